Background: an optimization exercise with open tools, aiming at small area, a short achievable clock period and few clock cycles per item. Do not read the settings as production practice.
RTL that was checked went through simulation tests only; none was proved equivalent to the original.
Runs are listed by start time; runs that overlapped did not see each other's results, and the first one shown may already differ from the original design.
The series may have gaps, and a smaller design here may also do less where the tests do not look.
For runs 1, 3 to 15, 18 to 22, 24 and 25, only the layout was checked, not whether the RTL still works.

==> design.v <==
module harp_clockdec (
    input  wire        clk,
    input  wire        rst,               
    input  wire [23:0] cfg_sample_rate,   
    input  wire [15:0] cfg_baud,          
    input  wire        in_valid,
    output wire        in_ready,
    input  wire [31:0] in_time,           
    input  wire        in_state,          
    output reg         out_valid,
    output reg  [31:0] out_local,         
    output reg  [31:0] out_value,         
    output reg  [1:0]  out_status         
);
    localparam [1:0] ST_OK       = 2'd0;
    localparam [1:0] ST_NONASC   = 2'd1;
    localparam [1:0] ST_SHORT    = 2'd2;
    localparam [2:0] S_IDLE = 3'd0;
    localparam [2:0] S_MUL  = 3'd1;
    localparam [2:0] S_DIV  = 3'd2;
    localparam [2:0] S_RND  = 3'd3;
    localparam [2:0] S_EXP  = 3'd4;
    reg [2:0]  state;
    reg        have_prev;
    reg [31:0] prev_time;
    reg        prev_state;
    reg        in_range;     
    reg [31:0] bc_local;
    reg        bc_fault;     
    reg [5:0]  bc_len;       
    reg [38:0] bc_bits;      
    reg        iv_neg;
    reg [31:0] iv_mag;       
    reg        iv_level;
    reg [47:0] iv_prod;      
    reg [23:0] div_rem;
    reg [15:0] div_quo;
    reg [4:0]  div_cnt;
    reg [15:0] exp_cnt;      
    assign in_ready = (state == S_IDLE);
    wire        accept = in_valid && in_ready;
    wire [32:0] delta    = {1'b0, in_time} - {1'b0, prev_time};
    wire        delta_neg = delta[32];
    wire [31:0] delta_mag = delta_neg ? (~delta[31:0] + 32'd1) : delta[31:0];
    wire        boundary = !delta_neg && ({delta[31:0], 1'b0} > {9'd0, cfg_sample_rate});
    wire [31:0] bc_value = {bc_bits[38:31], bc_bits[28:21], bc_bits[18:11], bc_bits[8:1]};
    wire [24:0] div_try  = {div_rem, iv_prod[15]} - {1'b0, cfg_sample_rate};
    wire        div_fits = !div_try[24];
    wire [24:0] rem2     = {div_rem, 1'b0};
    wire        rnd_up   = (rem2 > {1'b0, cfg_sample_rate}) ||
                           ((rem2 == {1'b0, cfg_sample_rate}) && div_quo[0]);
    wire [15:0] k_rounded = div_quo + {15'd0, rnd_up};
    always @(posedge clk) begin
        if (rst) begin
            state      <= S_IDLE;
            have_prev  <= 1'b0;
            prev_time  <= 32'd0;
            prev_state <= 1'b0;
            in_range   <= 1'b0;
            bc_local   <= 32'd0;
            bc_fault   <= 1'b0;
            bc_len     <= 6'd0;
            bc_bits    <= 39'd0;
            iv_neg     <= 1'b0;
            iv_mag     <= 32'd0;
            iv_level   <= 1'b0;
            iv_prod    <= 48'd0;
            div_rem    <= 24'd0;
            div_quo    <= 16'd0;
            div_cnt    <= 5'd0;
            exp_cnt    <= 16'd0;
            out_valid  <= 1'b0;
            out_local  <= 32'd0;
            out_value  <= 32'd0;
            out_status <= ST_OK;
        end else begin
            out_valid <= 1'b0;
            case (state)
                S_IDLE: begin
                    if (accept) begin
                        have_prev  <= 1'b1;
                        prev_time  <= in_time;
                        prev_state <= in_state;
                        if (have_prev) begin
                            if (boundary) begin
                                if (in_range) begin
                                    out_valid <= 1'b1;
                                    out_local <= bc_local;
                                    if (bc_fault) begin
                                        out_value  <= 32'd0;
                                        out_status <= ST_NONASC;
                                    end else if (bc_len < 6'd39) begin
                                        out_value  <= 32'd0;
                                        out_status <= ST_SHORT;
                                    end else begin
                                        out_value  <= bc_value;
                                        out_status <= ST_OK;
                                    end
                                end
                                in_range <= 1'b1;
                                bc_local <= in_time;
                                bc_fault <= 1'b0;
                                bc_len   <= 6'd0;
                                bc_bits  <= 39'd0;
                            end else if (in_range && !bc_fault) begin
                                iv_neg   <= delta_neg;
                                iv_mag   <= delta_mag;
                                iv_level <= prev_state;
                                state    <= S_MUL;
                            end
                        end
                    end
                end
                S_MUL: begin
                    iv_prod <= iv_mag * cfg_baud;
                    state   <= S_DIV;
                    div_cnt <= 5'd0;
                end
                S_DIV: begin
                    if (div_cnt == 5'd0 && iv_neg) begin
                        if ({iv_prod, 1'b0} > {25'd0, cfg_sample_rate})
                            bc_fault <= 1'b1;
                        state <= S_IDLE;
                    end else begin
                        if (div_cnt == 5'd0) begin
                            div_rem <= iv_prod[39:16];
                            div_quo <= 16'd0;
                            div_cnt <= 5'd1;
                        end else begin
                            div_rem <= div_fits ? div_try[23:0] : {div_rem[22:0], iv_prod[15]};
                            div_quo <= {div_quo[14:0], div_fits};
                            iv_prod <= {iv_prod[46:0], 1'b0};
                            div_cnt <= div_cnt + 5'd1;
                            if (div_cnt == 5'd16)
                                state <= S_RND;
                        end
                    end
                end
                S_RND: begin
                    exp_cnt <= k_rounded;
                    if (k_rounded == 16'd0 || bc_len == 6'd39)
                        state <= S_IDLE;
                    else
                        state <= S_EXP;
                end
                S_EXP: begin
                    if (bc_len < 6'd39) begin
                        bc_bits[bc_len] <= iv_level;
                        bc_len <= bc_len + 6'd1;
                    end
                    exp_cnt <= exp_cnt - 16'd1;
                    if (exp_cnt == 16'd1 || bc_len >= 6'd38)
                        state <= S_IDLE;
                end
                default: state <= S_IDLE;
            endcase
        end
    end
endmodule
==> run.sh <==
#!/bin/bash
# synth_recipe.tcl (not shown) runs the flow's synth.tcl, then flattens the netlist and writes it again
# the make line also repeats each setting of config.mk as NAME=value (left out here)
make -C /OpenROAD-flow-scripts/flow DESIGN_CONFIG=/design/flow/config.mk WORK_HOME=/design/flow/orfs CLKGATE_MAP_FILE= SYNTH_SCRIPT=/design/flow/synth_recipe.tcl finish
==> config.mk <==
export PLATFORM = sky130hd
export DESIGN_NAME = harp_clockdec
export DESIGN_NICKNAME = harp_clockdec
export VERILOG_FILES = /design/flow/design.v
export SDC_FILE = /design/flow/constraint.sdc
export NUM_CORES = 4
export LEC_CHECK = 0
export CAP_MARGIN = 20
export CORE_MARGIN = 2
export CORE_UTILIZATION = 40
export SLEW_MARGIN = 20
==> constraint.sdc <==
create_clock -name core_clock -period 10.0 [get_ports {clk}]
set_input_delay 2.0000 -clock core_clock [delete_from_list [all_inputs] [get_ports {clk}]]
set_output_delay 2.0000 -clock core_clock [all_outputs]
set_load 0.01 [all_outputs]
==> flow_metrics.env, run 1 <==
export IMPL_status="timing/DRC/antenna clean"
export IMPL_cpMostUsedCell="fa_1"
export IMPL_fmax_mhz=108
export IMPL_cpMaxStageDelayCell="a2111oi_0"
export IMPL_drc=0
export IMPL_cts_max_level=2
export IMPL_slew_headroom=0.266
export IMPL_initial_utilization=0.403
export IMPL_grt_total_usage=0.217
export IMPL_gp_congestion=0.900
export IMPL_startpoint_type="input port"
export IMPL_synthXorXnorAreaFrac=0.0301
export IMPL_synth_enable_flop_cells=0
export IMPL_die_h_um=299
export IMPL_worstSetupPathType="in2reg"
export IMPL_grt_pass1_vias=28900
export IMPL_core_um2=86500
export IMPL_vias_per_cell=5.33
export IMPL_num_vias=29100
export IMPL_dpl_hpwl_um=74600
export IMPL_globalRouteOverflowTotal=0
export IMPL_synthAdderAreaFrac=0.326
export IMPL_fin_crit_ns=9.29
export IMPL_ys_seq_area_frac=0.183
export IMPL_path_max_fanout=19
export IMPL_endpoint_kind="flip-flop"
export IMPL_cts_sinks=319
export IMPL_synth_comb_area_leader="adder cells"
export IMPL_synthMuxAreaShare=0.0191
export IMPL_clock_skew_ns=0.0246
export IMPL_grt_busiest_layer="met2"
export IMPL_hold_slack_ns=0.443
export IMPL_synth_flop_cell="dfxtp_1"
export IMPL_crit_path_max_incr_delay_ns=0.74
export IMPL_ios=144
export IMPL_cp_arrival_ns=9.73
export IMPL_netlist_cell_type_count=86
export IMPL_final_fill_count=8679
export IMPL_drt_iter0_drc=1558
export IMPL_fin_nets=5022
export IMPL_final_antenna_net_count=0
export IMPL_synth_compound_area_frac=0.161
export IMPL_setup_violations=0
export IMPL_grt_max_degree=113
export IMPL_antenna_found_initial=1
export IMPL_synth_simple_area_share=0.194
export IMPL_ys_async_sr_fraction=0
export IMPL_die_area_um2=89400
export IMPL_cts_setup_buffers=0
export IMPL_rsz0062_at_grt="false"
export IMPL_synth_seq_cells=319
export IMPL_required_ns=10.44
export IMPL_maxCapViolCount=0
export IMPL_final_util=0.446
export IMPL_cts_root_buf="clkbuf_16"
export IMPL_io_buffers=143
export IMPL_hold_viol_final=0
export IMPL_grt_pass1_wl_um=158000
export IMPL_yosysWarnings=1
export IMPL_cts_resized=0
export IMPL_timing_critical_path_buf_inv=6
export IMPL_worstMarginPinSlew_ns=1.10
export IMPL_drive_above_1_share=0.0406
export IMPL_clk_pin_slew_ns=0.06
export IMPL_drt_wl_total_um=95400
export IMPL_fin_tns_setup_ns=0
export IMPL_timing_max_transition_violations_final=0
export IMPL_num_rows=108
export IMPL_grt_util_met1=0.317
export IMPL_syn_area_per_cell_um2=8.13
export IMPL_clockBufferDepth=3
export IMPL_ctsHoldBuffers=0
export IMPL_hold_path_class="reg2reg"
export IMPL_syn_cell_area_um2=34800
export IMPL_layout_cells_non_filler=5470
export IMPL_synth_fp_nets=5011
export IMPL_netlist_instances=4281
export IMPL_use_met3=0.0307
export IMPL_area_growth_synth_to_final_pct=10.8
export IMPL_cts_buffers=35
export IMPL_first_pass_iters=7
export IMPL_critPathTopFamily="adder cells"
export IMPL_n_antenna_cell=0
export IMPL_clkLatencyLatePin_ns=0.53
export IMPL_cts_tree="built"
export IMPL_grt_met2_usage=0.339
export IMPL_post_route_period_util=0.929
export IMPL_die_w_um=299
export IMPL_wl_per_cell_um=17.4
export IMPL_numPlacedInstances=5410
[worst register-to-register path, cell delays in order (launching register included)]
cell and delay, ns:
dfxtp_1 0.95, and2_1 0.28, fa_1 0.42, inv_1 0.09
fa_1 0.43, fa_1 0.54, inv_1 0.05, fa_1 0.46
fa_1 0.55, inv_1 0.07, fa_1 0.54, inv_1 0.04
ha_1 0.37, a21o_1 0.19, a21o_1 0.19, a2111oi_0 0.57
o41ai_1 0.22, o21ai_0 0.42, a31oi_1 0.19, buf_4 0.18
and2_1 0.17, a221oi_1 0.31, xnor2_1 0.16, nand2_1 0.07
a311oi_1 0.27
[placed cells by master, fill, tap and decap left out, types with 20 or more instances in the layout]
master,synthesis,final
clkdlybuf4s50_1,0,141
buf_4,2,67
a22o_1,28,28
a21oi_1,296,295
o21a_1,29,29
o21ai_0,161,161
nand2_1,643,642
nor2b_1,28,28
clkbuf_16,0,37
nor2_1,288,287
a311oi_1,21,21
inv_1,555,555
a211oi_1,54,54
fa_1,420,420
xnor2_1,71,70
nand3_1,80,79
nor3_1,43,42
and3_1,25,25
ha_1,234,234
or3_1,20,20
and2_1,223,222
dfxtp_1,319,319
a31oi_1,35,35
xor2_1,45,45
mux2i_1,62,62
nand4_1,24,24
a21o_1,68,68
[per-layer routing]
layer	part of all wire	routed length, um	up-vias
met5	0	0	-
met4	0.024	2320	0
met3	0.058	5540	130
met2	0.44	42300	749
met1	0.47	45300	14200
li1	-	-	14100
[synthesized netlist by cell type, types with 12 or more instances]
| library cell | number | area share |
|---|---|---|
| nor3_1 | 43 | 0.0062 |
| o21a_1 | 29 | 0.0063 |
| nor4_1 | 19 | 0.0034 |
| dfxtp_1 | 319 | 0.18 |
| nand2b_1 | 18 | 0.0032 |
| and3_1 | 25 | 0.0045 |
| buf_2 | 22 | 0.0032 |
| o21bai_1 | 15 | 0.0032 |
| a21o_1 | 68 | 0.015 |
| a31oi_1 | 35 | 0.0063 |
| o211ai_1 | 16 | 0.0034 |
| and2_1 | 223 | 0.040 |
| clkbuf_1 | 203 | 0.022 |
| inv_1 | 555 | 0.060 |
| mux2i_1 | 62 | 0.018 |
| o21ai_0 | 161 | 0.023 |
| nand4_1 | 24 | 0.0043 |
| xor2_1 | 45 | 0.011 |
| or3_1 | 20 | 0.0036 |
| o21ai_1 | 12 | 0.0017 |
| nand3_1 | 80 | 0.011 |
| a21oi_1 | 296 | 0.043 |
| a311oi_1 | 21 | 0.0053 |
| nor2b_1 | 28 | 0.0050 |
| nand3b_1 | 13 | 0.0028 |
| nor2_1 | 288 | 0.031 |
| a22o_1 | 28 | 0.0070 |
| a211oi_1 | 54 | 0.012 |
| a221oi_1 | 12 | 0.0030 |
| ha_1 | 234 | 0.084 |
| fa_1 | 420 | 0.24 |
| xnor2_1 | 71 | 0.018 |
| nand2_1 | 643 | 0.069 |
[sequential cells by signal, indices dropped and copies added (netlist names), 2 cells and up]
signal / count
iv_prod: 48
bc_bits: 32
bc_local: 32
iv_mag: 32
out_local: 32
out_value: 32
prev_time: 32
div_rem: 24
div_quo: 16
exp_cnt: 16
bc_len: 6
div_cnt: 5
state: 3
out_status: 2
[per-stage QoR]
stage | area, um2 | worst slack [ns]
final | 38600 | 0.712
after global routing | 38600 | 0.250
after CTS | 38600 | 0.749
after detailed placement | 37300 | 0.226
after global placement | 37300 | 0.371
after floorplan | 34800 | 1.65
[cell type report]
cell class	count	area (um2)	share of cell area
multi-input combinational	3170	25500	0.660
sequential	319	6390	0.166
inverter	555	2080	0.0540
timing repair buffer	211	1950	0.0506
tap	1155	1450	0.0375
clock buffer	46	1000	0.0259
clock inverter	14	240	0.00623
[final timing paths]
check	startpoint	to	slack [ns]	cells past startpoint
setup / recovery	cfg_baud[11]	iv_prod[47]	0.71	25
hold / removal	bc_local[8]	out_local[8]	0.44	2
setup reg to reg	iv_mag[14]	iv_prod[38]	2.17	24
hold reg to reg	bc_local[8]	out_local[8]	0.44	2
[cells by family (layout without fill, tap and decap cells)]
kind of cell,Yosys count,after routing
xor+xnor,118,118
simple gates,1461,1461
flops,319,319
compound gates,871,871
mux,66,66
buf+inv,792,826
fa+ha+maj,654,654
Power of run 1 is not shown: the default activity estimate is doubtful for this run.
==> run 2, diff against run 1 <==
==> design.v (replaced) <==
module harp_clockdec (
    input  wire        clk,
    input  wire        rst,               
    input  wire [23:0] cfg_sample_rate,   
    input  wire [15:0] cfg_baud,          
    input  wire        in_valid,
    output wire        in_ready,
    input  wire [31:0] in_time,           
    input  wire        in_state,          
    output reg         out_valid,
    output wire [31:0] out_local,         
    output wire [31:0] out_value,         
    output wire [1:0]  out_status         
);
    wire [23:0] sr   = cfg_sample_rate;
    wire [15:0] baud = cfg_baud;
    reg        rdy;
    reg        have_prev;
    reg [31:0] prev_time;
    reg        prev_state;
    reg        in_range;
    assign in_ready = rdy;
    wire accept = in_valid && rdy;
    wire [32:0] d_pos = {1'b0, in_time} - {1'b0, prev_time};
    wire [31:0] d_neg = prev_time - in_time;
    wire        neg   = d_pos[32];
    wire [31:0] mag   = neg ? d_neg : d_pos[31:0];
    wire        boundary = !neg && (d_pos[31:0] > {9'd0, sr[23:1]});
    wire        s0_tok = accept && have_prev;
    wire        s0_bnd = s0_tok && boundary;
    wire        s0_cls = s0_bnd && in_range;
    reg        r1_iv, r1_bnd, r1_cls, r1_neg, r1_big, r1_lvl;
    reg [22:0] r1_m;
    wire [39:0] m_prod = r1_m * baud + {17'd0, sr[23:1]};
    reg        r2_iv, r2_bnd, r2_cls, r2_neg, r2_big, r2_lvl;
    reg [39:0] r2_M;
    wire        s2_sat = r2_big || (r2_M[39:6] >= {10'd0, sr});
    wire [25:0] s2_d5  = {1'b0, r2_M[29:5]} - {2'b0, sr};
    wire        s2_q5  = !s2_d5[25];
    wire [29:0] s2_r5  = {s2_q5 ? s2_d5[24:0] : r2_M[29:5], r2_M[4:0]};
    wire [25:0] s2_d4  = {1'b0, s2_r5[28:4]} - {2'b0, sr};
    wire        s2_q4  = !s2_d4[25];
    wire [28:0] s2_r4  = {s2_q4 ? s2_d4[24:0] : s2_r5[28:4], s2_r5[3:0]};
    wire [25:0] s2_d3  = {1'b0, s2_r4[27:3]} - {2'b0, sr};
    wire        s2_q3  = !s2_d3[25];
    wire [27:0] s2_r3  = {s2_q3 ? s2_d3[24:0] : s2_r4[27:3], s2_r4[2:0]};
    reg        r3_iv, r3_bnd, r3_cls, r3_neg, r3_sat, r3_lvl;
    reg [2:0]  r3_q;
    reg [26:0] r3_r;
    wire [25:0] s3_d2  = {1'b0, r3_r[26:2]} - {2'b0, sr};
    wire        s3_q2  = !s3_d2[25];
    wire [25:0] s3_r2  = {s3_q2 ? s3_d2[24:0] : r3_r[26:2], r3_r[1:0]};
    wire [25:0] s3_d1  = {1'b0, s3_r2[25:1]} - {2'b0, sr};
    wire        s3_q1  = !s3_d1[25];
    wire [24:0] s3_r1  = {s3_q1 ? s3_d1[24:0] : s3_r2[25:1], s3_r2[0]};
    wire [25:0] s3_d0  = {1'b0, s3_r1[24:0]} - {2'b0, sr};
    wire        s3_q0  = !s3_d0[25];
    wire [23:0] s3_r0  = s3_d0[23:0];
    wire        s3_tie = !sr[0] && (s3_r0 == 24'd0) && s3_q0;   
    wire [5:0]  s3_q   = {r3_q, s3_q2, s3_q1, s3_q0};
    wire [5:0]  s3_k   = r3_sat ? 6'd63 : {s3_q[5:1], s3_q[0] & !s3_tie};
    reg        r4_iv, r4_bnd, r4_cls, r4_neg, r4_lvl;
    reg [5:0]  r4_k;
    reg        clr;          
    reg [5:0]  bc_len;       
    reg        bc_fault;
    reg [31:0] bc_val;       
    wire [5:0]  base_len = clr ? 6'd0 : bc_len;
    wire [6:0]  end_len  = {1'b0, base_len} + {1'b0, r4_k};
    wire        wr       = r4_iv && !r4_neg;
    wire        base_fault_n = (clr ? 1'b0 : bc_fault) || (r4_k != 6'd0);
    reg  [31:0] val_next;
    integer n;
    always @(*) begin
        for (n = 0; n < 32; n = n + 1) begin
            if (wr && ({1'b0, base_len} <= (1 + 10 * (n / 8) + (n % 8))) &&
                      (end_len > (1 + 10 * (n / 8) + (n % 8))))
                val_next[n] = r4_lvl;
            else
                val_next[n] = bc_val[n];
        end
    end
    reg [31:0] bc_local;     
    reg [31:0] cl_local;     
    reg        cl_busy;      
    reg        pend;         
    assign out_local  = cl_local;
    assign out_status = bc_fault ? 2'd1 : (bc_len != 6'd39) ? 2'd2 : 2'd0;
    assign out_value  = (!bc_fault && bc_len == 6'd39) ? bc_val : 32'd0;
    wire move_now = (r1_bnd && r1_cls && (!cl_busy || out_valid)) || (pend && out_valid);
    always @(posedge clk) begin
        if (rst) begin
            rdy        <= 1'b1;
            have_prev  <= 1'b0;
            in_range   <= 1'b0;
            r1_iv <= 1'b0; r1_bnd <= 1'b0;
            r2_iv <= 1'b0; r2_bnd <= 1'b0;
            r3_iv <= 1'b0; r3_bnd <= 1'b0;
            r4_iv <= 1'b0; r4_bnd <= 1'b0;
            clr        <= 1'b0;
            out_valid  <= 1'b0;
            cl_busy    <= 1'b0;
            pend       <= 1'b0;
        end else begin
            if (accept) begin
                have_prev <= 1'b1;
                if (have_prev && boundary)
                    in_range <= 1'b1;
            end
            r1_iv  <= s0_tok && !boundary;
            r1_bnd <= s0_bnd;
            r2_iv  <= r1_iv;  r2_bnd <= r1_bnd;
            r3_iv  <= r2_iv;  r3_bnd <= r2_bnd;
            r4_iv  <= r3_iv;  r4_bnd <= r3_bnd;
            clr       <= r4_bnd;
            out_valid <= r4_bnd && r4_cls;
            if (s0_cls && (r1_cls || cl_busy || pend))
                rdy <= 1'b0;
            else if (!rdy && !(pend && !out_valid) && !(r1_bnd && r1_cls && !move_now))
                rdy <= 1'b1;
            if (r1_bnd && r1_cls && !move_now)
                pend <= 1'b1;
            else if (pend && out_valid)
                pend <= 1'b0;
            if (move_now)
                cl_busy <= 1'b1;
            else if (out_valid)
                cl_busy <= 1'b0;
        end
    end
    always @(posedge clk) begin
        if (accept) begin
            prev_time  <= in_time;
            prev_state <= in_state;
        end
        r1_cls <= s0_cls;
        r1_neg <= neg;
        r1_big <= |mag[31:23];
        r1_m   <= mag[22:0];
        r1_lvl <= prev_state;
        r2_cls <= r1_cls; r2_neg <= r1_neg; r2_big <= r1_big; r2_lvl <= r1_lvl;
        r2_M   <= m_prod;
        if (r1_bnd && !r1_cls)
            bc_local <= prev_time;
        if (move_now) begin
            cl_local <= bc_local;
            bc_local <= prev_time;
        end
        r3_cls <= r2_cls; r3_neg <= r2_neg; r3_lvl <= r2_lvl;
        r3_sat <= s2_sat;
        r3_q   <= {s2_q5, s2_q4, s2_q3};
        r3_r   <= s2_r3[26:0];
        r4_cls <= r3_cls; r4_neg <= r3_neg; r4_lvl <= r3_lvl;
        r4_k   <= s3_k;
        bc_val <= val_next;
        if (r4_iv && r4_neg)
            bc_fault <= base_fault_n;
        else
            bc_fault <= clr ? 1'b0 : bc_fault;
        if (wr)
            bc_len <= (end_len > 7'd39) ? 6'd39 : end_len[5:0];
        else
            bc_len <= base_len;
    end
endmodule
==> run 2 against run 1 <==
Effect of this change:
- routed wire length is 1.6% higher
- design area hardly changed
- synthesized cell count is 14% lower
- global-route usage is 1.1 points higher
- die area is 5.7% lower
- non-clock buffer count is 250 higher
- area after synthesis is 5.8% lower
- register-to-register slack better by 0.02 ns
- first-iteration DRC count is 11% higher
- worst hold slack worse by 0.12 ns
- critical path depth is 12 higher
==> flow_metrics.env, run 2 <==
export IMPL_crit_path_max_incr_delay_ns=0.45
export IMPL_worstMarginPinSlew_ns=1.06
export IMPL_netlist_cell_type_count=91
export IMPL_largest_reg_flops=40
export IMPL_synth_fp_nets=4461
export IMPL_required_ns=10.49
export IMPL_gp_congestion=0.978
export IMPL_drt_iter0_drc=1729
export IMPL_synth_area_leader_cell="fa_1"
export IMPL_grt_total_usage=0.228
export IMPL_timing_critical_path_buf_inv=6
export IMPL_regToRegSetupSlack_ns=2.19
export IMPL_synth_enable_flop_cells=129
export IMPL_antenna_found_initial=3
export IMPL_drc=0
export IMPL_synthAdderAreaFrac=0.342
export IMPL_grt_pass1_vias=27700
export IMPL_place_ws_ns=-0.384
export IMPL_cts_max_level=1
export IMPL_fmax_mhz=106
export IMPL_startpoint_type="input port"
export IMPL_clockBufferDepth=3
export IMPL_reg2reg_depth=32
export IMPL_ctsHoldBuffers=0
export IMPL_cp_arrival_ns=9.95
export IMPL_num_rows=105
export IMPL_cpMaxStageDelayCell="clkdlybuf4s50_1"
export IMPL_dpl_hpwl_um=78300
export IMPL_worstSetupPathType="in2reg"
export IMPL_hold_end="r4_lvl"
export IMPL_num_vias=27500
export IMPL_die_h_um=290
export IMPL_area_growth_synth_to_final_pct=17.5
export IMPL_r2r_end="r3_r[14]"
export IMPL_final_cell_mix="494 x inv_1, 443 x nand2_1, 377 x ha_1"
export IMPL_ys_top_cells_by_count="495 x inv_1, 443 x nand2_1, 377 x ha_1, 325 x fa_1, 203 x a21oi_1"
export IMPL_endpoint_kind="flip-flop"
export IMPL_die_area_um2=84400
export IMPL_grt_pass1_wl_um=153000
export IMPL_final_antenna_net_count=0
export IMPL_hold_path_class="reg2reg"
export IMPL_fin_crit_ns=9.46
export IMPL_clock_skew_ns=0.0418
export IMPL_wl_per_cell_um=18.8
export IMPL_ys_async_sr_fraction=0
export IMPL_regMostFlops="r2_M"
export IMPL_final_util=0.472
export IMPL_setup_violations=0
export IMPL_synthMuxAreaShare=0.0275
export IMPL_core_um2=81700
export IMPL_synth_most_common_cell="inv_1"
export IMPL_synth_compound_area_frac=0.150
export IMPL_vias_per_cell=5.34
export IMPL_post_route_period_util=0.946
export IMPL_r2r_start="r2_M[6]"
export IMPL_critPathTopFamily="compound AO/OA/AOI/OAI gates"
export IMPL_cpMostUsedCell="buf_4"
export IMPL_cts_root_buf="clkbuf_16"
export IMPL_netlist_instances=3683
export IMPL_synth_simple_area_share=0.157
export IMPL_synth_flop_cell="dfxtp_1"
export IMPL_synth_top_area_share=0.198
export IMPL_syn_cell_area_um2=32800
export IMPL_hold_viol_final=0
export IMPL_ios=144
export IMPL_synth_seq_cells=265
export IMPL_fin_nets=4832
export IMPL_synth_comb_area_leader="adder cells"
export IMPL_slew_headroom=0.286
export IMPL_syn_area_per_cell_um2=8.91
export IMPL_yosysWarnings=1
export IMPL_yosys_top_cells_area="fa_1 20%, ha_1 14%, edfxtp_1 12%"
export IMPL_grt_max_degree=40
export IMPL_maxCapViolCount=0
export IMPL_cts_tree="built"
export IMPL_clkLatencyLatePin_ns=0.60
export IMPL_timing_max_transition_violations_final=0
export IMPL_io_buffers=143
export IMPL_fin_ws_ns=0.541
export IMPL_initial_utilization=0.402
export IMPL_clk_pin_slew_ns=0.07
export IMPL_status="timing/DRC/antenna clean"
export IMPL_final_common_cell="inv_1"
export IMPL_first_pass_iters=6
export IMPL_globalRouteOverflowTotal=0
export IMPL_path_max_fanout=9
export IMPL_cp_startpoint="cfg_sample_rate[8]"
export IMPL_synthXorXnorAreaFrac=0.0510
export IMPL_whs_path_depth=0
export IMPL_drive_above_1_share=0.118
export IMPL_hp_start="r3_lvl"
export IMPL_die_w_um=290
export IMPL_ys_seq_area_frac=0.201
export IMPL_cts_sinks=265
export IMPL_drt_wl_total_um=96900
export IMPL_cts_buffers=29
==> run 2: changes by cell type after synthesis, sizes merged, moves of 47 or more <==
cell,delta
and2,-67
edfxtp,+129
inv,-58
a21oi,-88
nor2,-114
xnor2,+62
fa,-95
clkbuf,-102
nand3,-47
mux2,+55
dfxtp,-183
nand2,-200
ha,+143
==> run 2: layout make-up <==
class,count,area [um2]
diodes,3,7.51
inverters,497,1870
flip-flops and latches,265,6600
repair buffers,461,3840
clock buffers,35,778
multi-input cells,2800,24000
well taps,1070,1340
clock inverters,19,171
fillers,8016,43200
==> run 2: how the worst max path moves through the flow <==
stage / to / cells after the start
after global placement: r4_k[0] / 36
after global routing: r4_k[0] / 38
after detailed placement: r4_k[0] / 36
final: r4_k[0] / 37
after floorplan: r3_r[10] / 36
after CTS: r4_k[0] / 36
==> run 2: worst reg2reg max path: cells and delay by family, from the launching register on <==
family	cells	cell delay (ns)
flops	1	0.46
compound gates	19	3.76
fa+ha+maj	3	0.92
buf+inv	3	0.54
simple gates	4	0.93
mux	3	1.08
==> run 2: timing repair <==
item | 4_1_cts | 5_1_grt
setup buffers | 0 | 2
endpoints found under the hold margin | 0 | 0
resized for setup | 0 | 15
setup endpoints to repair | 0 | 25
==> run 2: cell families after synthesis <==
kind of cell | Yosys count
xor+xnor | 191
compound gates | 751
buf+inv | 618
flops | 265
fa+ha+maj | 702
mux | 76
simple gates | 1080
==> run 2: routing by layer <==
metal / share of wire / global-route usage
met4: 0.038 / 0.0805
met2: 0.49 / 0.401
met3: 0.045 / 0.0232
met1: 0.43 / 0.292
met5: 0 / 0
==> run 2: per-stage QoR <==
| stage | instance area (um2) | setup TNS, ns | std cells | hold WS [ns] |
|---|---|---|---|---|
| 2_1_floorplan | 32800 | 0 | 3683 | 0.310 |
| 3_3_place_gp | 37500 | -1.01 | 5091 | 0.310 |
| 3_5_place_dp | 37500 | -3.14 | 5091 | 0.313 |
| 4_1_cts | 38500 | 0 | 5145 | 0.326 |
| 5_1_grt | 38600 | -0.0410 | 5150 | 0.328 |
| 6_report | 38600 | 0 | 5150 | 0.326 |
Testbench counts for the RTL of run 2, summed over its fixed seeds: cycles 7,511, transitions 7,479.
Power of run 2 is left out: the tool's default activity adds up to more than one toggle a clock period on the data nets, which glitch-free logic cannot reach.
==> run 3, diff against run 2 <==
==> design.v (replaced) <==
module harp_clockdec (
    input  wire        clk,
    input  wire        rst,               
    input  wire [23:0] cfg_sample_rate,   
    input  wire [15:0] cfg_baud,          
    input  wire        in_valid,
    output wire        in_ready,
    input  wire [31:0] in_time,           
    input  wire        in_state,          
    output reg         out_valid,
    output wire [31:0] out_local,         
    output wire [31:0] out_value,         
    output wire [1:0]  out_status         
);
    wire [23:0] sr   = cfg_sample_rate;
    wire [15:0] baud = cfg_baud;
    reg [11:0] G;
    reg [4:0]  u;
    reg        rdy_pre, rdy_slow, rdy_cls;
    reg        have_prev;
    reg [31:0] prev_time;
    reg        prev_state;
    reg        in_range;
    assign in_ready = rdy_pre && rdy_slow && rdy_cls;
    wire accept = in_valid && in_ready;
    wire [32:0] d_pos = {1'b0, in_time} - {1'b0, prev_time};
    wire [31:0] d_neg = prev_time - in_time;
    wire        neg   = d_pos[32];
    wire [31:0] mag   = neg ? d_neg : d_pos[31:0];
    wire        boundary = !neg && (d_pos[31:0] > {9'd0, sr[23:1]});
    wire        s0_tok = accept && have_prev;
    wire        s0_bnd = s0_tok && boundary;
    wire        s0_cls = s0_bnd && in_range;
    wire [22:0] m      = mag[22:0];
    wire [32:0] m_ext  = {m, 10'd0} >> u;
    wire [22:0] m_hi   = m >> u;
    wire        s0_ovf = (|mag[31:23]) || (|m_hi);
    reg        r1_iv, r1_bnd, r1_cls, r1_neg, r1_ovf, r1_lvl;
    reg [22:0] r1_m;
    reg [9:0]  r1_msh;
    wire [21:0] y    = r1_msh * G;
    wire [4:0]  y_ip = y[21:17];
    wire [16:0] y_f  = y[16:0];
    wire        amb  = (y_f >= 17'd59392) && (y_f <= 17'd65536);
    wire [5:0]  k_fast = {1'b0, y_ip} + {5'd0, y_f[16]};
    wire        s1_slow = r1_iv && (r1_neg ? (!r1_ovf && amb && y_ip == 5'd0)
                                           : (r1_ovf || amb));
    reg        r2_iv, r2_bnd, r2_cls, r2_neg, r2_ovf, r2_lvl, r2_slow;
    reg [5:0]  r2_k;
    reg [4:0]  r2_ip;
    reg [22:0] r2_m;
    localparam [2:0] E_IDLE = 3'd0, E_INIT = 3'd1, E_DIV = 3'd2, E_RUN = 3'd3, E_READY = 3'd4;
    reg [2:0]  e_st;
    reg [26:0] acc;
    reg [5:0]  e_n;          
    reg [5:0]  lo, hi, ej;
    wire       stall = r2_iv && r2_slow && (e_st != E_READY);
    wire       adv   = !stall;
    wire [6:0]  nj    = {ej, 1'b0} - 7'd1;                  
    wire        m_bit = r2_m[e_n[4:0]];
    wire        n_bit = (e_n < 6'd7) ? nj[e_n[2:0]] : 1'b0;
    wire        d_bit = (e_n < 6'd16) ? baud[4'd15 - e_n[3:0]] : 1'b0;
    reg  [26:0] e_a;
    reg         e_b;
    always @(*) begin
        case (e_st)
            E_INIT:  begin e_a = {11'd0, baud};                       e_b = 1'b1;  end
            E_DIV:   begin e_a = {26'd0, d_bit};                      e_b = 1'b1;  end
            default: begin e_a = m_bit ? {10'd0, baud, 1'b0} : 27'd0; e_b = n_bit; end
        endcase
    end
    wire [26:0] acc2  = (e_st == E_INIT) ? 27'd0 : {acc[25:0], 1'b0};
    wire [26:0] e_sum = acc2 + e_a - (e_b ? {3'd0, sr} : 27'd0);
    wire        e_neg = e_sum[26];
    wire        e_big = (e_sum[26:24] != 3'b000) && (e_sum[26:24] != 3'b111);
    wire        e_zero = (e_sum == 27'd0);
    wire        e_ge   = (!e_neg && !e_zero) || (e_zero && !ej[0]);
    wire        e_last = e_big || (e_n == 6'd0);
    wire [5:0]  lo_n   = e_ge ? ej : lo;
    wire [5:0]  hi_n   = e_ge ? hi : ej - 6'd1;
    wire [6:0]  mid_n  = {1'b0, lo_n} + {1'b0, hi_n} + 7'd1;
    wire [5:0]  istart = (r2_ovf || u >= 5'd23) ? 6'd22 : (u < 5'd7) ? 6'd6 : {1'b0, u} - 6'd1;
    wire [5:0]  lo_0   = r2_ovf ? 6'd16 : {1'b0, r2_ip};
    wire [5:0]  hi_0   = r2_ovf ? 6'd39 : {1'b0, r2_ip} + 6'd1;
    wire [6:0]  mid_0  = {1'b0, lo_0} + {1'b0, hi_0} + 7'd1;
    wire        e_done_now = (e_st == E_RUN) && e_last && (lo_n == hi_n);
    reg        clr;          
    reg [5:0]  bc_len;       
    reg        bc_fault;
    reg [31:0] bc_val;       
    wire [5:0]  k_w      = r2_slow ? lo : r2_k;
    wire        go2      = r2_iv && adv;
    wire [5:0]  base_len = clr ? 6'd0 : bc_len;
    wire [6:0]  end_len  = {1'b0, base_len} + {1'b0, k_w};
    wire        wr       = go2 && !r2_neg;
    wire        base_fault_n = (clr ? 1'b0 : bc_fault) || r2_ovf || (k_w != 6'd0);
    reg  [31:0] val_next;
    integer n;
    always @(*) begin
        for (n = 0; n < 32; n = n + 1) begin
            if (wr && ({1'b0, base_len} <= (1 + 10 * (n / 8) + (n % 8))) &&
                      (end_len > (1 + 10 * (n / 8) + (n % 8))))
                val_next[n] = r2_lvl;
            else
                val_next[n] = bc_val[n];
        end
    end
    reg [31:0] bc_local;     
    reg [31:0] cl_local;     
    reg        cl_busy;      
    reg        pend;         
    assign out_local  = cl_local;
    assign out_status = bc_fault ? 2'd1 : (bc_len != 6'd39) ? 2'd2 : 2'd0;
    assign out_value  = (!bc_fault && bc_len == 6'd39) ? bc_val : 32'd0;
    wire r1_cgo     = r1_bnd && r1_cls && adv;
    wire move_now   = (r1_cgo && (!cl_busy || out_valid)) || (pend && out_valid);
    wire pend_n     = (r1_cgo && !move_now) || (pend && !out_valid);
    wire r2_slow_n  = adv ? (s1_slow) : r2_slow;
    wire e_ready_n  = (e_st == E_READY && !adv) || e_done_now;
    always @(posedge clk) begin
        if (rst) begin
            rdy_pre    <= 1'b0;
            rdy_slow   <= 1'b1;
            rdy_cls    <= 1'b1;
            have_prev  <= 1'b0;
            in_range   <= 1'b0;
            r1_iv <= 1'b0; r1_bnd <= 1'b0;
            r2_iv <= 1'b0; r2_bnd <= 1'b0;
            clr        <= 1'b0;
            out_valid  <= 1'b0;
            cl_busy    <= 1'b0;
            pend       <= 1'b0;
            e_st       <= E_INIT;
            G          <= 12'd0;
            u          <= 5'd0;
        end else begin
            if (accept) begin
                have_prev <= 1'b1;
                if (have_prev && boundary)
                    in_range <= 1'b1;
            end
            if (adv) begin
                r1_iv  <= s0_tok && !boundary;
                r1_bnd <= s0_bnd;
                r2_iv  <= r1_iv;
                r2_bnd <= r1_bnd;
            end
            clr       <= r2_bnd && adv;
            out_valid <= r2_bnd && r2_cls && adv;
            rdy_slow <= !(r2_slow_n && (adv ? r1_iv : r2_iv) && !e_ready_n);
            if (s0_cls && ((r1_bnd && r1_cls) || cl_busy || pend))
                rdy_cls <= 1'b0;
            else if (!pend_n && !(r1_bnd && r1_cls && !adv))
                rdy_cls <= 1'b1;
            pend <= pend_n;
            if (move_now)
                cl_busy <= 1'b1;
            else if (out_valid)
                cl_busy <= 1'b0;
            case (e_st)
                E_INIT: begin
                    e_st <= E_DIV;
                    e_n  <= e_neg ? 6'd16 : 6'd0;
                end
                E_DIV: begin
                    e_n <= e_n + 6'd1;
                    G   <= {G[10:0], !e_neg};
                    if (G[10]) begin
                        e_st    <= E_IDLE;
                        rdy_pre <= 1'b1;
                        u       <= (e_n < 6'd22) ? 5'd0 : e_n[4:0] - 5'd22;
                    end
                end
                E_IDLE: begin
                    if (r2_iv && r2_slow) begin
                        e_st <= E_RUN;
                        e_n  <= istart;
                    end
                end
                E_RUN: begin
                    if (e_last) begin
                        e_n <= istart;
                        if (lo_n == hi_n)
                            e_st <= E_READY;
                    end else begin
                        e_n <= e_n - 6'd1;
                    end
                end
                E_READY: begin
                    if (adv)
                        e_st <= E_IDLE;
                end
                default: e_st <= E_IDLE;
            endcase
        end
    end
    always @(posedge clk) begin
        if (accept) begin
            prev_time  <= in_time;
            prev_state <= in_state;
        end
        if (adv) begin
            r1_cls <= s0_cls;
            r1_neg <= neg;
            r1_ovf <= s0_ovf;
            r1_m   <= m;
            r1_msh <= m_ext[9:0];
            r1_lvl <= prev_state;
            r2_cls  <= r1_cls; r2_neg <= r1_neg; r2_ovf <= r1_ovf; r2_lvl <= r1_lvl;
            r2_slow <= s1_slow;
            r2_k    <= k_fast;
            r2_ip   <= y_ip;
            r2_m    <= r1_m;
        end
        if (r1_bnd && !r1_cls && adv)
            bc_local <= prev_time;
        if (move_now) begin
            cl_local <= bc_local;
            bc_local <= prev_time;
        end
        case (e_st)
            E_INIT: acc <= e_neg ? {11'd0, baud} : 27'd0;
            E_DIV:  acc <= e_neg ? {acc[25:0], d_bit} : e_sum;
            E_IDLE: begin
                acc <= 27'd0;
                lo  <= lo_0;
                hi  <= hi_0;
                ej  <= mid_0[6:1];
            end
            E_RUN: begin
                if (e_last) begin
                    acc <= 27'd0;
                    lo  <= lo_n;
                    hi  <= hi_n;
                    ej  <= mid_n[6:1];
                end else begin
                    acc <= e_sum;
                end
            end
            default: ;
        endcase
        if (go2 && r2_neg)
            bc_fault <= base_fault_n;
        else
            bc_fault <= clr ? 1'b0 : bc_fault;
        bc_val <= val_next;
        if (wr)
            bc_len <= (end_len > 7'd39) ? 6'd39 : end_len[5:0];
        else
            bc_len <= base_len;
    end
endmodule
==> run 3 against run 2 <==
Effect of this change:
- synthesized cell count shrank 25%
- via count fell by 24%
- area after synthesis fell by 23%
- still clean on timing, DRC and antenna
- sequential cell count grew 30
- critical endpoint is now e_st[1]
- non-clock buffer count is 298 lower
- first-iteration DRC count is 10% lower
- final cell count down 28%
- design area shrank 26%
==> flow_metrics.env, run 3 <==
export IMPL_status="timing/DRC/antenna clean"
export IMPL_cpMostUsedCell="ha_1"
export IMPL_grt_total_usage=0.218
export IMPL_ys_top_cells_by_count="289 x nand2_1, 278 x inv_1, 254 x edfxtp_1, 205 x a21oi_1, 203 x ha_1"
export IMPL_vias_per_cell=5.63
export IMPL_cts_max_level=2
export IMPL_clkLatencyLatePin_ns=0.57
export IMPL_rsz0062_at_grt="false"
export IMPL_syn_cell_area_um2=25300
export IMPL_final_antenna_net_count=0
export IMPL_startpoint_type="input port"
export IMPL_netlist_cell_type_count=95
export IMPL_synth_flop_cell="edfxtp_1"
export IMPL_n_antenna_cell=0
export IMPL_ys_async_sr_fraction=0
export IMPL_ios=144
export IMPL_cts_sinks=295
export IMPL_final_common_cell="nand2_1"
export IMPL_seqCellArea_um2=8450
export IMPL_fin_nets=3199
export IMPL_crit_path_max_incr_delay_ns=0.57
export IMPL_synth_seq_cells=295
export IMPL_hold_path_class="reg2reg"
export IMPL_synth_most_common_cell="nand2_1"
export IMPL_critPathTopFamily="simple AND/OR/NAND/NOR gates"
export IMPL_fin_ws_ns=1.06
export IMPL_worstSetupPathType="in2reg"
export IMPL_grt_pass1_vias=21000
export IMPL_drive_above_1_share=0.0597
export IMPL_cts_resized=0
export IMPL_drc=0
export IMPL_slew_headroom=0.282
export IMPL_endpoint_kind="flip-flop"
export IMPL_ctsHoldBuffers=0
export IMPL_fin_crit_ns=8.94
export IMPL_die_h_um=255
export IMPL_drt_wl_total_um=72300
export IMPL_die_w_um=255
export IMPL_first_pass_iters=6
export IMPL_syn_area_per_cell_um2=9.20
export IMPL_wl_per_cell_um=19.6
export IMPL_num_vias=20800
export IMPL_antenna_found_initial=0
export IMPL_hold_viol_final=0
export IMPL_clockBufferDepth=3
export IMPL_ys_seq_area_frac=0.334
export IMPL_post_route_period_util=0.894
export IMPL_core_um2=62700
export IMPL_cts_tree="built"
export IMPL_grt_max_degree=82
export IMPL_required_ns=10.42
export IMPL_timing_max_transition_violations_final=0
export IMPL_synth_top_area_share=0.302
export IMPL_yosys_top_cells_area="edfxtp_1 30%, ha_1 10%, fa_1 7.9%"
export IMPL_synth_enable_flop_cells=254
export IMPL_worstMarginPinSlew_ns=1.07
export IMPL_final_cell_mix="289 x nand2_1, 278 x inv_1, 254 x edfxtp_1"
export IMPL_initial_utilization=0.403
export IMPL_fmax_mhz=112
export IMPL_dpl_hpwl_um=55500
export IMPL_synth_fp_nets=3126
export IMPL_setup_violations=0
export IMPL_globalRouteOverflowTotal=0
export IMPL_synth_area_leader_cell="edfxtp_1"
export IMPL_io_buffers=143
export IMPL_grt_pass1_wl_um=115000
export IMPL_area_growth_synth_to_final_pct=13.6
export IMPL_place_ws_ns=0.573
export IMPL_cpMaxStageDelayCell="or4b_4"
export IMPL_netlist_instances=2747
export IMPL_drt_iter0_drc=1549
export IMPL_cts_buffers=37
export IMPL_gp_congestion=0.926
export IMPL_path_max_fanout=18
export IMPL_clk_pin_slew_ns=0.06
export IMPL_clock_skew_ns=0.0243
export IMPL_final_fill_count=5989
export IMPL_num_rows=92
export IMPL_die_area_um2=65200
export IMPL_cts_setup_buffers=0
export IMPL_multiInputGateArea_um2=15300
export IMPL_fin_tns_setup_ns=0
export IMPL_cp_arrival_ns=9.36
export IMPL_timing_critical_path_buf_inv=3
export IMPL_maxCapViolCount=0
export IMPL_cts_root_buf="clkbuf_16"
export IMPL_yosysWarnings=1
-- run 3: final timing paths --
path | start | end | slack (ns) | cells past startpoint
hold / removal | r1_m[20] | r2_m[20] | 0.41 | 0
hold reg to reg | r1_m[20] | r2_m[20] | 0.41 | 0
setup reg to reg | ej[0] | e_st[1] | 1.46 | 31
setup / recovery | cfg_baud[0] | e_st[1] | 1.06 | 25
-- run 3: cells by family after synthesis --
| kind of cell | Yosys count | synth area share |
|---|---|---|
| mux | 79 | 0.0402 |
| flops | 295 | 0.334 |
| simple gates | 854 | 0.167 |
| xor+xnor | 83 | 0.0288 |
| other cells | 1 | 0.000148 |
| buf+inv | 413 | 0.0628 |
| fa+ha+maj | 303 | 0.180 |
| compound gates | 719 | 0.187 |
-- run 3: per-stage QoR --
step	area, um2	instances	util	hold slack, ns
finish	28700	3695	0.458	0.408
global route	28700	3695	0.458	0.410
CTS	28700	3695	0.457	0.405
detailed placement	27400	3627	0.437	0.405
global placement	27400	3627	0.437	0.402
floorplan	25300	2747	-	0.400
-- run 3: layer usage --
layer	track usage	share of wire	up-vias
met2	0.376	0.48	569
met1	0.280	0.44	10100
met4	0.0714	0.031	0
li1	-	-	10000
met5	0	0	-
met3	0.0306	0.048	117
-- run 3: cell type report --
type                       instances  share of cell area
tap                              846              0.0369
sequential                       295               0.294
inverter                         284              0.0371
clock buffer                      49              0.0386
clock inverter                    19             0.00545
multi-input combinational       2039               0.533
timing repair buffer             163              0.0551
Power of run 3 is not shown: the default activity estimate is doubtful for this run.
==> run 4, diff against run 3 <==
--- a/design.v
+++ b/design.v
@@ -24,17 +24,16 @@
     assign in_ready = rdy_pre && rdy_slow && rdy_cls;
     wire accept = in_valid && in_ready;
     wire [32:0] d_pos = {1'b0, in_time} - {1'b0, prev_time};
-    wire [31:0] d_neg = prev_time - in_time;
     wire        neg   = d_pos[32];
-    wire [31:0] mag   = neg ? d_neg : d_pos[31:0];
-    wire        boundary = !neg && (d_pos[31:0] > {9'd0, sr[23:1]});
+    wire        boundary = !neg && ((|d_pos[31:23]) || (d_pos[22:0] > {1'b0, sr[23:1]}));
     wire        s0_tok = accept && have_prev;
     wire        s0_bnd = s0_tok && boundary;
     wire        s0_cls = s0_bnd && in_range;
-    wire [22:0] m      = mag[22:0];
+    wire [22:0] m      = d_pos[22:0] ^ {23{neg}};
     wire [32:0] m_ext  = {m, 10'd0} >> u;
     wire [22:0] m_hi   = m >> u;
-    wire        s0_ovf = (|mag[31:23]) || (|m_hi);
+    wire        s0_ovf = neg ? ((d_pos[31:23] != 9'h1ff) || (d_pos[22:0] == 23'd0))
+                             : (|m_hi);
     reg        r1_iv, r1_bnd, r1_cls, r1_neg, r1_ovf, r1_lvl;
     reg [22:0] r1_m;
     reg [9:0]  r1_msh;
@@ -43,13 +42,13 @@
     wire [16:0] y_f  = y[16:0];
     wire        amb  = (y_f >= 17'd59392) && (y_f <= 17'd65536);
     wire [5:0]  k_fast = {1'b0, y_ip} + {5'd0, y_f[16]};
-    wire        s1_slow = r1_iv && (r1_neg ? (!r1_ovf && amb && y_ip == 5'd0)
-                                           : (r1_ovf || amb));
+    wire        s1_slow = r1_iv && (r1_neg ? !r1_ovf : (r1_ovf || amb));
     reg        r2_iv, r2_bnd, r2_cls, r2_neg, r2_ovf, r2_lvl, r2_slow;
     reg [5:0]  r2_k;
     reg [4:0]  r2_ip;
     reg [22:0] r2_m;
-    localparam [2:0] E_IDLE = 3'd0, E_INIT = 3'd1, E_DIV = 3'd2, E_RUN = 3'd3, E_READY = 3'd4;
+    localparam [2:0] E_IDLE = 3'd0, E_INIT = 3'd1, E_DIV = 3'd2, E_RUN = 3'd3, E_READY = 3'd4,
+                     E_EVAL = 3'd5;
     reg [2:0]  e_st;
     reg [26:0] acc;
     reg [5:0]  e_n;          
@@ -66,24 +65,28 @@
         case (e_st)
             E_INIT:  begin e_a = {11'd0, baud};                       e_b = 1'b1;  end
             E_DIV:   begin e_a = {26'd0, d_bit};                      e_b = 1'b1;  end
-            default: begin e_a = m_bit ? {10'd0, baud, 1'b0} : 27'd0; e_b = n_bit; end
+            default: begin
+                e_a = (r2_neg && e_n == 6'd0) ? (m_bit ? {9'd0, baud, 2'b0} : {10'd0, baud, 1'b0})
+                                             : (m_bit ? {10'd0, baud, 1'b0} : 27'd0);
+                e_b = n_bit;
+            end
         endcase
     end
     wire [26:0] acc2  = (e_st == E_INIT) ? 27'd0 : {acc[25:0], 1'b0};
     wire [26:0] e_sum = acc2 + e_a - (e_b ? {3'd0, sr} : 27'd0);
     wire        e_neg = e_sum[26];
     wire        e_big = (e_sum[26:24] != 3'b000) && (e_sum[26:24] != 3'b111);
-    wire        e_zero = (e_sum == 27'd0);
-    wire        e_ge   = (!e_neg && !e_zero) || (e_zero && !ej[0]);
+    wire        a_zero = (acc == 27'd0);
+    wire        e_ge   = (!acc[26] && !a_zero) || (a_zero && !ej[0]);
     wire        e_last = e_big || (e_n == 6'd0);
     wire [5:0]  lo_n   = e_ge ? ej : lo;
     wire [5:0]  hi_n   = e_ge ? hi : ej - 6'd1;
     wire [6:0]  mid_n  = {1'b0, lo_n} + {1'b0, hi_n} + 7'd1;
-    wire [5:0]  istart = (r2_ovf || u >= 5'd23) ? 6'd22 : (u < 5'd7) ? 6'd6 : {1'b0, u} - 6'd1;
-    wire [5:0]  lo_0   = r2_ovf ? 6'd16 : {1'b0, r2_ip};
-    wire [5:0]  hi_0   = r2_ovf ? 6'd39 : {1'b0, r2_ip} + 6'd1;
+    wire [5:0]  istart = (r2_ovf || r2_neg || u >= 5'd23) ? 6'd22 : (u < 5'd7) ? 6'd6 : {1'b0, u} - 6'd1;
+    wire [5:0]  lo_0   = r2_neg ? 6'd0 : r2_ovf ? 6'd16 : {1'b0, r2_ip};
+    wire [5:0]  hi_0   = r2_neg ? 6'd1 : r2_ovf ? 6'd39 : {1'b0, r2_ip} + 6'd1;
     wire [6:0]  mid_0  = {1'b0, lo_0} + {1'b0, hi_0} + 7'd1;
-    wire        e_done_now = (e_st == E_RUN) && e_last && (lo_n == hi_n);
+    wire        e_done_now = (e_st == E_EVAL) && (lo_n == hi_n);
     reg        clr;          
     reg [5:0]  bc_len;       
     reg        bc_fault;
@@ -93,7 +96,7 @@
     wire [5:0]  base_len = clr ? 6'd0 : bc_len;
     wire [6:0]  end_len  = {1'b0, base_len} + {1'b0, k_w};
     wire        wr       = go2 && !r2_neg;
-    wire        base_fault_n = (clr ? 1'b0 : bc_fault) || r2_ovf || (k_w != 6'd0);
+    wire        base_fault_n = (clr ? 1'b0 : bc_fault) || (r2_slow ? (k_w != 6'd0) : r2_ovf);
     reg  [31:0] val_next;
     integer n;
     always @(*) begin
@@ -178,13 +181,13 @@
                     end
                 end
                 E_RUN: begin
-                    if (e_last) begin
-                        e_n <= istart;
-                        if (lo_n == hi_n)
-                            e_st <= E_READY;
-                    end else begin
-                        e_n <= e_n - 6'd1;
-                    end
+                    e_n <= e_n - 6'd1;
+                    if (e_last)
+                        e_st <= E_EVAL;
+                end
+                E_EVAL: begin
+                    e_n  <= istart;
+                    e_st <= (lo_n == hi_n) ? E_READY : E_RUN;
                 end
                 E_READY: begin
                     if (adv)
@@ -227,15 +230,12 @@
                 hi  <= hi_0;
                 ej  <= mid_0[6:1];
             end
-            E_RUN: begin
-                if (e_last) begin
-                    acc <= 27'd0;
-                    lo  <= lo_n;
-                    hi  <= hi_n;
-                    ej  <= mid_n[6:1];
-                end else begin
-                    acc <= e_sum;
-                end
+            E_RUN: acc <= e_sum;
+            E_EVAL: begin
+                acc <= 27'd0;
+                lo  <= lo_n;
+                hi  <= hi_n;
+                ej  <= mid_n[6:1];
             end
             default: ;
         endcase
==> run 4 against run 3 <==
Effect of this change:
- area after synthesis down 4.5%
- die area down 4.4%
- routed wire length down 5.4%
- sequential cell count up 1
- sequential share of layout area up 1.5 points
- design area down 4.4%
- setup slack better by 0.47 ns
- register-to-register slack better by 0.07 ns
- global-route usage down 0.18 points
- clock skew up 0.017 ns
- utilization about the same
==> flow_metrics.env, run 4 <==
export IMPL_cts_max_level=2
export IMPL_dpl_hpwl_um=52700
export IMPL_synth_fp_nets=2877
export IMPL_ys_async_sr_fraction=0
export IMPL_synth_enable_flop_cells=255
export IMPL_grt_met2_usage=0.362
export IMPL_gp_congestion=0.971
export IMPL_fmax_mhz=118
export IMPL_drt_wl_total_um=68300
export IMPL_synth_top_area_share=0.317
export IMPL_ctsHoldBuffers=0
export IMPL_drt_iter0_drc=1403
export IMPL_use_met3=0.0275
export IMPL_setup_violations=0
export IMPL_globalRouteOverflowTotal=0
export IMPL_grt_util_met1=0.290
export IMPL_synth_most_common_cell="nand2_1"
export IMPL_final_antenna_net_count=0
export IMPL_status="timing/DRC/antenna clean"
export IMPL_cts_tree="built"
export IMPL_antenna_found_initial=1
export IMPL_yosys_top_cells_area="edfxtp_1 32%, ha_1 8.8%, fa_1 8.4%"
export IMPL_yosysWarnings=1
export IMPL_drc=0
export IMPL_maxCapViolCount=0
export IMPL_die_h_um=250
export IMPL_critPathTopFamily="compound AO/OA/AOI/OAI gates"
export IMPL_clockBufferDepth=3
export IMPL_syn_cell_area_um2=24200
export IMPL_num_rows=90
export IMPL_die_w_um=250
export IMPL_rsz0062_at_grt="false"
export IMPL_slew_headroom=0.238
export IMPL_clock_skew_ns=0.0411
export IMPL_ios=144
export IMPL_cts_buffers=37
export IMPL_path_max_fanout=17
export IMPL_post_route_period_util=0.847
export IMPL_core_um2=60000
export IMPL_timing_max_transition_violations_final=0
export IMPL_die_area_um2=62400
export IMPL_clk_pin_slew_ns=0.06
export IMPL_worstMarginPinSlew_ns=1.14
export IMPL_worstSetupPathType="reg2reg"
export IMPL_grt_max_degree=50
export IMPL_vias_per_cell=5.70
export IMPL_syn_area_per_cell_um2=9.55
export IMPL_n_antenna_cell=0
export IMPL_hold_path_class="reg2reg"
export IMPL_netlist_instances=2530
export IMPL_worstPathCellList="buf_4, mux4_2, mux4_2, mux2i_1, nor3_1, buf_4, nor2b_1, a22oi_1, o21ai_0, fa_1, ha_1, a21o_1, a21o_1, a21oi_1, o21ai_0, and2_1, a221o_1, a211oi_1, nor2_1, o211ai_1, or2_2, nand2_1, o22ai_1"
export IMPL_endpoint_kind="flip-flop"
export IMPL_startpoint_type="flip-flop"
export IMPL_fin_nets=2956
export IMPL_cp_arrival_ns=8.85
export IMPL_area_growth_synth_to_final_pct=13.6
export IMPL_layout_cells_non_filler=3419
export IMPL_synth_seq_cells=296
export IMPL_final_cell_mix="271 x nand2_1, 255 x edfxtp_1, 199 x inv_1"
export IMPL_numPlacedInstances=3352
export IMPL_fin_tns_setup_ns=0
export IMPL_cpMaxStageDelayCell="nor2b_1"
export IMPL_required_ns=10.38
export IMPL_cts_sinks=296
export IMPL_cts_setup_buffers=0
export IMPL_ys_top_cells_by_count="271 x nand2_1, 255 x edfxtp_1, 199 x inv_1, 170 x ha_1, 163 x a21oi_1"
export IMPL_grt_busiest_layer="met2"
export IMPL_clkLatencyLatePin_ns=0.57
export IMPL_synth_area_leader_cell="edfxtp_1"
export IMPL_initial_utilization=0.402
export IMPL_final_common_cell="nand2_1"
export IMPL_io_buffers=143
export IMPL_cts_root_buf="clkbuf_16"
export IMPL_cts_resized=0
export IMPL_crit_path_max_incr_delay_ns=0.89
export IMPL_grt_total_usage=0.216
export IMPL_first_pass_iters=7
export IMPL_synth_flop_cell="edfxtp_1"
export IMPL_timing_critical_path_buf_inv=2
export IMPL_final_fill_count=5611
export IMPL_netlist_cell_type_count=100
export IMPL_num_vias=19500
export IMPL_hold_viol_final=0
export IMPL_drive_above_1_share=0.0656
export IMPL_fin_crit_ns=8.47
export IMPL_grt_pass1_vias=19300
export IMPL_ys_seq_area_frac=0.351
export IMPL_wl_per_cell_um=20.0
export IMPL_grt_pass1_wl_um=108000
run 4: cell types whose count changed after synthesis, moves of 15 or more:
cell and change:
nor3_1 -15, inv_1 -79, ha_1 -33, xnor2_1 +46
nand2_1 -18, a21oi_1 -42, and2_1 +31, o21a_1 -15
run 4: metal layers:
| layer | up-vias | part of all wire |
|---|---|---|
| met2 | 633 | 0.47 |
| met1 | 9531 | 0.44 |
| met3 | 128 | 0.051 |
| met4 | 0 | 0.032 |
| li1 | 9210 | - |
| met5 | - | 0 |
run 4: area by class of cell:
class | instances | area, um2 | share of cell area
Multi-Input combinational cell | 1902 | 14400 | 0.525
Sequential cell | 296 | 8480 | 0.309
Timing Repair Buffer | 167 | 1610 | 0.0587
Tap cell | 782 | 978 | 0.0357
Clock buffer | 45 | 976 | 0.0356
Inverter | 205 | 774 | 0.0282
Clock inverter | 22 | 218 | 0.00793
run 4: worst reg2reg max path, delay by kind of cell, from the launching register on:
family | cells | cell delay (ns)
AOI/OAI and AO/OA | 10 | 3.02
adders and majority gates | 2 | 0.84
buffers and inverters | 2 | 0.54
DFF | 1 | 0.49
muxes | 3 | 1.28
and+or+nand+nor | 6 | 2.13
run 4: cell families (layout without fill, tap and decap cells):
family                   after synthesis  count (layout)  share of synthesized area
flip-flops                           296             296                      0.351
buffers and inverters                332             439                     0.0537
AO/OA/AOI/OAI                        597             597                      0.161
AND/OR/NAND/NOR                      815             815                      0.166
adder cells (fa/ha/maj)              271             271                      0.172
XOR/XNOR                             143             143                     0.0528
multiplexers                          75              75                     0.0432
other                                  1               1                   0.000155
run 4: through the flow:
step / area (um2) / util / worst slack [ns] / hold WS [ns]
2_1_floorplan: 24200 / - / 3.71 / 0.400
3_3_place_gp: 26200 / 0.437 / 1.92 / 0.405
3_5_place_dp: 26200 / 0.437 / 1.64 / 0.405
4_1_cts: 27400 / 0.457 / 1.61 / 0.393
5_1_grt: 27400 / 0.457 / 1.11 / 0.411
6_report: 27400 / 0.457 / 1.53 / 0.399
run 4: worst paths after layout:
path / startpoint / endpoint / slack, ns / depth (start not counted)
hold reg to reg: r1_m[1] / r2_m[1] / 0.40 / 0
setup / recovery: e_n[0] / acc[7] / 1.53 / 23
hold / removal: r1_m[1] / r2_m[1] / 0.40 / 0
setup reg to reg: e_n[0] / acc[7] / 1.53 / 23
Power of run 4 is not shown: the default activity estimate is doubtful for this run.
==> run 5, diff against run 4 <==
--- a/config.mk
+++ b/config.mk
@@ -5,7 +5,9 @@
 export SDC_FILE = /design/flow/constraint.sdc
 export NUM_CORES = 4
 export LEC_CHECK = 0
+export ABC_CLOCK_PERIOD_IN_PS = 5000
 export CAP_MARGIN = 20
 export CORE_MARGIN = 2
 export CORE_UTILIZATION = 40
+export SETUP_SLACK_MARGIN = 4.5
 export SLEW_MARGIN = 20
==> run 5 against run 4 <==
Effect of this change:
- still clean on timing, DRC and antenna
- via count grew 5.1%
- die area unchanged
- final cell count rose by 5.4%
- sequential cell count unchanged
==> flow_metrics.env, run 5 <==
export IMPL_endpoint_kind="flip-flop"
export IMPL_netlist_cell_type_count=100
export IMPL_worstMarginPinSlew_ns=1.08
export IMPL_antenna_found_initial=0
export IMPL_core_um2=60000
export IMPL_final_common_cell="edfxtp_1"
export IMPL_wl_per_cell_um=20.6
export IMPL_fin_crit_ns=5.95
export IMPL_clkLatencyLatePin_ns=0.58
export IMPL_synth_most_common_cell="nand2_1"
export IMPL_timing_max_transition_violations_final=0
export IMPL_cts_sinks=296
export IMPL_hold_viol_final=0
export IMPL_final_cell_mix="255 x edfxtp_1, 251 x nand2_1, 186 x inv_1"
export IMPL_drc=0
export IMPL_reg2reg_depth=26
export IMPL_cts_tree="built"
export IMPL_die_w_um=250
export IMPL_final_antenna_net_count=0
export IMPL_yosys_top_cells_area="edfxtp_1 32%, ha_1 8.8%, fa_1 8.4%"
export IMPL_yosysWarnings=1
export IMPL_netlist_instances=2530
export IMPL_rsz0062_at_grt="true"
export IMPL_maxCapViolCount=0
export IMPL_num_rows=90
export IMPL_first_pass_iters=7
export IMPL_syn_cell_area_um2=24200
export IMPL_clock_skew_ns=0.0501
export IMPL_critPathCapture="acc[7]"
export IMPL_cpMaxStageDelayCell="mux4_2"
export IMPL_synth_fp_nets=2877
export IMPL_clockBufferDepth=3
export IMPL_synth_enable_flop_cells=255
export IMPL_cts_root_buf="clkbuf_16"
export IMPL_cp_startpoint="e_n[0]"
export IMPL_hold_path_class="reg2reg"
export IMPL_status="timing/DRC/antenna clean"
export IMPL_hp_start="r1_m[0]"
export IMPL_crit_path_max_incr_delay_ns=0.51
export IMPL_ys_async_sr_fraction=0
export IMPL_path_max_fanout=7
export IMPL_syn_area_per_cell_um2=9.55
export IMPL_gp_congestion=0.922
export IMPL_r2r_end="acc[7]"
export IMPL_regToRegSetupSlack_ns=4.05
export IMPL_grt_max_degree=62
export IMPL_vias_per_cell=5.69
export IMPL_dpl_hpwl_um=53100
export IMPL_synth_seq_cells=296
export IMPL_drt_iter0_drc=1456
export IMPL_cts_max_level=2
export IMPL_post_route_period_util=0.595
export IMPL_fin_tns_setup_ns=0
export IMPL_r2r_start="e_n[0]"
export IMPL_cts_buffers=38
export IMPL_n_antenna_cell=0
export IMPL_final_fill_count=5357
export IMPL_required_ns=10.32
export IMPL_synth_area_leader_cell="edfxtp_1"
export IMPL_ys_top_cells_by_count="271 x nand2_1, 255 x edfxtp_1, 199 x inv_1, 170 x ha_1, 163 x a21oi_1"
export IMPL_grt_total_usage=0.231
export IMPL_initial_utilization=0.402
export IMPL_worstSetupPathType="reg2reg"
export IMPL_area_growth_synth_to_final_pct=28.4
export IMPL_num_vias=20500
export IMPL_cpMostUsedCell="buf_6"
export IMPL_drt_wl_total_um=74100
export IMPL_die_h_um=250
export IMPL_fmax_mhz=168
export IMPL_fin_nets=3140
export IMPL_ys_seq_area_frac=0.351
export IMPL_clk_pin_slew_ns=0.06
export IMPL_startpoint_type="flip-flop"
export IMPL_io_buffers=143
export IMPL_grt_pass1_wl_um=115000
export IMPL_setup_violations=0
export IMPL_drive_above_1_share=0.229
export IMPL_synth_top_area_share=0.317
export IMPL_die_area_um2=62400
export IMPL_synth_flop_cell="edfxtp_1"
export IMPL_slew_headroom=0.277
export IMPL_cp_arrival_ns=6.27
export IMPL_globalRouteOverflowTotal=0
export IMPL_grt_pass1_vias=20600
export IMPL_ios=144
run 5: worst min path at each step:
stage / to / slack, ns / cells after the start
floorplan: cl_local[0] / 0.40 / 0
CTS: r2_m[0] / 0.40 / 0
finish: r2_m[0] / 0.40 / 0
detailed placement: cl_local[28] / 0.40 / 0
global route: r2_m[10] / 0.42 / 0
global placement: r2_m[20] / 0.40 / 0
run 5: what timing repair did:
action | 4_1_cts | 5_1_grt
hold buffers | 0 | 0
setup buffers | 122 | 55
setup endpoints to repair | 60 | 54
gates resized for setup | 378 | 130
cloned | 4 | 1
pin swaps | 113 | 69
run 5: layout make-up:
cell class / count / area (um2) / share of cell area
sequential: 296 / 8500 / 0.274
clock inverter: 24 / 248 / 0.00799
tap: 782 / 978 / 0.0316
multi-input combinational: 1904 / 16300 / 0.526
timing repair buffer: 348 / 3200 / 0.103
clock buffer: 45 / 977 / 0.0315
inverter: 205 / 791 / 0.0255
run 5: routing by layer:
metal / GRT usage / vias to the layer above / wire [um]
li1: - / 9583 / -
met1: 0.306 / 10100 / 32000
met2: 0.389 / 694 / 35900
met3: 0.0270 / 147 / 3790
met4: 0.0852 / 0 / 2460
met5: 0 / - / 0
run 5: logic make-up after synthesis:
| group | count (synthesis) | synth area share |
|---|---|---|
| AOI/OAI and AO/OA | 597 | 0.161 |
| muxes | 75 | 0.0432 |
| buffers and inverters | 332 | 0.0537 |
| adders and majority gates | 271 | 0.172 |
| and+or+nand+nor | 815 | 0.166 |
| DFF | 296 | 0.351 |
| other | 1 | 0.000155 |
| xor gates and xnor gates | 143 | 0.0528 |
run 5: through the flow:
stage          hold slack (ns)  utilization  worst slack, ns  cells  cell area (um2)
2_1_floorplan            0.400            -             4.04   2530            24600
3_3_place_gp             0.404        0.442             2.28   3352            26500
3_5_place_dp             0.405        0.442             2.17   3353            26500
4_1_cts                  0.400        0.500             4.15   3548            30000
5_1_grt                  0.423        0.517             3.82   3604            31000
6_report                 0.399        0.517             4.05   3604            31000
run 5: worst max-delay path, delay by kind of cell (launching register included):
| family | cells | cell delay (ns) |
|---|---|---|
| and+or+nand+nor | 6 | 0.91 |
| buffers and inverters | 5 | 0.74 |
| AOI/OAI and AO/OA | 10 | 1.71 |
| adders and majority gates | 2 | 0.75 |
| DFF | 1 | 0.36 |
| muxes | 3 | 1.21 |
Power of run 5 is not shown: the default activity estimate is doubtful for this run.
==> run 6, diff against run 5 <==
==> design.v (replaced) <==
module harp_clockdec (
    input  wire        clk,
    input  wire        rst,               
    input  wire [23:0] cfg_sample_rate,   
    input  wire [15:0] cfg_baud,          
    input  wire        in_valid,
    output wire        in_ready,
    input  wire [31:0] in_time,           
    input  wire        in_state,          
    output reg         out_valid,
    output wire [31:0] out_local,         
    output wire [31:0] out_value,         
    output wire [1:0]  out_status         
);
    wire [23:0] sr   = cfg_sample_rate;
    wire [15:0] baud = cfg_baud;
    reg [8:0]  G;
    reg [4:0]  u;
    reg        rdy;
    reg        r0_v;
    reg [31:0] r0_t;
    reg        r0_s;
    assign in_ready = rdy;
    wire accept = in_valid && rdy;
    reg        have_prev;
    reg [31:0] prev_time;
    reg        prev_state;
    reg        in_range;
    wire [32:0] d_pos = {1'b0, r0_t} - {1'b0, prev_time};
    wire        neg   = d_pos[32];
    wire        boundary = !neg && ((|d_pos[31:23]) || (d_pos[22:0] > {1'b0, sr[23:1]}));
    wire [22:0] m      = d_pos[22:0] ^ {23{neg}};
    wire [31:0] m_ext  = {m, 9'd0} >> u;
    reg  [22:0] hi_mask;
    integer q;
    always @(*)
        for (q = 0; q < 23; q = q + 1)
            hi_mask[q] = (q >= u);
    wire        s0_ovf = neg ? ((d_pos[31:23] != 9'h1ff) || (d_pos[22:0] == 23'd0))
                             : (|(m & hi_mask));
    reg        r1_iv, r1_bnd, r1_cls, r1_neg, r1_ovf, r1_lvl;
    reg [22:0] r1_m;
    reg [8:0]  r1_msh;
    wire [17:0] y    = r1_msh * G;
    wire [4:0]  y_ip = y[17:13];
    wire [12:0] y_f  = y[12:0];
    wire        amb  = (y_f[12:10] == 3'b011) || (y_f == 13'h1000);
    wire [5:0]  k_fast = {1'b0, y_ip} + {5'd0, y_f[12]};
    wire        s1_slow = r1_iv && (r1_neg ? !r1_ovf : (r1_ovf || amb));
    reg        r2_iv, r2_bnd, r2_cls, r2_neg, r2_ovf, r2_lvl, r2_slow;
    reg [5:0]  r2_k;
    reg [4:0]  r2_ip;
    reg [22:0] r2_m;         
    localparam [2:0] E_IDLE = 3'd0, E_INIT = 3'd1, E_DIV = 3'd2, E_RUN = 3'd3,
                     E_EVAL = 3'd4, E_READY = 3'd5;
    reg [2:0]  e_st;
    reg [26:0] acc;
    reg        e_sat;        
    reg [5:0]  e_n;          
    reg [5:0]  lo, hi, ej;
    wire       stall = r2_iv && r2_slow && (e_st != E_READY);
    wire       adv   = !stall;
    wire [6:0]  nj    = {ej, 1'b0} - 7'd1;                  
    wire        t_bit = r2_m[22];
    wire        n_bit = (e_n < 6'd7) ? nj[e_n[2:0]] : 1'b0;
    reg  [26:0] e_a;
    reg         e_b;
    always @(*) begin
        case (e_st)
            E_INIT:  begin e_a = {11'd0, baud};                       e_b = 1'b1;  end
            E_DIV:   begin e_a = {26'd0, t_bit};                      e_b = 1'b1;  end
            default: begin
                e_a = (r2_neg && e_n == 6'd0) ? (t_bit ? {9'd0, baud, 2'b0} : {10'd0, baud, 1'b0})
                                             : (t_bit ? {10'd0, baud, 1'b0} : 27'd0);
                e_b = n_bit;
            end
        endcase
    end
    wire [26:0] acc2  = (e_st == E_INIT) ? 27'd0 : {acc[25:0], 1'b0};
    wire [26:0] e_sum = acc2 + e_a - (e_b ? {3'd0, sr} : 27'd0);
    wire        e_neg = e_sum[26];
    wire        e_big = (e_sum[26:24] != 3'b000) && (e_sum[26:24] != 3'b111);
    wire        a_zero = (acc == 27'd0);
    wire        e_ge   = (!acc[26] && !a_zero) || (a_zero && !ej[0]);
    wire [5:0]  lo_n   = e_ge ? ej : lo;
    wire [5:0]  hi_n   = e_ge ? hi : ej - 6'd1;
    wire [6:0]  mid_n  = {1'b0, lo_n} + {1'b0, hi_n} + 7'd1;
    wire [5:0]  lo_0   = r2_neg ? 6'd0 : r2_ovf ? 6'd16 : {1'b0, r2_ip};
    wire [5:0]  hi_0   = r2_neg ? 6'd1 : r2_ovf ? 6'd39 : {1'b0, r2_ip} + 6'd1;
    wire [6:0]  mid_0  = {1'b0, lo_0} + {1'b0, hi_0} + 7'd1;
    wire        e_done_now = (e_st == E_EVAL) && (lo_n == hi_n);
    reg        clr;          
    reg [5:0]  bc_len;       
    reg        bc_fault;
    reg [31:0] bc_val;       
    wire [5:0]  k_w      = r2_slow ? lo : r2_k;
    wire        go2      = r2_iv && adv;
    wire [5:0]  base_len = clr ? 6'd0 : bc_len;
    wire [6:0]  end_len  = {1'b0, base_len} + {1'b0, k_w};
    wire        wr       = go2 && !r2_neg;
    wire        base_fault_n = (clr ? 1'b0 : bc_fault) || (r2_slow ? (k_w != 6'd0) : r2_ovf);
    reg  [31:0] val_next;
    integer n;
    always @(*) begin
        for (n = 0; n < 32; n = n + 1) begin
            if (wr && ({1'b0, base_len} <= (1 + 10 * (n / 8) + (n % 8))) &&
                      (end_len > (1 + 10 * (n / 8) + (n % 8))))
                val_next[n] = r2_lvl;
            else
                val_next[n] = bc_val[n];
        end
    end
    reg [31:0] bc_local;     
    reg [31:0] cl_local;     
    reg        cl_busy;      
    reg        pend;         
    assign out_local  = cl_local;
    assign out_status = bc_fault ? 2'd1 : (bc_len != 6'd39) ? 2'd2 : 2'd0;
    assign out_value  = (!bc_fault && bc_len == 6'd39) ? bc_val : 32'd0;
    wire c0       = r0_v && adv && !pend;          
    wire s0_tok   = c0 && have_prev;
    wire s0_bnd   = s0_tok && boundary;
    wire s0_cls   = s0_bnd && in_range;
    wire cl_free  = !cl_busy || out_valid;
    wire move_s0  = s0_cls && cl_free;
    wire move_pd  = pend && out_valid;
    wire pend_n   = (s0_cls && !cl_free) || (pend && !out_valid);
    wire stall_n  = (adv ? s1_slow : (r2_iv && r2_slow)) &&
                    !((e_st == E_READY && !adv) || e_done_now);
    always @(posedge clk) begin
        if (rst) begin
            rdy        <= 1'b0;
            r0_v       <= 1'b0;
            have_prev  <= 1'b0;
            in_range   <= 1'b0;
            r1_iv <= 1'b0; r1_bnd <= 1'b0;
            r2_iv <= 1'b0; r2_bnd <= 1'b0;
            clr        <= 1'b0;
            out_valid  <= 1'b0;
            cl_busy    <= 1'b0;
            pend       <= 1'b0;
            e_st       <= E_INIT;
            G          <= 9'd0;
            u          <= 5'd0;
        end else begin
            if (accept)
                r0_v <= 1'b1;
            else if (c0)
                r0_v <= 1'b0;
            if (c0) begin
                have_prev <= 1'b1;
                if (have_prev && boundary)
                    in_range <= 1'b1;
            end
            if (adv) begin
                r1_iv  <= s0_tok && !boundary;
                r1_bnd <= s0_bnd;
                r2_iv  <= r1_iv;
                r2_bnd <= r1_bnd;
            end
            clr       <= r2_bnd && adv;
            out_valid <= r2_bnd && r2_cls && adv;
            rdy  <= !(e_st == E_INIT || (e_st == E_DIV && !G[7])) && !stall_n && !pend_n;
            pend <= pend_n;
            if (move_s0 || move_pd)
                cl_busy <= 1'b1;
            else if (out_valid)
                cl_busy <= 1'b0;
            case (e_st)
                E_INIT: begin
                    e_st <= E_DIV;
                    e_n  <= e_neg ? 6'd16 : 6'd0;
                end
                E_DIV: begin
                    e_n <= e_n + 6'd1;
                    G   <= {G[7:0], !e_neg};
                    if (G[7]) begin
                        e_st <= E_IDLE;
                        u    <= (e_n < 6'd19) ? 5'd0 : e_n[4:0] - 5'd19;
                    end
                end
                E_IDLE: begin
                    e_n <= 6'd22;
                    if (r2_iv && r2_slow)
                        e_st <= E_RUN;
                end
                E_RUN: begin
                    e_n <= e_n - 6'd1;
                    if (e_n == 6'd0)
                        e_st <= E_EVAL;
                end
                E_EVAL: begin
                    e_n  <= 6'd22;
                    e_st <= (lo_n == hi_n) ? E_READY : E_RUN;
                end
                E_READY: begin
                    if (adv)
                        e_st <= E_IDLE;
                end
                default: e_st <= E_IDLE;
            endcase
        end
    end
    always @(posedge clk) begin
        if (accept) begin
            r0_t <= in_time;
            r0_s <= in_state;
        end
        if (c0) begin
            prev_time  <= r0_t;
            prev_state <= r0_s;
        end
        if (adv) begin
            r1_cls <= s0_cls;
            r1_neg <= neg;
            r1_ovf <= s0_ovf;
            r1_m   <= m;
            r1_msh <= m_ext[8:0];
            r1_lvl <= prev_state;
            r2_cls  <= r1_cls; r2_neg <= r1_neg; r2_ovf <= r1_ovf; r2_lvl <= r1_lvl;
            r2_slow <= s1_slow;
            r2_k    <= k_fast;
            r2_ip   <= y_ip;
        end
        if (s0_bnd && !in_range)
            bc_local <= r0_t;
        if (move_s0) begin
            cl_local <= bc_local;
            bc_local <= r0_t;
        end
        if (move_pd) begin
            cl_local <= bc_local;
            bc_local <= prev_time;
        end
        case (e_st)
            E_INIT: begin
                acc  <= e_neg ? {11'd0, baud} : 27'd0;
                r2_m <= e_neg ? 23'd0 : {baud, 7'd0};
            end
            E_DIV: begin
                acc  <= e_neg ? {acc[25:0], t_bit} : e_sum;
                r2_m <= {r2_m[21:0], 1'b0};
            end
            E_RUN: begin
                if (!e_sat)
                    acc <= e_sum;
                e_sat <= e_sat || e_big;
                r2_m  <= {r2_m[21:0], r2_m[22]};
            end
            E_EVAL: begin
                acc   <= 27'd0;
                e_sat <= 1'b0;
                lo    <= lo_n;
                hi    <= hi_n;
                ej    <= mid_n[6:1];
            end
            default: begin
                acc   <= 27'd0;
                e_sat <= 1'b0;
                lo    <= lo_0;
                hi    <= hi_0;
                ej    <= mid_0[6:1];
                if (adv)
                    r2_m <= r1_m;
            end
        endcase
        if (go2 && r2_neg)
            bc_fault <= base_fault_n;
        else
            bc_fault <= clr ? 1'b0 : bc_fault;
        bc_val <= val_next;
        if (wr)
            bc_len <= (end_len > 7'd39) ? 6'd39 : end_len[5:0];
        else
            bc_len <= base_len;
    end
endmodule
==> run 6 against run 5 <==
Effect of this change:
- final cell count is 5.4% lower
- design area shrank 7.9%
- register-to-register slack better by 0.52 ns
- die area decreased by 2.1%
- count of clock-buffer cells in the layout increased by 1
- non-clock buffer count is 101 lower
- critical path type is now in2reg
- critical endpoint is now e_sat
==> flow_metrics.env, run 6 <==
export IMPL_finish_instance_area_um2=28600
export IMPL_r2r_start="e_n[3]"
export IMPL_io_buffers=143
export IMPL_timing_max_transition_violations_final=0
export IMPL_grt_total_usage=0.212
export IMPL_synth_seq_cells=325
export IMPL_path_max_fanout=6
export IMPL_syn_area_per_cell_um2=9.68
export IMPL_dpl_hpwl_um=47900
export IMPL_clkLatencyLatePin_ns=0.58
export IMPL_ys_async_sr_fraction=0
export IMPL_post_route_period_util=0.552
export IMPL_clk_pin_slew_ns=0.06
export IMPL_vias_per_cell=5.56
export IMPL_startpoint_type="input port"
export IMPL_first_pass_iters=5
export IMPL_clockBufferDepth=3
export IMPL_yosysWarnings=1
export IMPL_fin_nets=2906
export IMPL_drt_wl_total_um=67200
export IMPL_fin_tns_setup_ns=0
export IMPL_worstSetupPathType="in2reg"
export IMPL_r2r_end="e_sat"
export IMPL_num_vias=19000
export IMPL_cts_root_buf="clkbuf_16"
export IMPL_cts_buffers=39
export IMPL_synth_top_area_share=0.367
export IMPL_final_fill_count=5474
export IMPL_endpoint_kind="flip-flop"
export IMPL_setup_violations=0
export IMPL_cts_max_level=2
export IMPL_synth_enable_flop_cells=289
export IMPL_hold_viol_final=0
export IMPL_die_area_um2=61100
export IMPL_status="timing/DRC/antenna clean"
export IMPL_grt_pass1_wl_um=102000
export IMPL_ios=144
export IMPL_num_rows=89
export IMPL_gp_congestion=0.922
export IMPL_synth_most_common_cell="edfxtp_1"
export IMPL_grt_pass1_vias=18500
export IMPL_final_common_cell="edfxtp_1"
export IMPL_cts_tree="built"
export IMPL_fin_crit_ns=5.52
export IMPL_synth_area_leader_cell="edfxtp_1"
export IMPL_fin_ws_ns=4.48
export IMPL_reg2reg_depth=20
export IMPL_drc=0
export IMPL_wl_per_cell_um=19.7
export IMPL_netlist_instances=2443
export IMPL_slew_headroom=0.276
export IMPL_cp_arrival_ns=5.82
export IMPL_hold_path_class="reg2reg"
export IMPL_antenna_found_initial=1
export IMPL_drt_iter0_drc=1375
export IMPL_place_ws_ns=2.92
export IMPL_regToRegSetupSlack_ns=4.57
export IMPL_ys_top_cells_by_count="289 x edfxtp_1, 271 x nand2_1, 211 x inv_1, 154 x nor2_1, 153 x o21ai_0"
export IMPL_required_ns=10.30
export IMPL_drive_above_1_share=0.136
export IMPL_critPathCapture="e_sat"
export IMPL_globalRouteOverflowTotal=0
export IMPL_area_growth_synth_to_final_pct=20.8
export IMPL_netlist_cell_type_count=88
export IMPL_fmax_mhz=181
export IMPL_cp_startpoint="cfg_baud[1]"
export IMPL_synth_flop_cell="edfxtp_1"
export IMPL_maxCapViolCount=0
export IMPL_clock_skew_ns=0.0218
export IMPL_synth_fp_nets=2743
export IMPL_die_h_um=247
export IMPL_syn_cell_area_um2=23600
export IMPL_placed_area_um2=25900
export IMPL_cts_sinks=325
export IMPL_yosys_top_cells_area="edfxtp_1 37%, ha_1 8.0%, fa_1 6.2%"
export IMPL_initial_utilization=0.403
export IMPL_ys_seq_area_frac=0.398
export IMPL_ctsHoldBuffers=0
export IMPL_grt_max_degree=67
export IMPL_hold_slack_ns=0.417
export IMPL_die_w_um=247
export IMPL_worstMarginPinSlew_ns=1.08
export IMPL_final_antenna_net_count=0
export IMPL_final_cell_mix="289 x edfxtp_1, 270 x nand2_1, 204 x inv_1"
export IMPL_rsz0062_at_grt="true"
export IMPL_core_um2=58700
==> run 6: cell families (layout without fill, tap and decap cells) <==
| kind of cell | after synthesis | count (layout) | share of synthesized area |
|---|---|---|---|
| AO/OA/AOI/OAI | 604 | 604 | 0.161 |
| XOR/XNOR | 143 | 143 | 0.0536 |
| adder cells (fa/ha/maj) | 224 | 224 | 0.142 |
| buffers and inverters | 340 | 534 | 0.0580 |
| flip-flops | 325 | 325 | 0.398 |
| multiplexers | 66 | 66 | 0.0393 |
| other | 1 | 2 | 0.000159 |
| AND/OR/NAND/NOR | 740 | 740 | 0.148 |
==> run 6: final cells by class <==
cell class	instances	area (um2)	area share
Tap cell	773	967	0.0339
Antenna cell	1	2.50	0.0000876
Sequential cell	325	9410	0.329
Timing Repair Buffer	247	2340	0.0819
Multi-Input combinational cell	1778	13700	0.479
Clock inverter	26	292	0.0102
Clock buffer	46	1060	0.0373
Inverter	215	807	0.0283
==> run 6: routing by layer <==
metal	track usage	up-vias	part of all wire
li1	-	9071	-
met2	0.354	535	0.48
met4	0.0636	2	0.029
met5	0	-	0.00010
met3	0.0368	105	0.058
met1	0.281	9253	0.44
==> run 6: worst min path at each step <==
stage                       startpoint           end  depth (start not counted)
after floorplan            bc_local[0]   cl_local[0]                          0
after CTS                 bc_local[27]  cl_local[27]                          0
final                     bc_local[27]  cl_local[27]                          0
after global placement          r1_cls        r2_cls                          0
after detailed placement  bc_local[27]  cl_local[27]                          0
after global routing       bc_local[3]   cl_local[3]                          0
==> run 6: worst max-delay path: stages <==
cell and delay (ns):
clkdlybuf4s15_2 0.27, nand2_1 0.10, a31oi_1 0.28, a22oi_2 0.11, fa_1 0.54, inv_2 0.05
ha_4 0.25, nor2b_4 0.14, o2111ai_4 0.26, a31oi_4 0.13, a31o_4 0.27, a221oi_4 0.31
o21ai_2 0.12, a211o_1 0.32, a21oi_2 0.18, xor2_2 0.20, nor4b_4 0.24, a311oi_2 0.06
==> run 6: stage by stage <==
stage                util  instances
floorplan               -       2443
global placement    0.442       3281
detailed placement  0.442       3281
CTS                 0.471       3372
global route        0.487       3410
finish              0.487       3411
==> run 6: what timing repair did <==
item,CTS,global route
setup buffers,18,31
setup endpoints to repair,117,117
cloned,1,7
resized for setup,80,137
pin swaps,19,51
Power of run 6 is not shown: the default activity estimate is doubtful for this run.
==> run 7, diff against run 6 <==
--- a/config.mk
+++ b/config.mk
@@ -5,9 +5,9 @@
 export SDC_FILE = /design/flow/constraint.sdc
 export NUM_CORES = 4
 export LEC_CHECK = 0
-export ABC_CLOCK_PERIOD_IN_PS = 5000
+export ABC_CLOCK_PERIOD_IN_PS = 3500
 export CAP_MARGIN = 20
 export CORE_MARGIN = 2
 export CORE_UTILIZATION = 40
-export SETUP_SLACK_MARGIN = 4.5
+export SETUP_SLACK_MARGIN = 5.0
 export SLEW_MARGIN = 20
==> run 7 against run 6 <==
Effect of this change:
- die area unchanged
- non-clock buffer count grew 46
- clock skew grew 0.0049 ns
- first-iteration DRC count increased by 12%
- critical endpoint unchanged
- largest cell class unchanged
==> flow_metrics.env, run 7 <==
export IMPL_cts_max_level=2
export IMPL_syn_cell_area_um2=23600
export IMPL_grt_max_degree=67
export IMPL_netlist_cell_type_count=88
export IMPL_place_ws_ns=3.15
export IMPL_initial_utilization=0.403
export IMPL_clockBufferDepth=3
export IMPL_num_rows=89
export IMPL_cts_root_buf="clkbuf_16"
export IMPL_synth_seq_cells=325
export IMPL_globalRouteOverflowTotal=0
export IMPL_drt_iter0_drc=1537
export IMPL_vias_per_cell=5.63
export IMPL_timing_max_transition_violations_final=0
export IMPL_cp_num_cells=23
export IMPL_io_buffers=143
export IMPL_fin_ws_ns=4.65
export IMPL_synth_most_common_cell="edfxtp_1"
export IMPL_yosys_top_cells_area="edfxtp_1 37%, ha_1 8.0%, fa_1 6.2%"
export IMPL_worstPathCellList="or3_4, nor3_4, xor2_1, mux2i_1, o21ai_1, nand4_1, buf_6, buf_12, buf_4, a31oi_4, fa_1, inv_2, ha_4, and2_4, a22o_1, a31o_4, a221oi_4, o21ai_2, a211o_1, a21oi_2, xor2_2, nor4b_4, a311oi_1"
export IMPL_reg2reg_depth=23
export IMPL_post_route_period_util=0.535
export IMPL_n_antenna_cell=0
export IMPL_final_common_cell="edfxtp_1"
export IMPL_yosysWarnings=1
export IMPL_worstMarginPinSlew_ns=0.972
export IMPL_use_met3=0.0330
export IMPL_die_h_um=247
export IMPL_whs_path_depth=0
export IMPL_synth_flop_cell="edfxtp_1"
export IMPL_synth_area_leader_cell="edfxtp_1"
export IMPL_grt_pass1_vias=19400
export IMPL_num_vias=19500
export IMPL_fin_crit_ns=5.35
export IMPL_maxCapViolCount=0
export IMPL_first_pass_iters=5
export IMPL_dpl_hpwl_um=48100
export IMPL_antenna_found_initial=0
export IMPL_gp_congestion=0.921
export IMPL_wl_per_cell_um=20.1
export IMPL_synth_enable_flop_cells=289
export IMPL_fin_nets=2956
export IMPL_critPathTopFamily="compound AO/OA/AOI/OAI gates"
export IMPL_final_util=0.509
export IMPL_cts_tree="built"
export IMPL_ys_async_sr_fraction=0
export IMPL_syn_area_per_cell_um2=9.68
export IMPL_drive_above_1_share=0.192
export IMPL_cts_sinks=325
export IMPL_drc=0
export IMPL_grt_util_met1=0.289
export IMPL_cp_arrival_ns=5.64
export IMPL_worstSetupPathType="reg2reg"
export IMPL_fmax_mhz=187
export IMPL_clk_pin_slew_ns=0.06
export IMPL_netlist_instances=2443
export IMPL_final_antenna_net_count=0
export IMPL_synth_fp_nets=2743
export IMPL_area_growth_synth_to_final_pct=26.2
export IMPL_ys_seq_area_frac=0.398
export IMPL_setup_violations=0
export IMPL_cpMaxStageDelayCell="or3_4"
export IMPL_die_area_um2=61100
export IMPL_hold_path_class="reg2reg"
export IMPL_path_max_fanout=7
export IMPL_required_ns=10.29
export IMPL_cts_buffers=40
export IMPL_core_um2=58700
export IMPL_grt_busiest_layer="met2"
export IMPL_timing_critical_path_buf_inv=4
export IMPL_clock_skew_ns=0.0267
export IMPL_fin_tns_setup_ns=0
export IMPL_endpoint_kind="flip-flop"
export IMPL_drt_wl_total_um=69400
export IMPL_status="timing/DRC/antenna clean"
export IMPL_final_cell_mix="289 x edfxtp_1, 264 x nand2_1, 187 x inv_1"
export IMPL_grt_pass1_wl_um=108000
export IMPL_crit_path_max_incr_delay_ns=0.44
export IMPL_die_w_um=247
export IMPL_rsz0062_at_grt="true"
export IMPL_synth_top_area_share=0.367
export IMPL_ctsHoldBuffers=0
export IMPL_ios=144
export IMPL_grt_total_usage=0.225
export IMPL_grt_met2_usage=0.379
export IMPL_hold_viol_final=0
export IMPL_regToRegSetupSlack_ns=4.65
export IMPL_clkLatencyLatePin_ns=0.57
export IMPL_ys_top_cells_by_count="289 x edfxtp_1, 271 x nand2_1, 211 x inv_1, 154 x nor2_1, 153 x o21ai_0"
export IMPL_slew_headroom=0.348
export IMPL_startpoint_type="flip-flop"
run 7: changes by cell type in the layout (fill, tap and decap cells not counted), sizes merged, moves of 2 or more:
cell,change
clkinvlp,+4
nor2,+2
dlygate4sd2,-3
inv,-5
buf,+56
clkbuf,-9
clkdlybuf4s15,+6
bufinv,-2
run 7: logic make-up (layout without fill, tap and decap cells):
| logic type | count (synthesis) | count (layout) | share of synthesized area |
|---|---|---|---|
| adders and majority gates | 224 | 224 | 0.142 |
| buffers and inverters | 340 | 579 | 0.0580 |
| other | 1 | 1 | 0.000159 |
| DFF | 325 | 325 | 0.398 |
| xor gates and xnor gates | 143 | 143 | 0.0536 |
| muxes | 66 | 66 | 0.0393 |
| and+or+nand+nor | 740 | 742 | 0.148 |
| AOI/OAI and AO/OA | 604 | 605 | 0.161 |
run 7: final timing paths:
kind	start	endpoint
max	ej[2]	e_sat
min	bc_local[4]	cl_local[4]
max reg2reg	ej[2]	e_sat
min reg2reg	bc_local[4]	cl_local[4]
run 7: repair_timing:
action / CTS / global route
gates resized for setup: 262 / 66
endpoints found under the setup margin: 128 / 127
pin swaps: 97 / 68
setup buffers: 73 / 25
gates cloned: 11 / 1
run 7: layout make-up:
class,count,area [um2]
Inverter,215,807
Multi-Input combinational cell,1781,14300
Clock inverter,22,210
Sequential cell,325,9420
Tap cell,773,967
Clock buffer,49,1110
Fill cell,5288,28800
Timing Repair Buffer,293,2990
run 7: metal layers:
metal	wire length, um	share of wire
met1	29500	0.43
met2	33300	0.48
met3	3800	0.055
met4	2790	0.040
met5	0	0
run 7: metrics by stage:
stage,cell area (um2),std cells,hold slack (ns)
2_1_floorplan,24000,2443,0.400
6_report,29800,3458,0.404
4_1_cts,29400,3432,0.408
3_3_place_gp,26200,3277,0.401
3_5_place_dp,26200,3277,0.405
5_1_grt,29800,3458,0.414
run 7: worst reg2reg max path, cell delays in order, from the launching register on:
cell and delay (ns):
edfxtp_1 0.41, or3_4 0.44, nor3_4 0.13, xor2_1 0.22, mux2i_1 0.15, o21ai_1 0.16, nand4_1 0.12, buf_6 0.18
buf_12 0.15, buf_4 0.17, a31oi_4 0.19, fa_1 0.44, inv_2 0.09, ha_4 0.21, and2_4 0.17, a22o_1 0.19
a31o_4 0.24, a221oi_4 0.35, o21ai_2 0.11, a211o_1 0.28, a21oi_2 0.18, xor2_2 0.22, nor4b_4 0.23, a311oi_1 0.06
Power of run 7 is not shown: the default activity estimate is doubtful for this run.
==> run 8, diff against run 7 <==
--- a/design.v
+++ b/design.v
@@ -7,13 +7,17 @@
     output wire        in_ready,
     input  wire [31:0] in_time,           
     input  wire        in_state,          
-    output reg         out_valid,
+    output wire        out_valid,
     output wire [31:0] out_local,         
     output wire [31:0] out_value,         
     output wire [1:0]  out_status         
 );
-    wire [23:0] sr   = cfg_sample_rate;
-    wire [15:0] baud = cfg_baud;
+    reg  [23:0] sr;
+    reg  [15:0] baud;
+    always @(posedge clk) begin
+        sr   <= cfg_sample_rate;
+        baud <= cfg_baud;
+    end
     reg [8:0]  G;
     reg [4:0]  u;
     reg        rdy;
@@ -45,19 +49,22 @@
     wire [4:0]  y_ip = y[17:13];
     wire [12:0] y_f  = y[12:0];
     wire        amb  = (y_f[12:10] == 3'b011) || (y_f == 13'h1000);
-    wire [5:0]  k_fast = {1'b0, y_ip} + {5'd0, y_f[12]};
     wire        s1_slow = r1_iv && (r1_neg ? !r1_ovf : (r1_ovf || amb));
     reg        r2_iv, r2_bnd, r2_cls, r2_neg, r2_ovf, r2_lvl, r2_slow;
-    reg [5:0]  r2_k;
     reg [4:0]  r2_ip;
+    reg        r2_rnd;       
+    reg [2:0]  r2_tx;
     reg [22:0] r2_m;         
+    wire [31:0] r2_time = {r2_tx, r2_rnd, r2_ip, r2_m};
     localparam [2:0] E_IDLE = 3'd0, E_INIT = 3'd1, E_DIV = 3'd2, E_RUN = 3'd3,
                      E_EVAL = 3'd4, E_READY = 3'd5;
     reg [2:0]  e_st;
     reg [26:0] acc;
     reg        e_sat;        
     reg [5:0]  e_n;          
-    reg [5:0]  lo, hi, ej;
+    reg [5:0]  lo, hi;
+    wire [6:0] ej_sum = {1'b0, lo} + {1'b0, hi} + 7'd1;
+    wire [5:0] ej     = ej_sum[6:1];           
     wire       stall = r2_iv && r2_slow && (e_st != E_READY);
     wire       adv   = !stall;
     wire [6:0]  nj    = {ej, 1'b0} - 7'd1;                  
@@ -84,21 +91,19 @@
     wire        e_ge   = (!acc[26] && !a_zero) || (a_zero && !ej[0]);
     wire [5:0]  lo_n   = e_ge ? ej : lo;
     wire [5:0]  hi_n   = e_ge ? hi : ej - 6'd1;
-    wire [6:0]  mid_n  = {1'b0, lo_n} + {1'b0, hi_n} + 7'd1;
     wire [5:0]  lo_0   = r2_neg ? 6'd0 : r2_ovf ? 6'd16 : {1'b0, r2_ip};
     wire [5:0]  hi_0   = r2_neg ? 6'd1 : r2_ovf ? 6'd39 : {1'b0, r2_ip} + 6'd1;
-    wire [6:0]  mid_0  = {1'b0, lo_0} + {1'b0, hi_0} + 7'd1;
     wire        e_done_now = (e_st == E_EVAL) && (lo_n == hi_n);
-    reg        clr;          
     reg [5:0]  bc_len;       
     reg        bc_fault;
     reg [31:0] bc_val;       
-    wire [5:0]  k_w      = r2_slow ? lo : r2_k;
+    wire [5:0]  k_w      = r2_slow ? lo : {1'b0, r2_ip};
+    wire        k_c      = !r2_slow && r2_rnd;
     wire        go2      = r2_iv && adv;
-    wire [5:0]  base_len = clr ? 6'd0 : bc_len;
-    wire [6:0]  end_len  = {1'b0, base_len} + {1'b0, k_w};
+    wire [5:0]  base_len = bc_len;
+    wire [6:0]  end_len  = {1'b0, base_len} + {1'b0, k_w} + {6'd0, k_c};
     wire        wr       = go2 && !r2_neg;
-    wire        base_fault_n = (clr ? 1'b0 : bc_fault) || (r2_slow ? (k_w != 6'd0) : r2_ovf);
+    wire        base_fault_n = bc_fault || (r2_slow ? (lo != 6'd0) : r2_ovf);
     reg  [31:0] val_next;
     integer n;
     always @(*) begin
@@ -111,20 +116,14 @@
         end
     end
     reg [31:0] bc_local;     
-    reg [31:0] cl_local;     
-    reg        cl_busy;      
-    reg        pend;         
-    assign out_local  = cl_local;
+    assign out_valid  = r2_bnd && r2_cls;
+    assign out_local  = bc_local;
     assign out_status = bc_fault ? 2'd1 : (bc_len != 6'd39) ? 2'd2 : 2'd0;
     assign out_value  = (!bc_fault && bc_len == 6'd39) ? bc_val : 32'd0;
-    wire c0       = r0_v && adv && !pend;          
+    wire c0       = r0_v && adv;                   
     wire s0_tok   = c0 && have_prev;
     wire s0_bnd   = s0_tok && boundary;
     wire s0_cls   = s0_bnd && in_range;
-    wire cl_free  = !cl_busy || out_valid;
-    wire move_s0  = s0_cls && cl_free;
-    wire move_pd  = pend && out_valid;
-    wire pend_n   = (s0_cls && !cl_free) || (pend && !out_valid);
     wire stall_n  = (adv ? s1_slow : (r2_iv && r2_slow)) &&
                     !((e_st == E_READY && !adv) || e_done_now);
     always @(posedge clk) begin
@@ -135,10 +134,6 @@
             in_range   <= 1'b0;
             r1_iv <= 1'b0; r1_bnd <= 1'b0;
             r2_iv <= 1'b0; r2_bnd <= 1'b0;
-            clr        <= 1'b0;
-            out_valid  <= 1'b0;
-            cl_busy    <= 1'b0;
-            pend       <= 1'b0;
             e_st       <= E_INIT;
             G          <= 9'd0;
             u          <= 5'd0;
@@ -158,14 +153,7 @@
                 r2_iv  <= r1_iv;
                 r2_bnd <= r1_bnd;
             end
-            clr       <= r2_bnd && adv;
-            out_valid <= r2_bnd && r2_cls && adv;
-            rdy  <= !(e_st == E_INIT || (e_st == E_DIV && !G[7])) && !stall_n && !pend_n;
-            pend <= pend_n;
-            if (move_s0 || move_pd)
-                cl_busy <= 1'b1;
-            else if (out_valid)
-                cl_busy <= 1'b0;
+            rdy  <= !(e_st == E_INIT || (e_st == E_DIV && !G[7])) && !stall_n;
             case (e_st)
                 E_INIT: begin
                     e_st <= E_DIV;
@@ -214,24 +202,17 @@
             r1_cls <= s0_cls;
             r1_neg <= neg;
             r1_ovf <= s0_ovf;
-            r1_m   <= m;
-            r1_msh <= m_ext[8:0];
+            r1_m   <= boundary ? r0_t[22:0]  : m;
+            r1_msh <= boundary ? r0_t[31:23] : m_ext[8:0];
             r1_lvl <= prev_state;
             r2_cls  <= r1_cls; r2_neg <= r1_neg; r2_ovf <= r1_ovf; r2_lvl <= r1_lvl;
             r2_slow <= s1_slow;
-            r2_k    <= k_fast;
-            r2_ip   <= y_ip;
-        end
-        if (s0_bnd && !in_range)
-            bc_local <= r0_t;
-        if (move_s0) begin
-            cl_local <= bc_local;
-            bc_local <= r0_t;
-        end
-        if (move_pd) begin
-            cl_local <= bc_local;
-            bc_local <= prev_time;
-        end
+            r2_tx   <= r1_msh[8:6];
+            r2_rnd  <= r1_bnd ? r1_msh[5]   : y_f[12];
+            r2_ip   <= r1_bnd ? r1_msh[4:0] : y_ip;
+        end
+        if (r2_bnd)
+            bc_local <= r2_time;
         case (e_st)
             E_INIT: begin
                 acc  <= e_neg ? {11'd0, baud} : 27'd0;
@@ -252,26 +233,24 @@
                 e_sat <= 1'b0;
                 lo    <= lo_n;
                 hi    <= hi_n;
-                ej    <= mid_n[6:1];
             end
             default: begin
                 acc   <= 27'd0;
                 e_sat <= 1'b0;
                 lo    <= lo_0;
                 hi    <= hi_0;
-                ej    <= mid_0[6:1];
                 if (adv)
                     r2_m <= r1_m;
             end
         endcase
-        if (go2 && r2_neg)
+        if (r2_bnd)
+            bc_fault <= 1'b0;
+        else if (go2 && r2_neg)
             bc_fault <= base_fault_n;
-        else
-            bc_fault <= clr ? 1'b0 : bc_fault;
         bc_val <= val_next;
-        if (wr)
+        if (r2_bnd)
+            bc_len <= 6'd0;
+        else if (wr)
             bc_len <= (end_len > 7'd39) ? 6'd39 : end_len[5:0];
-        else
-            bc_len <= base_len;
     end
 endmodule
--- a/config.mk
+++ b/config.mk
@@ -5,9 +5,9 @@
 export SDC_FILE = /design/flow/constraint.sdc
 export NUM_CORES = 4
 export LEC_CHECK = 0
-export ABC_CLOCK_PERIOD_IN_PS = 3500
+export ABC_CLOCK_PERIOD_IN_PS = 5000
 export CAP_MARGIN = 20
 export CORE_MARGIN = 2
 export CORE_UTILIZATION = 40
-export SETUP_SLACK_MARGIN = 5.0
+export SETUP_SLACK_MARGIN = 4.5
 export SLEW_MARGIN = 20
==> run 8 against run 7 <==
Effect of this change:
- count of clock-buffer cells in the layout grew 5
- non-clock buffer count shrank 34
- sequential cell count is 4 lower
- clock skew is 0.0017 ns higher
- via count fell by 1.7%
- design area down 5.8%
- fmax shrank 16%
==> flow_metrics.env, run 8 <==
export IMPL_synth_area_leader_cell="edfxtp_1"
export IMPL_fin_nets=2868
export IMPL_clk_pin_slew_ns=0.06
export IMPL_fin_tns_setup_ns=0
export IMPL_clockBufferDepth=3
export IMPL_ys_async_sr_fraction=0
export IMPL_final_common_cell="nand2_1"
export IMPL_first_pass_iters=5
export IMPL_wl_per_cell_um=20.4
export IMPL_whs_path_depth=0
export IMPL_grt_pass1_wl_um=107000
export IMPL_drive_above_1_share=0.145
export IMPL_endpoint_kind="flip-flop"
export IMPL_grt_pass1_vias=18600
export IMPL_slew_headroom=0.378
export IMPL_hold_viol_final=0
export IMPL_cpMostUsedCell="a21o_1"
export IMPL_yosys_top_cells_area="edfxtp_1 32%, ha_1 7.7%, fa_1 6.3%"
export IMPL_synth_flop_cell="edfxtp_1"
export IMPL_syn_area_per_cell_um2=9.60
export IMPL_globalRouteOverflowTotal=0
export IMPL_worstSetupPathType="reg2reg"
export IMPL_startpoint_type="flip-flop"
export IMPL_drt_iter0_drc=1210
export IMPL_gp_congestion=0.903
export IMPL_rsz0062_at_grt="true"
export IMPL_status="timing/DRC/antenna clean"
export IMPL_hp_start="r2_tx[2]"
export IMPL_clkLatencyLatePin_ns=0.57
export IMPL_netlist_instances=2411
export IMPL_path_max_fanout=5
export IMPL_routed_top_layer="met4"
export IMPL_wl_met1_um=30100
export IMPL_synth_seq_cells=321
export IMPL_timing_max_transition_violations_final=0
export IMPL_cts_sinks=321
export IMPL_clock_skew_ns=0.0284
export IMPL_wl_met3_um=4620
export IMPL_cts_max_level=2
export IMPL_ys_seq_area_frac=0.385
export IMPL_dr_wl_met2_um=32200
export IMPL_antenna_found_initial=0
export IMPL_reg2reg_depth=31
export IMPL_initial_utilization=0.403
export IMPL_timing_critical_path_buf_inv=6
export IMPL_cts_tree="built"
export IMPL_ios=144
export IMPL_grt_total_usage=0.227
export IMPL_yosysWarnings=1
export IMPL_fin_crit_ns=6.39
export IMPL_final_fill_count=5335
export IMPL_maxCapViolCount=0
export IMPL_synth_most_common_cell="nand2_1"
export IMPL_area_growth_synth_to_final_pct=21.5
export IMPL_n_antenna_cell=0
export IMPL_cpMaxStageDelayCell="fa_2"
export IMPL_num_rows=88
export IMPL_die_w_um=245
export IMPL_cp_arrival_ns=6.69
export IMPL_ys_top_cells_by_count="280 x nand2_1, 249 x edfxtp_1, 194 x inv_1, 147 x a21oi_1, 145 x nor2_1"
export IMPL_drc=0
export IMPL_required_ns=10.30
export IMPL_vias_per_cell=5.68
export IMPL_critPathTopFamily="compound AO/OA/AOI/OAI gates"
export IMPL_hold_path_class="reg2reg"
export IMPL_io_buffers=143
export IMPL_final_cell_mix="276 x nand2_1, 249 x edfxtp_1, 186 x inv_1"
export IMPL_dpl_hpwl_um=49000
export IMPL_multiInputGateArea_um2=13700
export IMPL_ctsHoldBuffers=0
export IMPL_crit_path_max_incr_delay_ns=0.52
export IMPL_cts_root_buf="clkbuf_16"
export IMPL_hold_end="bc_local[31]"
export IMPL_final_antenna_net_count=0
export IMPL_post_route_period_util=0.639
export IMPL_grt_max_degree=55
export IMPL_synth_top_area_share=0.323
export IMPL_r2r_start="lo[0]"
export IMPL_synth_fp_nets=2703
export IMPL_die_area_um2=59800
export IMPL_regToRegSetupSlack_ns=3.61
export IMPL_synth_enable_flop_cells=249
export IMPL_die_h_um=245
export IMPL_r2r_end="acc[10]"
export IMPL_core_um2=57500
export IMPL_netlist_cell_type_count=90
export IMPL_num_vias=19100
export IMPL_worstMarginPinSlew_ns=0.926
export IMPL_seqCellArea_um2=8940
export IMPL_setup_violations=0
export IMPL_drt_wl_total_um=68900
export IMPL_syn_cell_area_um2=23200
export IMPL_fmax_mhz=157
export IMPL_cts_buffers=39
run 8: cell count changes after synthesis, moves of 17 or more:
cell,before,now
a22oi_1,35,17
a31oi_1,49,32
a32oi_1,2,31
clkbuf_1,94,117
dfxtp_1,36,72
edfxtp_1,289,249
inv_1,211,194
o21ai_0,153,126
run 8: layout make-up:
class / instances / area share
tap: 765 / 0.0340
clock buffer: 54 / 0.0411
timing repair buffer: 259 / 0.0875
sequential: 321 / 0.318
inverter: 203 / 0.0273
multi-input combinational: 1752 / 0.487
clock inverter: 18 / 0.00520
run 8: how the worst max path moves through the flow:
stage,depth (start not counted),start,to
after CTS,29,lo[0],e_sat
after global placement,25,lo[0],acc[4]
final,31,lo[0],acc[10]
after floorplan,28,lo[0],acc[1]
after detailed placement,26,lo[0],acc[23]
after global routing,29,lo[0],e_sat
run 8: cell families (layout without fill, tap and decap cells):
kind of cell / Yosys count / in the layout / synth area share
AO/OA/AOI/OAI: 600 / 603 / 0.171
XOR/XNOR: 141 / 141 / 0.0558
adder cells (fa/ha/maj): 217 / 217 / 0.141
buffers and inverters: 342 / 534 / 0.0570
flip-flops: 321 / 321 / 0.385
multiplexers: 63 / 63 / 0.0407
AND/OR/NAND/NOR: 727 / 728 / 0.149
run 8: metrics by stage:
step                      utilization  hold WS, ns  cell area (um2)  cells  worst slack, ns
after floorplan                     -        0.400            23300   2411             3.68
after global placement          0.442        0.401            25400   3208             2.33
after detailed placement        0.442        0.406            25400   3208             2.06
after CTS                       0.482        0.414            27700   3349             3.69
after global routing            0.489        0.420            28100   3372             3.36
final                           0.489        0.412            28100   3372             3.61
run 8: what timing repair did:
action | 4_1_cts | 5_1_grt
setup buffers | 64 | 19
cloned | 5 | 3
gates resized for setup | 93 | 53
pin swaps | 54 | 24
endpoints found under the setup margin | 84 | 85
run 8: per-layer routing:
layer  up-vias  GRT usage
met3       116     0.0362
li1       8979          -
met2       712      0.376
met4         0     0.0604
met1      9336      0.308
met5         -          0
Power of run 8 is not shown: the default activity estimate is doubtful for this run.
==> run 9, diff against run 8 <==
--- a/config.mk
+++ b/config.mk
@@ -5,9 +5,9 @@
 export SDC_FILE = /design/flow/constraint.sdc
 export NUM_CORES = 4
 export LEC_CHECK = 0
-export ABC_CLOCK_PERIOD_IN_PS = 5000
+export ABC_CLOCK_PERIOD_IN_PS = 4000
 export CAP_MARGIN = 20
 export CORE_MARGIN = 2
 export CORE_UTILIZATION = 40
-export SETUP_SLACK_MARGIN = 4.5
+export SETUP_SLACK_MARGIN = 5.0
 export SLEW_MARGIN = 20
==> run 9 against run 8 <==
Effect of this change:
- still clean on timing, DRC and antenna
- synthesized cell count is the same
- sequential share of layout area down 1.7 points
- non-clock buffer count up 51
- global-route usage is 0.67 points higher
- count of clock-buffer cells in the layout decreased by 1
- critical path type unchanged
- critical endpoint is now acc[6]
- largest cell class unchanged
==> flow_metrics.env, run 9 <==
export IMPL_io_buffers=143
export IMPL_netlist_instances=2411
export IMPL_slew_headroom=0.304
export IMPL_cts_root_buf="clkbuf_16"
export IMPL_r2r_start="hi[0]"
export IMPL_post_route_period_util=0.625
export IMPL_gp_congestion=0.924
export IMPL_synth_top_area_share=0.323
export IMPL_antenna_found_initial=2
export IMPL_worstSetupPathType="reg2reg"
export IMPL_syn_cell_area_um2=23200
export IMPL_netlist_cell_type_count=90
export IMPL_grt_pass1_vias=19100
export IMPL_drive_above_1_share=0.208
export IMPL_num_rows=88
export IMPL_first_pass_iters=8
export IMPL_ctsHoldBuffers=0
export IMPL_rsz0062_at_grt="true"
export IMPL_timing_max_transition_violations_final=0
export IMPL_crit_path_max_incr_delay_ns=0.50
export IMPL_num_vias=19400
export IMPL_fin_tns_setup_ns=0
export IMPL_yosys_top_cells_area="edfxtp_1 32%, ha_1 7.7%, fa_1 6.3%"
export IMPL_clk_pin_slew_ns=0.07
export IMPL_ys_top_cells_by_count="280 x nand2_1, 249 x edfxtp_1, 194 x inv_1, 147 x a21oi_1, 145 x nor2_1"
export IMPL_final_cell_mix="254 x nand2_1, 249 x edfxtp_1, 184 x inv_1"
export IMPL_ys_seq_area_frac=0.385
export IMPL_maxCapViolCount=0
export IMPL_synth_enable_flop_cells=249
export IMPL_grt_total_usage=0.234
export IMPL_fmax_mhz=160
export IMPL_whs_path_depth=0
export IMPL_clockBufferDepth=3
export IMPL_setup_violations=0
export IMPL_path_max_fanout=5
export IMPL_cpMostUsedCell="buf_4"
export IMPL_core_um2=57500
export IMPL_synth_area_leader_cell="edfxtp_1"
export IMPL_die_area_um2=59800
export IMPL_yosysWarnings=1
export IMPL_status="timing/DRC/antenna clean"
export IMPL_hp_start="r2_tx[1]"
export IMPL_drt_wl_total_um=72000
export IMPL_grt_max_degree=55
export IMPL_area_growth_synth_to_final_pct=28.3
export IMPL_fin_nets=2922
export IMPL_final_antenna_net_count=0
export IMPL_cp_arrival_ns=6.59
export IMPL_hold_viol_final=0
export IMPL_cts_max_level=2
export IMPL_ios=144
export IMPL_vias_per_cell=5.67
export IMPL_synth_most_common_cell="nand2_1"
export IMPL_cts_buffers=40
export IMPL_critPathTopFamily="simple AND/OR/NAND/NOR gates"
export IMPL_r2r_end="acc[6]"
export IMPL_synth_flop_cell="edfxtp_1"
export IMPL_endpoint_kind="flip-flop"
export IMPL_die_w_um=245
export IMPL_drt_iter0_drc=1509
export IMPL_hold_path_class="reg2reg"
export IMPL_initial_utilization=0.403
export IMPL_synth_seq_cells=321
export IMPL_syn_area_per_cell_um2=9.60
export IMPL_clock_skew_ns=0.0319
export IMPL_required_ns=10.34
export IMPL_clkLatencyLatePin_ns=0.59
export IMPL_globalRouteOverflowTotal=0
export IMPL_worstMarginPinSlew_ns=1.04
export IMPL_ys_async_sr_fraction=0
export IMPL_reg2reg_depth=29
export IMPL_cts_tree="built"
export IMPL_grt_pass1_wl_um=110000
export IMPL_final_common_cell="nand2_1"
export IMPL_timing_critical_path_buf_inv=4
export IMPL_cp_startpoint="hi[0]"
export IMPL_wl_per_cell_um=21.0
export IMPL_fin_crit_ns=6.25
export IMPL_regToRegSetupSlack_ns=3.75
export IMPL_synth_fp_nets=2703
export IMPL_dpl_hpwl_um=49500
export IMPL_cts_sinks=321
export IMPL_cpMaxStageDelayCell="or4_4"
export IMPL_hold_end="bc_local[30]"
export IMPL_die_h_um=245
export IMPL_startpoint_type="flip-flop"
export IMPL_drc=0
[run 9: cell families after synthesis]
family,Yosys count,synth area share
and+or+nand+nor,727,0.149
AOI/OAI and AO/OA,600,0.171
buffers and inverters,342,0.0570
DFF,321,0.385
adders and majority gates,217,0.141
xor gates and xnor gates,141,0.0558
muxes,63,0.0407
[run 9: metal layers]
metal,up-vias,global-route usage,wire length (um)
met5,-,0,21
met4,4,0.0843,2270
met3,140,0.0369,4870
met2,653,0.380,34000
met1,9544,0.315,30900
li1,9092,-,-
[run 9: area by class of cell]
cell class,instances,area (um2)
flip-flops and latches,321,8940
clock buffers,53,1200
repair buffers,310,2970
multi-input cells,1754,14700
inverters,203,785
clock inverters,20,165
fillers,5129,27800
well taps,765,957
diodes,1,2.50
[run 9: repair_timing]
action | CTS | global route
cloned | 9 | 3
pin swaps | 70 | 81
setup buffers | 91 | 40
gates resized for setup | 166 | 216
endpoints found under the setup margin | 88 | 116
[run 9: per-stage QoR]
step / hold WS (ns) / setup slack, ns / utilization / instances / area [um2]
2_1_floorplan: 0.400 / 3.68 / - / 2411 / 23300
3_3_place_gp: 0.401 / 2.27 / 0.442 / 3210 / 25400
3_5_place_dp: 0.405 / 2.06 / 0.442 / 3210 / 25400
4_1_cts: 0.426 / 3.79 / 0.494 / 3383 / 28400
5_1_grt: 0.434 / 3.48 / 0.517 / 3426 / 29700
6_report: 0.422 / 3.75 / 0.517 / 3427 / 29700
[run 9: how the worst max path moves through the flow]
| stage | endpoint | slack [ns] | cells after the start |
|---|---|---|---|
| global route | acc[6] | 3.48 | 27 |
| finish | acc[6] | 3.75 | 29 |
| CTS | acc[23] | 3.79 | 29 |
| global placement | acc[23] | 2.27 | 25 |
| floorplan | acc[1] | 3.68 | 28 |
| detailed placement | acc[5] | 2.06 | 25 |
[run 9: worst reg2reg max path: cells and delay by family (launching register included)]
| kind | cells | cell delay, ns |
|---|---|---|
| adder cells (fa/ha/maj) | 3 | 0.93 |
| AND/OR/NAND/NOR | 8 | 1.87 |
| AO/OA/AOI/OAI | 11 | 1.78 |
| flip-flops | 1 | 0.39 |
| buffers and inverters | 4 | 0.69 |
| XOR/XNOR | 3 | 0.37 |
Power of run 9 is not shown: the default activity estimate is doubtful for this run.
==> run 10, diff against run 9 <==
--- a/design.v
+++ b/design.v
@@ -62,14 +62,14 @@
     reg [26:0] acc;
     reg        e_sat;        
     reg [5:0]  e_n;          
-    reg [5:0]  lo, hi;
-    wire [6:0] ej_sum = {1'b0, lo} + {1'b0, hi} + 7'd1;
-    wire [5:0] ej     = ej_sum[6:1];           
+    reg [5:0]  lo, hi, ej;   
+    reg        n_bit;        
     wire       stall = r2_iv && r2_slow && (e_st != E_READY);
     wire       adv   = !stall;
     wire [6:0]  nj    = {ej, 1'b0} - 7'd1;                  
     wire        t_bit = r2_m[22];
-    wire        n_bit = (e_n < 6'd7) ? nj[e_n[2:0]] : 1'b0;
+    wire [5:0]  e_n1  = e_n - 6'd1;
+    wire        n_nxt = (e_st == E_RUN && e_n1 < 6'd7) ? nj[e_n1[2:0]] : 1'b0;
     reg  [26:0] e_a;
     reg         e_b;
     always @(*) begin
@@ -91,8 +91,10 @@
     wire        e_ge   = (!acc[26] && !a_zero) || (a_zero && !ej[0]);
     wire [5:0]  lo_n   = e_ge ? ej : lo;
     wire [5:0]  hi_n   = e_ge ? hi : ej - 6'd1;
+    wire [6:0]  mid_n  = {1'b0, lo_n} + {1'b0, hi_n} + 7'd1;
     wire [5:0]  lo_0   = r2_neg ? 6'd0 : r2_ovf ? 6'd16 : {1'b0, r2_ip};
     wire [5:0]  hi_0   = r2_neg ? 6'd1 : r2_ovf ? 6'd39 : {1'b0, r2_ip} + 6'd1;
+    wire [6:0]  mid_0  = {1'b0, lo_0} + {1'b0, hi_0} + 7'd1;
     wire        e_done_now = (e_st == E_EVAL) && (lo_n == hi_n);
     reg [5:0]  bc_len;       
     reg        bc_fault;
@@ -213,6 +215,7 @@
         end
         if (r2_bnd)
             bc_local <= r2_time;
+        n_bit <= n_nxt;
         case (e_st)
             E_INIT: begin
                 acc  <= e_neg ? {11'd0, baud} : 27'd0;
@@ -233,12 +236,14 @@
                 e_sat <= 1'b0;
                 lo    <= lo_n;
                 hi    <= hi_n;
+                ej    <= mid_n[6:1];
             end
             default: begin
                 acc   <= 27'd0;
                 e_sat <= 1'b0;
                 lo    <= lo_0;
                 hi    <= hi_0;
+                ej    <= mid_0[6:1];
                 if (adv)
                     r2_m <= r1_m;
             end
==> run 10 against run 9 <==
Effect of this change:
- clock skew fell by 0.014 ns
- global-route usage fell by 0.14 points
- die area rose by 0.18%
- critical path type unchanged
- non-clock buffer count rose by 54
- register-to-register slack improved by 0.87 ns
- sequential cell count rose by 7
- count of clock-buffer cells in the layout fell by 3
- sequential share of layout area rose by 0.50 points
- via count rose by 0.96%
- still clean
- utilization rose by 0.35 points
- final cell count rose by 1.1%
==> flow_metrics.env, run 10 <==
export IMPL_grt_total_usage=0.233
export IMPL_rsz0062_at_grt="true"
export IMPL_yosysWarnings=1
export IMPL_syn_area_per_cell_um2=9.69
export IMPL_cts_root_buf="clkbuf_16"
export IMPL_die_area_um2=59900
export IMPL_ys_async_sr_fraction=0
export IMPL_final_common_cell="edfxtp_1"
export IMPL_die_w_um=245
export IMPL_clockBufferDepth=3
export IMPL_fin_tns_setup_ns=0
export IMPL_fmax_mhz=186
export IMPL_worstSetupPathType="reg2reg"
export IMPL_vias_per_cell=5.66
export IMPL_clk_pin_slew_ns=0.06
export IMPL_core_um2=57500
export IMPL_globalRouteOverflowTotal=0
export IMPL_n_antenna_cell=0
export IMPL_cpMostUsedCell="inv_2"
export IMPL_antenna_found_initial=0
export IMPL_ys_top_cells_by_count="255 x edfxtp_1, 222 x nand2_1, 191 x inv_1, 176 x nor2_1, 165 x a21oi_1"
export IMPL_drc=0
export IMPL_cp_arrival_ns=5.70
export IMPL_yosys_top_cells_area="edfxtp_1 33%, ha_1 7.8%, dfxtp_1 6.3%"
export IMPL_cts_max_level=2
export IMPL_multiInputGateArea_um2=14200
export IMPL_io_buffers=143
export IMPL_grt_max_degree=54
export IMPL_synth_seq_cells=328
export IMPL_cts_sinks=328
export IMPL_status="timing/DRC/antenna clean"
export IMPL_hold_viol_final=0
export IMPL_hold_path_class="reg2reg"
export IMPL_drive_above_1_share=0.210
export IMPL_clock_skew_ns=0.0174
export IMPL_fin_crit_ns=5.38
export IMPL_synth_enable_flop_cells=255
export IMPL_grt_pass1_wl_um=110000
export IMPL_ctsHoldBuffers=0
export IMPL_synth_flop_cell="edfxtp_1"
export IMPL_first_pass_iters=7
export IMPL_synth_most_common_cell="edfxtp_1"
export IMPL_cpMaxStageDelayCell="edfxtp_1"
export IMPL_cts_tree="built"
export IMPL_initial_utilization=0.404
export IMPL_endpoint_kind="flip-flop"
export IMPL_timing_critical_path_buf_inv=6
export IMPL_startpoint_type="flip-flop"
export IMPL_num_rows=88
export IMPL_timing_max_transition_violations_final=0
export IMPL_maxCapViolCount=0
export IMPL_critPathTopFamily="compound AO/OA/AOI/OAI gates"
export IMPL_ios=144
export IMPL_grt_pass1_vias=19000
export IMPL_gp_congestion=0.910
export IMPL_grt_busiest_layer="met2"
export IMPL_path_max_fanout=6
export IMPL_slew_headroom=0.299
export IMPL_synth_top_area_share=0.330
export IMPL_dpl_hpwl_um=49200
export IMPL_final_fill_count=5135
export IMPL_final_cell_mix="255 x edfxtp_1, 203 x nand2_1, 170 x inv_1"
export IMPL_fin_nets=2964
export IMPL_seqCellArea_um2=9150
export IMPL_clkLatencyLatePin_ns=0.57
export IMPL_num_vias=19600
export IMPL_crit_path_max_incr_delay_ns=0.42
export IMPL_post_route_period_util=0.538
export IMPL_synth_area_leader_cell="edfxtp_1"
export IMPL_grt_met2_usage=0.393
export IMPL_area_growth_synth_to_final_pct=29.0
export IMPL_use_met3=0.0371
export IMPL_setup_violations=0
export IMPL_cts_buffers=39
export IMPL_netlist_cell_type_count=100
export IMPL_ys_seq_area_frac=0.393
export IMPL_drt_wl_total_um=71300
export IMPL_wl_per_cell_um=20.6
export IMPL_required_ns=10.31
export IMPL_syn_cell_area_um2=23200
export IMPL_netlist_instances=2393
export IMPL_final_antenna_net_count=0
export IMPL_worstMarginPinSlew_ns=1.05
export IMPL_die_h_um=245
export IMPL_synth_fp_nets=2687
export IMPL_grt_util_met1=0.306
export IMPL_drt_iter0_drc=1593
## run 10: layer usage
metal | vias to the layer above | wire length, um | part of all wire
li1 | 9147 | - | -
met1 | 9549 | 30000 | 0.42
met2 | 764 | 34200 | 0.48
met3 | 159 | 4900 | 0.069
met4 | 0 | 2300 | 0.032
met5 | - | 0 | 0
## run 10: final timing paths
path	start	end	slack (ns)	cells past startpoint
max	r0_t[0]	r1_msh[1]	4.62	26
max reg2reg	r0_t[0]	r1_msh[1]	4.62	26
min	r1_lvl	r2_lvl	0.42	0
min reg2reg	r1_lvl	r2_lvl	0.42	0
## run 10: final cells by class
| type | count | share of cell area |
|---|---|---|
| multi-input combinational | 1744 | 0.473 |
| sequential | 328 | 0.306 |
| timing repair buffer | 364 | 0.123 |
| clock buffer | 50 | 0.0355 |
| tap | 765 | 0.0320 |
| inverter | 193 | 0.0247 |
| clock inverter | 21 | 0.00540 |
## run 10: logic make-up (layout without fill, tap and decap cells)
logic type	count (synthesis)	in the layout	share of synthesized area
other	1	1	0.000162
AOI/OAI and AO/OA	604	604	0.174
buffers and inverters	325	628	0.0551
DFF	328	328	0.393
xor gates and xnor gates	122	122	0.0474
muxes	69	69	0.0362
adders and majority gates	219	219	0.142
and+or+nand+nor	725	729	0.152
## run 10: stage by stage
stage	cell area (um2)	utilization	hold slack, ns	worst slack [ns]	std cells
6_report	29900	0.521	0.420	4.62	3465
5_1_grt	29900	0.521	0.432	4.41	3465
4_1_cts	28600	0.498	0.419	4.58	3410
3_5_place_dp	25400	0.442	0.405	3.78	3200
3_3_place_gp	25400	0.442	0.403	3.93	3200
2_1_floorplan	23400	-	0.400	4.93	2393
## run 10: worst reg2reg max path, delay by kind of cell (launching register included)
family / cells / cell delay [ns]
buf+inv: 6 / 0.64
simple gates: 4 / 0.64
compound gates: 12 / 2.46
flops: 1 / 0.42
fa+ha+maj: 3 / 0.74
xor+xnor: 1 / 0.20
## run 10: what timing repair did
action | CTS | global route
pin swaps | 81 | 149
resized for setup | 203 | 169
gates cloned | 17 | 2
setup endpoints to repair | 89 | 88
setup buffers | 122 | 53
Power of run 10 is not shown: the default activity estimate is doubtful for this run.
==> run 11, diff against run 10 <==
--- a/config.mk
+++ b/config.mk
@@ -5,7 +5,7 @@
 export SDC_FILE = /design/flow/constraint.sdc
 export NUM_CORES = 4
 export LEC_CHECK = 0
-export ABC_CLOCK_PERIOD_IN_PS = 4000
+export ABC_CLOCK_PERIOD_IN_PS = 3000
 export CAP_MARGIN = 20
 export CORE_MARGIN = 2
 export CORE_UTILIZATION = 40
==> run 11 against run 10 <==
Effect of this change:
- setup slack stayed put
- fmax unchanged
- utilization did not move
- highest routed layer unchanged
==> flow_metrics.env, run 11 <==
export IMPL_synth_enable_flop_cells=255
export IMPL_clkLatencyLatePin_ns=0.57
export IMPL_ys_async_sr_fraction=0
export IMPL_synth_area_leader_cell="edfxtp_1"
export IMPL_cp_startpoint="r0_t[0]"
export IMPL_grt_util_met1=0.306
export IMPL_drt_wl_total_um=71300
export IMPL_drt_iter0_drc=1593
export IMPL_die_area_um2=59900
export IMPL_num_vias=19600
export IMPL_grt_pass1_wl_um=110000
export IMPL_cts_tree="built"
export IMPL_whs_path_depth=0
export IMPL_fin_tns_setup_ns=0
export IMPL_synth_seq_cells=328
export IMPL_n_antenna_cell=0
export IMPL_final_antenna_net_count=0
export IMPL_area_growth_synth_to_final_pct=29.0
export IMPL_yosys_top_cells_area="edfxtp_1 33%, ha_1 7.8%, dfxtp_1 6.3%"
export IMPL_syn_area_per_cell_um2=9.69
export IMPL_grt_total_usage=0.233
export IMPL_fin_nets=2964
export IMPL_num_rows=88
export IMPL_hold_viol_final=0
export IMPL_synth_simple_area_share=0.152
export IMPL_synth_most_common_cell="edfxtp_1"
export IMPL_clockBufferDepth=3
export IMPL_ys_seq_area_frac=0.393
export IMPL_setup_violations=0
export IMPL_netlist_cell_type_count=100
export IMPL_vias_per_cell=5.66
export IMPL_synthAdderAreaFrac=0.142
export IMPL_timing_max_transition_violations_final=0
export IMPL_cts_root_buf="clkbuf_16"
export IMPL_hold_path_class="reg2reg"
export IMPL_synth_fp_nets=2687
export IMPL_regToRegSetupSlack_ns=4.62
export IMPL_cts_buffers=39
export IMPL_wl_per_cell_um=20.6
export IMPL_synth_comb_area_leader="compound AO/OA/AOI/OAI gates"
export IMPL_syn_cell_area_um2=23200
export IMPL_grt_met2_usage=0.393
export IMPL_gp_congestion=0.910
export IMPL_reg2reg_depth=26
export IMPL_core_um2=57500
export IMPL_use_met3=0.0371
export IMPL_dpl_hpwl_um=49200
export IMPL_fin_crit_ns=5.38
export IMPL_worstSetupPathType="reg2reg"
export IMPL_cts_max_level=2
export IMPL_hold_end="r2_lvl"
export IMPL_r2r_end="r1_msh[1]"
export IMPL_grt_max_degree=54
export IMPL_rsz0062_at_grt="true"
export IMPL_worstMarginPinSlew_ns=1.05
export IMPL_initial_utilization=0.404
export IMPL_grt_pass1_vias=19000
export IMPL_clk_pin_slew_ns=0.06
export IMPL_yosysWarnings=1
export IMPL_final_common_cell="edfxtp_1"
export IMPL_synth_flop_cell="edfxtp_1"
export IMPL_fmax_mhz=186
export IMPL_status="timing/DRC/antenna clean"
export IMPL_synth_compound_area_frac=0.174
export IMPL_final_util=0.521
export IMPL_netlist_instances=2393
export IMPL_synthXorXnorAreaFrac=0.0474
export IMPL_hp_start="r1_lvl"
export IMPL_cts_sinks=328
export IMPL_first_pass_iters=7
export IMPL_die_w_um=245
export IMPL_ios=144
export IMPL_clock_skew_ns=0.0174
export IMPL_startpoint_type="flip-flop"
export IMPL_endpoint_kind="flip-flop"
export IMPL_r2r_start="r0_t[0]"
export IMPL_ys_top_cells_by_count="255 x edfxtp_1, 222 x nand2_1, 191 x inv_1, 176 x nor2_1, 165 x a21oi_1"
export IMPL_synthMuxAreaShare=0.0362
export IMPL_post_route_period_util=0.538
export IMPL_synth_top_area_share=0.330
export IMPL_final_cell_mix="255 x edfxtp_1, 203 x nand2_1, 170 x inv_1"
export IMPL_io_buffers=143
export IMPL_maxCapViolCount=0
export IMPL_die_h_um=245
export IMPL_slew_headroom=0.299
export IMPL_grt_busiest_layer="met2"
export IMPL_cp_arrival_ns=5.70
export IMPL_antenna_found_initial=0
export IMPL_globalRouteOverflowTotal=0
export IMPL_final_fill_count=5135
export IMPL_path_max_fanout=6
export IMPL_drive_above_1_share=0.210
export IMPL_required_ns=10.31
export IMPL_drc=0
run 11: cell counts after synthesis:
Identical to the previous run, type by type.
run 11: cells by family after synthesis:
logic type               count (synthesis)
AO/OA/AOI/OAI                          604
XOR/XNOR                               122
adder cells (fa/ha/maj)                219
buffers and inverters                  325
flip-flops                             328
multiplexers                            69
other                                    1
AND/OR/NAND/NOR                        725
run 11: area by class of cell:
| class | count | area (um2) | area share |
|---|---|---|---|
| inverter | 193 | 739 | 0.0247 |
| timing repair buffer | 364 | 3690 | 0.123 |
| clock inverter | 21 | 161 | 0.00540 |
| tap | 765 | 957 | 0.0320 |
| sequential | 328 | 9150 | 0.306 |
| clock buffer | 50 | 1060 | 0.0355 |
| multi-input combinational | 1744 | 14200 | 0.473 |
run 11: repair_timing:
item,in CTS,in global routing
endpoints found under the setup margin,89,88
gates cloned,17,2
hold buffers,0,0
gates resized for setup,203,169
pin swaps,81,149
setup buffers,122,53
run 11: worst max-delay path: stages (launching register included):
cell      delay, ns
edfxtp_1       0.42
inv_2          0.11
ha_4           0.14
inv_2          0.04
fa_2           0.38
a211oi_4       0.32
o31ai_4        0.11
o211a_4        0.28
a21o_4         0.20
a21o_1         0.20
xnor2_4        0.20
inv_2          0.09
ha_4           0.22
a21o_1         0.17
a211oi_2       0.26
o21ai_1        0.11
a221oi_2       0.32
a22oi_2        0.18
nor4_4         0.21
nand4b_4       0.15
nor3_4         0.18
buf_6          0.15
buf_6          0.12
buf_16         0.13
o211ai_1       0.09
a22oi_1        0.21
nor2_1         0.10
run 11: per-stage QoR:
| stage | setup WS [ns] | instance area, um2 | hold WS, ns | std cells |
|---|---|---|---|---|
| CTS | 4.58 | 28600 | 0.419 | 3410 |
| detailed placement | 3.78 | 25400 | 0.405 | 3200 |
| global route | 4.41 | 29900 | 0.432 | 3465 |
| global placement | 3.93 | 25400 | 0.403 | 3200 |
| floorplan | 4.93 | 23400 | 0.400 | 2393 |
| finish | 4.62 | 29900 | 0.420 | 3465 |
run 11: per-layer routing:
| layer | up-vias | share of wire |
|---|---|---|
| met3 | 159 | 0.069 |
| li1 | 9147 | - |
| met1 | 9549 | 0.42 |
| met2 | 764 | 0.48 |
| met4 | 0 | 0.032 |
| met5 | - | 0 |
run 11: worst max-delay path by stage:
stage | slack [ns] | cells after the start | to
floorplan | 4.93 | 28 | acc[12]
global placement | 3.93 | 24 | acc[2]
detailed placement | 3.78 | 24 | acc[4]
CTS | 4.58 | 26 | r1_msh[1]
global route | 4.41 | 26 | r1_msh[1]
finish | 4.62 | 26 | r1_msh[1]
Power of run 11 is not shown: the default activity estimate is doubtful for this run.
==> run 12, diff against run 11 <==
--- a/config.mk
+++ b/config.mk
@@ -5,9 +5,9 @@
 export SDC_FILE = /design/flow/constraint.sdc
 export NUM_CORES = 4
 export LEC_CHECK = 0
-export ABC_CLOCK_PERIOD_IN_PS = 3000
+export ABC_CLOCK_PERIOD_IN_PS = 5000
 export CAP_MARGIN = 20
 export CORE_MARGIN = 2
 export CORE_UTILIZATION = 40
-export SETUP_SLACK_MARGIN = 5.0
+export SETUP_SLACK_MARGIN = 4.5
 export SLEW_MARGIN = 20
==> run 12 against run 11 <==
Effect of this change:
- worst hold slack got worse by 0.010 ns
- routed wire length fell by 3.8%
- global-route usage fell by 1.1 points
- still clean on timing, DRC and antenna
- sequential cell count did not move
- final cell count fell by 3.1%
- fmax fell by 0.42%
- clock skew rose by 0.0073 ns
- critical endpoint is now r1_m[19]
- design area fell by 6.1%
- count of clock-buffer cells in the layout fell by 3
==> flow_metrics.env, run 12 <==
export IMPL_worstMarginPinSlew_ns=0.931
export IMPL_r2r_end="r1_m[19]"
export IMPL_path_max_fanout=6
export IMPL_io_buffers=143
export IMPL_fmax_mhz=185
export IMPL_initial_utilization=0.404
export IMPL_synth_enable_flop_cells=255
export IMPL_ios=144
export IMPL_final_common_cell="edfxtp_1"
export IMPL_drc=0
export IMPL_cts_buffers=40
export IMPL_status="timing/DRC/antenna clean"
export IMPL_cpMaxStageDelayCell="edfxtp_1"
export IMPL_grt_total_usage=0.221
export IMPL_cts_sinks=328
export IMPL_clk_pin_slew_ns=0.06
export IMPL_netlist_cell_type_count=100
export IMPL_antenna_found_initial=1
export IMPL_hold_viol_final=0
export IMPL_globalRouteOverflowTotal=0
export IMPL_timing_max_transition_violations_final=0
export IMPL_r2r_start="r0_t[0]"
export IMPL_die_area_um2=59900
export IMPL_whs_path_depth=0
export IMPL_yosysWarnings=1
export IMPL_vias_per_cell=5.67
export IMPL_post_route_period_util=0.541
export IMPL_final_cell_mix="255 x edfxtp_1, 219 x nand2_1, 180 x inv_1"
export IMPL_clkLatencyLatePin_ns=0.58
export IMPL_cts_tree="built"
export IMPL_dpl_hpwl_um=49400
export IMPL_num_rows=88
export IMPL_cp_arrival_ns=5.70
export IMPL_routed_top_layer="met5"
export IMPL_syn_cell_area_um2=23200
export IMPL_first_pass_iters=5
export IMPL_rsz0062_at_grt="true"
export IMPL_endpoint_kind="flip-flop"
export IMPL_synth_area_leader_cell="edfxtp_1"
export IMPL_syn_area_per_cell_um2=9.69
export IMPL_die_h_um=245
export IMPL_reg2reg_depth=25
export IMPL_final_antenna_net_count=0
export IMPL_ys_async_sr_fraction=0
export IMPL_synth_top_area_share=0.330
export IMPL_setup_violations=0
export IMPL_area_growth_synth_to_final_pct=21.1
export IMPL_crit_path_max_incr_delay_ns=0.40
export IMPL_netlist_instances=2393
export IMPL_ys_seq_area_frac=0.393
export IMPL_worstSetupPathType="reg2reg"
export IMPL_ctsHoldBuffers=0
export IMPL_synth_seq_cells=328
export IMPL_maxCapViolCount=0
export IMPL_die_w_um=245
export IMPL_wl_met1_um=28900
export IMPL_drt_iter0_drc=1810
export IMPL_gp_congestion=0.937
export IMPL_synth_fp_nets=2687
export IMPL_cts_max_level=2
export IMPL_clock_skew_ns=0.0247
export IMPL_hold_end="prev_state"
export IMPL_slew_headroom=0.377
export IMPL_synth_most_common_cell="edfxtp_1"
export IMPL_drive_above_1_share=0.134
export IMPL_n_antenna_cell=0
export IMPL_cts_root_buf="clkbuf_16"
export IMPL_fin_tns_setup_ns=0
export IMPL_startpoint_type="flip-flop"
export IMPL_core_um2=57500
export IMPL_synth_flop_cell="edfxtp_1"
export IMPL_hold_path_class="reg2reg"
export IMPL_grt_pass1_vias=18500
export IMPL_fin_crit_ns=5.41
export IMPL_wl_met3_um=5030
export IMPL_ys_top_cells_by_count="255 x edfxtp_1, 222 x nand2_1, 191 x inv_1, 176 x nor2_1, 165 x a21oi_1"
export IMPL_num_vias=19000
export IMPL_grt_max_degree=54
export IMPL_clockBufferDepth=3
export IMPL_grt_pass1_wl_um=104000
export IMPL_regToRegSetupSlack_ns=4.59
export IMPL_drt_wl_total_um=68600
export IMPL_fin_nets=2854
export IMPL_wl_per_cell_um=20.4
export IMPL_yosys_top_cells_area="edfxtp_1 33%, ha_1 7.8%, dfxtp_1 6.3%"
export IMPL_dr_wl_met2_um=32000
export IMPL_required_ns=10.29
export IMPL_hp_start="r0_s"
-- run 12: per-stage QoR --
stage,std cells,utilization,hold slack (ns),area [um2],setup WS (ns)
final,3357,0.489,0.409,28100,4.59
after floorplan,2393,-,0.400,23200,4.51
after detailed placement,3198,0.440,0.405,25300,3.27
after CTS,3296,0.471,0.409,27100,4.48
after global routing,3357,0.489,0.411,28100,4.34
after global placement,3198,0.440,0.405,25300,3.55
-- run 12: cell type report --
class	instances	area [um2]
timing repair buffer	255	2460
sequential	328	9150
tap	765	957
clock inverter	27	255
clock buffer	47	1120
fill	5346	29400
inverter	193	729
multi-input combinational	1742	13400
-- run 12: worst max path at each step --
stage / from / endpoint / slack, ns / cells after the start
finish: r0_t[0] / r1_m[19] / 4.59 / 25
floorplan: e_n[0] / acc[7] / 4.51 / 28
detailed placement: e_st[2] / acc[2] / 3.27 / 20
global placement: e_st[2] / acc[7] / 3.55 / 20
CTS: e_n[2] / acc[2] / 4.48 / 25
global route: e_st[1] / e_sat / 4.34 / 21
-- run 12: kinds of logic after synthesis --
kind of cell	count (synthesis)	synth area share
compound gates	604	0.174
other cells	1	0.000162
flops	328	0.393
mux	69	0.0362
fa+ha+maj	219	0.142
buf+inv	325	0.0551
xor+xnor	122	0.0474
simple gates	725	0.152
-- run 12: critical path: cells and delay by family (launching register included) --
kind	cells	cell delay, ns
buffers and inverters	6	0.67
flip-flops	1	0.40
XOR/XNOR	1	0.20
AO/OA/AOI/OAI	11	2.28
adder cells (fa/ha/maj)	3	0.75
AND/OR/NAND/NOR	4	0.81
-- run 12: metal layers --
layer,vias to the layer above,track usage
met5,-,0
met4,2,0.0872
met3,162,0.0405
met2,733,0.363
met1,9210,0.290
li1,8925,-
-- run 12: repair_timing --
item,in CTS,in global routing
gates resized for setup,43,114
gates cloned,3,7
endpoints found under the hold margin,0,0
pin swaps,11,47
setup endpoints to repair,86,70
setup buffers,21,54
Power of run 12 is not shown: the default activity estimate is doubtful for this run.
==> run 13, diff against run 12 <==
--- a/design.v
+++ b/design.v
@@ -32,7 +32,8 @@
     reg        in_range;
     wire [32:0] d_pos = {1'b0, r0_t} - {1'b0, prev_time};
     wire        neg   = d_pos[32];
-    wire        boundary = !neg && ((|d_pos[31:23]) || (d_pos[22:0] > {1'b0, sr[23:1]}));
+    wire [33:0] d_bnd = {2'b00, r0_t} + {2'b11, ~prev_time} + {11'h7ff, ~sr[23:1]} + 34'd1;
+    wire        boundary = !d_bnd[33];
     wire [22:0] m      = d_pos[22:0] ^ {23{neg}};
     wire [31:0] m_ext  = {m, 9'd0} >> u;
     reg  [22:0] hi_mask;
--- a/config.mk
+++ b/config.mk
@@ -5,9 +5,9 @@
 export SDC_FILE = /design/flow/constraint.sdc
 export NUM_CORES = 4
 export LEC_CHECK = 0
-export ABC_CLOCK_PERIOD_IN_PS = 5000
+export ABC_CLOCK_PERIOD_IN_PS = 4000
 export CAP_MARGIN = 20
 export CORE_MARGIN = 2
 export CORE_UTILIZATION = 40
-export SETUP_SLACK_MARGIN = 4.5
+export SETUP_SLACK_MARGIN = 5.0
 export SLEW_MARGIN = 20
==> run 13 against run 12 <==
Effect of this change:
- setup slack improved by 0.32 ns
- synthesized cell count rose by 2.4%
- register-to-register slack improved by 0.32 ns
- fmax rose by 6.2%
- worst hold slack got worse by 0.017 ns
- die area rose by 2.9%
- critical path depth fell by 4
- design area rose by 3.4%
- routed wire length rose by 2.6%
- clock skew rose by 0.0050 ns
- sequential share of layout area fell by 1.0 points
- critical endpoint is now rdy
==> flow_metrics.env, run 13 <==
export IMPL_syn_cell_area_um2=23900
export IMPL_worstMarginPinSlew_ns=1.02
export IMPL_globalRouteOverflowTotal=0
export IMPL_final_cell_mix="304 x nand2_1, 255 x edfxtp_1, 190 x inv_1"
export IMPL_rsz0062_at_grt="true"
export IMPL_netlist_instances=2450
export IMPL_slew_headroom=0.320
export IMPL_r2r_end="rdy"
export IMPL_grt_total_usage=0.227
export IMPL_yosysWarnings=1
export IMPL_drc=0
export IMPL_synth_seq_cells=328
export IMPL_gp_congestion=0.935
export IMPL_initial_utilization=0.405
export IMPL_crit_path_max_incr_delay_ns=0.52
export IMPL_first_pass_iters=6
export IMPL_synth_most_common_cell="nand2_1"
export IMPL_whs_path_depth=0
export IMPL_cts_max_level=2
export IMPL_setup_violations=0
export IMPL_seqCellArea_um2=9160
export IMPL_clkLatencyLatePin_ns=0.59
export IMPL_cts_buffers=40
export IMPL_cts_tree="built"
export IMPL_io_buffers=143
export IMPL_multiInputGateArea_um2=14300
export IMPL_num_rows=89
export IMPL_netlist_cell_type_count=96
export IMPL_grt_pass1_wl_um=108000
export IMPL_maxCapViolCount=0
export IMPL_fin_crit_ns=5.09
export IMPL_ys_seq_area_frac=0.382
export IMPL_num_vias=19200
export IMPL_clock_skew_ns=0.0297
export IMPL_die_w_um=248
export IMPL_endpoint_kind="flip-flop"
export IMPL_ys_top_cells_by_count="316 x nand2_1, 255 x edfxtp_1, 207 x inv_1, 163 x ha_1, 159 x a21oi_1"
export IMPL_syn_area_per_cell_um2=9.75
export IMPL_fin_nets=2958
export IMPL_synth_flop_cell="edfxtp_1"
export IMPL_grt_max_degree=61
export IMPL_clk_pin_slew_ns=0.07
export IMPL_fmax_mhz=196
export IMPL_drt_wl_total_um=70400
export IMPL_timing_max_transition_violations_final=0
export IMPL_final_util=0.492
export IMPL_hold_viol_final=0
export IMPL_clockBufferDepth=3
export IMPL_die_area_um2=61700
export IMPL_ios=144
export IMPL_synth_enable_flop_cells=255
export IMPL_cpMaxStageDelayCell="fa_1"
export IMPL_core_um2=59000
export IMPL_die_h_um=248
export IMPL_startpoint_type="flip-flop"
export IMPL_grt_pass1_vias=18800
export IMPL_yosys_top_cells_area="edfxtp_1 32%, ha_1 8.5%, fa_1 8.0%"
export IMPL_wl_per_cell_um=20.5
export IMPL_fin_tns_setup_ns=0
export IMPL_area_growth_synth_to_final_pct=21.6
export IMPL_final_antenna_net_count=0
export IMPL_status="timing/DRC/antenna clean"
export IMPL_hold_path_class="reg2reg"
export IMPL_n_antenna_cell=0
export IMPL_antenna_found_initial=1
export IMPL_regToRegSetupSlack_ns=4.91
export IMPL_path_max_fanout=5
export IMPL_ctsHoldBuffers=0
export IMPL_worstPathCellList="buf_6, nand2_1, fa_1, fa_1, inv_2, fa_1, inv_2, fa_1, inv_2, ha_4, inv_2, o21bai_1, a21oi_2, o21bai_1, a21oi_2, xnor2_2, nor3_4, nor4_4, o21ai_2, a2111oi_4, buf_4"
export IMPL_synth_area_leader_cell="edfxtp_1"
export IMPL_drive_above_1_share=0.155
export IMPL_dpl_hpwl_um=50700
export IMPL_hold_end="bc_local[30]"
export IMPL_cts_root_buf="clkbuf_16"
export IMPL_cp_arrival_ns=5.59
export IMPL_cts_sinks=328
export IMPL_final_fill_count=5403
export IMPL_synth_top_area_share=0.321
export IMPL_synth_fp_nets=2784
export IMPL_r2r_start="r1_msh[5]"
export IMPL_ys_async_sr_fraction=0
export IMPL_drt_iter0_drc=1489
export IMPL_reg2reg_depth=21
export IMPL_hp_start="r2_tx[1]"
export IMPL_vias_per_cell=5.59
export IMPL_worstSetupPathType="reg2reg"
export IMPL_post_route_period_util=0.509
export IMPL_required_ns=10.50
export IMPL_final_common_cell="nand2_1"
==> run 13: cell types whose count changed after synthesis, moves of 17 or more <==
cell      delta
o21ai_0     +23
fa_1        +22
a211oi_1    -26
nand2_1     +94
nor2_1      -33
nor3_1      -17
o22ai_1     -18
ha_1        +18
a21o_1      -17
==> run 13: cells by family (layout without fill, tap and decap cells) <==
logic type	Yosys count	after routing	synth area share
adder cells (fa/ha/maj)	258	258	0.165
AND/OR/NAND/NOR	750	755	0.147
XOR/XNOR	143	143	0.0543
other	1	1	0.000157
buffers and inverters	336	535	0.0555
multiplexers	74	74	0.0403
flip-flops	328	328	0.382
AO/OA/AOI/OAI	560	561	0.156
==> run 13: worst max-delay path by stage <==
stage / startpoint / to / slack (ns)
finish: r1_msh[5] / rdy / 4.91
global route: r1_msh[6] / rdy / 4.67
CTS: r1_msh[2] / rdy / 5.00
detailed placement: e_st[1] / acc[12] / 2.47
global placement: e_st[1] / acc[12] / 2.60
floorplan: e_n[0] / acc[1] / 5.01
==> run 13: through the flow <==
| step | hold slack, ns | worst slack, ns | instance area (um2) | std cells |
|---|---|---|---|---|
| final | 0.392 | 4.91 | 29100 | 3428 |
| after global placement | 0.404 | 2.60 | 25900 | 3258 |
| after detailed placement | 0.406 | 2.47 | 25900 | 3258 |
| after floorplan | 0.400 | 5.01 | 23900 | 2450 |
| after global routing | 0.414 | 4.67 | 29100 | 3428 |
| after CTS | 0.402 | 5.00 | 28400 | 3397 |
==> run 13: final cells by class <==
class	count	share of cell area
well taps	773	0.0333
clock buffers	51	0.0407
multi-input cells	1792	0.492
clock inverters	22	0.00922
inverters	211	0.0276
flip-flops and latches	328	0.315
repair buffers	251	0.0817
==> run 13: timing repair <==
action                                  4_1_cts  5_1_grt
setup buffers                                61       29
gates cloned                                  5        2
resized for setup                           126       87
endpoints found under the setup margin       52       89
pin swaps                                    63       70
==> run 13: metal layers <==
metal	global-route usage	up-vias	part of all wire
met4	0.0667	0	0.027
met3	0.0363	115	0.069
li1	-	8986	-
met5	0	-	0
met2	0.368	714	0.46
met1	0.312	9359	0.44
==> run 13: worst max-delay path: cells and delay by family, from the launching register on <==
family	cells	cell delay (ns)
XOR/XNOR	1	0.25
buffers and inverters	6	0.54
flip-flops	1	0.51
AO/OA/AOI/OAI	6	1.04
adder cells (fa/ha/maj)	5	2.24
AND/OR/NAND/NOR	3	0.45
Power of run 13 is not shown: the default activity estimate is doubtful for this run.
==> run 14, diff against run 13 <==
--- a/design.v
+++ b/design.v
@@ -22,18 +22,18 @@
     reg [4:0]  u;
     reg        rdy;
     reg        r0_v;
-    reg [31:0] r0_t;
-    reg        r0_s;
+    reg [32:0] r0_d;         
+    reg        r0_hp;        
+    reg        r0_lvl;       
     assign in_ready = rdy;
     wire accept = in_valid && rdy;
     reg        have_prev;
     reg [31:0] prev_time;
     reg        prev_state;
     reg        in_range;
-    wire [32:0] d_pos = {1'b0, r0_t} - {1'b0, prev_time};
+    wire [32:0] d_pos = r0_d;
     wire        neg   = d_pos[32];
-    wire [33:0] d_bnd = {2'b00, r0_t} + {2'b11, ~prev_time} + {11'h7ff, ~sr[23:1]} + 34'd1;
-    wire        boundary = !d_bnd[33];
+    wire        boundary = !neg && ((|d_pos[31:23]) || (d_pos[22:0] > {1'b0, sr[23:1]}));
     wire [22:0] m      = d_pos[22:0] ^ {23{neg}};
     wire [31:0] m_ext  = {m, 9'd0} >> u;
     reg  [22:0] hi_mask;
@@ -58,7 +58,7 @@
     reg [22:0] r2_m;         
     wire [31:0] r2_time = {r2_tx, r2_rnd, r2_ip, r2_m};
     localparam [2:0] E_IDLE = 3'd0, E_INIT = 3'd1, E_DIV = 3'd2, E_RUN = 3'd3,
-                     E_EVAL = 3'd4, E_READY = 3'd5;
+                     E_EVAL = 3'd4, E_READY = 3'd5, E_ZERO = 3'd6;
     reg [2:0]  e_st;
     reg [26:0] acc;
     reg        e_sat;        
@@ -72,20 +72,23 @@
     wire [5:0]  e_n1  = e_n - 6'd1;
     wire        n_nxt = (e_st == E_RUN && e_n1 < 6'd7) ? nj[e_n1[2:0]] : 1'b0;
     reg  [26:0] e_a;
-    reg         e_b;
+    reg         e_bs, e_ba;   
+    reg         e_z;          
     always @(*) begin
+        e_ba = 1'b0;
         case (e_st)
-            E_INIT:  begin e_a = {11'd0, baud};                       e_b = 1'b1;  end
-            E_DIV:   begin e_a = {26'd0, t_bit};                      e_b = 1'b1;  end
+            E_INIT:  begin e_a = {11'd0, baud}; e_bs = 1'b1; end
+            E_DIV:   begin e_a = {26'd0, t_bit}; e_bs = !acc[26]; e_ba = acc[26]; end
             default: begin
-                e_a = (r2_neg && e_n == 6'd0) ? (t_bit ? {9'd0, baud, 2'b0} : {10'd0, baud, 1'b0})
-                                             : (t_bit ? {10'd0, baud, 1'b0} : 27'd0);
-                e_b = n_bit;
+                e_a = (r2_neg && e_z) ? (t_bit ? {9'd0, baud, 2'b0} : {10'd0, baud, 1'b0})
+                                      : (t_bit ? {10'd0, baud, 1'b0} : 27'd0);
+                e_bs = n_bit;
             end
         endcase
     end
     wire [26:0] acc2  = (e_st == E_INIT) ? 27'd0 : {acc[25:0], 1'b0};
-    wire [26:0] e_sum = acc2 + e_a - (e_b ? {3'd0, sr} : 27'd0);
+    wire [26:0] e_b   = e_bs ? ~{3'd0, sr} : e_ba ? {3'd0, sr} : 27'd0;
+    wire [26:0] e_sum = acc2 + e_a + e_b + {26'd0, e_bs};
     wire        e_neg = e_sum[26];
     wire        e_big = (e_sum[26:24] != 3'b000) && (e_sum[26:24] != 3'b111);
     wire        a_zero = (acc == 27'd0);
@@ -124,7 +127,7 @@
     assign out_status = bc_fault ? 2'd1 : (bc_len != 6'd39) ? 2'd2 : 2'd0;
     assign out_value  = (!bc_fault && bc_len == 6'd39) ? bc_val : 32'd0;
     wire c0       = r0_v && adv;                   
-    wire s0_tok   = c0 && have_prev;
+    wire s0_tok   = c0 && r0_hp;
     wire s0_bnd   = s0_tok && boundary;
     wire s0_cls   = s0_bnd && in_range;
     wire stall_n  = (adv ? s1_slow : (r2_iv && r2_slow)) &&
@@ -145,22 +148,25 @@
                 r0_v <= 1'b1;
             else if (c0)
                 r0_v <= 1'b0;
-            if (c0) begin
+            if (accept)
                 have_prev <= 1'b1;
-                if (have_prev && boundary)
-                    in_range <= 1'b1;
-            end
+            if (s0_bnd)
+                in_range <= 1'b1;
             if (adv) begin
                 r1_iv  <= s0_tok && !boundary;
                 r1_bnd <= s0_bnd;
                 r2_iv  <= r1_iv;
                 r2_bnd <= r1_bnd;
             end
-            rdy  <= !(e_st == E_INIT || (e_st == E_DIV && !G[7])) && !stall_n;
+            rdy  <= !(e_st == E_INIT || e_st == E_ZERO || (e_st == E_DIV && !G[7])) && !stall_n;
             case (e_st)
                 E_INIT: begin
+                    e_st <= e_neg ? E_DIV : E_ZERO;
+                    e_n  <= 6'd16;
+                end
+                E_ZERO: begin
                     e_st <= E_DIV;
-                    e_n  <= e_neg ? 6'd16 : 6'd0;
+                    e_n  <= 6'd0;
                 end
                 E_DIV: begin
                     e_n <= e_n + 6'd1;
@@ -194,20 +200,19 @@
     end
     always @(posedge clk) begin
         if (accept) begin
-            r0_t <= in_time;
-            r0_s <= in_state;
-        end
-        if (c0) begin
-            prev_time  <= r0_t;
-            prev_state <= r0_s;
+            r0_d       <= {1'b0, in_time} - {1'b0, prev_time};
+            r0_hp      <= have_prev;
+            r0_lvl     <= prev_state;
+            prev_time  <= in_time;
+            prev_state <= in_state;
         end
         if (adv) begin
             r1_cls <= s0_cls;
             r1_neg <= neg;
             r1_ovf <= s0_ovf;
-            r1_m   <= boundary ? r0_t[22:0]  : m;
-            r1_msh <= boundary ? r0_t[31:23] : m_ext[8:0];
-            r1_lvl <= prev_state;
+            r1_m   <= boundary ? prev_time[22:0]  : m;
+            r1_msh <= boundary ? prev_time[31:23] : m_ext[8:0];
+            r1_lvl <= r0_lvl;
             r2_cls  <= r1_cls; r2_neg <= r1_neg; r2_ovf <= r1_ovf; r2_lvl <= r1_lvl;
             r2_slow <= s1_slow;
             r2_tx   <= r1_msh[8:6];
@@ -217,13 +222,18 @@
         if (r2_bnd)
             bc_local <= r2_time;
         n_bit <= n_nxt;
+        e_z   <= (e_st == E_RUN) && (e_n == 6'd1);
         case (e_st)
             E_INIT: begin
-                acc  <= e_neg ? {11'd0, baud} : 27'd0;
-                r2_m <= e_neg ? 23'd0 : {baud, 7'd0};
+                acc  <= e_sum;
+                r2_m <= 23'd0;
+            end
+            E_ZERO: begin
+                acc  <= 27'd0;
+                r2_m <= {baud, 7'd0};
             end
             E_DIV: begin
-                acc  <= e_neg ? {acc[25:0], t_bit} : e_sum;
+                acc  <= e_sum;
                 r2_m <= {r2_m[21:0], 1'b0};
             end
             E_RUN: begin
==> run 14 against run 13 <==
Effect of this change:
- still clean on timing, DRC and antenna
- setup slack improved by 0.18 ns
- die area shrank 4.8%
- area after synthesis shrank 4.9%
- fmax increased by 3.7%
- first-iteration DRC count up 19%
- via count fell by 7.7%
- worst hold slack improved by 0.026 ns
- final cell count down 7.1%
- count of clock-buffer cells in the layout up 2
- utilization down 1.7 points
- routed wire length is 9.4% lower
==> flow_metrics.env, run 14 <==
export IMPL_gp_congestion=0.893
export IMPL_yosysWarnings=1
export IMPL_path_max_fanout=5
export IMPL_core_um2=56300
export IMPL_worstPathCellList="buf_6, nand2_1, fa_1, inv_1, fa_1, ha_1, inv_1, fa_1, inv_2, ha_4, a211o_1, a21oi_2, o21bai_1, or2_2, a2111o_1, o311a_1, o31a_1"
export IMPL_cpMostUsedCell="fa_1"
export IMPL_startpoint_type="flip-flop"
export IMPL_cts_root_buf="clkbuf_16"
export IMPL_fin_tns_setup_ns=0
export IMPL_netlist_cell_type_count=77
export IMPL_grt_total_usage=0.214
export IMPL_num_rows=87
export IMPL_initial_utilization=0.404
export IMPL_post_route_period_util=0.491
export IMPL_maxCapViolCount=0
export IMPL_ys_async_sr_fraction=0
export IMPL_hold_viol_final=0
export IMPL_first_pass_iters=7
export IMPL_status="timing/DRC/antenna clean"
export IMPL_hold_slack_ns=0.419
export IMPL_critPathTopFamily="adder cells"
export IMPL_cts_buffers=41
export IMPL_vias_per_cell=5.56
export IMPL_rsz0062_at_grt="true"
export IMPL_required_ns=10.45
export IMPL_final_common_cell="edfxtp_1"
export IMPL_num_vias=17700
export IMPL_cts_sinks=331
export IMPL_synth_area_leader_cell="edfxtp_1"
export IMPL_cp_startpoint="r1_msh[5]"
export IMPL_ys_top_cells_by_count="257 x edfxtp_1, 215 x nand2_1, 191 x inv_1, 163 x nor2_1, 147 x ha_1"
export IMPL_clockBufferDepth=3
export IMPL_antenna_found_initial=0
export IMPL_drive_above_1_share=0.0984
export IMPL_ios=144
export IMPL_clk_pin_slew_ns=0.06
export IMPL_synth_flop_cell="edfxtp_1"
export IMPL_fmax_mhz=204
export IMPL_worstSetupPathType="reg2reg"
export IMPL_worstMarginPinSlew_ns=1.03
export IMPL_setup_violations=0
export IMPL_dpl_hpwl_um=47800
export IMPL_timing_critical_path_buf_inv=4
export IMPL_area_growth_synth_to_final_pct=17.7
export IMPL_endpoint_kind="flip-flop"
export IMPL_die_w_um=242
export IMPL_largest_reg_flops=33
export IMPL_io_buffers=143
export IMPL_synth_seq_cells=331
export IMPL_synth_most_common_cell="edfxtp_1"
export IMPL_slew_headroom=0.296
export IMPL_hp_start="r1_cls"
export IMPL_yosys_top_cells_area="edfxtp_1 34%, ha_1 8.1%, dfxtp_1 6.5%"
export IMPL_cts_tree="built"
export IMPL_grt_pass1_wl_um=99600
export IMPL_drt_iter0_drc=1772
export IMPL_final_util=0.475
export IMPL_syn_area_per_cell_um2=9.99
export IMPL_final_cell_mix="257 x edfxtp_1, 212 x nand2_1, 184 x inv_1"
export IMPL_die_area_um2=58700
export IMPL_fin_crit_ns=4.91
export IMPL_crit_path_max_incr_delay_ns=0.54
export IMPL_syn_cell_area_um2=22700
export IMPL_drc=0
export IMPL_die_h_um=242
export IMPL_cts_max_level=2
export IMPL_r2r_start="r1_msh[5]"
export IMPL_timing_max_transition_violations_final=0
export IMPL_grt_max_degree=71
export IMPL_cpMaxStageDelayCell="edfxtp_1"
export IMPL_clkLatencyLatePin_ns=0.57
export IMPL_regMostFlops="r0_d"
export IMPL_synth_enable_flop_cells=257
export IMPL_final_antenna_net_count=0
export IMPL_globalRouteOverflowTotal=0
export IMPL_clock_skew_ns=0.0224
export IMPL_synth_fp_nets=2570
export IMPL_hold_path_class="reg2reg"
export IMPL_ys_seq_area_frac=0.405
export IMPL_netlist_instances=2273
export IMPL_grt_pass1_vias=17500
export IMPL_wl_per_cell_um=20.0
export IMPL_fin_nets=2695
export IMPL_drt_wl_total_um=63700
export IMPL_synth_top_area_share=0.340
export IMPL_cp_arrival_ns=5.36
[run 14: area by class of cell]
cell class	count	area, um2
Antenna cell	1	2.50
Multi-Input combinational cell	1632	12600
Timing Repair Buffer	199	1930
Tap cell	756	946
Inverter	193	724
Clock buffer	53	1150
Sequential cell	331	9230
Clock inverter	21	156
Fill cell	5210	29500
[run 14: stage by stage]
stage               worst slack [ns]  cell area [um2]  instances
finish                          5.09            26700       3186
CTS                             4.99            26400       3172
global placement                4.02            24800       3074
global route                    4.94            26700       3185
detailed placement              3.96            24800       3074
floorplan                       5.16            22700       2273
[run 14: routing by layer]
| layer | up-vias | global-route usage | wire [um] |
|---|---|---|---|
| met3 | 107 | 0.0351 | 4180 |
| met5 | - | 0 | 0 |
| met1 | 8591 | 0.289 | 27600 |
| li1 | 8403 | - | - |
| met4 | 0 | 0.0565 | 1660 |
| met2 | 604 | 0.359 | 30400 |
[run 14: worst paths after layout]
check                 to  cells after the start  slack [ns]
hold reg to reg   r2_cls                      0        0.42
setup reg to reg     rdy                     17        5.09
setup / recovery     rdy                     17        5.09
hold / removal    r2_cls                      0        0.42
[run 14: cells by family after synthesis]
| family | synth area share |
|---|---|
| adder cells (fa/ha/maj) | 0.146 |
| flip-flops | 0.405 |
| buffers and inverters | 0.0524 |
| AO/OA/AOI/OAI | 0.148 |
| AND/OR/NAND/NOR | 0.147 |
| other | 0.000165 |
| multiplexers | 0.0495 |
| XOR/XNOR | 0.0515 |
[run 14: timing repair]
action                     CTS  global route
pin swaps                    7            37
gates resized for setup     29            48
setup buffers               24            12
hold buffers                 0             0
setup endpoints to repair   23            19
cloned                       0             1
Power of run 14 is not shown: the default activity estimate is doubtful for this run.
==> run 15, diff against run 14 <==
--- a/design.v
+++ b/design.v
@@ -12,12 +12,8 @@
     output wire [31:0] out_value,         
     output wire [1:0]  out_status         
 );
-    reg  [23:0] sr;
-    reg  [15:0] baud;
-    always @(posedge clk) begin
-        sr   <= cfg_sample_rate;
-        baud <= cfg_baud;
-    end
+    wire [23:0] sr   = cfg_sample_rate;
+    wire [15:0] baud = cfg_baud;
     reg [8:0]  G;
     reg [4:0]  u;
     reg        rdy;
==> run 15 against run 14 <==
Effect of this change:
- still clean
- clock skew about the same
- area after synthesis decreased by 3.4%
- global-route usage rose by 0.59 points
- count of clock-buffer cells in the layout decreased by 7
- largest cell class unchanged
- highest routed layer unchanged
==> flow_metrics.env, run 15 <==
export IMPL_status="timing/DRC/antenna clean"
export IMPL_wl_per_cell_um=20.0
export IMPL_worstMarginPinSlew_ns=1.07
export IMPL_core_um2=54000
export IMPL_drt_iter0_drc=1311
export IMPL_area_growth_synth_to_final_pct=20.8
export IMPL_clockBufferDepth=3
export IMPL_netlist_cell_type_count=76
export IMPL_clk_pin_slew_ns=0.06
export IMPL_syn_area_per_cell_um2=9.46
export IMPL_worstSetupPathType="in2reg"
export IMPL_synth_most_common_cell="edfxtp_1"
export IMPL_vias_per_cell=5.60
export IMPL_cp_arrival_ns=5.43
export IMPL_drc=0
export IMPL_hold_end="r1_lvl"
export IMPL_startpoint_type="input port"
export IMPL_fin_nets=2750
export IMPL_hold_path_class="reg2reg"
export IMPL_dpl_hpwl_um=46100
export IMPL_grt_pass1_wl_um=97500
export IMPL_maxCapViolCount=0
export IMPL_setup_violations=0
export IMPL_die_h_um=238
export IMPL_num_vias=17800
export IMPL_reg2reg_depth=19
export IMPL_ys_top_cells_by_count="257 x edfxtp_1, 249 x nand2_1, 174 x nor2_1, 171 x a21oi_1, 165 x inv_1"
export IMPL_die_area_um2=56800
export IMPL_grt_total_usage=0.220
export IMPL_final_cell_mix="257 x edfxtp_1, 244 x nand2_1, 171 x nor2_1"
export IMPL_final_common_cell="edfxtp_1"
export IMPL_whs_path_depth=0
export IMPL_hold_viol_final=0
export IMPL_drt_wl_total_um=63500
export IMPL_regToRegSetupSlack_ns=5.02
export IMPL_initial_utilization=0.406
export IMPL_fin_ws_ns=4.89
export IMPL_die_w_um=238
export IMPL_clock_skew_ns=0.0221
export IMPL_hold_slack_ns=0.418
export IMPL_regMostFlops="r0_d"
export IMPL_cts_max_level=2
export IMPL_gp_congestion=0.950
export IMPL_synth_area_leader_cell="edfxtp_1"
export IMPL_synth_top_area_share=0.352
export IMPL_synth_flop_cell="edfxtp_1"
export IMPL_globalRouteOverflowTotal=0
export IMPL_synth_seq_cells=291
export IMPL_drive_above_1_share=0.133
export IMPL_ys_async_sr_fraction=0
export IMPL_antenna_found_initial=1
export IMPL_grt_max_degree=68
export IMPL_clkLatencyLatePin_ns=0.56
export IMPL_timing_max_transition_violations_final=0
export IMPL_cts_tree="built"
export IMPL_placed_area_um2=24100
export IMPL_synth_fp_nets=2617
export IMPL_required_ns=10.32
export IMPL_place_ws_ns=3.47
export IMPL_hp_start="r0_lvl"
export IMPL_num_rows=85
export IMPL_ys_seq_area_frac=0.383
export IMPL_io_buffers=143
export IMPL_fmax_mhz=196
export IMPL_fin_tns_setup_ns=0
export IMPL_syn_cell_area_um2=22000
export IMPL_ctsHoldBuffers=0
export IMPL_netlist_instances=2320
export IMPL_path_max_fanout=5
export IMPL_rsz0062_at_grt="true"
export IMPL_cts_sinks=291
export IMPL_grt_pass1_vias=17100
export IMPL_yosysWarnings=1
export IMPL_r2r_start="e_st[2]"
export IMPL_first_pass_iters=7
export IMPL_post_route_period_util=0.511
export IMPL_ios=144
export IMPL_endpoint_kind="flip-flop"
export IMPL_final_antenna_net_count=0
export IMPL_yosys_top_cells_area="edfxtp_1 35%, ha_1 8.4%, fa_1 6.7%"
export IMPL_synth_enable_flop_cells=257
export IMPL_r2r_end="e_sat"
export IMPL_largest_reg_flops=33
export IMPL_cts_buffers=36
export IMPL_cts_root_buf="clkbuf_16"
export IMPL_slew_headroom=0.280
export IMPL_finish_instance_area_um2=26500
export IMPL_fin_crit_ns=5.11
## run 15: cell types whose count changed in the layout (fill, tap and decap cells not counted), sizes merged, moves of 23 or more
cell           delta
nand2            +34
a21oi            +45
inv              -26
o21ai            +27
dfxtp            -40
clkdlybuf4s50    -23
buf              +29
nor2b            +28
a222oi           -29
## run 15: how the worst max path moves through the flow
| stage | to | slack (ns) | start | cells after the start |
|---|---|---|---|---|
| floorplan | e_sat | 4.44 | cfg_baud[1] | 14 |
| global placement | e_sat | 3.50 | cfg_baud[2] | 15 |
| detailed placement | e_sat | 3.47 | cfg_baud[2] | 15 |
| CTS | e_sat | 4.65 | cfg_baud[2] | 15 |
| global route | e_sat | 4.78 | cfg_baud[6] | 16 |
| finish | e_sat | 4.89 | cfg_sample_rate[13] | 13 |
## run 15: worst max-delay path, stage by stage
cell and delay [ns]:
clkdlybuf4s50_1 0.49, o21ai_1 0.43, fa_1 0.50, ha_1 0.36, o21a_1 0.13, o21ai_1 0.16
a21oi_1 0.10, nor2_2 0.22, nor3_2 0.08, and3b_1 0.23, o22ai_2 0.07, or4_1 0.40
o2111a_1 0.25
## run 15: what timing repair did
action	in CTS	in global routing
endpoints found under the setup margin	37	65
resized for setup	103	127
pin swaps	31	80
setup buffers	34	19
## run 15: cell families after synthesis
| family | after synthesis | share of synthesized area |
|---|---|---|
| compound gates | 529 | 0.152 |
| xor+xnor | 133 | 0.0531 |
| fa+ha+maj | 221 | 0.151 |
| buf+inv | 292 | 0.0503 |
| flops | 291 | 0.383 |
| mux | 65 | 0.0355 |
| other cells | 1 | 0.000171 |
| simple gates | 788 | 0.175 |
## run 15: routing by layer
layer | vias up | track usage | wire, um
li1 | 8482 | - | -
met2 | 572 | 0.355 | 29600
met5 | - | 0 | 0
met3 | 110 | 0.0393 | 4180
met1 | 8643 | 0.304 | 27900
met4 | 0 | 0.0655 | 1800
## run 15: through the flow
step | utilization | std cells
finish | 0.491 | 3177
global route | 0.491 | 3176
CTS | 0.480 | 3157
detailed placement | 0.446 | 3058
global placement | 0.446 | 3058
floorplan | - | 2320
## run 15: area by class of cell
cell class / instances / area, um2
fill: 4965 / 27500
multi-input combinational: 1737 / 13200
sequential: 291 / 8420
timing repair buffer: 222 / 2070
clock buffer: 46 / 1020
tap: 696 / 871
inverter: 165 / 619
clock inverter: 19 / 285
antenna: 1 / 2.50
Power of run 15 is not shown: the default activity estimate is doubtful for this run.
==> run 16, diff against run 15 <==
--- a/design.v
+++ b/design.v
@@ -12,8 +12,12 @@
     output wire [31:0] out_value,         
     output wire [1:0]  out_status         
 );
-    wire [23:0] sr   = cfg_sample_rate;
-    wire [15:0] baud = cfg_baud;
+    reg  [23:0] sr;
+    reg  [15:0] baud;
+    always @(posedge clk) begin
+        sr   <= cfg_sample_rate;
+        baud <= cfg_baud;
+    end
     reg [8:0]  G;
     reg [4:0]  u;
     reg        rdy;
@@ -31,7 +35,12 @@
     wire        neg   = d_pos[32];
     wire        boundary = !neg && ((|d_pos[31:23]) || (d_pos[22:0] > {1'b0, sr[23:1]}));
     wire [22:0] m      = d_pos[22:0] ^ {23{neg}};
-    wire [31:0] m_ext  = {m, 9'd0} >> u;
+    wire [31:0] m_x    = {m, 9'd0};
+    wire [24:0] m_l4   = u[4] ? {9'd0, m_x[31:16]} : m_x[24:0];
+    wire [16:0] m_l3   = u[3] ? m_l4[24:8] : m_l4[16:0];
+    wire [12:0] m_l2   = u[2] ? m_l3[16:4] : m_l3[12:0];
+    wire [10:0] m_l1   = u[1] ? m_l2[12:2] : m_l2[10:0];
+    wire [8:0]  m_ext  = u[0] ? m_l1[9:1]  : m_l1[8:0];
     reg  [22:0] hi_mask;
     integer q;
     always @(*)
@@ -42,7 +51,13 @@
     reg        r1_iv, r1_bnd, r1_cls, r1_neg, r1_ovf, r1_lvl;
     reg [22:0] r1_m;
     reg [8:0]  r1_msh;
-    wire [17:0] y    = r1_msh * G;
+    reg  [17:0] y;           
+    integer i;
+    always @(*) begin
+        y = 18'd0;
+        for (i = 0; i < 9; i = i + 1)
+            y = y + ({9'd0, r1_msh & {9{G[i]}}} << i);
+    end
     wire [4:0]  y_ip = y[17:13];
     wire [12:0] y_f  = y[12:0];
     wire        amb  = (y_f[12:10] == 3'b011) || (y_f == 13'h1000);
@@ -57,7 +72,6 @@
                      E_EVAL = 3'd4, E_READY = 3'd5, E_ZERO = 3'd6;
     reg [2:0]  e_st;
     reg [26:0] acc;
-    reg        e_sat;        
     reg [5:0]  e_n;          
     reg [5:0]  lo, hi, ej;   
     reg        n_bit;        
@@ -86,7 +100,7 @@
     wire [26:0] e_b   = e_bs ? ~{3'd0, sr} : e_ba ? {3'd0, sr} : 27'd0;
     wire [26:0] e_sum = acc2 + e_a + e_b + {26'd0, e_bs};
     wire        e_neg = e_sum[26];
-    wire        e_big = (e_sum[26:24] != 3'b000) && (e_sum[26:24] != 3'b111);
+    wire        e_sat = (acc[26:24] != 3'b000) && (acc[26:24] != 3'b111);
     wire        a_zero = (acc == 27'd0);
     wire        e_ge   = (!acc[26] && !a_zero) || (a_zero && !ej[0]);
     wire [5:0]  lo_n   = e_ge ? ej : lo;
@@ -235,19 +249,16 @@
             E_RUN: begin
                 if (!e_sat)
                     acc <= e_sum;
-                e_sat <= e_sat || e_big;
                 r2_m  <= {r2_m[21:0], r2_m[22]};
             end
             E_EVAL: begin
                 acc   <= 27'd0;
-                e_sat <= 1'b0;
                 lo    <= lo_n;
                 hi    <= hi_n;
                 ej    <= mid_n[6:1];
             end
             default: begin
                 acc   <= 27'd0;
-                e_sat <= 1'b0;
                 lo    <= lo_0;
                 hi    <= hi_0;
                 ej    <= mid_0[6:1];
--- a/config.mk
+++ b/config.mk
@@ -5,9 +5,9 @@
 export SDC_FILE = /design/flow/constraint.sdc
 export NUM_CORES = 4
 export LEC_CHECK = 0
-export ABC_CLOCK_PERIOD_IN_PS = 4000
+export ABC_CLOCK_PERIOD_IN_PS = 5000
 export CAP_MARGIN = 20
 export CORE_MARGIN = 2
 export CORE_UTILIZATION = 40
-export SETUP_SLACK_MARGIN = 5.0
+export SETUP_SLACK_MARGIN = 4.5
 export SLEW_MARGIN = 20
==> run 16 against run 15 <==
Effect of this change:
- design area down 3.9%
- die area down 0.39%
- largest cell class unchanged
- sequential share of layout area up 4.3 points
- global-route usage down 1.3 points
==> flow_metrics.env, run 16 <==
export IMPL_n_antenna_cell=0
export IMPL_die_w_um=238
export IMPL_grt_max_degree=71
export IMPL_hold_viol_final=0
export IMPL_final_common_cell="edfxtp_1"
export IMPL_ctsHoldBuffers=0
export IMPL_synth_comb_area_leader="compound AO/OA/AOI/OAI gates"
export IMPL_gp_congestion=0.942
export IMPL_ys_async_sr_fraction=0
export IMPL_die_area_um2=56500
export IMPL_synth_compound_area_frac=0.161
export IMPL_first_pass_iters=9
export IMPL_cp_arrival_ns=5.75
export IMPL_fmax_mhz=190
export IMPL_cts_buffers=41
export IMPL_worstMarginPinSlew_ns=1.17
export IMPL_fin_crit_ns=5.26
export IMPL_clkLatencyLatePin_ns=0.59
export IMPL_clockBufferDepth=3
export IMPL_num_vias=17000
export IMPL_synthAdderAreaFrac=0.151
export IMPL_synth_area_leader_cell="edfxtp_1"
export IMPL_startpoint_type="flip-flop"
export IMPL_die_h_um=238
export IMPL_vias_per_cell=5.56
export IMPL_grt_total_usage=0.208
export IMPL_status="timing/DRC/antenna clean"
export IMPL_core_um2=53900
export IMPL_fin_tns_setup_ns=0
export IMPL_io_buffers=143
export IMPL_largest_reg_flops=33
export IMPL_rsz0062_at_grt="false"
export IMPL_yosysWarnings=1
export IMPL_cts_root_buf="clkbuf_16"
export IMPL_worstSetupPathType="reg2reg"
export IMPL_timing_max_transition_violations_final=0
export IMPL_hold_path_class="reg2reg"
export IMPL_synth_seq_cells=330
export IMPL_setup_violations=0
export IMPL_synth_simple_area_share=0.155
export IMPL_synth_enable_flop_cells=256
export IMPL_regMostFlops="r0_d"
export IMPL_drc=0
export IMPL_path_max_fanout=7
export IMPL_globalRouteOverflowTotal=0
export IMPL_initial_utilization=0.405
export IMPL_cts_tree="built"
export IMPL_num_rows=85
export IMPL_post_route_period_util=0.526
export IMPL_fin_nets=2624
export IMPL_synthXorXnorAreaFrac=0.0445
export IMPL_final_cell_mix="256 x edfxtp_1, 231 x nand2_1, 173 x nor2_1"
export IMPL_maxCapViolCount=0
export IMPL_regToRegSetupSlack_ns=4.74
export IMPL_drt_iter0_drc=1463
export IMPL_grt_pass1_vias=16700
export IMPL_crit_path_max_incr_delay_ns=0.54
export IMPL_netlist_instances=2233
export IMPL_whs_path_depth=0
export IMPL_syn_area_per_cell_um2=9.79
export IMPL_synth_top_area_share=0.352
export IMPL_syn_cell_area_um2=21900
export IMPL_area_growth_synth_to_final_pct=16.5
export IMPL_clk_pin_slew_ns=0.07
export IMPL_wl_per_cell_um=19.3
export IMPL_ys_top_cells_by_count="256 x edfxtp_1, 231 x nand2_1, 174 x nor2_1, 163 x inv_1, 156 x a21oi_1"
export IMPL_synthMuxAreaShare=0.0188
export IMPL_synth_fp_nets=2528
export IMPL_grt_pass1_wl_um=92400
export IMPL_clock_skew_ns=0.0235
export IMPL_endpoint_kind="flip-flop"
export IMPL_drive_above_1_share=0.0690
export IMPL_synth_most_common_cell="edfxtp_1"
export IMPL_reg2reg_depth=18
export IMPL_final_antenna_net_count=0
export IMPL_slew_headroom=0.207
export IMPL_yosys_top_cells_area="edfxtp_1 35%, ha_1 8.2%, fa_1 6.9%"
export IMPL_synth_flop_cell="edfxtp_1"
export IMPL_required_ns=10.49
export IMPL_netlist_cell_type_count=78
export IMPL_ys_seq_area_frac=0.419
export IMPL_dpl_hpwl_um=44100
export IMPL_cts_sinks=330
export IMPL_antenna_found_initial=1
export IMPL_worstPathCellList="buf_4, and2_1, fa_1, inv_1, fa_1, inv_1, fa_1, inv_1, fa_1, inv_1, ha_1, a21oi_1, o21ai_1, xnor2_1, nor4_1, o41a_1, o22a_1, a2111oi_4"
export IMPL_cpMaxStageDelayCell="edfxtp_1"
export IMPL_ios=144
export IMPL_drt_wl_total_um=58900
export IMPL_cts_max_level=2
## run 16: cell types whose count changed after synthesis, sizes merged, moves of 9 or more
cell	delta
o21a	+9
mux2i	-13
nor2b	-22
a22oi	-20
dfxtp	+40
a21oi	-13
a22o	+13
nand2	-18
nor3	-13
xor2	-15
a222oi	+15
and3	-9
## run 16: final timing paths
kind | from | end
max | r1_msh[3] | rdy
min | r2_tx[2] | bc_local[31]
max reg2reg | r1_msh[3] | rdy
min reg2reg | r2_tx[2] | bc_local[31]
## run 16: worst max-delay path: cells and delay by family, from the launching register on
family | cells | cell delay (ns)
AOI/OAI and AO/OA | 5 | 1.41
xor gates and xnor gates | 1 | 0.22
adders and majority gates | 5 | 2.31
buffers and inverters | 5 | 0.43
DFF | 1 | 0.54
and+or+nand+nor | 2 | 0.26
## run 16: through the flow
stage / utilization / hold WS (ns) / instances / cell area (um2) / setup slack (ns)
floorplan: - / 0.400 / 2233 / 21900 / 5.05
global placement: 0.443 / 0.406 / 2969 / 23900 / 4.14
detailed placement: 0.443 / 0.406 / 2969 / 23900 / 3.95
CTS: 0.470 / 0.419 / 3055 / 25300 / 4.51
global route: 0.472 / 0.433 / 3058 / 25500 / 4.50
finish: 0.472 / 0.417 / 3058 / 25500 / 4.74
## run 16: repair_timing
item	CTS	global route
pin swaps	0	1
endpoints found under the hold margin	0	0
setup endpoints to repair	14	13
resized for setup	13	23
setup buffers	10	1
gates cloned	0	2
## run 16: per-layer routing
layer	global-route usage	wire length, um	vias to the layer above
met5	0	0	-
met4	0.0677	1790	0
met3	0.0348	4080	111
met2	0.337	26900	594
met1	0.283	26100	8184
li1	-	-	8108
## run 16: final cells by class
type | instances | area (um2)
Timing Repair Buffer | 174 | 1700
Clock inverter | 22 | 270
Sequential cell | 330 | 9190
Tap cell | 696 | 871
Clock buffer | 54 | 1090
Multi-Input combinational cell | 1617 | 11700
Inverter | 165 | 619
Fill cell | 4990 | 28400
## run 16: logic make-up (layout without fill, tap and decap cells)
logic type | count (synthesis) | after routing
flops | 330 | 330
simple gates | 712 | 713
other cells | 1 | 1
xor+xnor | 111 | 111
fa+ha+maj | 219 | 219
compound gates | 535 | 535
mux | 38 | 38
buf+inv | 287 | 415
Testbench counts for the RTL of run 16, summed over its fixed seeds: cycles 7,654, transitions 7,479.
Power of run 16 is not shown: the default activity estimate is doubtful for this run.
==> run 17, diff against run 16 <==
--- a/config.mk
+++ b/config.mk
@@ -5,9 +5,9 @@
 export SDC_FILE = /design/flow/constraint.sdc
 export NUM_CORES = 4
 export LEC_CHECK = 0
-export ABC_CLOCK_PERIOD_IN_PS = 5000
+export ABC_CLOCK_PERIOD_IN_PS = 4000
 export CAP_MARGIN = 20
 export CORE_MARGIN = 2
 export CORE_UTILIZATION = 40
-export SETUP_SLACK_MARGIN = 4.5
+export SETUP_SLACK_MARGIN = 5.0
 export SLEW_MARGIN = 20
==> run 17 against run 16 <==
Effect of this change:
- still clean on timing, DRC and antenna
- first-iteration DRC count decreased by 1.8%
- critical path depth increased by 3
- register-to-register slack improved by 0.21 ns
- global-route usage increased by 0.28 points
- highest routed layer unchanged
==> flow_metrics.env, run 17 <==
export IMPL_r2r_start="r1_msh[3]"
export IMPL_drc=0
export IMPL_synth_flop_cell="edfxtp_1"
export IMPL_netlist_instances=2233
export IMPL_syn_area_per_cell_um2=9.79
export IMPL_gp_congestion=0.942
export IMPL_fin_nets=2641
export IMPL_wl_per_cell_um=19.5
export IMPL_synth_area_leader_cell="edfxtp_1"
export IMPL_final_common_cell="edfxtp_1"
export IMPL_maxCapViolCount=0
export IMPL_required_ns=10.49
export IMPL_cts_tree="built"
export IMPL_hold_end="bc_local[31]"
export IMPL_synthAdderAreaFrac=0.151
export IMPL_fmax_mhz=198
export IMPL_largest_reg_flops=33
export IMPL_cts_root_buf="clkbuf_16"
export IMPL_cts_max_level=2
export IMPL_yosys_top_cells_area="edfxtp_1 35%, ha_1 8.2%, fa_1 6.9%"
export IMPL_cts_buffers=41
export IMPL_drt_iter0_drc=1436
export IMPL_ys_top_cells_by_count="256 x edfxtp_1, 231 x nand2_1, 174 x nor2_1, 163 x inv_1, 156 x a21oi_1"
export IMPL_grt_total_usage=0.211
export IMPL_whs_path_depth=0
export IMPL_setup_violations=0
export IMPL_clockBufferDepth=3
export IMPL_hp_start="r2_tx[2]"
export IMPL_worstMarginPinSlew_ns=1.10
export IMPL_clkLatencyLatePin_ns=0.59
export IMPL_startpoint_type="flip-flop"
export IMPL_cpMostUsedCell="fa_1"
export IMPL_syn_cell_area_um2=21900
export IMPL_core_um2=53900
export IMPL_n_antenna_cell=0
export IMPL_final_antenna_net_count=0
export IMPL_io_buffers=143
export IMPL_die_h_um=238
export IMPL_final_cell_mix="256 x edfxtp_1, 231 x nand2_1, 173 x nor2_1"
export IMPL_drt_wl_total_um=59900
export IMPL_ios=144
export IMPL_synth_enable_flop_cells=256
export IMPL_grt_pass1_wl_um=93600
export IMPL_fin_tns_setup_ns=0
export IMPL_num_rows=85
export IMPL_synthMuxAreaShare=0.0188
export IMPL_fin_ws_ns=4.95
export IMPL_ctsHoldBuffers=0
export IMPL_slew_headroom=0.269
export IMPL_dpl_hpwl_um=44100
export IMPL_initial_utilization=0.405
export IMPL_grt_max_degree=71
export IMPL_synth_simple_area_share=0.155
export IMPL_hold_viol_final=0
export IMPL_area_growth_synth_to_final_pct=18.1
export IMPL_critPathTopFamily="adder cells"
export IMPL_clk_pin_slew_ns=0.06
export IMPL_ys_async_sr_fraction=0
export IMPL_crit_path_max_incr_delay_ns=0.54
export IMPL_synth_fp_nets=2528
export IMPL_clock_skew_ns=0.0236
export IMPL_die_area_um2=56500
export IMPL_path_max_fanout=4
export IMPL_worstSetupPathType="reg2reg"
export IMPL_timing_critical_path_buf_inv=8
export IMPL_synthXorXnorAreaFrac=0.0445
export IMPL_cp_arrival_ns=5.54
export IMPL_synth_top_area_share=0.352
export IMPL_rsz0062_at_grt="true"
export IMPL_synth_seq_cells=330
export IMPL_reg2reg_depth=21
export IMPL_post_route_period_util=0.505
export IMPL_netlist_cell_type_count=78
export IMPL_synth_compound_area_frac=0.161
export IMPL_vias_per_cell=5.58
export IMPL_regToRegSetupSlack_ns=4.95
export IMPL_grt_pass1_vias=16900
export IMPL_globalRouteOverflowTotal=0
export IMPL_timing_max_transition_violations_final=0
export IMPL_first_pass_iters=7
export IMPL_synth_most_common_cell="edfxtp_1"
export IMPL_drive_above_1_share=0.0900
export IMPL_ys_seq_area_frac=0.419
export IMPL_synth_comb_area_leader="compound AO/OA/AOI/OAI gates"
export IMPL_fin_crit_ns=5.05
export IMPL_hold_path_class="reg2reg"
export IMPL_final_util=0.479
export IMPL_num_vias=17100
export IMPL_cpMaxStageDelayCell="fa_1"
export IMPL_cts_sinks=330
export IMPL_r2r_end="rdy"
export IMPL_die_w_um=238
export IMPL_worstPathCellList="buf_6, buf_6, and2_4, fa_1, inv_1, fa_1, inv_2, fa_1, inv_1, fa_1, inv_2, ha_4, inv_2, o21bai_1, a21oi_2, buf_4, xnor2_2, and3_1, o41a_1, o22a_1, a2111oi_4"
export IMPL_antenna_found_initial=1
export IMPL_endpoint_kind="flip-flop"
export IMPL_status="timing/DRC/antenna clean"
export IMPL_regMostFlops="r0_d"
export IMPL_yosysWarnings=1
export IMPL_place_ws_ns=3.95
export IMPL_final_fill_count=4957
## run 17: changes by cell type in the layout (fill, tap and decap cells not counted), sizes merged
cell and change:
bufbuf +1, buf +17, clkbuf -1
## run 17: final cells by class
type,instances,area [um2],share of cell area
clock inverters,22,270,0.0105
inverters,165,619,0.0240
well taps,696,871,0.0337
multi-input cells,1617,11900,0.461
flip-flops and latches,330,9190,0.356
clock buffers,54,1090,0.0424
repair buffers,191,1860,0.0720
## run 17: worst max-delay path by stage
| stage | depth (start not counted) | end | from | slack, ns |
|---|---|---|---|---|
| detailed placement | 22 | acc[23] | e_st[0] | 3.95 |
| finish | 21 | rdy | r1_msh[3] | 4.95 |
| floorplan | 17 | r2_ip[4] | r1_msh[7] | 5.05 |
| CTS | 19 | rdy | r1_msh[4] | 5.01 |
| global route | 17 | r2_ip[4] | r1_msh[4] | 4.74 |
| global placement | 22 | acc[23] | e_st[0] | 4.14 |
## run 17: logic make-up (layout without fill, tap and decap cells)
| kind of cell | after synthesis | after routing |
|---|---|---|
| AO/OA/AOI/OAI | 535 | 535 |
| XOR/XNOR | 111 | 111 |
| adder cells (fa/ha/maj) | 219 | 219 |
| buffers and inverters | 287 | 432 |
| flip-flops | 330 | 330 |
| multiplexers | 38 | 38 |
| other | 1 | 1 |
| AND/OR/NAND/NOR | 712 | 713 |
## run 17: per-layer routing
layer | track usage | up-vias | part of all wire
li1 | - | 8152 | -
met1 | 0.285 | 8258 | 0.44
met2 | 0.341 | 613 | 0.46
met3 | 0.0377 | 126 | 0.070
met4 | 0.0703 | 0 | 0.032
met5 | 0 | - | 0
## run 17: repair_timing
action / 4_1_cts / 5_1_grt
setup buffers: 22 / 5
pin swaps: 14 / 20
endpoints found under the hold margin: 0 / 0
cloned: 2 / 1
setup endpoints to repair: 25 / 17
gates resized for setup: 52 / 36
## run 17: stage by stage
step                      cells  cell area (um2)  hold WS (ns)
after floorplan            2233            21900         0.400
after global placement     2969            23900         0.406
after detailed placement   2969            23900         0.406
after CTS                  3069            25600         0.419
after global routing       3075            25800         0.434
final                      3075            25800         0.417
Power of run 17 is not shown: the default activity estimate is doubtful for this run.
==> run 18, diff against run 17 <==
--- a/design.v
+++ b/design.v
@@ -22,19 +22,23 @@
     reg [4:0]  u;
     reg        rdy;
     reg        r0_v;
-    reg [32:0] r0_d;         
+    reg [22:0] r0_d;         
+    reg        r0_neg;       
+    reg        r0_hnz;       
+    reg        r0_hno;       
     reg        r0_hp;        
     reg        r0_lvl;       
     assign in_ready = rdy;
     wire accept = in_valid && rdy;
     reg        have_prev;
     reg [31:0] prev_time;
+    wire [32:0] in_d = {1'b0, in_time} - {1'b0, prev_time};
     reg        prev_state;
     reg        in_range;
-    wire [32:0] d_pos = r0_d;
-    wire        neg   = d_pos[32];
-    wire        boundary = !neg && ((|d_pos[31:23]) || (d_pos[22:0] > {1'b0, sr[23:1]}));
-    wire [22:0] m      = d_pos[22:0] ^ {23{neg}};
+    wire [22:0] d_pos = r0_d;
+    wire        neg   = r0_neg;
+    wire        boundary = !neg && (r0_hnz || (d_pos > {1'b0, sr[23:1]}));
+    wire [22:0] m      = d_pos ^ {23{neg}};
     wire [31:0] m_x    = {m, 9'd0};
     wire [24:0] m_l4   = u[4] ? {9'd0, m_x[31:16]} : m_x[24:0];
     wire [16:0] m_l3   = u[3] ? m_l4[24:8] : m_l4[16:0];
@@ -46,7 +50,7 @@
     always @(*)
         for (q = 0; q < 23; q = q + 1)
             hi_mask[q] = (q >= u);
-    wire        s0_ovf = neg ? ((d_pos[31:23] != 9'h1ff) || (d_pos[22:0] == 23'd0))
+    wire        s0_ovf = neg ? (r0_hno || (d_pos == 23'd0))
                              : (|(m & hi_mask));
     reg        r1_iv, r1_bnd, r1_cls, r1_neg, r1_ovf, r1_lvl;
     reg [22:0] r1_m;
@@ -210,7 +214,10 @@
     end
     always @(posedge clk) begin
         if (accept) begin
-            r0_d       <= {1'b0, in_time} - {1'b0, prev_time};
+            r0_d       <= in_d[22:0];
+            r0_neg     <= in_d[32];
+            r0_hnz     <= |in_d[31:23];
+            r0_hno     <= ~&in_d[31:23];
             r0_hp      <= have_prev;
             r0_lvl     <= prev_state;
             prev_time  <= in_time;
==> run 18 against run 17 <==
Effect of this change:
- utilization is 0.41 points higher
- global-route usage rose by 1.1 points
- fmax down 1.1%
- still clean
- critical endpoint is now r2_ip[4]
- area after synthesis rose by 0.27%
==> flow_metrics.env, run 18 <==
export IMPL_cpMaxStageDelayCell="fa_1"
export IMPL_drive_above_1_share=0.108
export IMPL_worstPathCellList="and2_4, fa_1, fa_1, fa_1, ha_1, ha_2, fa_2, a21o_1, a21oi_2, o21bai_1, a21oi_2, nor2b_1, o21a_1, o31a_1, o41ai_2, xnor2_1, mux2_2"
export IMPL_syn_cell_area_um2=21900
export IMPL_clk_pin_slew_ns=0.05
export IMPL_num_rows=85
export IMPL_numPlacedInstances=3010
export IMPL_clkLatencyLatePin_ns=0.57
export IMPL_path_max_fanout=5
export IMPL_synth_flop_cell="edfxtp_1"
export IMPL_reg_top3="bc_local x32, bc_val x32, prev_time x32"
export IMPL_ios=144
export IMPL_fin_nets=2696
export IMPL_timing_max_transition_violations_final=0
export IMPL_die_area_um2=56700
export IMPL_cts_tree="built"
export IMPL_antenna_found_initial=0
export IMPL_final_antenna_net_count=0
export IMPL_startpoint_type="flip-flop"
export IMPL_worstSetupPathType="reg2reg"
export IMPL_die_w_um=238
export IMPL_final_common_cell="edfxtp_1"
export IMPL_grt_max_degree=64
export IMPL_first_pass_iters=6
export IMPL_netlist_cell_type_count=82
export IMPL_yosysWarnings=1
export IMPL_synth_enable_flop_cells=249
export IMPL_fmax_mhz=196
export IMPL_netlist_instances=2262
export IMPL_final_fill_count=5033
export IMPL_ys_seq_area_frac=0.409
export IMPL_synth_seq_cells=323
export IMPL_clock_skew_ns=0.0276
export IMPL_setup_violations=0
export IMPL_grt_pass1_vias=17300
export IMPL_hold_path_class="reg2reg"
export IMPL_hold_viol_final=0
export IMPL_synth_top_area_share=0.341
export IMPL_layout_cells_non_filler=3126
export IMPL_cts_max_level=2
export IMPL_fin_tns_setup_ns=0
export IMPL_cts_sinks=323
export IMPL_io_buffers=143
export IMPL_maxCapViolCount=0
export IMPL_synth_fp_nets=2557
export IMPL_die_h_um=238
export IMPL_endpoint_kind="flip-flop"
export IMPL_cts_buffers=40
export IMPL_ctsHoldBuffers=0
export IMPL_status="timing/DRC/antenna clean"
export IMPL_yosys_top_cells_area="edfxtp_1 34%, ha_1 8.2%, fa_1 6.8%"
export IMPL_cpMostUsedCell="fa_1"
export IMPL_gp_congestion=0.942
export IMPL_rsz0062_at_grt="true"
export IMPL_required_ns=10.31
export IMPL_drc=0
export IMPL_synth_area_leader_cell="edfxtp_1"
export IMPL_num_vias=17600
export IMPL_wl_per_cell_um=20.4
export IMPL_dpl_hpwl_um=46700
export IMPL_cts_root_buf="clkbuf_16"
export IMPL_initial_utilization=0.406
export IMPL_finish_instance_area_um2=26100
export IMPL_clockBufferDepth=3
export IMPL_globalRouteOverflowTotal=0
export IMPL_syn_area_per_cell_um2=9.69
export IMPL_placed_area_um2=24000
export IMPL_fin_crit_ns=5.11
export IMPL_area_growth_synth_to_final_pct=19.0
export IMPL_grt_pass1_wl_um=98000
export IMPL_synth_most_common_cell="edfxtp_1"
export IMPL_grt_total_usage=0.222
export IMPL_n_antenna_cell=0
export IMPL_drt_wl_total_um=63700
export IMPL_cp_arrival_ns=5.42
export IMPL_ys_async_sr_fraction=0
export IMPL_crit_path_max_incr_delay_ns=0.58
export IMPL_ys_top_cells_by_count="249 x edfxtp_1, 247 x nand2_1, 174 x inv_1, 168 x nor2_1, 144 x ha_1"
export IMPL_drt_iter0_drc=1409
export IMPL_final_util=0.483
export IMPL_post_route_period_util=0.511
export IMPL_slew_headroom=0.279
export IMPL_core_um2=54000
export IMPL_vias_per_cell=5.64
export IMPL_worstMarginPinSlew_ns=1.07
export IMPL_final_cell_mix="249 x edfxtp_1, 243 x nand2_1, 167 x inv_1"
-- run 18: cell count changes after synthesis, moves of 11 or more --
cell      change
a21o_1       +17
a21oi_1      -13
nor3_1       +19
nand2_1      +16
o21ai_0      -15
nand2b_1     -15
inv_1        +11
nor2b_1      -27
and2_1       +23
-- run 18: critical path: cells and delay by family (launching register included) --
kind                     cells  cell delay, ns
AND/OR/NAND/NOR              2            0.29
flip-flops                   1            0.52
AO/OA/AOI/OAI                7            1.34
XOR/XNOR                     1            0.10
adder cells (fa/ha/maj)      6            2.36
multiplexers                 1            0.26
-- run 18: repair_timing --
action	4_1_cts	5_1_grt
gates cloned	3	1
resized for setup	57	56
endpoints found under the setup margin	30	18
setup buffers	31	9
pin swaps	24	32
endpoints found under the hold margin	0	0
-- run 18: layer usage --
layer | part of all wire | vias to the layer above | track usage | routed length (um)
li1 | - | 8350 | - | -
met1 | 0.42 | 8558 | 0.289 | 27000
met2 | 0.48 | 616 | 0.378 | 30700
met3 | 0.062 | 119 | 0.0329 | 3970
met4 | 0.033 | 0 | 0.0752 | 2110
met5 | 0 | - | 0 | 0
-- run 18: through the flow --
| stage | hold slack (ns) | setup slack (ns) |
|---|---|---|
| 3_5_place_dp | 0.409 | 3.51 |
| 2_1_floorplan | 0.400 | 4.97 |
| 4_1_cts | 0.419 | 4.90 |
| 5_1_grt | 0.426 | 4.74 |
| 3_3_place_gp | 0.404 | 3.73 |
| 6_report | 0.418 | 4.89 |
-- run 18: layout make-up --
| type | instances | area [um2] | area share |
|---|---|---|---|
| Tap cell | 696 | 871 | 0.0334 |
| Inverter | 177 | 679 | 0.0260 |
| Sequential cell | 323 | 8980 | 0.344 |
| Multi-Input combinational cell | 1648 | 12300 | 0.471 |
| Clock buffer | 55 | 1120 | 0.0429 |
| Timing Repair Buffer | 211 | 1990 | 0.0761 |
| Clock inverter | 16 | 154 | 0.00590 |
-- run 18: logic make-up after synthesis --
group                      share of synthesized area
and+or+nand+nor                                0.158
AOI/OAI and AO/OA                              0.169
adders and majority gates                      0.151
DFF                                            0.409
other                                       0.000171
buffers and inverters                         0.0506
muxes                                         0.0188
xor gates and xnor gates                      0.0439
-- run 18: worst paths after layout --
check             from       end  slack (ns)  cells after the start
max reg2reg  r1_msh[4]  r2_ip[4]        4.89                     17
min reg2reg     r1_lvl    r2_lvl        0.42                      0
min             r1_lvl    r2_lvl        0.42                      0
max          r1_msh[4]  r2_ip[4]        4.89                     17
Power of run 18 is not shown: the default activity estimate is doubtful for this run.
==> run 19, diff against run 18 <==
--- a/config.mk
+++ b/config.mk
@@ -9,5 +9,6 @@
 export CAP_MARGIN = 20
 export CORE_MARGIN = 2
 export CORE_UTILIZATION = 40
+export CTS_BUF_LIST = sky130_fd_sc_hd__clkbuf_4 sky130_fd_sc_hd__clkbuf_8
 export SETUP_SLACK_MARGIN = 5.0
 export SLEW_MARGIN = 20
==> run 19 against run 18 <==
Effect of this change:
- critical endpoint unchanged
- final cell count rose by 1.2%
- first-iteration DRC count rose by 1.3%
- utilization barely moved
- still clean on timing, DRC and antenna
- routed wire length rose by 0.44%
==> flow_metrics.env, run 19 <==
export IMPL_worstSetupPathType="reg2reg"
export IMPL_num_rows=85
export IMPL_grt_total_usage=0.223
export IMPL_grt_max_degree=64
export IMPL_synth_flop_cell="edfxtp_1"
export IMPL_path_max_fanout=6
export IMPL_cp_arrival_ns=5.52
export IMPL_synth_fp_nets=2557
export IMPL_ios=144
export IMPL_yosysWarnings=1
export IMPL_regToRegSetupSlack_ns=4.90
export IMPL_seqCellArea_um2=8980
export IMPL_ys_async_sr_fraction=0
export IMPL_netlist_instances=2262
export IMPL_die_area_um2=56700
export IMPL_drt_iter0_drc=1428
export IMPL_wl_per_cell_um=20.2
export IMPL_cts_sinks=323
export IMPL_clk_pin_slew_ns=0.06
export IMPL_cts_max_level=2
export IMPL_r2r_end="r2_ip[4]"
export IMPL_final_antenna_net_count=0
export IMPL_cts_buffers=58
export IMPL_fmax_mhz=196
export IMPL_synth_most_common_cell="edfxtp_1"
export IMPL_placed_area_um2=24000
export IMPL_rsz0062_at_grt="true"
export IMPL_hold_viol_final=0
export IMPL_startpoint_type="flip-flop"
export IMPL_finish_instance_area_um2=26100
export IMPL_initial_utilization=0.406
export IMPL_final_fill_count=5045
export IMPL_synth_area_leader_cell="edfxtp_1"
export IMPL_die_h_um=238
export IMPL_n_antenna_cell=0
export IMPL_ctsHoldBuffers=0
export IMPL_num_vias=17800
export IMPL_r2r_start="r1_msh[3]"
export IMPL_post_route_period_util=0.510
export IMPL_globalRouteOverflowTotal=0
export IMPL_clockBufferDepth=3
export IMPL_multiInputGateArea_um2=12200
export IMPL_final_cell_mix="249 x edfxtp_1, 242 x nand2_1, 169 x inv_1"
export IMPL_maxCapViolCount=0
export IMPL_grt_pass1_wl_um=98600
export IMPL_drive_above_1_share=0.120
export IMPL_endpoint_kind="flip-flop"
export IMPL_final_common_cell="edfxtp_1"
export IMPL_netlist_cell_type_count=82
export IMPL_grt_pass1_vias=17500
export IMPL_antenna_found_initial=0
export IMPL_die_w_um=238
export IMPL_status="timing/DRC/antenna clean"
export IMPL_synth_top_area_share=0.341
export IMPL_cp_startpoint="r1_msh[3]"
export IMPL_area_growth_synth_to_final_pct=19.1
export IMPL_core_um2=54000
export IMPL_first_pass_iters=6
export IMPL_drt_wl_total_um=64000
export IMPL_reg2reg_depth=17
export IMPL_critPathCapture="r2_ip[4]"
export IMPL_setup_violations=0
export IMPL_cts_root_buf="clkbuf_8"
export IMPL_clock_skew_ns=0.0249
export IMPL_fin_nets=2711
export IMPL_synth_seq_cells=323
export IMPL_fin_crit_ns=5.10
export IMPL_syn_cell_area_um2=21900
export IMPL_worstMarginPinSlew_ns=1.09
export IMPL_reg_top3="bc_local x32, bc_val x32, prev_time x32"
export IMPL_vias_per_cell=5.61
export IMPL_required_ns=10.42
export IMPL_syn_area_per_cell_um2=9.69
export IMPL_drc=0
export IMPL_timing_max_transition_violations_final=0
export IMPL_yosys_top_cells_area="edfxtp_1 34%, ha_1 8.2%, fa_1 6.8%"
export IMPL_slew_headroom=0.271
export IMPL_place_ws_ns=3.51
export IMPL_ys_top_cells_by_count="249 x edfxtp_1, 247 x nand2_1, 174 x inv_1, 168 x nor2_1, 144 x ha_1"
export IMPL_synth_enable_flop_cells=249
export IMPL_fin_tns_setup_ns=0
export IMPL_ys_seq_area_frac=0.409
export IMPL_fin_ws_ns=4.90
export IMPL_gp_congestion=0.942
export IMPL_hold_path_class="reg2reg"
export IMPL_clkLatencyLatePin_ns=0.67
export IMPL_cts_tree="built"
export IMPL_io_buffers=143
export IMPL_dpl_hpwl_um=46700
==> run 19: cell counts after synthesis <==
No cell type changed its count.
==> run 19: logic make-up after synthesis <==
logic type | synth area share
buffers and inverters | 0.0506
AOI/OAI and AO/OA | 0.169
other | 0.000171
adders and majority gates | 0.151
xor gates and xnor gates | 0.0439
DFF | 0.409
and+or+nand+nor | 0.158
muxes | 0.0188
==> run 19: through the flow <==
stage	hold WS [ns]	util	std cells
after CTS	0.413	0.477	3148
after floorplan	0.400	-	2262
after detailed placement	0.409	0.445	3010
after global placement	0.404	0.445	3010
final	0.417	0.483	3162
after global routing	0.429	0.483	3162
==> run 19: what timing repair did <==
item	4_1_cts	5_1_grt
pin swaps	17	30
cloned	3	2
setup buffers	25	12
setup endpoints to repair	30	48
hold endpoints to repair	0	0
resized for setup	44	47
==> run 19: worst max-delay path: stages, from the launching register on <==
cell and delay [ns]:
edfxtp_1 0.51, and2_4 0.20, fa_1 0.51, fa_1 0.52
fa_1 0.59, ha_4 0.22, ha_4 0.16, fa_2 0.35
a21o_1 0.18, a21oi_2 0.17, o21bai_1 0.11, a21oi_2 0.17
nor2b_1 0.06, o21a_1 0.18, o31a_1 0.27, o41ai_2 0.28
xnor2_1 0.11, mux2_2 0.26
==> run 19: cell type report <==
class	instances	share of cell area
multi-input cells	1648	0.467
flip-flops and latches	323	0.344
repair buffers	208	0.0751
clock buffers	81	0.0398
well taps	696	0.0334
inverters	177	0.0260
clock inverters	29	0.0145
==> run 19: how the worst min path moves through the flow <==
stage	startpoint	endpoint	cells after the start
2_1_floorplan	r2_tx[0]	bc_local[29]	0
3_3_place_gp	r1_lvl	r2_lvl	0
3_5_place_dp	r1_lvl	r2_lvl	0
4_1_cts	r1_cls	r2_cls	0
5_1_grt	r1_cls	r2_cls	0
6_report	r1_lvl	r2_lvl	0
==> run 19: per-layer routing <==
metal  vias to the layer above  routed length [um]  share of wire  global-route usage
met1                      8582               27300           0.43               0.288
met5                         -                   0              0                   0
li1                       8400                   -              -                   -
met4                         0                2080          0.033              0.0811
met3                       119                3820          0.060              0.0301
met2                       651               30800           0.48               0.383
Power of run 19 is not shown: the default activity estimate is doubtful for this run.
==> run 20, diff against run 19 <==
--- a/design.v
+++ b/design.v
@@ -39,12 +39,12 @@
     wire        neg   = r0_neg;
     wire        boundary = !neg && (r0_hnz || (d_pos > {1'b0, sr[23:1]}));
     wire [22:0] m      = d_pos ^ {23{neg}};
-    wire [31:0] m_x    = {m, 9'd0};
-    wire [24:0] m_l4   = u[4] ? {9'd0, m_x[31:16]} : m_x[24:0];
-    wire [16:0] m_l3   = u[3] ? m_l4[24:8] : m_l4[16:0];
-    wire [12:0] m_l2   = u[2] ? m_l3[16:4] : m_l3[12:0];
-    wire [10:0] m_l1   = u[1] ? m_l2[12:2] : m_l2[10:0];
-    wire [8:0]  m_ext  = u[0] ? m_l1[9:1]  : m_l1[8:0];
+    wire [30:0] m_x    = {m, 8'd0};
+    wire [22:0] m_l4   = u[4] ? {8'd0, m_x[30:16]} : m_x[22:0];
+    wire [14:0] m_l3   = u[3] ? m_l4[22:8] : m_l4[14:0];
+    wire [10:0] m_l2   = u[2] ? m_l3[14:4] : m_l3[10:0];
+    wire [8:0]  m_l1   = u[1] ? m_l2[10:2] : m_l2[8:0];
+    wire [7:0]  m_ext  = u[0] ? m_l1[8:1]  : m_l1[7:0];
     reg  [22:0] hi_mask;
     integer q;
     always @(*)
@@ -54,17 +54,19 @@
                              : (|(m & hi_mask));
     reg        r1_iv, r1_bnd, r1_cls, r1_neg, r1_ovf, r1_lvl;
     reg [22:0] r1_m;
-    reg [8:0]  r1_msh;
-    reg  [17:0] y;           
+    reg [7:0]  r1_msh;
+    reg        r1_t31;       
+    reg  [16:0] y;           
     integer i;
     always @(*) begin
-        y = 18'd0;
+        y = 17'd0;
         for (i = 0; i < 9; i = i + 1)
-            y = y + ({9'd0, r1_msh & {9{G[i]}}} << i);
-    end
-    wire [4:0]  y_ip = y[17:13];
-    wire [12:0] y_f  = y[12:0];
-    wire        amb  = (y_f[12:10] == 3'b011) || (y_f == 13'h1000);
+            y = y + ({9'd0, r1_msh & {8{G[i]}}} << i);
+    end
+    wire [4:0]  y_ip = y[16:12];
+    wire [11:0] y_f  = y[11:0];
+    wire        amb  = (y_f[11:8] == 4'd5) || (y_f[11:8] == 4'd6) || (y_f[11:8] == 4'd7) ||
+                       (y_f == 12'h800);
     wire        s1_slow = r1_iv && (r1_neg ? !r1_ovf : (r1_ovf || amb));
     reg        r2_iv, r2_bnd, r2_cls, r2_neg, r2_ovf, r2_lvl, r2_slow;
     reg [4:0]  r2_ip;
@@ -140,7 +142,10 @@
     assign out_local  = bc_local;
     assign out_status = bc_fault ? 2'd1 : (bc_len != 6'd39) ? 2'd2 : 2'd0;
     assign out_value  = (!bc_fault && bc_len == 6'd39) ? bc_val : 32'd0;
-    wire c0       = r0_v && adv;                   
+    wire pre      = (e_st == E_INIT) || (e_st == E_ZERO) || (e_st == E_DIV);
+    wire pre_n    = (e_st == E_INIT) || (e_st == E_ZERO) || (e_st == E_DIV && !G[7]);
+    wire c0       = r0_v && adv && (!pre || !r0_hp);   
+    wire r0_v_n   = accept || (r0_v && !c0);
     wire s0_tok   = c0 && r0_hp;
     wire s0_bnd   = s0_tok && boundary;
     wire s0_cls   = s0_bnd && in_range;
@@ -172,7 +177,7 @@
                 r2_iv  <= r1_iv;
                 r2_bnd <= r1_bnd;
             end
-            rdy  <= !(e_st == E_INIT || e_st == E_ZERO || (e_st == E_DIV && !G[7])) && !stall_n;
+            rdy  <= pre_n ? !r0_v_n : !stall_n;
             case (e_st)
                 E_INIT: begin
                     e_st <= e_neg ? E_DIV : E_ZERO;
@@ -228,12 +233,13 @@
             r1_neg <= neg;
             r1_ovf <= s0_ovf;
             r1_m   <= boundary ? prev_time[22:0]  : m;
-            r1_msh <= boundary ? prev_time[31:23] : m_ext[8:0];
+            r1_msh <= boundary ? prev_time[30:23] : m_ext;
+            r1_t31 <= prev_time[31];
             r1_lvl <= r0_lvl;
             r2_cls  <= r1_cls; r2_neg <= r1_neg; r2_ovf <= r1_ovf; r2_lvl <= r1_lvl;
             r2_slow <= s1_slow;
-            r2_tx   <= r1_msh[8:6];
-            r2_rnd  <= r1_bnd ? r1_msh[5]   : y_f[12];
+            r2_tx   <= {r1_t31, r1_msh[7:6]};
+            r2_rnd  <= r1_bnd ? r1_msh[5]   : y_f[11];
             r2_ip   <= r1_bnd ? r1_msh[4:0] : y_ip;
         end
         if (r2_bnd)
--- a/config.mk
+++ b/config.mk
@@ -9,6 +9,5 @@
 export CAP_MARGIN = 20
 export CORE_MARGIN = 2
 export CORE_UTILIZATION = 40
-export CTS_BUF_LIST = sky130_fd_sc_hd__clkbuf_4 sky130_fd_sc_hd__clkbuf_8
 export SETUP_SLACK_MARGIN = 5.0
 export SLEW_MARGIN = 20
==> run 20 against run 19 <==
Effect of this change:
- fmax grew 4.0%
- die area shrank 2.6%
- sequential share of layout area increased by 1.3 points
- global-route usage down 1.8 points
- register-to-register slack improved by 0.27 ns
- sequential cell count is the same
- worst hold slack improved by 0.00087 ns
- via count shrank 7.8%
- critical path depth decreased by 6
- largest cell class unchanged
==> flow_metrics.env, run 20 <==
export IMPL_final_cell_mix="249 x edfxtp_1, 175 x nand2_1, 171 x inv_1"
export IMPL_cts_max_level=2
export IMPL_final_util=0.477
export IMPL_first_pass_iters=8
export IMPL_synth_enable_flop_cells=249
export IMPL_die_area_um2=55200
export IMPL_dpl_hpwl_um=42300
export IMPL_synth_top_area_share=0.350
export IMPL_startpoint_type="input port"
export IMPL_clkLatencyLatePin_ns=0.57
export IMPL_slew_headroom=0.270
export IMPL_initial_utilization=0.405
export IMPL_setup_violations=0
export IMPL_ctsHoldBuffers=0
export IMPL_synth_seq_cells=323
export IMPL_grt_pass1_vias=16200
export IMPL_endpoint_kind="flip-flop"
export IMPL_synth_area_leader_cell="edfxtp_1"
export IMPL_layout_cells_non_filler=2940
export IMPL_antenna_found_initial=1
export IMPL_hold_viol_final=0
export IMPL_ys_top_cells_by_count="249 x edfxtp_1, 176 x nand2_1, 171 x inv_1, 141 x ha_1, 130 x nor2_1"
export IMPL_yosys_top_cells_area="edfxtp_1 35%, ha_1 8.3%, dfxtp_1 6.9%"
export IMPL_hold_path_class="reg2reg"
export IMPL_fmax_mhz=204
export IMPL_drive_above_1_share=0.0835
export IMPL_grt_pass1_wl_um=90700
export IMPL_timing_max_transition_violations_final=0
export IMPL_die_w_um=235
export IMPL_gp_congestion=0.928
export IMPL_num_rows=84
export IMPL_drt_iter0_drc=1269
export IMPL_multiInputGateArea_um2=11500
export IMPL_fin_tns_setup_ns=0
export IMPL_path_max_fanout=7
export IMPL_syn_area_per_cell_um2=10.2
export IMPL_globalRouteOverflowTotal=0
export IMPL_ys_async_sr_fraction=0
export IMPL_vias_per_cell=5.57
export IMPL_hold_slack_ns=0.418
export IMPL_grt_max_degree=64
export IMPL_synth_flop_cell="edfxtp_1"
export IMPL_clockBufferDepth=3
export IMPL_final_fill_count=4748
export IMPL_reg_top3="bc_local x32, bc_val x32, prev_time x32"
export IMPL_wl_per_cell_um=19.5
export IMPL_clk_pin_slew_ns=0.06
export IMPL_cp_arrival_ns=5.20
export IMPL_cts_buffers=39
export IMPL_fin_nets=2506
export IMPL_final_common_cell="edfxtp_1"
export IMPL_ys_seq_area_frac=0.420
export IMPL_synth_fp_nets=2385
export IMPL_io_buffers=143
export IMPL_core_um2=52700
export IMPL_clock_skew_ns=0.0214
export IMPL_die_h_um=235
export IMPL_yosysWarnings=1
export IMPL_worstMarginPinSlew_ns=1.09
export IMPL_worstSetupPathType="in2reg"
export IMPL_rsz0062_at_grt="true"
export IMPL_num_vias=16400
export IMPL_syn_cell_area_um2=21300
export IMPL_maxCapViolCount=0
export IMPL_drt_wl_total_um=57500
export IMPL_cts_root_buf="clkbuf_16"
export IMPL_netlist_cell_type_count=87
export IMPL_cts_tree="built"
export IMPL_ios=144
export IMPL_synth_most_common_cell="edfxtp_1"
export IMPL_seqCellArea_um2=8980
export IMPL_cts_sinks=323
export IMPL_numPlacedInstances=2847
export IMPL_area_growth_synth_to_final_pct=17.6
export IMPL_final_antenna_net_count=0
export IMPL_drc=0
export IMPL_post_route_period_util=0.490
export IMPL_status="timing/DRC/antenna clean"
export IMPL_netlist_instances=2100
export IMPL_fin_crit_ns=4.90
export IMPL_required_ns=10.29
export IMPL_grt_total_usage=0.205
## run 20: path summary, 6_finish.rpt
check | start | end | slack [ns] | depth (start not counted)
setup / recovery | in_time[10] | r0_hno | 5.10 | 11
hold / removal | r2_tx[1] | bc_local[30] | 0.42 | 0
setup reg to reg | r1_msh[3] | rdy | 5.17 | 15
hold reg to reg | r2_tx[1] | bc_local[30] | 0.42 | 0
## run 20: layout make-up
class                           count  area share
Multi-Input combinational cell   1498       0.457
Sequential cell                   323       0.358
Timing Repair Buffer              184      0.0696
Clock buffer                       57      0.0482
Tap cell                          688      0.0343
Inverter                          175      0.0263
Clock inverter                     14     0.00723
Antenna cell                        1   0.0000997
## run 20: metal layers
metal | wire length [um] | share of wire | global-route usage | up-vias
met2 | 26700 | 0.46 | 0.336 | 483
li1 | - | - | - | 7834
met5 | 13 | 0.00023 | 0 | -
met1 | 26200 | 0.46 | 0.284 | 7961
met3 | 3190 | 0.056 | 0.0267 | 85
met4 | 1310 | 0.023 | 0.0572 | 2
## run 20: timing repair
action | CTS | global route
cloned | 2 | 0
setup buffers | 16 | 3
pin swaps | 3 | 4
gates resized for setup | 21 | 22
setup endpoints to repair | 25 | 22
endpoints found under the hold margin | 0 | 0
## run 20: through the flow
step	setup slack, ns	instance area [um2]
after floorplan	5.03	21300
after global placement	3.33	23400
after detailed placement	3.22	23400
after CTS	5.00	25000
after global routing	4.98	25100
final	5.10	25100
## run 20: worst max-delay path, cell delays in order
cell and delay [ns]:
clkdlybuf4s50_1 0.43, ha_1 0.41, a21o_1 0.23, a221o_1 0.36, a2111o_1 0.41, o22ai_1 0.28, a211oi_1 0.22, a211oi_1 0.29
xor2_1 0.13, nor4_1 0.31, nand4b_1 0.13
## run 20: cell families after synthesis
| logic type | share of synthesized area |
|---|---|
| simple gates | 0.139 |
| compound gates | 0.162 |
| flops | 0.420 |
| buf+inv | 0.0496 |
| fa+ha+maj | 0.146 |
| xor+xnor | 0.0414 |
| mux | 0.0417 |
| other cells | 0.000176 |
Power of run 20 is not shown: the default activity estimate is doubtful for this run.
==> run 21, diff against run 20 <==
--- a/config.mk
+++ b/config.mk
@@ -8,6 +8,6 @@
 export ABC_CLOCK_PERIOD_IN_PS = 4000
 export CAP_MARGIN = 20
 export CORE_MARGIN = 2
-export CORE_UTILIZATION = 40
+export CORE_UTILIZATION = 55
 export SETUP_SLACK_MARGIN = 5.0
 export SLEW_MARGIN = 20
==> run 21 against run 20 <==
Effect of this change:
- worst hold slack got worse by 0.0034 ns
- still clean on timing, DRC and antenna
- non-clock buffer count increased by 3
- utilization increased by 17 points
- via count increased by 2.3%
- clock skew increased by 0.0046 ns
- sequential cell count unchanged
- setup slack improved by 0.022 ns
- critical path depth unchanged
- synthesized cell count unchanged
- routed wire length increased by 3.3%
- count of clock-buffer cells in the layout decreased by 1
- global-route usage increased by 8.6 points
==> flow_metrics.env, run 21 <==
export IMPL_r2r_end="r2_ip[3]"
export IMPL_ys_async_sr_fraction=0
export IMPL_setup_violations=0
export IMPL_globalRouteOverflowTotal=0
export IMPL_finish_instance_area_um2=24900
export IMPL_final_common_cell="edfxtp_1"
export IMPL_reg_top3="bc_local x32, bc_val x32, prev_time x32"
export IMPL_fmax_mhz=205
export IMPL_area_growth_synth_to_final_pct=16.5
export IMPL_syn_area_per_cell_um2=10.2
export IMPL_worstPathCellList="clkdlybuf4s50_1, ha_1, a21o_1, a221o_1, a2111o_1, o221a_4, o31ai_4, o21ai_2, a221o_1, xnor2_2, nand4b_1"
export IMPL_ios=144
export IMPL_endpoint_kind="flip-flop"
export IMPL_clkLatencyLatePin_ns=0.56
export IMPL_syn_cell_area_um2=21300
export IMPL_die_h_um=201
export IMPL_synth_fp_nets=2385
export IMPL_hold_path_class="reg2reg"
export IMPL_netlist_instances=2100
export IMPL_post_route_period_util=0.488
export IMPL_startpoint_type="input port"
export IMPL_clock_skew_ns=0.0260
export IMPL_vias_per_cell=6.04
export IMPL_r2r_start="r1_msh[4]"
export IMPL_grt_pass1_vias=16400
export IMPL_synth_top_area_share=0.350
export IMPL_cts_buffers=37
export IMPL_critPathTopFamily="compound AO/OA/AOI/OAI gates"
export IMPL_initial_utilization=0.555
export IMPL_synth_area_leader_cell="edfxtp_1"
export IMPL_reg2reg_depth=15
export IMPL_fin_tns_setup_ns=0
export IMPL_cts_max_level=2
export IMPL_first_pass_iters=8
export IMPL_grt_max_degree=64
export IMPL_n_antenna_cell=0
export IMPL_cpMostUsedCell="a221o_1"
export IMPL_cpMaxStageDelayCell="clkdlybuf4s50_1"
export IMPL_cts_root_buf="clkbuf_16"
export IMPL_die_w_um=201
export IMPL_drc=0
export IMPL_synth_seq_cells=323
export IMPL_dpl_hpwl_um=44100
export IMPL_core_um2=38500
export IMPL_yosysWarnings=1
export IMPL_antenna_found_initial=0
export IMPL_die_area_um2=40400
export IMPL_clk_pin_slew_ns=0.06
export IMPL_num_vias=16700
export IMPL_wl_per_cell_um=21.4
export IMPL_placed_area_um2=23200
export IMPL_slew_headroom=0.290
export IMPL_synth_flop_cell="edfxtp_1"
export IMPL_timing_max_transition_violations_final=0
export IMPL_synth_enable_flop_cells=249
export IMPL_cp_startpoint="in_time[10]"
export IMPL_worstSetupPathType="in2reg"
export IMPL_ys_seq_area_frac=0.420
export IMPL_cp_num_cells=11
export IMPL_timing_critical_path_buf_inv=1
export IMPL_netlist_cell_type_count=87
export IMPL_ys_top_cells_by_count="249 x edfxtp_1, 176 x nand2_1, 171 x inv_1, 141 x ha_1, 130 x nor2_1"
export IMPL_hold_viol_final=0
export IMPL_synth_most_common_cell="edfxtp_1"
export IMPL_cts_sinks=323
export IMPL_drt_iter0_drc=1430
export IMPL_yosys_top_cells_area="edfxtp_1 35%, ha_1 8.3%, dfxtp_1 6.9%"
export IMPL_fin_crit_ns=4.88
export IMPL_rsz0062_at_grt="true"
export IMPL_cp_arrival_ns=5.16
export IMPL_fin_nets=2508
export IMPL_final_cell_mix="249 x edfxtp_1, 175 x nand2_1, 170 x inv_1"
export IMPL_grt_pass1_wl_um=91900
export IMPL_num_rows=72
export IMPL_worstMarginPinSlew_ns=1.06
export IMPL_drive_above_1_share=0.0861
export IMPL_status="timing/DRC/antenna clean"
export IMPL_drt_wl_total_um=59400
export IMPL_place_ws_ns=3.35
export IMPL_maxCapViolCount=0
export IMPL_grt_total_usage=0.290
export IMPL_required_ns=10.28
export IMPL_fin_ws_ns=5.12
export IMPL_critPathCapture="r0_hno"
export IMPL_clockBufferDepth=3
export IMPL_regToRegSetupSlack_ns=5.16
export IMPL_io_buffers=143
export IMPL_crit_path_max_incr_delay_ns=0.43
export IMPL_gp_congestion=0.928
export IMPL_path_max_fanout=7
export IMPL_cts_tree="built"
export IMPL_final_antenna_net_count=0
[run 21: changes by cell type in the layout (fill, tap and decap cells not counted), moves of 3 or more]
cell        change
buf_6           +3
clkinv_2        +3
clkinvlp_4      -3
nor2_4          +3
[run 21: worst min-delay path by stage]
stage                         from           end  cells past startpoint
after floorplan           r2_tx[0]  bc_local[29]                      0
final                     r2_tx[0]  bc_local[29]                      0
after detailed placement    r1_t31      r2_tx[2]                      0
after global routing      r2_tx[0]  bc_local[29]                      0
after CTS                 r2_tx[0]  bc_local[29]                      0
after global placement    r2_tx[2]  bc_local[31]                      0
[run 21: kinds of logic (layout without fill, tap and decap cells)]
family,Yosys count,in the layout,share of synthesized area
other,1,1,0.000176
and+or+nand+nor,604,607,0.139
buffers and inverters,281,430,0.0496
muxes,86,86,0.0417
adders and majority gates,209,209,0.146
xor gates and xnor gates,100,100,0.0414
DFF,323,323,0.420
AOI/OAI and AO/OA,496,496,0.162
[run 21: layout make-up]
cell class | count | area [um2]
Multi-Input combinational cell | 1499 | 11500
Fill cell | 3180 | 13600
Tap cell | 518 | 648
Clock buffer | 56 | 1170
Inverter | 175 | 658
Clock inverter | 12 | 91.3
Sequential cell | 323 | 8970
Timing Repair Buffer | 187 | 1790
[run 21: metrics by stage]
| stage | util | hold WS [ns] | std cells |
|---|---|---|---|
| after floorplan | - | 0.400 | 2100 |
| after global placement | 0.603 | 0.401 | 2675 |
| after detailed placement | 0.603 | 0.408 | 2675 |
| after CTS | 0.641 | 0.417 | 2763 |
| after global routing | 0.647 | 0.432 | 2770 |
| final | 0.647 | 0.414 | 2770 |
[run 21: what timing repair did]
| item | in CTS | in global routing |
|---|---|---|
| hold endpoints to repair | 0 | 0 |
| endpoints found under the setup margin | 30 | 53 |
| hold buffers | 0 | 0 |
| gates resized for setup | 21 | 37 |
| gates cloned | 1 | 3 |
| setup buffers | 19 | 3 |
| pin swaps | 3 | 10 |
[run 21: per-layer routing]
metal / routed length, um / part of all wire / track usage
met3: 4090 / 0.069 / 0.0393
met1: 24800 / 0.42 / 0.384
met5: 0 / 0 / 0
met4: 2130 / 0.036 / 0.112
met2: 28400 / 0.48 / 0.486
Power of run 21 is not shown: the default activity estimate is doubtful for this run.
==> run 22, diff against run 21 <==
--- a/design.v
+++ b/design.v
@@ -79,7 +79,10 @@
     reg [2:0]  e_st;
     reg [26:0] acc;
     reg [5:0]  e_n;          
-    reg [5:0]  lo, hi, ej;   
+    reg [5:0]  cur;
+    reg [4:0]  w;            
+    wire [6:0] ej_s  = {1'b0, cur} + {2'd0, w};
+    wire [5:0] ej    = (ej_s > 7'd39) ? 6'd39 : ej_s[5:0];
     reg        n_bit;        
     wire       stall = r2_iv && r2_slow && (e_st != E_READY);
     wire       adv   = !stall;
@@ -109,23 +112,19 @@
     wire        e_sat = (acc[26:24] != 3'b000) && (acc[26:24] != 3'b111);
     wire        a_zero = (acc == 27'd0);
     wire        e_ge   = (!acc[26] && !a_zero) || (a_zero && !ej[0]);
-    wire [5:0]  lo_n   = e_ge ? ej : lo;
-    wire [5:0]  hi_n   = e_ge ? hi : ej - 6'd1;
-    wire [6:0]  mid_n  = {1'b0, lo_n} + {1'b0, hi_n} + 7'd1;
-    wire [5:0]  lo_0   = r2_neg ? 6'd0 : r2_ovf ? 6'd16 : {1'b0, r2_ip};
-    wire [5:0]  hi_0   = r2_neg ? 6'd1 : r2_ovf ? 6'd39 : {1'b0, r2_ip} + 6'd1;
-    wire [6:0]  mid_0  = {1'b0, lo_0} + {1'b0, hi_0} + 7'd1;
-    wire        e_done_now = (e_st == E_EVAL) && (lo_n == hi_n);
+    wire [5:0]  cur_0  = r2_neg ? 6'd0 : r2_ovf ? 6'd16 : {1'b0, r2_ip};
+    wire [4:0]  w_0    = (r2_ovf && !r2_neg) ? 5'b10000 : 5'b00001;
+    wire        e_done_now = (e_st == E_EVAL) && w[0];
     reg [5:0]  bc_len;       
     reg        bc_fault;
     reg [31:0] bc_val;       
-    wire [5:0]  k_w      = r2_slow ? lo : {1'b0, r2_ip};
+    wire [5:0]  k_w      = r2_slow ? cur : {1'b0, r2_ip};
     wire        k_c      = !r2_slow && r2_rnd;
     wire        go2      = r2_iv && adv;
     wire [5:0]  base_len = bc_len;
     wire [6:0]  end_len  = {1'b0, base_len} + {1'b0, k_w} + {6'd0, k_c};
     wire        wr       = go2 && !r2_neg;
-    wire        base_fault_n = bc_fault || (r2_slow ? (lo != 6'd0) : r2_ovf);
+    wire        base_fault_n = bc_fault || (r2_slow ? (cur != 6'd0) : r2_ovf);
     reg  [31:0] val_next;
     integer n;
     always @(*) begin
@@ -207,7 +206,7 @@
                 end
                 E_EVAL: begin
                     e_n  <= 6'd22;
-                    e_st <= (lo_n == hi_n) ? E_READY : E_RUN;
+                    e_st <= w[0] ? E_READY : E_RUN;
                 end
                 E_READY: begin
                     if (adv)
@@ -266,15 +265,14 @@
             end
             E_EVAL: begin
                 acc   <= 27'd0;
-                lo    <= lo_n;
-                hi    <= hi_n;
-                ej    <= mid_n[6:1];
+                if (e_ge)
+                    cur <= ej;
+                w     <= {1'b0, w[4:1]};
             end
             default: begin
                 acc   <= 27'd0;
-                lo    <= lo_0;
-                hi    <= hi_0;
-                ej    <= mid_0[6:1];
+                cur   <= cur_0;
+                w     <= w_0;
                 if (adv)
                     r2_m <= r1_m;
             end
--- a/config.mk
+++ b/config.mk
@@ -8,6 +8,6 @@
 export ABC_CLOCK_PERIOD_IN_PS = 4000
 export CAP_MARGIN = 20
 export CORE_MARGIN = 2
-export CORE_UTILIZATION = 55
+export CORE_UTILIZATION = 40
 export SETUP_SLACK_MARGIN = 5.0
 export SLEW_MARGIN = 20
==> run 22 against run 21 <==
Effect of this change:
- still clean on timing, DRC and antenna
- worst hold slack improved by 0.0036 ns
- register-to-register slack got worse by 0.08 ns
- design area fell by 0.56%
- critical endpoint unchanged
==> flow_metrics.env, run 22 <==
export IMPL_die_area_um2=53900
export IMPL_startpoint_type="input port"
export IMPL_seqCellArea_um2=8770
export IMPL_io_buffers=143
export IMPL_reg2reg_depth=18
export IMPL_hold_path_class="reg2reg"
export IMPL_status="timing/DRC/antenna clean"
export IMPL_wl_met3_um=3260
export IMPL_syn_area_per_cell_um2=10.0
export IMPL_r2r_end="rdy"
export IMPL_grt_total_usage=0.216
export IMPL_post_route_period_util=0.499
export IMPL_yosysWarnings=1
export IMPL_endpoint_kind="flip-flop"
export IMPL_yosys_top_cells_area="edfxtp_1 35%, ha_1 8.1%, dfxtp_1 7.1%"
export IMPL_drive_above_1_share=0.102
export IMPL_maxCapViolCount=0
export IMPL_reg_top3="bc_local x32, bc_val x32, prev_time x32"
export IMPL_synth_most_common_cell="edfxtp_1"
export IMPL_drt_wl_total_um=58800
export IMPL_crit_path_max_incr_delay_ns=0.53
export IMPL_clk_pin_slew_ns=0.05
export IMPL_drc=0
export IMPL_synth_fp_nets=2358
export IMPL_setup_violations=0
export IMPL_cts_root_buf="clkbuf_16"
export IMPL_final_cell_mix="242 x edfxtp_1, 182 x nand2_1, 157 x inv_1"
export IMPL_r2r_start="r1_msh[5]"
export IMPL_fin_tns_setup_ns=0
export IMPL_grt_pass1_wl_um=90500
export IMPL_critPathTopFamily="compound AO/OA/AOI/OAI gates"
export IMPL_wl_met1_um=26000
export IMPL_antenna_found_initial=0
export IMPL_gp_congestion=0.958
export IMPL_initial_utilization=0.405
export IMPL_required_ns=10.30
export IMPL_ys_top_cells_by_count="242 x edfxtp_1, 184 x nand2_1, 160 x inv_1, 135 x ha_1, 131 x nor2_1"
export IMPL_num_vias=16300
export IMPL_multiInputGateArea_um2=11400
export IMPL_slew_headroom=0.327
export IMPL_cp_arrival_ns=5.28
export IMPL_synth_flop_cell="edfxtp_1"
export IMPL_synth_top_area_share=0.349
export IMPL_ios=144
export IMPL_grt_max_degree=64
export IMPL_hold_viol_final=0
export IMPL_netlist_instances=2080
export IMPL_syn_cell_area_um2=20800
export IMPL_wl_per_cell_um=20.1
export IMPL_worstMarginPinSlew_ns=1.00
export IMPL_cts_sinks=316
export IMPL_routed_top_layer="met4"
export IMPL_area_growth_synth_to_final_pct=18.9
export IMPL_timing_max_transition_violations_final=0
export IMPL_regToRegSetupSlack_ns=5.08
export IMPL_vias_per_cell=5.60
export IMPL_fmax_mhz=201
export IMPL_ys_async_sr_fraction=0
export IMPL_fin_crit_ns=4.99
export IMPL_final_common_cell="edfxtp_1"
export IMPL_clockBufferDepth=3
export IMPL_clkLatencyLatePin_ns=0.57
export IMPL_drt_iter0_drc=1284
export IMPL_synth_area_leader_cell="edfxtp_1"
export IMPL_dpl_hpwl_um=43800
export IMPL_final_fill_count=4684
export IMPL_ys_seq_area_frac=0.420
export IMPL_globalRouteOverflowTotal=0
export IMPL_core_um2=51400
export IMPL_dr_wl_met2_um=27700
export IMPL_timing_critical_path_buf_inv=2
export IMPL_netlist_cell_type_count=81
export IMPL_worstSetupPathType="in2reg"
export IMPL_clock_skew_ns=0.0217
export IMPL_cpMaxStageDelayCell="clkdlybuf4s50_1"
export IMPL_hold_end="bc_local[29]"
export IMPL_synth_enable_flop_cells=242
export IMPL_path_max_fanout=5
export IMPL_worstPathCellList="clkdlybuf4s50_1, ha_4, a2111o_1, o211ai_1, buf_4, a31oi_4, a221o_2, a311oi_2, a211oi_1, or4_1, or3_1"
export IMPL_rsz0062_at_grt="true"
export IMPL_grt_pass1_vias=15900
export IMPL_ctsHoldBuffers=0
export IMPL_cts_tree="built"
export IMPL_die_w_um=232
export IMPL_n_antenna_cell=0
export IMPL_num_rows=83
export IMPL_die_h_um=232
export IMPL_hp_start="r2_tx[0]"
export IMPL_synth_seq_cells=316
export IMPL_final_antenna_net_count=0
export IMPL_cts_buffers=39
export IMPL_whs_path_depth=0
export IMPL_first_pass_iters=8
export IMPL_cts_max_level=2
export IMPL_fin_nets=2484
[run 22: cell count changes in the layout (fill, tap and decap cells not counted), sizes merged, moves of 9 or more]
cell    change
a22oi      +33
nand2b     +10
a222oi     -16
a21o        -9
o21ai      +23
mux2i      -38
nor2b      -31
a22o       -16
and2       +24
inv        -10
[run 22: cell families (layout without fill, tap and decap cells)]
group | count (synthesis) | in the layout | synth area share
buffers and inverters | 273 | 429 | 0.0501
AOI/OAI and AO/OA | 512 | 513 | 0.167
adders and majority gates | 203 | 203 | 0.146
and+or+nand+nor | 627 | 627 | 0.149
xor gates and xnor gates | 99 | 99 | 0.0417
DFF | 316 | 316 | 0.420
muxes | 50 | 50 | 0.0256
[run 22: how the worst max path moves through the flow]
stage                 from  slack, ns      to  cells after the start
2_1_floorplan  in_time[14]       5.00  r0_hno                     12
4_1_cts          r1_msh[5]       5.01     rdy                     18
3_3_place_gp    in_time[0]       4.18  r0_hno                     13
3_5_place_dp    in_time[0]       4.07  r0_hno                     13
6_report        in_time[4]       5.01  r0_hno                     11
5_1_grt         in_time[4]       4.92  r0_hno                     13
[run 22: layout make-up]
class,count,area share
multi-input cells,1492,0.461
repair buffers,192,0.0737
inverters,165,0.0250
clock buffers,56,0.0462
clock inverters,16,0.00546
well taps,680,0.0344
flip-flops and latches,316,0.355
[run 22: per-layer routing]
layer | vias up | global-route usage
li1 | 7788 | -
met1 | 7893 | 0.291
met2 | 550 | 0.360
met3 | 106 | 0.0319
met4 | 0 | 0.0657
met5 | - | 0
[run 22: repair_timing]
| action | CTS | global route |
|---|---|---|
| pin swaps | 18 | 37 |
| setup buffers | 19 | 13 |
| gates resized for setup | 47 | 51 |
| setup endpoints to repair | 25 | 49 |
| gates cloned | 1 | 0 |
[run 22: stage by stage]
step                std cells  cell area [um2]   util  setup slack [ns]  hold WS, ns
floorplan                2080            20800      -              5.00        0.400
global placement         2812            22800  0.444              4.18        0.403
detailed placement       2812            22800  0.444              4.07        0.405
CTS                      2904            24400  0.475              5.01        0.419
global route             2917            24700  0.481              4.92        0.431
finish                   2917            24700  0.481              5.01        0.418
Power of run 22 is not shown: the default activity estimate is doubtful for this run.
==> run 23, diff against run 22 <==
--- a/design.v
+++ b/design.v
@@ -22,10 +22,7 @@
     reg [4:0]  u;
     reg        rdy;
     reg        r0_v;
-    reg [22:0] r0_d;         
-    reg        r0_neg;       
-    reg        r0_hnz;       
-    reg        r0_hno;       
+    reg [32:0] r0_d;         
     reg        r0_hp;        
     reg        r0_lvl;       
     assign in_ready = rdy;
@@ -35,8 +32,10 @@
     wire [32:0] in_d = {1'b0, in_time} - {1'b0, prev_time};
     reg        prev_state;
     reg        in_range;
-    wire [22:0] d_pos = r0_d;
-    wire        neg   = r0_neg;
+    wire [22:0] d_pos = r0_d[22:0];
+    wire        neg   = r0_d[32];
+    wire        r0_hnz = |r0_d[31:23];       
+    wire        r0_hno = ~&r0_d[31:23];      
     wire        boundary = !neg && (r0_hnz || (d_pos > {1'b0, sr[23:1]}));
     wire [22:0] m      = d_pos ^ {23{neg}};
     wire [30:0] m_x    = {m, 8'd0};
@@ -218,10 +217,7 @@
     end
     always @(posedge clk) begin
         if (accept) begin
-            r0_d       <= in_d[22:0];
-            r0_neg     <= in_d[32];
-            r0_hnz     <= |in_d[31:23];
-            r0_hno     <= ~&in_d[31:23];
+            r0_d       <= in_d;
             r0_hp      <= have_prev;
             r0_lvl     <= prev_state;
             prev_time  <= in_time;
==> run 23 against run 22 <==
Effect of this change:
- critical path depth rose by 5
- largest cell class unchanged
- synthesized cell count fell by 1.5%
- count of clock-buffer cells in the layout fell by 1
==> flow_metrics.env, run 23 <==
export IMPL_status="timing/DRC/antenna clean"
export IMPL_die_h_um=233
export IMPL_fmax_mhz=206
export IMPL_yosys_top_cells_area="edfxtp_1 36%, ha_1 8.1%, dfxtp_1 7.1%"
export IMPL_final_cell_mix="249 x edfxtp_1, 181 x inv_1, 151 x nand2_1"
export IMPL_vias_per_cell=5.55
export IMPL_fin_tns_setup_ns=0
export IMPL_fin_crit_ns=4.86
export IMPL_cts_max_level=2
export IMPL_clkLatencyLatePin_ns=0.60
export IMPL_ys_seq_area_frac=0.428
export IMPL_multiInputGateArea_um2=11100
export IMPL_place_ws_ns=3.22
export IMPL_startpoint_type="flip-flop"
export IMPL_ctsHoldBuffers=0
export IMPL_cp_startpoint="r1_msh[3]"
export IMPL_synthMuxAreaShare=0.0389
export IMPL_initial_utilization=0.407
export IMPL_fin_ws_ns=5.14
export IMPL_syn_cell_area_um2=21000
export IMPL_rsz0062_at_grt="true"
export IMPL_r2r_start="r1_msh[3]"
export IMPL_netlist_cell_type_count=81
export IMPL_dpl_hpwl_um=40900
export IMPL_grt_pass1_vias=15500
export IMPL_fin_nets=2455
export IMPL_clockBufferDepth=3
export IMPL_die_area_um2=54200
export IMPL_synth_area_leader_cell="edfxtp_1"
export IMPL_synth_enable_flop_cells=249
export IMPL_drt_iter0_drc=1452
export IMPL_regToRegSetupSlack_ns=5.14
export IMPL_synthXorXnorAreaFrac=0.0364
export IMPL_globalRouteOverflowTotal=0
export IMPL_regMostFlops="r0_d"
export IMPL_final_common_cell="edfxtp_1"
export IMPL_path_max_fanout=6
export IMPL_synth_flop_cell="edfxtp_1"
export IMPL_setup_violations=0
export IMPL_gp_congestion=0.938
export IMPL_synth_most_common_cell="edfxtp_1"
export IMPL_grt_util_met1=0.278
export IMPL_synthAdderAreaFrac=0.146
export IMPL_worstSetupPathType="reg2reg"
export IMPL_hold_viol_final=0
export IMPL_largest_reg_flops=33
export IMPL_final_util=0.480
export IMPL_cts_tree="built"
export IMPL_cts_sinks=323
export IMPL_synth_compound_area_frac=0.158
export IMPL_area_growth_synth_to_final_pct=18.1
export IMPL_worstMarginPinSlew_ns=1.08
export IMPL_antenna_found_initial=2
export IMPL_grt_met2_usage=0.331
export IMPL_final_fill_count=4729
export IMPL_cts_buffers=40
export IMPL_grt_pass1_wl_um=86700
export IMPL_synth_top_area_share=0.357
export IMPL_drt_wl_total_um=55700
export IMPL_r2r_end="rdy"
export IMPL_ys_top_cells_by_count="249 x edfxtp_1, 181 x inv_1, 152 x nand2_1, 142 x nor2_1, 135 x ha_1"
export IMPL_yosysWarnings=1
export IMPL_drc=0
export IMPL_required_ns=10.46
export IMPL_synth_seq_cells=323
export IMPL_core_um2=51500
export IMPL_clock_skew_ns=0.0490
export IMPL_synth_comb_area_leader="compound AO/OA/AOI/OAI gates"
export IMPL_grt_busiest_layer="met2"
export IMPL_use_met3=0.0388
export IMPL_slew_headroom=0.276
export IMPL_cts_root_buf="clkbuf_16"
export IMPL_cp_arrival_ns=5.32
export IMPL_maxCapViolCount=0
export IMPL_die_w_um=233
export IMPL_grt_total_usage=0.205
export IMPL_critPathCapture="rdy"
export IMPL_post_route_period_util=0.486
export IMPL_netlist_instances=2049
export IMPL_final_antenna_net_count=0
export IMPL_drive_above_1_share=0.0828
export IMPL_grt_max_degree=71
export IMPL_clk_pin_slew_ns=0.06
export IMPL_synth_fp_nets=2327
export IMPL_num_vias=16000
export IMPL_timing_max_transition_violations_final=0
export IMPL_io_buffers=143
export IMPL_syn_area_per_cell_um2=10.2
export IMPL_hold_path_class="reg2reg"
export IMPL_num_rows=83
export IMPL_seqCellArea_um2=8970
export IMPL_wl_per_cell_um=19.3
export IMPL_endpoint_kind="flip-flop"
export IMPL_reg2reg_depth=16
export IMPL_ys_async_sr_fraction=0
export IMPL_ios=144
export IMPL_whs_path_depth=0
export IMPL_synth_simple_area_share=0.142
export IMPL_first_pass_iters=9
==> run 23: cells by family after synthesis <==
kind of cell,count (synthesis)
adder cells (fa/ha/maj),204
AND/OR/NAND/NOR,600
multiplexers,78
flip-flops,323
AO/OA/AOI/OAI,476
buffers and inverters,281
XOR/XNOR,87
==> run 23: cell type report <==
cell class | count | share of cell area
diodes | 1 | 0.000101
clock buffers | 55 | 0.0473
clock inverters | 19 | 0.00971
inverters | 185 | 0.0281
multi-input cells | 1448 | 0.447
flip-flops and latches | 323 | 0.363
well taps | 680 | 0.0344
repair buffers | 179 | 0.0704
==> run 23: critical path, stage by stage (launching register included) <==
cell and delay [ns]:
edfxtp_1 0.53, and2_1 0.25, fa_1 0.54, fa_1 0.45, fa_1 0.53, fa_1 0.49, ha_1 0.37, a21oi_2 0.23
and2_1 0.17, o21ai_0 0.09, o31ai_1 0.10, a21oi_1 0.13, o41ai_1 0.38, a31oi_1 0.08, buf_4 0.16, o21ai_0 0.17
a211oi_1 0.09
==> run 23: how the worst min path moves through the flow <==
stage / slack [ns] / start / to
4_1_cts: 0.42 / r2_tx[1] / bc_local[30]
3_3_place_gp: 0.40 / r1_cls / r2_cls
5_1_grt: 0.43 / r1_cls / r2_cls
6_report: 0.42 / r2_tx[1] / bc_local[30]
3_5_place_dp: 0.40 / r2_tx[1] / bc_local[30]
2_1_floorplan: 0.40 / r2_tx[0] / bc_local[29]
==> run 23: through the flow <==
stage	std cells	cell area (um2)	hold slack, ns
floorplan	2049	21000	0.400
global route	2889	24700	0.425
finish	2890	24700	0.417
global placement	2793	23000	0.403
detailed placement	2793	23000	0.405
CTS	2882	24600	0.418
==> run 23: layer usage <==
metal / part of all wire / wire length, um
met4: 0.027 / 1510
met2: 0.46 / 25600
met3: 0.073 / 4080
met5: 0 / 0
met1: 0.44 / 24500
==> run 23: timing repair <==
| action | CTS | global route |
|---|---|---|
| gates resized for setup | 19 | 23 |
| setup buffers | 13 | 6 |
| gates cloned | 2 | 1 |
| endpoints found under the setup margin | 62 | 42 |
| pin swaps | 2 | 10 |
Testbench counts for the RTL of run 23, summed over its fixed seeds: cycles 7,663, transitions 7,479.
Power of run 23 is not shown: the default activity estimate is doubtful for this run.
==> run 24, diff against run 23 <==
--- a/design.v
+++ b/design.v
@@ -22,7 +22,10 @@
     reg [4:0]  u;
     reg        rdy;
     reg        r0_v;
-    reg [32:0] r0_d;         
+    reg [22:0] r0_d;         
+    reg        r0_neg;       
+    reg        r0_hnz;       
+    reg        r0_hno;       
     reg        r0_hp;        
     reg        r0_lvl;       
     assign in_ready = rdy;
@@ -32,10 +35,8 @@
     wire [32:0] in_d = {1'b0, in_time} - {1'b0, prev_time};
     reg        prev_state;
     reg        in_range;
-    wire [22:0] d_pos = r0_d[22:0];
-    wire        neg   = r0_d[32];
-    wire        r0_hnz = |r0_d[31:23];       
-    wire        r0_hno = ~&r0_d[31:23];      
+    wire [22:0] d_pos = r0_d;
+    wire        neg   = r0_neg;
     wire        boundary = !neg && (r0_hnz || (d_pos > {1'b0, sr[23:1]}));
     wire [22:0] m      = d_pos ^ {23{neg}};
     wire [30:0] m_x    = {m, 8'd0};
@@ -217,7 +218,10 @@
     end
     always @(posedge clk) begin
         if (accept) begin
-            r0_d       <= in_d;
+            r0_d       <= in_d[22:0];
+            r0_neg     <= in_d[32];
+            r0_hnz     <= |in_d[31:23];
+            r0_hno     <= ~&in_d[31:23];
             r0_hp      <= have_prev;
             r0_lvl     <= prev_state;
             prev_time  <= in_time;
--- a/config.mk
+++ b/config.mk
@@ -9,5 +9,7 @@
 export CAP_MARGIN = 20
 export CORE_MARGIN = 2
 export CORE_UTILIZATION = 40
+export CTS_CLUSTER_DIAMETER = 120
+export CTS_CLUSTER_SIZE = 24
 export SETUP_SLACK_MARGIN = 5.0
 export SLEW_MARGIN = 20
==> run 24 against run 23 <==
Effect of this change:
- synthesized cell count rose by 1.5%
- critical endpoint is now r0_hno
- area after synthesis fell by 0.68%
- register-to-register slack got worse by 0.08 ns
- global-route usage rose by 0.82 points
- design area fell by 3.1%
- first-iteration DRC count fell by 20%
- still clean on timing, DRC and antenna
- worst hold slack improved by 0.013 ns
- largest cell class unchanged
- utilization fell by 1.4 points
==> flow_metrics.env, run 24 <==
export IMPL_status="timing/DRC/antenna clean"
export IMPL_drt_wl_total_um=58100
export IMPL_setup_violations=0
export IMPL_clk_pin_slew_ns=0.10
export IMPL_cts_root_buf="clkbuf_16"
export IMPL_worstMarginPinSlew_ns=1.01
export IMPL_reg_top3="bc_local x32, bc_val x32, prev_time x32"
export IMPL_clockBufferDepth=3
export IMPL_ys_top_cells_by_count="242 x edfxtp_1, 184 x nand2_1, 160 x inv_1, 135 x ha_1, 131 x nor2_1"
export IMPL_path_max_fanout=6
export IMPL_netlist_instances=2080
export IMPL_fin_crit_ns=4.95
export IMPL_fmax_mhz=202
export IMPL_worstPathCellList="clkdlybuf4s50_1, ha_4, a2111o_1, o211ai_1, buf_4, a31oi_4, a221o_2, buf_4, buf_4, a21o_2, a21oi_1, xnor2_1, or3_1"
export IMPL_area_growth_synth_to_final_pct=15.2
export IMPL_wl_per_cell_um=20.2
export IMPL_cts_buffers=17
export IMPL_rsz0062_at_grt="true"
export IMPL_synth_top_area_share=0.349
export IMPL_synth_compound_area_frac=0.167
export IMPL_timing_critical_path_buf_inv=4
export IMPL_gp_congestion=0.958
export IMPL_synth_flop_cell="edfxtp_1"
export IMPL_synth_simple_area_share=0.149
export IMPL_cts_tree="built"
export IMPL_regToRegSetupSlack_ns=5.06
export IMPL_synth_area_leader_cell="edfxtp_1"
export IMPL_endpoint_kind="flip-flop"
export IMPL_cpMostUsedCell="buf_4"
export IMPL_r2r_end="rdy"
export IMPL_grt_total_usage=0.213
export IMPL_n_antenna_cell=0
export IMPL_slew_headroom=0.321
export IMPL_synth_most_common_cell="edfxtp_1"
export IMPL_synth_seq_cells=316
export IMPL_yosysWarnings=1
export IMPL_critPathTopFamily="compound AO/OA/AOI/OAI gates"
export IMPL_startpoint_type="input port"
export IMPL_globalRouteOverflowTotal=0
export IMPL_hp_start="r2_tx[0]"
export IMPL_syn_area_per_cell_um2=10.0
export IMPL_ios=144
export IMPL_core_um2=51400
export IMPL_die_area_um2=53900
export IMPL_grt_pass1_wl_um=89500
export IMPL_hold_viol_final=0
export IMPL_crit_path_max_incr_delay_ns=0.54
export IMPL_hold_slack_ns=0.430
export IMPL_reg2reg_depth=16
export IMPL_hold_path_class="reg2reg"
export IMPL_fin_nets=2461
export IMPL_netlist_cell_type_count=81
export IMPL_maxCapViolCount=0
export IMPL_vias_per_cell=5.62
export IMPL_first_pass_iters=8
export IMPL_fin_tns_setup_ns=0
export IMPL_grt_max_degree=64
export IMPL_clkLatencyLatePin_ns=0.56
export IMPL_die_h_um=232
export IMPL_post_route_period_util=0.495
export IMPL_cpMaxStageDelayCell="clkdlybuf4s50_1"
export IMPL_antenna_found_initial=0
export IMPL_ys_seq_area_frac=0.420
export IMPL_hold_end="bc_local[29]"
export IMPL_drt_iter0_drc=1158
export IMPL_grt_pass1_vias=15700
export IMPL_die_w_um=232
export IMPL_synthXorXnorAreaFrac=0.0417
export IMPL_io_buffers=143
export IMPL_num_rows=83
export IMPL_clock_skew_ns=0.0322
export IMPL_final_common_cell="edfxtp_1"
export IMPL_synth_enable_flop_cells=242
export IMPL_synth_comb_area_leader="compound AO/OA/AOI/OAI gates"
export IMPL_final_cell_mix="242 x edfxtp_1, 183 x nand2_1, 159 x inv_1"
export IMPL_whs_path_depth=0
export IMPL_cts_sinks=316
export IMPL_synth_fp_nets=2358
export IMPL_ctsHoldBuffers=0
export IMPL_dpl_hpwl_um=43800
export IMPL_timing_max_transition_violations_final=0
export IMPL_ys_async_sr_fraction=0
export IMPL_cts_max_level=1
export IMPL_drc=0
export IMPL_required_ns=10.29
export IMPL_initial_utilization=0.405
export IMPL_yosys_top_cells_area="edfxtp_1 35%, ha_1 8.1%, dfxtp_1 7.1%"
export IMPL_num_vias=16200
export IMPL_synthAdderAreaFrac=0.146
export IMPL_r2r_start="r1_msh[3]"
export IMPL_syn_cell_area_um2=20800
export IMPL_drive_above_1_share=0.0857
export IMPL_final_antenna_net_count=0
export IMPL_synthMuxAreaShare=0.0256
export IMPL_cp_arrival_ns=5.24
export IMPL_worstSetupPathType="in2reg"
[run 24: final cells by class]
type | count | area (um2)
Fill cell | 4727 | 27400
Multi-Input combinational cell | 1492 | 11400
Sequential cell | 316 | 8770
Timing Repair Buffer | 191 | 1810
Tap cell | 680 | 851
Inverter | 165 | 619
Clock buffer | 26 | 469
Clock inverter | 4 | 32.5
[run 24: worst reg2reg max path, stage by stage, from the launching register on]
cell and delay [ns]:
edfxtp_1 0.52, and2_4 0.20, fa_1 0.50, fa_1 0.52
fa_1 0.57, ha_4 0.22, ha_4 0.16, fa_2 0.36
a21o_1 0.21, a21oi_4 0.13, o21bai_1 0.10, a21oi_2 0.20
xnor2_2 0.12, or3_4 0.41, a221oi_4 0.35, a2111oi_2 0.12
buf_4 0.16
[run 24: logic make-up (layout without fill, tap and decap cells)]
logic type	count (synthesis)	after routing
AOI/OAI and AO/OA	512	513
buffers and inverters	273	386
muxes	50	50
adders and majority gates	203	203
xor gates and xnor gates	99	99
and+or+nand+nor	627	627
DFF	316	316
[run 24: stage by stage]
| step | util | area, um2 | setup WS, ns | cells |
|---|---|---|---|---|
| 2_1_floorplan | - | 20800 | 5.00 | 2080 |
| 3_3_place_gp | 0.444 | 22800 | 4.18 | 2812 |
| 3_5_place_dp | 0.444 | 22800 | 4.07 | 2812 |
| 4_1_cts | 0.460 | 23700 | 5.00 | 2862 |
| 5_1_grt | 0.466 | 24000 | 4.92 | 2874 |
| 6_report | 0.466 | 24000 | 5.05 | 2874 |
[run 24: routing by layer]
| metal | wire length [um] | global-route usage | vias up |
|---|---|---|---|
| met2 | 27900 | 0.362 | 534 |
| met1 | 25800 | 0.290 | 7830 |
| met4 | 1400 | 0.0553 | 0 |
| met3 | 3070 | 0.0227 | 86 |
| li1 | - | - | 7716 |
| met5 | 0 | 0 | - |
[run 24: worst max path at each step]
stage | startpoint | end | cells after the start
2_1_floorplan | in_time[14] | r0_hno | 12
3_3_place_gp | in_time[0] | r0_hno | 13
3_5_place_dp | in_time[0] | r0_hno | 13
4_1_cts | r1_msh[5] | rdy | 18
5_1_grt | r1_msh[3] | rdy | 16
6_report | in_time[4] | r0_hno | 13
[run 24: what timing repair did]
| action | CTS | global route |
|---|---|---|
| setup buffers | 19 | 12 |
| gates resized for setup | 46 | 51 |
| gates cloned | 1 | 0 |
| pin swaps | 18 | 33 |
| setup endpoints to repair | 25 | 40 |
Power of run 24 is not shown: the default activity estimate is doubtful for this run.
==> run 25, diff against run 24 <==
--- a/design.v
+++ b/design.v
@@ -22,10 +22,7 @@
     reg [4:0]  u;
     reg        rdy;
     reg        r0_v;
-    reg [22:0] r0_d;         
-    reg        r0_neg;       
-    reg        r0_hnz;       
-    reg        r0_hno;       
+    reg [32:0] r0_d;         
     reg        r0_hp;        
     reg        r0_lvl;       
     assign in_ready = rdy;
@@ -35,8 +32,10 @@
     wire [32:0] in_d = {1'b0, in_time} - {1'b0, prev_time};
     reg        prev_state;
     reg        in_range;
-    wire [22:0] d_pos = r0_d;
-    wire        neg   = r0_neg;
+    wire [22:0] d_pos = r0_d[22:0];
+    wire        neg   = r0_d[32];
+    wire        r0_hnz = |r0_d[31:23];       
+    wire        r0_hno = ~&r0_d[31:23];      
     wire        boundary = !neg && (r0_hnz || (d_pos > {1'b0, sr[23:1]}));
     wire [22:0] m      = d_pos ^ {23{neg}};
     wire [30:0] m_x    = {m, 8'd0};
@@ -71,9 +70,9 @@
     reg        r2_iv, r2_bnd, r2_cls, r2_neg, r2_ovf, r2_lvl, r2_slow;
     reg [4:0]  r2_ip;
     reg        r2_rnd;       
-    reg [2:0]  r2_tx;
+    reg [8:0]  r2_tx;        
     reg [22:0] r2_m;         
-    wire [31:0] r2_time = {r2_tx, r2_rnd, r2_ip, r2_m};
+    wire [31:0] r2_time = {r2_tx, r2_m};
     localparam [2:0] E_IDLE = 3'd0, E_INIT = 3'd1, E_DIV = 3'd2, E_RUN = 3'd3,
                      E_EVAL = 3'd4, E_READY = 3'd5, E_ZERO = 3'd6;
     reg [2:0]  e_st;
@@ -218,10 +217,7 @@
     end
     always @(posedge clk) begin
         if (accept) begin
-            r0_d       <= in_d[22:0];
-            r0_neg     <= in_d[32];
-            r0_hnz     <= |in_d[31:23];
-            r0_hno     <= ~&in_d[31:23];
+            r0_d       <= in_d;
             r0_hp      <= have_prev;
             r0_lvl     <= prev_state;
             prev_time  <= in_time;
@@ -237,9 +233,9 @@
             r1_lvl <= r0_lvl;
             r2_cls  <= r1_cls; r2_neg <= r1_neg; r2_ovf <= r1_ovf; r2_lvl <= r1_lvl;
             r2_slow <= s1_slow;
-            r2_tx   <= {r1_t31, r1_msh[7:6]};
-            r2_rnd  <= r1_bnd ? r1_msh[5]   : y_f[11];
-            r2_ip   <= r1_bnd ? r1_msh[4:0] : y_ip;
+            r2_tx   <= {r1_t31, r1_msh};
+            r2_rnd  <= y_f[11];
+            r2_ip   <= y_ip;
         end
         if (r2_bnd)
             bc_local <= r2_time;
--- a/config.mk
+++ b/config.mk
@@ -8,7 +8,7 @@
 export ABC_CLOCK_PERIOD_IN_PS = 4000
 export CAP_MARGIN = 20
 export CORE_MARGIN = 2
-export CORE_UTILIZATION = 40
+export CORE_UTILIZATION = 55
 export CTS_CLUSTER_DIAMETER = 120
 export CTS_CLUSTER_SIZE = 24
 export SETUP_SLACK_MARGIN = 5.0
==> run 25 against run 24 <==
Effect of this change:
- still clean
- clock skew decreased by 0.010 ns
- design area down 0.18%
- count of clock-buffer cells in the layout up 1
- synthesized cell count up 1.1%
- critical endpoint is now rdy
- largest cell class unchanged
==> flow_metrics.env, run 25 <==
export IMPL_first_pass_iters=8
export IMPL_antenna_found_initial=0
export IMPL_drive_above_1_share=0.0737
export IMPL_hold_path_class="reg2reg"
export IMPL_hold_end="bc_local[28]"
export IMPL_clockBufferDepth=3
export IMPL_worstMarginPinSlew_ns=1.10
export IMPL_routed_top_layer="met4"
export IMPL_final_util=0.632
export IMPL_num_vias=16200
export IMPL_status="timing/DRC/antenna clean"
export IMPL_final_fill_count=3147
export IMPL_gp_congestion=0.939
export IMPL_netlist_cell_type_count=90
export IMPL_synth_seq_cells=329
export IMPL_cts_max_level=1
export IMPL_clk_pin_slew_ns=0.10
export IMPL_syn_cell_area_um2=21200
export IMPL_setup_violations=0
export IMPL_num_rows=71
export IMPL_fin_crit_ns=4.83
export IMPL_final_antenna_net_count=0
export IMPL_endpoint_kind="flip-flop"
export IMPL_core_um2=37800
export IMPL_io_buffers=143
export IMPL_ios=144
export IMPL_final_cell_mix="255 x edfxtp_1, 220 x nand2_1, 161 x inv_1"
export IMPL_cts_tree="built"
export IMPL_cp_arrival_ns=5.25
export IMPL_grt_max_degree=69
export IMPL_finish_instance_area_um2=23900
export IMPL_fin_tns_setup_ns=0
export IMPL_grt_total_usage=0.272
export IMPL_synth_flop_cell="edfxtp_1"
export IMPL_netlist_instances=2102
export IMPL_globalRouteOverflowTotal=0
export IMPL_r2r_start="r1_msh[2]"
export IMPL_vias_per_cell=5.93
export IMPL_synth_top_area_share=0.361
export IMPL_die_area_um2=40100
export IMPL_ys_top_cells_by_count="255 x edfxtp_1, 220 x nand2_1, 162 x inv_1, 146 x nor2_1, 135 x ha_1"
export IMPL_wl_met1_um=24700
export IMPL_post_route_period_util=0.483
export IMPL_seqCellArea_um2=9160
export IMPL_path_max_fanout=5
export IMPL_dr_wl_met2_um=25700
export IMPL_largest_reg_flops=33
export IMPL_die_h_um=200
export IMPL_ys_async_sr_fraction=0
export IMPL_ys_seq_area_frac=0.431
export IMPL_drt_wl_total_um=55600
export IMPL_regMostFlops="r0_d"
export IMPL_r2r_end="rdy"
export IMPL_final_common_cell="edfxtp_1"
export IMPL_rsz0062_at_grt="false"
export IMPL_whs_path_depth=0
export IMPL_reg2reg_depth=16
export IMPL_synth_area_leader_cell="edfxtp_1"
export IMPL_synth_fp_nets=2380
export IMPL_syn_area_per_cell_um2=10.1
export IMPL_drc=0
export IMPL_multiInputGateArea_um2=11200
export IMPL_worstSetupPathType="reg2reg"
export IMPL_initial_utilization=0.560
export IMPL_yosys_top_cells_area="edfxtp_1 36%, ha_1 8.0%, dfxtp_1 7.0%"
export IMPL_n_antenna_cell=0
export IMPL_regToRegSetupSlack_ns=5.17
export IMPL_wl_per_cell_um=20.3
export IMPL_clkLatencyLatePin_ns=0.53
export IMPL_required_ns=10.43
export IMPL_hp_start="r2_tx[5]"
export IMPL_wl_met3_um=3130
export IMPL_maxCapViolCount=0
export IMPL_slew_headroom=0.264
export IMPL_cts_root_buf="clkbuf_16"
export IMPL_die_w_um=200
export IMPL_ctsHoldBuffers=0
export IMPL_drt_iter0_drc=1320
export IMPL_cts_buffers=17
export IMPL_cts_sinks=329
export IMPL_timing_max_transition_violations_final=0
export IMPL_fin_nets=2494
export IMPL_hold_viol_final=0
export IMPL_clock_skew_ns=0.0219
export IMPL_yosysWarnings=1
export IMPL_fmax_mhz=207
export IMPL_grt_pass1_vias=15500
export IMPL_placed_area_um2=23000
export IMPL_synth_most_common_cell="edfxtp_1"
export IMPL_startpoint_type="flip-flop"
export IMPL_area_growth_synth_to_final_pct=12.9
export IMPL_synth_enable_flop_cells=255
export IMPL_grt_pass1_wl_um=86900
export IMPL_dpl_hpwl_um=41900
## run 25: worst max-delay path by stage
stage,startpoint,endpoint,depth (start not counted)
global route,r1_msh[2],rdy,16
detailed placement,r1_msh[5],rdy,16
CTS,r1_msh[5],rdy,16
global placement,e_st[1],acc[25],17
floorplan,r1_msh[5],rdy,16
finish,r1_msh[2],rdy,16
## run 25: per-stage QoR
| step | hold slack, ns | setup slack (ns) | std cells |
|---|---|---|---|
| CTS | 0.427 | 4.97 | 2724 |
| floorplan | 0.400 | 5.34 | 2102 |
| global route | 0.438 | 4.98 | 2737 |
| finish | 0.425 | 5.17 | 2737 |
| detailed placement | 0.405 | 4.66 | 2679 |
| global placement | 0.403 | 4.48 | 2678 |
## run 25: cell type report
cell class | count | area share
multi-input cells | 1513 | 0.468
well taps | 511 | 0.0267
clock inverters | 2 | 0.000418
inverters | 164 | 0.0259
clock buffers | 27 | 0.0194
flip-flops and latches | 329 | 0.383
repair buffers | 191 | 0.0763
## run 25: cells by family after synthesis
kind of cell    after synthesis  synth area share
simple gates                673             0.153
compound gates              485             0.157
flops                       329             0.431
buf+inv                     260            0.0481
fa+ha+maj                   202             0.143
xor+xnor                    100            0.0417
mux                          53            0.0266
## run 25: repair_timing
action / 4_1_cts / 5_1_grt
gates resized for setup: 11 / 38
setup endpoints to repair: 14 / 13
pin swaps: 2 / 25
setup buffers: 16 / 13
## run 25: critical path, stage by stage, from the launching register on
cell      delay, ns
edfxtp_1       0.49
buf_6          0.17
and2_4         0.15
fa_1           0.48
fa_1           0.56
fa_1           0.44
fa_1           0.53
ha_4           0.21
a21o_1         0.19
a21oi_2        0.15
o21bai_1       0.11
a21oi_2        0.21
xnor2_2        0.16
nor3_2         0.07
o31ai_2        0.23
o211ai_1       0.19
a311oi_2       0.39
## run 25: metal layers
| layer | up-vias | global-route usage |
|---|---|---|
| li1 | 7751 | - |
| met1 | 7836 | 0.384 |
| met2 | 521 | 0.443 |
| met3 | 114 | 0.0264 |
| met4 | 0 | 0.0942 |
| met5 | - | 0 |
Power of run 25 is not shown: the default activity estimate is doubtful for this run.
==> run 26, diff against run 25 <==
--- a/design.v
+++ b/design.v
@@ -70,9 +70,9 @@
     reg        r2_iv, r2_bnd, r2_cls, r2_neg, r2_ovf, r2_lvl, r2_slow;
     reg [4:0]  r2_ip;
     reg        r2_rnd;       
-    reg [8:0]  r2_tx;        
+    reg [2:0]  r2_tx;
     reg [22:0] r2_m;         
-    wire [31:0] r2_time = {r2_tx, r2_m};
+    wire [31:0] r2_time = {r2_tx, r2_rnd, r2_ip, r2_m};
     localparam [2:0] E_IDLE = 3'd0, E_INIT = 3'd1, E_DIV = 3'd2, E_RUN = 3'd3,
                      E_EVAL = 3'd4, E_READY = 3'd5, E_ZERO = 3'd6;
     reg [2:0]  e_st;
@@ -233,9 +233,9 @@
             r1_lvl <= r0_lvl;
             r2_cls  <= r1_cls; r2_neg <= r1_neg; r2_ovf <= r1_ovf; r2_lvl <= r1_lvl;
             r2_slow <= s1_slow;
-            r2_tx   <= {r1_t31, r1_msh};
-            r2_rnd  <= y_f[11];
-            r2_ip   <= y_ip;
+            r2_tx   <= {r1_t31, r1_msh[7:6]};
+            r2_rnd  <= r1_bnd ? r1_msh[5]   : y_f[11];
+            r2_ip   <= r1_bnd ? r1_msh[4:0] : y_ip;
         end
         if (r2_bnd)
             bc_local <= r2_time;
==> run 26 against run 25 <==
Effect of this change:
- non-clock buffer count is 2 higher
- fmax is 0.74% higher
- count of clock-buffer cells in the layout stayed put
- register-to-register slack better by 0.04 ns
- sequential cell count is 6 lower
- sequential share of layout area is 0.48 points lower
- die area is 1.1% lower
- worst hold slack better by 0.00074 ns
- utilization hardly changed
- routed wire length is 2.2% lower
- first-iteration DRC count is 1.6% higher
- critical path type unchanged
- highest routed layer unchanged
==> flow_metrics.env, run 26 <==
export IMPL_synth_area_leader_cell="edfxtp_1"
export IMPL_worstPathCellList="buf_4, and2_1, fa_1, fa_1, fa_1, fa_1, ha_4, a21oi_2, o21bai_1, a21o_1, a21oi_4, o21bai_1, a21oi_2, o21bai_1, a21oi_2, xor2_1, o21ai_1"
export IMPL_rsz0062_at_grt="false"
export IMPL_drive_above_1_share=0.0721
export IMPL_cpMaxStageDelayCell="fa_1"
export IMPL_netlist_cell_type_count=81
export IMPL_largest_reg_flops=33
export IMPL_netlist_instances=2049
export IMPL_clk_pin_slew_ns=0.11
export IMPL_drc=0
export IMPL_num_vias=16000
export IMPL_regMostFlops="r0_d"
export IMPL_maxCapViolCount=0
export IMPL_cts_buffers=17
export IMPL_hold_viol_final=0
export IMPL_clockBufferDepth=3
export IMPL_syn_area_per_cell_um2=10.2
export IMPL_final_fill_count=3114
export IMPL_ys_top_cells_by_count="249 x edfxtp_1, 181 x inv_1, 152 x nand2_1, 142 x nor2_1, 135 x ha_1"
export IMPL_final_antenna_net_count=0
export IMPL_vias_per_cell=5.95
export IMPL_timing_max_transition_violations_final=0
export IMPL_seqCellArea_um2=8980
export IMPL_synth_seq_cells=323
export IMPL_die_w_um=199
export IMPL_setup_violations=0
export IMPL_cpMostUsedCell="fa_1"
export IMPL_yosys_top_cells_area="edfxtp_1 36%, ha_1 8.1%, dfxtp_1 7.1%"
export IMPL_cts_sinks=323
export IMPL_slew_headroom=0.272
export IMPL_io_buffers=143
export IMPL_area_growth_synth_to_final_pct=13.4
export IMPL_required_ns=10.29
export IMPL_ctsHoldBuffers=0
export IMPL_grt_pass1_vias=15400
export IMPL_die_area_um2=39700
export IMPL_grt_max_degree=71
export IMPL_cp_arrival_ns=5.08
export IMPL_crit_path_max_incr_delay_ns=0.61
export IMPL_grt_total_usage=0.274
export IMPL_clkLatencyLatePin_ns=0.54
export IMPL_fin_nets=2445
export IMPL_startpoint_type="flip-flop"
export IMPL_yosysWarnings=1
export IMPL_num_rows=71
export IMPL_antenna_found_initial=0
export IMPL_synth_enable_flop_cells=249
export IMPL_final_cell_mix="249 x edfxtp_1, 180 x inv_1, 151 x nand2_1"
export IMPL_die_h_um=199
export IMPL_synth_most_common_cell="edfxtp_1"
export IMPL_globalRouteOverflowTotal=0
export IMPL_worstSetupPathType="reg2reg"
export IMPL_fin_tns_setup_ns=0
export IMPL_cts_tree="built"
export IMPL_dpl_hpwl_um=40200
export IMPL_critPathTopFamily="adder cells"
export IMPL_multiInputGateArea_um2=11100
export IMPL_clock_skew_ns=0.0222
export IMPL_grt_pass1_wl_um=84600
export IMPL_initial_utilization=0.558
export IMPL_wl_per_cell_um=20.2
export IMPL_ys_async_sr_fraction=0
export IMPL_drt_wl_total_um=54400
export IMPL_cts_root_buf="clkbuf_16"
export IMPL_core_um2=37600
export IMPL_worstMarginPinSlew_ns=1.09
export IMPL_ys_seq_area_frac=0.428
export IMPL_post_route_period_util=0.479
export IMPL_status="timing/DRC/antenna clean"
export IMPL_path_max_fanout=4
export IMPL_drt_iter0_drc=1341
export IMPL_synth_flop_cell="edfxtp_1"
export IMPL_final_common_cell="edfxtp_1"
export IMPL_hold_path_class="reg2reg"
export IMPL_n_antenna_cell=0
export IMPL_ios=144
export IMPL_syn_cell_area_um2=21000
export IMPL_first_pass_iters=8
export IMPL_fmax_mhz=209
export IMPL_timing_critical_path_buf_inv=1
export IMPL_gp_congestion=0.896
export IMPL_synth_fp_nets=2327
export IMPL_fin_crit_ns=4.79
export IMPL_cts_max_level=1
export IMPL_endpoint_kind="flip-flop"
export IMPL_synth_top_area_share=0.357
run 26: per-layer routing:
metal / global-route usage / part of all wire / vias to the layer above
met3: 0.0371 / 0.063 / 110
met2: 0.430 / 0.45 / 571
met4: 0.111 / 0.041 / 0
li1: - / - / 7610
met1: 0.383 / 0.44 / 7713
met5: 0 / 0 / -
run 26: kinds of logic (layout without fill, tap and decap cells):
| family | count (synthesis) | after routing | share of synthesized area |
|---|---|---|---|
| AOI/OAI and AO/OA | 476 | 477 | 0.158 |
| xor gates and xnor gates | 87 | 87 | 0.0364 |
| adders and majority gates | 204 | 204 | 0.146 |
| buffers and inverters | 281 | 407 | 0.0519 |
| DFF | 323 | 323 | 0.428 |
| muxes | 78 | 78 | 0.0389 |
| and+or+nand+nor | 600 | 601 | 0.142 |
run 26: final timing paths:
check | startpoint | end | slack (ns) | cells after the start
max | r1_msh[4] | r2_ip[3] | 5.21 | 17
min | r2_tx[0] | bc_local[29] | 0.43 | 0
max reg2reg | r1_msh[4] | r2_ip[3] | 5.21 | 17
min reg2reg | r2_tx[0] | bc_local[29] | 0.43 | 0
run 26: stage by stage:
step | cell area, um2 | instances | hold WS [ns] | setup slack, ns | utilization
3_3_place_gp | 22800 | 2624 | 0.403 | 3.43 | 0.607
5_1_grt | 23800 | 2688 | 0.431 | 4.98 | 0.632
3_5_place_dp | 22800 | 2624 | 0.407 | 3.19 | 0.607
4_1_cts | 23500 | 2673 | 0.426 | 5.01 | 0.625
2_1_floorplan | 21000 | 2049 | 0.400 | 5.30 | -
6_report | 23800 | 2688 | 0.426 | 5.21 | 0.632
run 26: area by class of cell:
type,count,share of cell area
well taps,511,0.0269
inverters,185,0.0293
repair buffers,193,0.0778
clock buffers,27,0.0199
multi-input cells,1447,0.467
clock inverters,2,0.000579
flip-flops and latches,323,0.378
run 26: what timing repair did:
action,in CTS,in global routing
resized for setup,19,31
pin swaps,2,9
cloned,2,1
setup endpoints to repair,32,15
setup buffers,18,14
Testbench counts for the RTL of run 26, summed over its fixed seeds: cycles 7,663, transitions 7,479.
Power of run 26 is not shown: the default activity estimate is doubtful for this run.
==> run 27, diff against run 26 <==
--- a/config.mk
+++ b/config.mk
@@ -11,5 +11,6 @@
 export CORE_UTILIZATION = 55
 export CTS_CLUSTER_DIAMETER = 120
 export CTS_CLUSTER_SIZE = 24
+export PLACE_DENSITY = 0.7
 export SETUP_SLACK_MARGIN = 5.0
 export SLEW_MARGIN = 20
==> run 27 against run 26 <==
Effect of this change:
- still clean on timing, DRC and antenna
- sequential share of layout area hardly changed
- register-to-register slack worse by 0.07 ns
- routed wire length is 2.0% higher
- critical path depth is 2 higher
- first-iteration DRC count is 7.8% higher
- global-route usage is 0.68 points higher
- synthesized cell count stayed put
- critical path type unchanged
- largest cell class unchanged
==> flow_metrics.env, run 27 <==
export IMPL_cts_max_level=1
export IMPL_die_w_um=199
export IMPL_yosysWarnings=1
export IMPL_setup_violations=0
export IMPL_drc=0
export IMPL_synth_flop_cell="edfxtp_1"
export IMPL_initial_utilization=0.558
export IMPL_num_vias=16200
export IMPL_post_route_period_util=0.486
export IMPL_critPathCapture="rdy"
export IMPL_timing_critical_path_buf_inv=3
export IMPL_synth_most_common_cell="edfxtp_1"
export IMPL_regMostFlops="r0_d"
export IMPL_grt_max_degree=66
export IMPL_synth_enable_flop_cells=249
export IMPL_ys_seq_area_frac=0.428
export IMPL_timing_max_transition_violations_final=0
export IMPL_hold_path_class="reg2reg"
export IMPL_final_cell_mix="249 x edfxtp_1, 179 x inv_1, 151 x nand2_1"
export IMPL_ys_async_sr_fraction=0
export IMPL_worstPathCellList="buf_4, and2_1, fa_1, inv_1, fa_1, inv_2, fa_1, ha_1, ha_2, fa_2, a21oi_4, o21bai_1, a21o_1, a21oi_4, xnor2_2, o41ai_2, a31oi_2, o21ai_2, a211oi_2"
export IMPL_syn_area_per_cell_um2=10.2
export IMPL_fin_crit_ns=4.86
export IMPL_drt_iter0_drc=1445
export IMPL_final_antenna_net_count=0
export IMPL_seqCellArea_um2=8970
export IMPL_syn_cell_area_um2=21000
export IMPL_ios=144
export IMPL_cp_arrival_ns=5.29
export IMPL_fmax_mhz=206
export IMPL_ctsHoldBuffers=0
export IMPL_die_area_um2=39700
export IMPL_reg2reg_depth=19
export IMPL_io_buffers=143
export IMPL_startpoint_type="flip-flop"
export IMPL_cp_num_cells=19
export IMPL_clockBufferDepth=3
export IMPL_clock_skew_ns=0.0217
export IMPL_cts_tree="built"
export IMPL_clkLatencyLatePin_ns=0.54
export IMPL_drive_above_1_share=0.0704
export IMPL_grt_total_usage=0.280
export IMPL_cpMaxStageDelayCell="fa_1"
export IMPL_grt_pass1_vias=15800
export IMPL_first_pass_iters=8
export IMPL_ys_top_cells_by_count="249 x edfxtp_1, 181 x inv_1, 152 x nand2_1, 142 x nor2_1, 135 x ha_1"
export IMPL_die_h_um=199
export IMPL_wl_per_cell_um=20.7
export IMPL_fin_nets=2441
export IMPL_antenna_found_initial=0
export IMPL_synth_area_leader_cell="edfxtp_1"
export IMPL_slew_headroom=0.330
export IMPL_area_growth_synth_to_final_pct=13.2
export IMPL_path_max_fanout=4
export IMPL_core_um2=37600
export IMPL_critPathTopFamily="adder cells"
export IMPL_hold_viol_final=0
export IMPL_required_ns=10.43
export IMPL_r2r_end="rdy"
export IMPL_status="timing/DRC/antenna clean"
export IMPL_drt_wl_total_um=55500
export IMPL_cts_buffers=17
export IMPL_worstSetupPathType="reg2reg"
export IMPL_yosys_top_cells_area="edfxtp_1 36%, ha_1 8.1%, dfxtp_1 7.1%"
export IMPL_cts_root_buf="clkbuf_16"
export IMPL_r2r_start="r1_msh[4]"
export IMPL_cpMostUsedCell="fa_1"
export IMPL_grt_pass1_wl_um=86400
export IMPL_final_common_cell="edfxtp_1"
export IMPL_endpoint_kind="flip-flop"
export IMPL_synth_fp_nets=2327
export IMPL_dpl_hpwl_um=41100
export IMPL_vias_per_cell=6.04
export IMPL_fin_tns_setup_ns=0
export IMPL_num_rows=71
export IMPL_netlist_instances=2049
export IMPL_globalRouteOverflowTotal=0
export IMPL_final_fill_count=3060
export IMPL_crit_path_max_incr_delay_ns=0.53
export IMPL_largest_reg_flops=33
export IMPL_netlist_cell_type_count=81
export IMPL_cp_startpoint="r1_msh[4]"
export IMPL_hold_slack_ns=0.421
export IMPL_worstMarginPinSlew_ns=0.997
export IMPL_maxCapViolCount=0
export IMPL_clk_pin_slew_ns=0.10
export IMPL_synth_top_area_share=0.357
export IMPL_cts_sinks=323
export IMPL_n_antenna_cell=0
export IMPL_multiInputGateArea_um2=11100
export IMPL_synth_seq_cells=323
export IMPL_rsz0062_at_grt="false"
export IMPL_regToRegSetupSlack_ns=5.14
export IMPL_gp_congestion=0.959
run 27: cell counts after synthesis:
No cell type changed its count.
run 27: how the worst min path moves through the flow:
| stage | startpoint | to | cells past startpoint |
|---|---|---|---|
| 4_1_cts | r2_tx[0] | bc_local[29] | 0 |
| 5_1_grt | r1_cls | r2_cls | 0 |
| 6_report | r2_tx[0] | bc_local[29] | 0 |
| 2_1_floorplan | r2_tx[0] | bc_local[29] | 0 |
| 3_3_place_gp | r2_tx[2] | bc_local[31] | 0 |
| 3_5_place_dp | r2_tx[0] | bc_local[29] | 0 |
run 27: kinds of logic (layout without fill, tap and decap cells):
logic type | after synthesis | count (layout) | synth area share
AO/OA/AOI/OAI | 476 | 476 | 0.158
XOR/XNOR | 87 | 87 | 0.0364
AND/OR/NAND/NOR | 600 | 602 | 0.142
adder cells (fa/ha/maj) | 204 | 204 | 0.146
buffers and inverters | 281 | 403 | 0.0519
flip-flops | 323 | 323 | 0.428
multiplexers | 78 | 78 | 0.0389
run 27: layer usage:
| layer | vias to the layer above | part of all wire | GRT usage | wire (um) |
|---|---|---|---|---|
| li1 | 7617 | - | - | - |
| met1 | 7919 | 0.43 | 0.376 | 23600 |
| met2 | 589 | 0.48 | 0.475 | 26600 |
| met3 | 95 | 0.060 | 0.0284 | 3310 |
| met4 | 0 | 0.035 | 0.100 | 1950 |
| met5 | - | 0 | 0 | 0 |
run 27: what timing repair did:
item | in CTS | in global routing
pin swaps | 3 | 12
endpoints found under the setup margin | 29 | 14
cloned | 2 | 0
gates resized for setup | 17 | 35
setup buffers | 14 | 9
run 27: area by class of cell:
type                       count  share of cell area
multi-input combinational   1447               0.469
sequential                   323               0.378
timing repair buffer         189              0.0757
inverter                     185              0.0295
tap                          511              0.0270
clock buffer                  28              0.0206
clock inverter                 1            0.000475
run 27: per-stage QoR:
stage           util  instances  cell area (um2)  worst slack (ns)
3_3_place_gp   0.608       2630            22800              3.68
4_1_cts        0.625       2675            23500              4.99
3_5_place_dp   0.608       2630            22800              3.51
5_1_grt        0.631       2684            23700              4.96
2_1_floorplan      -       2049            21000              5.30
6_report       0.631       2684            23700              5.14
Power of run 27 is not shown: the default activity estimate is doubtful for this run.

what the ideal ports hide:
The results above use ideal ports. As a check the final layouts listed here were re-extracted and re-timed, cells and wires unchanged. Step 1 sets driving cells, clkbuf_16 on the clock port and buf_2 on the other inputs (assumed; they add their load-dependent delay and slew). Step 2, shift: input delay + t, output delay - t, t = (earliest + latest rising clock arrival at the registers) / 2. This alone moves slack from input paths to output paths. Three values: ideal, step 1, step 2; two values: the first two.
run	shift t [ns]	setup WS [ns]	latest minus earliest clock arrival (ns)
run 1	0.581	0.712 / 0.741 / 0.160	0.026 / 0.025
run 2	0.648	0.541 / 0.557 / -0.091	0.042 / 0.042
run 3	0.617	1.064 / 1.100 / 0.483	0.024 / 0.024
run 4	0.612	1.532 / 1.532 / 1.532	0.042 / 0.042
run 5	0.609	4.046 / 4.046 / 3.471	0.050 / 0.051
run 6	0.629	4.482 / 4.517 / 3.888	0.023 / 0.024
run 7	0.609	4.647 / 4.647 / 4.075	0.027 / 0.027
run 8	0.613	3.611 / 3.611 / 3.611	0.031 / 0.031
run 9	0.634	3.746 / 3.746 / 3.746	0.032 / 0.032
run 10	0.620	4.617 / 4.617 / 4.617	0.018 / 0.018
run 11	0.620	4.617 / 4.617 / 4.617	0.018 / 0.018
run 12	0.618	4.594 / 4.594 / 4.594	0.026 / 0.026
run 13	0.631	4.909 / 4.909 / 4.909	0.031 / 0.031
run 14	0.615	5.089 / 5.089 / 4.639	0.029 / 0.028
run 15	0.605	4.890 / 4.886 / 4.281	0.026 / 0.027
run 16	0.629	4.736 / 4.736 / 4.464	0.025 / 0.026
run 17	0.633	4.950 / 4.950 / 4.627	0.024 / 0.024
run 18	0.611	4.894 / 4.894 / 4.456	0.028 / 0.028
run 19	0.710	4.904 / 4.904 / 4.362	0.027 / 0.027
run 20	0.611	5.099 / 5.131 / 4.520	0.023 / 0.023
run 21	0.597	5.121 / 5.151 / 4.554	0.026 / 0.026
run 22	0.609	5.014 / 5.038 / 4.429	0.023 / 0.023
run 23	0.631	5.137 / 5.137 / 4.676	0.049 / 0.049
run 24	0.597	5.047 / 5.065 / 4.474	0.034 / 0.035
run 25	0.578	5.175 / 5.175 / 4.830	0.025 / 0.024
run 26	0.587	5.210 / 5.210 / 4.690	0.025 / 0.024
run 27	0.585	5.142 / 5.142 / 4.629	0.023 / 0.023
With both steps, setup timing fails in run 2, where it was met with ideal ports. For run 2, which loses most, drivers alone change the setup slack by +0.016 ns; drivers and shift together by -0.632 ns.
